Background: an optimization exercise with open tools, aiming at small area. Do not read the settings as production practice.
At most, simulation tests tie the RTL to the original design; equivalence was not proved.
The runs stand in the order in which they began. Some may have run side by side, so a run need not build on the results above it, and the first need not be the original design.
The series may have gaps, and a smaller design here may also do less where the tests do not look.
For runs 1 and 2, only the layout was checked, not whether the RTL still works.

### config.mk
export PLATFORM = sky130hd
export DESIGN_NAME = dfe_top
export DESIGN_NICKNAME = dfe_top
export VERILOG_FILES = /design/flow/design.v
export SDC_FILE = /design/flow/constraint.sdc
export NUM_CORES = 4
export LEC_CHECK = 0
export CAP_MARGIN = 20
export CORE_MARGIN = 2
export CORE_UTILIZATION = 70
export CTS_BUF_LIST = sky130_fd_sc_hd__clkbuf_4 sky130_fd_sc_hd__clkbuf_8
export PLACE_DENSITY = 0.8
export SLEW_MARGIN = 20
export SYNTH_MEMORY_MAX_BITS = 16384
### constraint.sdc
create_clock -name core_clock -period 12.0 [get_ports {clk}]
set_input_delay 2.4000 -clock core_clock [delete_from_list [all_inputs] [get_ports {clk}]]
set_output_delay 2.4000 -clock core_clock [all_outputs]
set_load 0.01 [all_outputs]
### run.sh
#!/bin/bash
# synth_recipe.tcl (not shown) runs the flow's synth.tcl, then flattens the netlist and writes it again
# the make line also repeats each setting of config.mk as NAME=value (left out here)
make -C /OpenROAD-flow-scripts/flow DESIGN_CONFIG=/design/flow/config.mk WORK_HOME=/design/flow/orfs CLKGATE_MAP_FILE= SYNTH_SCRIPT=/design/flow/synth_recipe.tcl finish
### design.v
module dfe_delta_cb (
    input  wire [4:0] k,       
    input  wire [3:0] bc,      
    output reg  [3:0] lm,      
    output wire       b        
);
    reg [3:0] tl;
    always @(*) begin
        if (k <= 5'd13) begin
            lm = {1'b0, k[3:1]} + 4'd1;
            tl = {3'b110, k[0]};
        end else if (k == 5'd31) begin
            lm = 4'd12;
            tl = 4'b1000;
        end else if (k >= 5'd17) begin
            lm = 4'd13;
            tl = k[3:0] + 4'd1;
        end else begin
            lm = (k == 5'd14) ? 4'd7 : (k == 5'd15) ? 4'd8 : 4'd9;
            tl = 4'b1110;
        end
    end
    assign b = bc[3] | bc[2] | tl[bc[1:0]];
endmodule
module dfe_run_cb (
    input  wire [7:0] idx,     
    input  wire [4:0] bc,      
    output reg  [4:0] lm,      
    output wire       b        
);
    reg [8:0] tl;
    always @(*) begin
        if (idx == 8'd255) begin
            lm = 5'd6;  tl = 9'h07c;
        end else if (idx >= 8'd183) begin
            lm = 5'd18; tl = {1'b1, idx - 8'h42};
        end else if (idx >= 8'd49) begin
            lm = 5'd19; tl = {1'b1, idx + 8'h49};
        end else begin
            case (idx[5:0])
            6'd0: begin lm = 5'd1; tl = 9'h000; end
            6'd1: begin lm = 5'd2; tl = 9'h002; end
            6'd2: begin lm = 5'd2; tl = 9'h003; end
            6'd3: begin lm = 5'd2; tl = 9'h004; end
            6'd4: begin lm = 5'd3; tl = 9'h00a; end
            6'd5: begin lm = 5'd3; tl = 9'h00b; end
            6'd6: begin lm = 5'd3; tl = 9'h00c; end
            6'd7: begin lm = 5'd4; tl = 9'h01a; end
            6'd8: begin lm = 5'd4; tl = 9'h01b; end
            6'd9: begin lm = 5'd4; tl = 9'h01c; end
            6'd10: begin lm = 5'd5; tl = 9'h03a; end
            6'd11: begin lm = 5'd5; tl = 9'h03b; end
            6'd12: begin lm = 5'd5; tl = 9'h03c; end
            6'd13: begin lm = 5'd6; tl = 9'h07a; end
            6'd14: begin lm = 5'd6; tl = 9'h07b; end
            6'd15: begin lm = 5'd7; tl = 9'h0fa; end
            6'd16: begin lm = 5'd7; tl = 9'h0fb; end
            6'd17: begin lm = 5'd7; tl = 9'h0fc; end
            6'd18: begin lm = 5'd8; tl = 9'h1fa; end
            6'd19: begin lm = 5'd8; tl = 9'h1fb; end
            6'd20: begin lm = 5'd8; tl = 9'h1fc; end
            6'd21: begin lm = 5'd9; tl = 9'h1fa; end
            6'd22: begin lm = 5'd9; tl = 9'h1fb; end
            6'd23: begin lm = 5'd9; tl = 9'h1fc; end
            6'd24: begin lm = 5'd10; tl = 9'h1fa; end
            6'd25: begin lm = 5'd10; tl = 9'h1fb; end
            6'd26: begin lm = 5'd10; tl = 9'h1fc; end
            6'd27: begin lm = 5'd11; tl = 9'h1fa; end
            6'd28: begin lm = 5'd11; tl = 9'h1fb; end
            6'd29: begin lm = 5'd12; tl = 9'h1f8; end
            6'd30: begin lm = 5'd12; tl = 9'h1f9; end
            6'd31: begin lm = 5'd12; tl = 9'h1fa; end
            6'd32: begin lm = 5'd13; tl = 9'h1f6; end
            6'd33: begin lm = 5'd13; tl = 9'h1f7; end
            6'd34: begin lm = 5'd13; tl = 9'h1f8; end
            6'd35: begin lm = 5'd14; tl = 9'h1f2; end
            6'd36: begin lm = 5'd14; tl = 9'h1f3; end
            6'd37: begin lm = 5'd14; tl = 9'h1f4; end
            6'd38: begin lm = 5'd15; tl = 9'h1ea; end
            6'd39: begin lm = 5'd15; tl = 9'h1eb; end
            6'd40: begin lm = 5'd16; tl = 9'h1d8; end
            6'd41: begin lm = 5'd16; tl = 9'h1d9; end
            6'd42: begin lm = 5'd16; tl = 9'h1da; end
            6'd43: begin lm = 5'd17; tl = 9'h1b6; end
            6'd44: begin lm = 5'd17; tl = 9'h1b7; end
            6'd45: begin lm = 5'd17; tl = 9'h1b8; end
            6'd46: begin lm = 5'd18; tl = 9'h172; end
            6'd47: begin lm = 5'd18; tl = 9'h173; end
            6'd48: begin lm = 5'd18; tl = 9'h174; end
            default: begin lm = 5'd0; tl = 9'h000; end
            endcase
        end
    end
    wire [15:0] tx = {7'h7f, tl};
    assign b = bc[4] | tx[bc[3:0]];
endmodule
module dfe_top (
    input  wire        clk,
    input  wire        rst,
    input  wire        cmd_valid,
    output wire        cmd_ready,
    input  wire [63:0] cmd_data,
    input  wire [7:0]  reg_addr,
    output reg  [31:0] reg_rdata,
    output wire        sink_valid,
    output wire [7:0]  sink_data,
    input  wire        sink_ready,
    input  wire        sink_err
);
    localparam [1:0] S_UNCONF = 2'd0, S_IDLE = 2'd1, S_FRAME = 2'd2, S_ERROR = 2'd3;
    localparam [3:0] OP_NOP = 4'h0, OP_CONFIG = 4'h1, OP_FSTART = 4'h2, OP_PIXEL = 4'h3,
                     OP_PUTB = 4'h4, OP_FLUSH = 4'h5, OP_ENCD = 4'h6, OP_ENCR = 4'h7,
                     OP_CLEAR = 4'h8;
    localparam [2:0] R_OK = 3'd0, R_RESERVED = 3'd1, R_STATE = 3'd2, R_OPERAND = 3'd3,
                     R_MISMATCH = 3'd4, R_PENDING = 3'd5, R_OVERFLOW = 3'd6,
                     R_ABORT = 3'd7;
    localparam [3:0] Q_IDLE  = 4'd0,    
                     Q_MUL   = 4'd1,    
                     Q_RUNS  = 4'd2,    
                     Q_RUN   = 4'd3,    
                     Q_ESC   = 4'd4,    
                     Q_DP1   = 4'd5,    
                     Q_DP2   = 4'd6,    
                     Q_DCS   = 4'd7,    
                     Q_DCW   = 4'd8,    
                     Q_DRAW  = 4'd9,    
                     Q_PIXUP = 4'd10,   
                     Q_LAST  = 4'd11,   
                     Q_FLUSH = 4'd12,   
                     Q_PUT   = 4'd13;   
    reg [1:0]  state;
    reg [15:0] cfg_w, cfg_h;
    reg [31:0] length;
    reg [31:0] pix_idx;
    reg [31:0] run_len;
    reg [15:0] prev;
    reg [31:0] acc;
    reg [5:0]  free;
    reg [63:0] frame_bytes;
    reg [63:0] total_bytes;
    reg        done;
    reg [2:0]  resp;
    reg [3:0]  step;
    reg        em;            
    reg [1:0]  bi;            
    reg [4:0]  bc;            
    reg [31:0] x;             
    reg        is_pixel, is_encr, end_phase;
    assign cmd_ready = (step == Q_IDLE);
    function [31:0] inc32;
        input [31:0] a;
        input        cin;
        integer j;
        reg c;
        begin
            c = cin;
            for (j = 0; j < 32; j = j + 1) begin
                inc32[j] = a[j] ^ c;
                c = c & a[j];
            end
        end
    endfunction
    function [63:0] inc64;
        input [63:0] a;
        input        cin;
        integer j;
        reg c;
        begin
            c = cin;
            for (j = 0; j < 64; j = j + 1) begin
                inc64[j] = a[j] ^ c;
                c = c & a[j];
            end
        end
    endfunction
    function [32:0] add32;
        input [31:0] a;
        input [31:0] b;
        input        cin;
        integer j;
        reg c;
        begin
            c = cin;
            for (j = 0; j < 32; j = j + 1) begin
                add32[j] = a[j] ^ b[j] ^ c;
                c = (a[j] & b[j]) | (c & (a[j] ^ b[j]));
            end
            add32[32] = c;
        end
    endfunction
    function [16:0] add16;
        input [15:0] a;
        input [15:0] b;
        integer j;
        reg c;
        begin
            c = 1'b0;
            for (j = 0; j < 16; j = j + 1) begin
                add16[j] = a[j] ^ b[j] ^ c;
                c = (a[j] & b[j]) | (c & (a[j] ^ b[j]));
            end
            add16[16] = c;
        end
    endfunction
    wire [3:0]  op  = cmd_data[63:60];
    wire [15:0] c_w = cmd_data[31:16];
    wire [15:0] c_h = cmd_data[15:0];
    wire [31:0] c_a = cmd_data[31:0];
    wire [5:0]  c_n = cmd_data[37:32];
    reg reserved;
    always @(*) begin
        case (op)
            OP_NOP, OP_FLUSH, OP_CLEAR:           reserved = |cmd_data[59:0];
            OP_CONFIG, OP_FSTART, OP_PIXEL,
            OP_ENCD, OP_ENCR:                     reserved = |cmd_data[59:32];
            OP_PUTB:                              reserved = |cmd_data[59:38];
            default:                              reserved = 1'b1;
        endcase
    end
    wire st_cfg = (state == S_UNCONF) || (state == S_IDLE);
    reg state_ok;
    always @(*) begin
        case (op)
            OP_CONFIG:                       state_ok = st_cfg;
            OP_FSTART:                       state_ok = (state == S_IDLE);
            OP_PIXEL:                        state_ok = (state == S_FRAME);
            OP_PUTB, OP_FLUSH, OP_ENCD, OP_ENCR:
                                             state_ok = st_cfg;
            default:                         state_ok = 1'b1;
        endcase
    end
    wire acc_empty   = free[5];                      
    wire operand_bad = ((op == OP_CONFIG) && ((c_w == 16'd0) || (c_h == 16'd0))) ||
                       ((op == OP_PUTB) && (c_n > 6'd32)) ||
                       ((op == OP_PIXEL) && (c_a[31:16] != 16'd0));
    wire mismatch    = (op == OP_FSTART) && ((c_w != cfg_w) || (c_h != cfg_h));
    wire pending     = ((op == OP_CONFIG) || (op == OP_FSTART)) && !acc_empty;
    wire overflow    = (op == OP_ENCD) && (c_a == 32'h8000_0000);
    reg [2:0] rej_code;
    always @(*) begin
        if (reserved)         rej_code = R_RESERVED;
        else if (!state_ok)   rej_code = R_STATE;
        else if (operand_bad) rej_code = R_OPERAND;
        else if (mismatch)    rej_code = R_MISMATCH;
        else if (pending)     rej_code = R_PENDING;
        else if (overflow)    rej_code = R_OVERFLOW;
        else                  rej_code = R_OK;
    end
    wire acc_cmd = (step == Q_IDLE) && cmd_valid;        
    wire ok_cmd  = acc_cmd && (rej_code == R_OK);
    wire do_cfg  = ok_cmd && (op == OP_CONFIG);
    wire do_fst  = ok_cmd && (op == OP_FSTART);
    wire do_pix  = ok_cmd && (op == OP_PIXEL);
    wire do_clr  = ok_cmd && (op == OP_CLEAR);
    wire pix_inv = do_pix && (c_a[15:0] == 16'd0);       
    wire        run_step = (step == Q_RUNS) || (step == Q_RUN) || (step == Q_ESC);
    wire [31:0] add_a    = (run_step && !is_encr) ? run_len : x;
    reg  [31:0] add_b;
    reg         add_c;
    always @(*) begin
        add_b = 32'd0;
        add_c = 1'b0;
        case (step)
            Q_RUNS, Q_RUN, Q_ESC: add_b = 32'hffff_ff01;               
            Q_DP1:   begin add_b = {16'hffff, ~prev}; add_c = 1'b1; end  
            Q_DP2:   add_b = {32{x[31]}};                            
            Q_PIXUP: begin add_b = {16'd0, prev}; add_c = x[31]; end   
            default: ;
        endcase
    end
    wire [32:0] sum     = add32(add_a, add_b, add_c);
    wire        run_sat = sum[32];                   
    wire [7:0]  run_idx = run_sat ? 8'd255 : add_a[7:0];
    function [4:0] bitlen32;
        input [31:0] m;
        integer i;
        begin
            bitlen32 = 5'd0;
            for (i = 0; i < 32; i = i + 1)
                if (m[i]) bitlen32 = i + 1;
        end
    endfunction
    wire [4:0] dcat = bitlen32(x ^ {32{x[31]}});      
    wire [4:0] rlm;
    wire       rbit;
    wire [3:0] dlm;
    wire       dbit;
    dfe_run_cb   u_rcb (.idx(run_idx), .bc(bc), .lm(rlm), .b(rbit));
    dfe_delta_cb u_dcb (.k(dcat), .bc(bc[3:0]), .lm(dlm), .b(dbit));
    wire cur_bit = (step == Q_RUN) ? rbit : (step == Q_DCW) ? dbit : sum[bc];
    wire bit_step = (step == Q_RUN) || (step == Q_ESC) || (step == Q_DCW) ||
                    (step == Q_DRAW) || (step == Q_PUT);
    wire acc_full = (free == 6'd0);
    wire ins      = !em && bit_step && !acc_full;   
    wire fld_end  = ins && (bc == 5'd0);            
    wire [4:0]  pos = free[4:0] - 5'd1;
    wire [3:0]  p_lo = 4'b0001 << pos[1:0];
    wire [3:0]  p_md = 4'b0001 << pos[3:2];
    wire [31:0] hot;
    genvar gi;
    generate
        for (gi = 0; gi < 32; gi = gi + 1) begin : g_hot
            assign hot[gi] = p_lo[gi % 4] & p_md[(gi / 4) % 4] & (pos[4] == (gi / 16));
        end
    endgenerate
    assign sink_valid = em;
    assign sink_data  = (bi == 2'd0) ? acc[31:24] :
                        (bi == 2'd1) ? acc[23:16] :
                        (bi == 2'd2) ? acc[15:8]  : acc[7:0];
    wire last_byte = ({1'b0, free} + {2'b0, bi, 3'b000}) >= 7'd24;
    wire byte_ok   = em && sink_ready && !sink_err;
    wire abort     = em && sink_ready && sink_err;
    wire em_done   = byte_ok && last_byte;
    wire [16:0] mul_sum = add16(length[31:16], cfg_w & {16{length[0]}});
    wire        clr_tb = rst || do_cfg;
    wire        clr_fb = rst || do_cfg || do_fst;
    wire        clr_pr = rst || do_cfg || do_fst || do_clr;     
    wire        pix_up = (step == Q_PIXUP);
    wire        run_zero = pix_up ||
                           (end_phase && run_step && fld_end && !(step == Q_RUN && run_sat));
    wire        acc_clr = rst || do_clr || abort || em_done;
    always @(posedge clk) begin
        total_bytes <= clr_tb ? 64'd0 : inc64(total_bytes, byte_ok);
        frame_bytes <= clr_fb ? 64'd0 : inc64(frame_bytes, byte_ok && (state == S_FRAME));
        pix_idx     <= clr_pr ? 32'd0 : inc32(pix_idx, pix_inv || pix_up);
        run_len     <= (clr_pr || run_zero) ? 32'd0 : inc32(run_len, pix_inv);
        acc         <= acc_clr ? 32'd0 : (acc | (hot & {32{ins & cur_bit}}));
        if (clr_pr)
            prev <= 16'd0;
        else if (pix_up)
            prev <= sum[15:0];
        if (rst) begin
            cfg_w <= 16'd0;
            cfg_h <= 16'd0;
        end else if (do_cfg) begin
            cfg_w <= c_w;
            cfg_h <= c_h;
        end
        if (rst)
            length <= 32'd0;
        else if (do_cfg)
            length <= {16'd0, c_h};
        else if (step == Q_MUL)
            length <= {mul_sum, length[15:1]};
        if (acc_cmd)
            x <= c_a;
        else if (step == Q_DP1 || step == Q_DP2)
            x <= sum[31:0];
    end
    always @(posedge clk) begin
        if (rst) begin
            state <= S_UNCONF;
            free  <= 6'd32;
            done  <= 1'b0;
            resp  <= R_OK;
            step  <= Q_IDLE;
            em    <= 1'b0;
            bi    <= 2'd0;
        end else if (em) begin
            if (abort) begin
                state <= S_ERROR;
                resp  <= R_ABORT;
                free  <= 6'd32;
                done  <= 1'b0;
                step  <= Q_IDLE;
                em    <= 1'b0;
                bi    <= 2'd0;
            end else if (byte_ok) begin
                if (last_byte) begin
                    free <= 6'd32;
                    bi   <= 2'd0;
                    em   <= 1'b0;
                end else begin
                    bi <= bi + 2'd1;
                end
            end
        end else begin
            if (bit_step) begin
                if (acc_full) begin
                    em <= 1'b1;
                end else begin
                    free <= free - 6'd1;
                    if (bc != 5'd0)
                        bc <= bc - 5'd1;
                end
            end
            case (step)
                Q_IDLE: if (cmd_valid) begin
                    end_phase <= 1'b0;
                    is_encr   <= 1'b0;
                    is_pixel  <= 1'b0;
                    resp      <= rej_code;
                    if (rej_code == R_OK) begin
                        case (op)
                            OP_CONFIG: begin
                                bc    <= 5'd15;
                                done  <= 1'b0;
                                state <= S_IDLE;
                                step  <= Q_MUL;
                            end
                            OP_FSTART: begin
                                done  <= 1'b0;
                                state <= S_FRAME;
                            end
                            OP_PIXEL: begin
                                is_pixel <= 1'b1;
                                step     <= (c_a[15:0] != 16'd0) ? Q_RUNS : Q_LAST;
                            end
                            OP_PUTB: begin
                                bc <= c_n[4:0] - 5'd1;
                                if (c_n != 6'd0) step <= Q_PUT;
                            end
                            OP_FLUSH: step <= Q_FLUSH;
                            OP_ENCD:  step <= Q_DP2;
                            OP_ENCR: begin
                                is_encr <= 1'b1;
                                step    <= Q_RUNS;
                            end
                            OP_CLEAR: begin
                                free  <= 6'd32;
                                done  <= 1'b0;
                                state <= (cfg_w != 16'd0) ? S_IDLE : S_UNCONF;
                            end
                            default: ;
                        endcase
                    end
                end
                Q_MUL: begin
                    bc <= bc - 5'd1;
                    if (bc == 5'd0) step <= Q_IDLE;
                end
                Q_RUNS: begin
                    bc   <= rlm;
                    step <= Q_RUN;
                end
                Q_RUN, Q_ESC: if (fld_end) begin
                    if (step == Q_RUN && run_sat) begin
                        bc   <= 5'd31;
                        step <= Q_ESC;
                    end else if (is_encr) begin
                        step <= Q_IDLE;
                    end else if (end_phase) begin
                        step <= Q_FLUSH;
                    end else begin
                        step <= Q_DP1;
                    end
                end
                Q_DP1: step <= Q_DP2;
                Q_DP2: step <= Q_DCS;
                Q_DCS: begin
                    bc   <= {1'b0, dlm};
                    step <= Q_DCW;
                end
                Q_DCW: if (fld_end) begin
                    if (dcat != 5'd0) begin
                        bc   <= dcat - 5'd1;
                        step <= Q_DRAW;
                    end else begin
                        step <= is_pixel ? Q_PIXUP : Q_IDLE;
                    end
                end
                Q_DRAW: if (fld_end) begin
                    step <= is_pixel ? Q_PIXUP : Q_IDLE;
                end
                Q_PIXUP: step <= Q_LAST;
                Q_LAST: begin
                    if (pix_idx == length) begin
                        end_phase <= 1'b1;
                        step      <= Q_RUNS;
                    end else begin
                        step <= Q_IDLE;
                    end
                end
                Q_FLUSH: begin
                    if (free[5]) begin
                        if (end_phase) begin
                            state <= S_IDLE;
                            done  <= 1'b1;
                        end
                        step <= Q_IDLE;
                    end else begin
                        em <= 1'b1;
                    end
                end
                Q_PUT: if (fld_end) step <= Q_IDLE;
                default: step <= Q_IDLE;
            endcase
        end
    end
    wire [7:0] last_resp = (resp == R_ABORT) ? 8'h10 : {5'd0, resp};
    wire [7:0] err_cause = (state == S_ERROR) ? 8'h10 : 8'h00;
    always @(*) begin
        case (reg_addr)
            8'h00: reg_rdata = {8'd0, err_cause, last_resp, 4'd0, acc_empty, done, state};
            8'h04: reg_rdata = {cfg_w, cfg_h};
            8'h08: reg_rdata = length;
            8'h0C: reg_rdata = pix_idx;
            8'h10: reg_rdata = run_len;
            8'h14: reg_rdata = {16'd0, prev};
            8'h18: reg_rdata = acc;
            8'h20: reg_rdata = {26'd0, free};
            8'h24: reg_rdata = frame_bytes[31:0];
            8'h28: reg_rdata = frame_bytes[63:32];
            8'h2C: reg_rdata = total_bytes[31:0];
            8'h30: reg_rdata = total_bytes[63:32];
            8'h34: reg_rdata = 32'h0020_1020;    
            default: reg_rdata = 32'd0;
        endcase
    end
endmodule
==> results of run 1 <==
-- routing by layer --
| metal | global-route usage, % | overflow |
|---|---|---|
| met5 | 24.86 | 0 |
| met4 | 74.41 | 0 |
| met3 | 55.32 | 0 |
| met2 | 92.54 | 2 |
| met1 | 72.42 | 0 |
-- Yosys cell counts (32+ instances only) --
| master | instances |
|---|---|
| nor3_1 | 53 |
| fa_1 | 48 |
| a211oi_1 | 36 |
| xnor2_1 | 41 |
| o21ai_0 | 81 |
| a21oi_1 | 149 |
| nor4_1 | 41 |
| nor2_1 | 167 |
| clkbuf_1 | 137 |
| dfxtp_1 | 323 |
| inv_1 | 43 |
| nand2_1 | 307 |
| a22o_1 | 46 |
| a221oi_1 | 49 |
| nand4_1 | 32 |
| mux2i_1 | 34 |
| ha_1 | 220 |
| xor2_1 | 51 |
| a22oi_1 | 55 |
| and2_1 | 230 |
| nand3_1 | 67 |
| edfxtp_1 | 40 |
-- through the flow --
| stage | setup TNS, ns | utilization (%) |
|---|---|---|
| after global placement | -70.92 | 83.66 |
| after floorplan | -63.16 | - |
| after CTS | -66.60 | 88.96 |
| after detailed placement | -87.05 | 83.66 |
-- worst min path at each step --
stage                      endpoint  depth (start not counted)
after floorplan            cfg_h[8]                          2
after global placement    cfg_h[10]                          2
after detailed placement   cfg_h[4]                          2
after CTS                 cfg_h[10]                          2
-- repair_timing --
item,in CTS
gates cloned,1
gates resized for setup,75
endpoints found under the setup margin,87
setup buffers,19
pin swaps,22
endpoints found under the hold margin,0
-- cells by family after synthesis --
kind of cell	count (synthesis)
simple gates	1007
fa+ha+maj	268
compound gates	656
flops	363
buf+inv	218
xor+xnor	92
mux	68
==> impl_metrics.prom, run 1 <==
# TYPE chip_impl_metric gauge
chip_impl_metric{name="async_reset_ff_share",unit="%"} 0
chip_impl_metric{name="cts_inserted_buffers",unit=""} 59
chip_impl_metric{name="clock_path_buffers",unit=""} 3
chip_impl_metric{name="num_rows",unit=""} 67
chip_impl_metric{name="synth_cell_types",unit=""} 95
chip_impl_metric{name="starting_density",unit="%"} 70.74
chip_impl_metric{name="synth_adder_area_share",unit="%"} 15.69
chip_impl_metric{name="simple_logic_cell_fraction_of_the_synthesized_area",unit="%"} 21.31
chip_impl_metric{name="synth_xor_xnor_area_share",unit="%"} 3.405
chip_impl_metric{name="pre_cts_setup_slack",unit="ns"} -1.781
chip_impl_metric{name="overflow_left_after_global_routing",unit=""} 2
chip_impl_info{name="synth_top_flop_cell",value="dfxtp_1"} 1
chip_impl_metric{name="synth-compound-area-share",unit="%"} 19.93
chip_impl_metric{name="boundary_pins",unit=""} 119
chip_impl_metric{name="cts_max_level",unit=""} 2
chip_impl_metric{name="post-synth-top-area-fraction",unit="%"} 27.33
chip_impl_metric{name="netlist_instances",unit=""} 2672
chip_impl_info{name="clockRootBuffer",value="clkbuf_8"} 1
chip_impl_metric{name="ys.warnings.count",unit=""} 3
chip_impl_metric{name="grt_first_pass_wirelength",unit="µm"} 193100
chip_impl_info{name="outcome",value="aborted with a tool error"} 1
chip_impl_metric{name="die_h",unit="µm"} 187.9
chip_impl_metric{name="largest_net_degree_at_the_start_of_global_routing",unit=""} 65
chip_impl_metric{name="post_synth_instance_area",unit="µm²"} 23660
chip_impl_metric{name="horizontal_die_dimension",unit="µm"} 187.9
chip_impl_metric{name="syn-num-nets",unit=""} 3017
chip_impl_info{name="stop_stage",value="5_1_grt"} 1
chip_impl_metric{name="synth.avg_cell_area",unit="µm²"} 8.855
chip_impl_info{name="combinational_family_with_the_most_area_after_synthesis",value="simple AND/OR/NAND/NOR gates"} 1
chip_impl_metric{name="synth_mux_area_share",unit="%"} 3.548
chip_impl_metric{name="grt_pass1_vias",unit=""} 29960
chip_impl_metric{name="yosys_register_bits",unit=""} 363
chip_impl_metric{name="placement.io_buffers",unit=""} 118
chip_impl_info{name="error",value="[ERROR GRT-0116] Global routing finished with congestion. Check the congestion regions in the DRC Viewer."} 1
chip_impl_metric{name="dp_cells",unit=""} 3263
chip_impl_metric{name="placed_area",unit="µm²"} 27980
chip_impl_metric{name="place.gp.congestion",unit=""} 1.103
chip_impl_metric{name="grt.total_usage",unit="%"} 73.30
chip_impl_info{name="synth_top_area_cell",value="dfxtp_1"} 1
chip_impl_metric{name="place_hpwl",unit="µm"} 68060
chip_impl_info{name="synth_top_area_cells",value="dfxtp_1, ha_1, and2_1"} 1
chip_impl_metric{name="tritoncts_num_sinks",unit=""} 363
chip_impl_metric{name="holdBufCountCts",unit=""} 0
chip_impl_metric{name="ys_seq_area_share",unit="%"} 32.40
chip_impl_metric{name="synth_enable_flop_cells",unit=""} 40
==> run 2: changes to the inputs <==
--- a/design.v
+++ b/design.v
@@ -1,94 +1,65 @@
 module dfe_delta_cb (
-    input  wire [4:0] k,       
-    input  wire [3:0] bc,      
-    output reg  [3:0] lm,      
-    output wire       b        
+    input  wire       kz,
+    input  wire [4:0] km1,
+    input  wire [3:0] bc,
+    output reg  [3:0] lm,
+    output wire       b
 );
     reg [3:0] tl;
     always @(*) begin
-        if (k <= 5'd13) begin
-            lm = {1'b0, k[3:1]} + 4'd1;
-            tl = {3'b110, k[0]};
-        end else if (k == 5'd31) begin
+        if (kz) begin                            
+            lm = 4'd1;
+            tl = 4'b0000;
+        end else if (km1 <= 5'd12) begin         
+            lm = {1'b0, km1[3:1]} + {3'b000, km1[0]} + 4'd1;
+            tl = {3'b110, ~km1[0]};
+        end else if (km1 <= 5'd15) begin         
+            lm = km1[3:0] - 4'd6;
+            tl = 4'b1110;
+        end else if (km1 != 5'd30) begin         
+            lm = 4'd13;
+            tl = km1[3:0] + 4'd2;
+        end else begin                           
             lm = 4'd12;
             tl = 4'b1000;
-        end else if (k >= 5'd17) begin
-            lm = 4'd13;
-            tl = k[3:0] + 4'd1;
-        end else begin
-            lm = (k == 5'd14) ? 4'd7 : (k == 5'd15) ? 4'd8 : 4'd9;
-            tl = 4'b1110;
         end
     end
     assign b = bc[3] | bc[2] | tl[bc[1:0]];
 endmodule
-module dfe_run_cb (
-    input  wire [7:0] idx,     
-    input  wire [4:0] bc,      
-    output reg  [4:0] lm,      
-    output wire       b        
-);
+module dfe_run_cb (input wire [7:0] idx, input wire [4:0] bc, output reg [4:0] lm, output wire b);
+    reg [8:0] k;
+    always @(*) begin
+        lm = 5'd1; k = 9'd0;
+        if (idx >= 8'd255) begin lm = 5'd6; k = 9'd509; end
+        else if (idx >= 8'd183) begin lm = 5'd18; k = 9'd190; end
+        else if (idx >= 8'd49) begin lm = 5'd19; k = 9'd329; end
+        else if (idx >= 8'd46) begin lm = 5'd18; k = 9'd324; end
+        else if (idx >= 8'd43) begin lm = 5'd17; k = 9'd395; end
+        else if (idx >= 8'd40) begin lm = 5'd16; k = 9'd432; end
+        else if (idx >= 8'd38) begin lm = 5'd15; k = 9'd452; end
+        else if (idx >= 8'd35) begin lm = 5'd14; k = 9'd463; end
+        else if (idx >= 8'd32) begin lm = 5'd13; k = 9'd470; end
+        else if (idx >= 8'd29) begin lm = 5'd12; k = 9'd475; end
+        else if (idx >= 8'd27) begin lm = 5'd11; k = 9'd479; end
+        else if (idx >= 8'd24) begin lm = 5'd10; k = 9'd482; end
+        else if (idx >= 8'd21) begin lm = 5'd9; k = 9'd485; end
+        else if (idx >= 8'd18) begin lm = 5'd8; k = 9'd488; end
+        else if (idx >= 8'd15) begin lm = 5'd7; k = 9'd491; end
+        else if (idx >= 8'd13) begin lm = 5'd6; k = 9'd493; end
+        else if (idx >= 8'd10) begin lm = 5'd5; k = 9'd496; end
+        else if (idx >= 8'd7) begin lm = 5'd4; k = 9'd499; end
+        else if (idx >= 8'd4) begin lm = 5'd3; k = 9'd502; end
+        else if (idx >= 8'd1) begin lm = 5'd2; k = 9'd505; end
+        else if (idx >= 8'd0) begin lm = 5'd1; k = 9'd508; end
+    end
     reg [8:0] tl;
+    integer j;
+    reg c;
     always @(*) begin
-        if (idx == 8'd255) begin
-            lm = 5'd6;  tl = 9'h07c;
-        end else if (idx >= 8'd183) begin
-            lm = 5'd18; tl = {1'b1, idx - 8'h42};
-        end else if (idx >= 8'd49) begin
-            lm = 5'd19; tl = {1'b1, idx + 8'h49};
-        end else begin
-            case (idx[5:0])
-            6'd0: begin lm = 5'd1; tl = 9'h000; end
-            6'd1: begin lm = 5'd2; tl = 9'h002; end
-            6'd2: begin lm = 5'd2; tl = 9'h003; end
-            6'd3: begin lm = 5'd2; tl = 9'h004; end
-            6'd4: begin lm = 5'd3; tl = 9'h00a; end
-            6'd5: begin lm = 5'd3; tl = 9'h00b; end
-            6'd6: begin lm = 5'd3; tl = 9'h00c; end
-            6'd7: begin lm = 5'd4; tl = 9'h01a; end
-            6'd8: begin lm = 5'd4; tl = 9'h01b; end
-            6'd9: begin lm = 5'd4; tl = 9'h01c; end
-            6'd10: begin lm = 5'd5; tl = 9'h03a; end
-            6'd11: begin lm = 5'd5; tl = 9'h03b; end
-            6'd12: begin lm = 5'd5; tl = 9'h03c; end
-            6'd13: begin lm = 5'd6; tl = 9'h07a; end
-            6'd14: begin lm = 5'd6; tl = 9'h07b; end
-            6'd15: begin lm = 5'd7; tl = 9'h0fa; end
-            6'd16: begin lm = 5'd7; tl = 9'h0fb; end
-            6'd17: begin lm = 5'd7; tl = 9'h0fc; end
-            6'd18: begin lm = 5'd8; tl = 9'h1fa; end
-            6'd19: begin lm = 5'd8; tl = 9'h1fb; end
-            6'd20: begin lm = 5'd8; tl = 9'h1fc; end
-            6'd21: begin lm = 5'd9; tl = 9'h1fa; end
-            6'd22: begin lm = 5'd9; tl = 9'h1fb; end
-            6'd23: begin lm = 5'd9; tl = 9'h1fc; end
-            6'd24: begin lm = 5'd10; tl = 9'h1fa; end
-            6'd25: begin lm = 5'd10; tl = 9'h1fb; end
-            6'd26: begin lm = 5'd10; tl = 9'h1fc; end
-            6'd27: begin lm = 5'd11; tl = 9'h1fa; end
-            6'd28: begin lm = 5'd11; tl = 9'h1fb; end
-            6'd29: begin lm = 5'd12; tl = 9'h1f8; end
-            6'd30: begin lm = 5'd12; tl = 9'h1f9; end
-            6'd31: begin lm = 5'd12; tl = 9'h1fa; end
-            6'd32: begin lm = 5'd13; tl = 9'h1f6; end
-            6'd33: begin lm = 5'd13; tl = 9'h1f7; end
-            6'd34: begin lm = 5'd13; tl = 9'h1f8; end
-            6'd35: begin lm = 5'd14; tl = 9'h1f2; end
-            6'd36: begin lm = 5'd14; tl = 9'h1f3; end
-            6'd37: begin lm = 5'd14; tl = 9'h1f4; end
-            6'd38: begin lm = 5'd15; tl = 9'h1ea; end
-            6'd39: begin lm = 5'd15; tl = 9'h1eb; end
-            6'd40: begin lm = 5'd16; tl = 9'h1d8; end
-            6'd41: begin lm = 5'd16; tl = 9'h1d9; end
-            6'd42: begin lm = 5'd16; tl = 9'h1da; end
-            6'd43: begin lm = 5'd17; tl = 9'h1b6; end
-            6'd44: begin lm = 5'd17; tl = 9'h1b7; end
-            6'd45: begin lm = 5'd17; tl = 9'h1b8; end
-            6'd46: begin lm = 5'd18; tl = 9'h172; end
-            6'd47: begin lm = 5'd18; tl = 9'h173; end
-            6'd48: begin lm = 5'd18; tl = 9'h174; end
-            default: begin lm = 5'd0; tl = 9'h000; end
-            endcase
+        c = 1'b0;
+        for (j = 0; j < 9; j = j + 1) begin
+            tl[j] = (j < 8 ? idx[j] : 1'b0) ^ k[j] ^ c;
+            c = ((j < 8 ? idx[j] : 1'b0) & k[j]) | (c & ((j < 8 ? idx[j] : 1'b0) ^ k[j]));
         end
     end
     wire [15:0] tx = {7'h7f, tl};
@@ -127,7 +98,8 @@
                      Q_PIXUP = 4'd10,   
                      Q_LAST  = 4'd11,   
                      Q_FLUSH = 4'd12,   
-                     Q_PUT   = 4'd13;   
+                     Q_PUT   = 4'd13,   
+                     Q_SCAN  = 4'd14;   
     reg [1:0]  state;
     reg [15:0] cfg_w, cfg_h;
     reg [31:0] length;
@@ -146,6 +118,8 @@
     reg [4:0]  bc;            
     reg [31:0] x;             
     reg        is_pixel, is_encr, end_phase;
+    reg [4:0]  km1;           
+    reg        kz;            
     assign cmd_ready = (step == Q_IDLE);
     function [31:0] inc32;
         input [31:0] a;
@@ -271,22 +245,12 @@
     wire [32:0] sum     = add32(add_a, add_b, add_c);
     wire        run_sat = sum[32];                   
     wire [7:0]  run_idx = run_sat ? 8'd255 : add_a[7:0];
-    function [4:0] bitlen32;
-        input [31:0] m;
-        integer i;
-        begin
-            bitlen32 = 5'd0;
-            for (i = 0; i < 32; i = i + 1)
-                if (m[i]) bitlen32 = i + 1;
-        end
-    endfunction
-    wire [4:0] dcat = bitlen32(x ^ {32{x[31]}});      
     wire [4:0] rlm;
     wire       rbit;
     wire [3:0] dlm;
     wire       dbit;
     dfe_run_cb   u_rcb (.idx(run_idx), .bc(bc), .lm(rlm), .b(rbit));
-    dfe_delta_cb u_dcb (.k(dcat), .bc(bc[3:0]), .lm(dlm), .b(dbit));
+    dfe_delta_cb u_dcb (.kz(kz), .km1(km1), .bc(bc[3:0]), .lm(dlm), .b(dbit));
     wire cur_bit = (step == Q_RUN) ? rbit : (step == Q_DCW) ? dbit : sum[bc];
     wire bit_step = (step == Q_RUN) || (step == Q_ESC) || (step == Q_DCW) ||
                     (step == Q_DRAW) || (step == Q_PUT);
@@ -446,14 +410,29 @@
                     end
                 end
                 Q_DP1: step <= Q_DP2;
-                Q_DP2: step <= Q_DCS;
+                Q_DP2: begin
+                    bc   <= 5'd31;
+                    step <= Q_SCAN;
+                end
+                Q_SCAN: begin
+                    if (sum[bc] ^ x[31]) begin
+                        km1  <= bc;
+                        kz   <= 1'b0;
+                        step <= Q_DCS;
+                    end else if (bc == 5'd0) begin
+                        kz   <= 1'b1;
+                        step <= Q_DCS;
+                    end else begin
+                        bc <= bc - 5'd1;
+                    end
+                end
                 Q_DCS: begin
                     bc   <= {1'b0, dlm};
                     step <= Q_DCW;
                 end
                 Q_DCW: if (fld_end) begin
-                    if (dcat != 5'd0) begin
-                        bc   <= dcat - 5'd1;
+                    if (!kz) begin
+                        bc   <= km1;
                         step <= Q_DRAW;
                     end else begin
                         step <= is_pixel ? Q_PIXUP : Q_IDLE;
--- a/config.mk
+++ b/config.mk
@@ -7,8 +7,8 @@
 export LEC_CHECK = 0
 export CAP_MARGIN = 20
 export CORE_MARGIN = 2
-export CORE_UTILIZATION = 70
+export CORE_UTILIZATION = 50
 export CTS_BUF_LIST = sky130_fd_sc_hd__clkbuf_4 sky130_fd_sc_hd__clkbuf_8
-export PLACE_DENSITY = 0.8
+export PLACE_DENSITY = 0.62
 export SLEW_MARGIN = 20
 export SYNTH_MEMORY_MAX_BITS = 16384
==> impl_metrics.prom, run 2 <==
# TYPE chip_impl_metric gauge
chip_impl_info{name="outcome",value="finished with violations"} 1
chip_impl_info{name="violatedChecks",value="setup timing"} 1
chip_impl_info{name="synth_top_flop_cell",value="dfxtp_1"} 1
chip_impl_info{name="hold-path-endpoint",value="length[2]"} 1
chip_impl_info{name="critical-path-top-delay-family",value="adder cells"} 1
chip_impl_metric{name="min_period_over_period",unit="%"} 130.4
chip_impl_metric{name="num_rows",unit=""} 77
chip_impl_info{name="worst_r2r_endpoint",value="acc[24]"} 1
chip_impl_metric{name="worstSetupPathDepth",unit=""} 65
chip_impl_metric{name="global_route.usage.met2",unit="%"} 53.44
chip_impl_metric{name="cap_violations",unit=""} 0
chip_impl_metric{name="cts_inserted_buffers",unit=""} 66
chip_impl_metric{name="ys_seq_area_share",unit="%"} 35.05
chip_impl_metric{name="critical-path-max-stage-delay",unit="ns"} 0.50
chip_impl_metric{name="holdBufCountCts",unit=""} 0
chip_impl_metric{name="report.final.hold_viol_count",unit=""} 0
chip_impl_metric{name="route.detailed.wl_per_inst",unit="µm"} 25.76
chip_impl_metric{name="worst_slew_pin_slew",unit="ns"} 1.163
chip_impl_metric{name="path_clk_slew",unit="ns"} 0.06
chip_impl_metric{name="route.vias.total",unit=""} 20650
chip_impl_metric{name="critPathRequiredTime",unit="ns"} 12.58
chip_impl_metric{name="horizontal_die_dimension",unit="µm"} 215.6
chip_impl_metric{name="boundary_pins",unit=""} 119
chip_impl_metric{name="timing.clock.skew",unit="ns"} 0.02560
chip_impl_info{name="min_delay_path_class",value="reg -> reg"} 1
chip_impl_metric{name="place.gp.congestion",unit=""} 0.9733
chip_impl_metric{name="use_met3",unit="%"} 7.174
chip_impl_metric{name="post-synth-top-area-fraction",unit="%"} 28.88
chip_impl_metric{name="ys.warnings.count",unit=""} 3
chip_impl_metric{name="route.antenna.remaining_nets",unit=""} 0
chip_impl_metric{name="yosys_register_bits",unit=""} 369
chip_impl_metric{name="use_met1",unit="%"} 52.45
chip_impl_metric{name="async_reset_ff_share",unit="%"} 0
chip_impl_metric{name="drt_iter0_markers",unit=""} 2718
chip_impl_info{name="setup_repair_after_global_routing_missed_its_margin",value="yes"} 1
chip_impl_metric{name="number_of_design_rule_violations_left_after_detail_routing",unit=""} 0
chip_impl_metric{name="placement.io_buffers",unit=""} 118
chip_impl_info{name="grt-busiest-layer",value="met2"} 1
chip_impl_metric{name="core_area",unit="µm²"} 44220
chip_impl_info{name="clockRootBuffer",value="clkbuf_8"} 1
chip_impl_metric{name="overflow_left_after_global_routing",unit=""} 0
chip_impl_info{name="holdCritStartpoint",value="length[2]"} 1
chip_impl_info{name="critPathKind",value="reg -> reg"} 1
chip_impl_metric{name="r2r_setup_slack",unit="ns"} -3.65
chip_impl_metric{name="critical_path_buf_inv_count",unit=""} 7
chip_impl_metric{name="firstDrtPassIters",unit=""} 6
chip_impl_metric{name="synth_cell_types",unit=""} 95
chip_impl_metric{name="grt_first_pass_wirelength",unit="µm"} 125700
chip_impl_metric{name="timing.slew.headroom",unit="%"} 21.72
chip_impl_metric{name="post_synth_instance_area",unit="µm²"} 22390
chip_impl_metric{name="maxClockFrequency",unit="MHz"} 63.90
chip_impl_metric{name="drt-vias-per-instance",unit=""} 6.279
chip_impl_metric{name="area_delta_synth_final",unit="%"} 29.98
chip_impl_metric{name="tritoncts_num_sinks",unit=""} 369
chip_impl_info{name="cp-start-kind",value="flip-flop"} 1
chip_impl_metric{name="worst_hold_path.num_cells",unit=""} 2
chip_impl_metric{name="syn-num-nets",unit=""} 2730
chip_impl_metric{name="pre_cts_setup_slack",unit="ns"} -3.699
chip_impl_metric{name="critPathMaxFanout",unit=""} 8
chip_impl_metric{name="final-max-slew-violation-count",unit=""} 0
chip_impl_metric{name="insertion_delay_to_the_later_sink_of_the_worst_skew_pair",unit="ns"} 0.65
chip_impl_metric{name="synth.avg_cell_area",unit="µm²"} 9.368
chip_impl_metric{name="period_needed",unit="ns"} 15.65
chip_impl_metric{name="netlist_instances",unit=""} 2390
chip_impl_metric{name="synth_enable_flop_cells",unit=""} 46
chip_impl_metric{name="grt.total_usage",unit="%"} 35.96
chip_impl_info{name="regs_by_ff_count",value="frame_bytes: 64 flops, total_bytes: 64 flops"} 1
chip_impl_info{name="cp-startpoint",value="step[2]"} 1
chip_impl_metric{name="grt_pass1_vias",unit=""} 19820
chip_impl_metric{name="dieArea",unit="µm²"} 46490
chip_impl_info{name="synth_most_common_cell",value="dfxtp_1"} 1
chip_impl_metric{name="die_h",unit="µm"} 215.6
chip_impl_metric{name="fin_ws",unit="ns"} -3.648
chip_impl_metric{name="layout-drive-gt1-share",unit="%"} 23.99
chip_impl_metric{name="cts_max_level",unit=""} 3
chip_impl_metric{name="finalNetCount",unit=""} 2988
chip_impl_metric{name="diodes",unit=""} 0
chip_impl_metric{name="detail_route.wirelength",unit="µm"} 84740
chip_impl_info{name="cpMostUsedCell",value="fa_2"} 1
chip_impl_metric{name="place_hpwl",unit="µm"} 65000
chip_impl_metric{name="clock_path_buffers",unit=""} 3
chip_impl_info{name="crit_slowest_cell",value="fa_2"} 1
chip_impl_metric{name="grt_antenna_before_repair",unit=""} 0
chip_impl_info{name="yosys-top-cells-count",value="dfxtp_1, and2_1, nand2_1"} 1
chip_impl_metric{name="reg2regPathDepth",unit=""} 65
chip_impl_info{name="final_common_cell",value="dfxtp_1"} 1
chip_impl_info{name="endpoint_kind",value="flip-flop"} 1
chip_impl_metric{name="timing.final.setup_violations",unit=""} 70
chip_impl_metric{name="largest_net_degree_at_the_start_of_global_routing",unit=""} 64
chip_impl_info{name="tritoncts_clock_tree",value="done"} 1
chip_impl_metric{name="cp_data_arrival_time",unit="ns"} 16.23
chip_impl_info{name="worstReg2RegStart",value="step[2]"} 1
chip_impl_info{name="most_frequent_cells_in_the_layout",value="dfxtp_1, nand2_1, and2_1"} 1
chip_impl_info{name="synth_top_area_cells",value="dfxtp_1, ha_1, edfxtp_1"} 1
chip_impl_metric{name="starting_density",unit="%"} 50.63
chip_impl_info{name="synth_top_area_cell",value="dfxtp_1"} 1
[run 2: area by class of cell]
type / instances / area (µm²)
multi-input cells: 1831 / 15980
fillers: 3566 / 15120
flip-flops and latches: 369 / 7859
repair buffers: 332 / 2892
clock buffers: 102 / 1304
well taps: 592 / 740.7
inverters: 48 / 186.4
clock inverters: 15 / 137.6
[run 2: how the worst max path moves through the flow]
stage / endpoint / slack (ns)
2_1_floorplan: acc[24] / -3.14
3_3_place_gp: acc[24] / -3.56
3_5_place_dp: acc[24] / -3.70
4_1_cts: acc[5] / -3.59
5_1_grt: acc[24] / -4.09
6_report: acc[24] / -3.65
[run 2: what timing repair did]
item / CTS / global route
setup buffers: 18 / 6
pin swaps: 51 / 18
hold endpoints to repair: 0 / 0
resized for setup: 88 / 32
cloned: 1 / 3
endpoints found under the setup margin: 59 / 88
[run 2: worst reg2reg max path, delay by kind of cell, from the launching register on]
kind	cells	cell delay [ns]
AO/OA/AOI/OAI	12	1.82
buffers and inverters	7	0.52
flip-flops	1	0.37
adder cells (fa/ha/maj)	40	11.34
AND/OR/NAND/NOR	4	0.76
multiplexers	2	0.79
[run 2: cell families after synthesis]
kind of cell,synth area share [%]
muxes,3.185
DFF,35.05
AOI/OAI and AO/OA,19.50
adders and majority gates,16.51
buffers and inverters,3.425
xor gates and xnor gates,3.208
and+or+nand+nor,19.12
[run 2: metrics by stage]
| stage | TNS, ns | util, % | instances | area, µm² | hold slack [ns] |
|---|---|---|---|---|---|
| 2_1_floorplan | -100.91 | - | 2390 | 24230 | 0.4244 |
| 3_3_place_gp | -128.83 | 61.10 | 3144 | 27020 | 0.4955 |
| 3_5_place_dp | -134.67 | 61.10 | 3144 | 27020 | 0.5006 |
| 4_1_cts | -114.58 | 65.40 | 3280 | 28920 | 0.5155 |
| 5_1_grt | -144.55 | 65.81 | 3289 | 29100 | 0.5519 |
| 6_report | -117.34 | 65.81 | 3289 | 29100 | 0.5229 |
[run 2: per-layer routing]
| metal | routed length [µm] | share of wire (%) |
|---|---|---|
| met3 | 8862 | 10 |
| met5 | 0 | 0 |
| met4 | 2817 | 3.3 |
| met2 | 36150 | 43 |
| met1 | 36900 | 44 |
Power of run 2 is not shown: the default activity estimate is doubtful for this run.
==> run 3: changes to the inputs <==
--- a/design.v
+++ b/design.v
@@ -99,7 +99,8 @@
                      Q_LAST  = 4'd11,   
                      Q_FLUSH = 4'd12,   
                      Q_PUT   = 4'd13,   
-                     Q_SCAN  = 4'd14;   
+                     Q_SCAN  = 4'd14,   
+                     Q_DP3   = 4'd15;   
     reg [1:0]  state;
     reg [15:0] cfg_w, cfg_h;
     reg [31:0] length;
@@ -110,6 +111,7 @@
     reg [5:0]  free;
     reg [63:0] frame_bytes;
     reg [63:0] total_bytes;
+    reg        fb_c, tb_c;    
     reg        done;
     reg [2:0]  resp;
     reg [3:0]  step;
@@ -120,8 +122,9 @@
     reg        is_pixel, is_encr, end_phase;
     reg [4:0]  km1;           
     reg        kz;            
+    reg        creg;          
     assign cmd_ready = (step == Q_IDLE);
-    function [31:0] inc32;
+    function [32:0] inc32;           
         input [31:0] a;
         input        cin;
         integer j;
@@ -132,43 +135,17 @@
                 inc32[j] = a[j] ^ c;
                 c = c & a[j];
             end
+            inc32[32] = c;
         end
     endfunction
-    function [63:0] inc64;
-        input [63:0] a;
-        input        cin;
-        integer j;
-        reg c;
-        begin
-            c = cin;
-            for (j = 0; j < 64; j = j + 1) begin
-                inc64[j] = a[j] ^ c;
-                c = c & a[j];
-            end
-        end
-    endfunction
-    function [32:0] add32;
-        input [31:0] a;
-        input [31:0] b;
-        input        cin;
-        integer j;
-        reg c;
-        begin
-            c = cin;
-            for (j = 0; j < 32; j = j + 1) begin
-                add32[j] = a[j] ^ b[j] ^ c;
-                c = (a[j] & b[j]) | (c & (a[j] ^ b[j]));
-            end
-            add32[32] = c;
-        end
-    endfunction
-    function [16:0] add16;
+    function [16:0] add16;           
         input [15:0] a;
         input [15:0] b;
+        input        cin;
         integer j;
         reg c;
         begin
-            c = 1'b0;
+            c = cin;
             for (j = 0; j < 16; j = j + 1) begin
                 add16[j] = a[j] ^ b[j] ^ c;
                 c = (a[j] & b[j]) | (c & (a[j] ^ b[j]));
@@ -228,7 +205,8 @@
     wire do_clr  = ok_cmd && (op == OP_CLEAR);
     wire pix_inv = do_pix && (c_a[15:0] == 16'd0);       
     wire        run_step = (step == Q_RUNS) || (step == Q_RUN) || (step == Q_ESC);
-    wire [31:0] add_a    = (run_step && !is_encr) ? run_len : x;
+    wire [31:0] add_a    = (run_step && !is_encr) ? run_len :
+                           (step == Q_MUL)        ? {16'd0, length[31:16]} : x;
     reg  [31:0] add_b;
     reg         add_c;
     always @(*) begin
@@ -237,13 +215,17 @@
         case (step)
             Q_RUNS, Q_RUN, Q_ESC: add_b = 32'hffff_ff01;               
             Q_DP1:   begin add_b = {16'hffff, ~prev}; add_c = 1'b1; end  
-            Q_DP2:   add_b = {32{x[31]}};                            
+            Q_DP2, Q_DP3: add_b = {32{x[31]}};                       
             Q_PIXUP: begin add_b = {16'd0, prev}; add_c = x[31]; end   
+            Q_MUL:   add_b = {16'd0, cfg_w & {16{length[0]}}};        
             default: ;
         endcase
     end
-    wire [32:0] sum     = add32(add_a, add_b, add_c);
-    wire        run_sat = sum[32];                   
+    wire [16:0] sum_lo  = add16(add_a[15:0], add_b[15:0], add_c);
+    wire        hi_cin  = (run_step || (step == Q_DP3)) && creg;
+    wire [16:0] sum_hi  = add16(add_a[31:16], add_b[31:16], hi_cin);
+    wire [31:0] sum     = {sum_hi[15:0], sum_lo[15:0]};
+    wire        run_sat = (|add_a[31:8]) || (&add_a[7:0]);     
     wire [7:0]  run_idx = run_sat ? 8'd255 : add_a[7:0];
     wire [4:0] rlm;
     wire       rbit;
@@ -275,7 +257,12 @@
     wire byte_ok   = em && sink_ready && !sink_err;
     wire abort     = em && sink_ready && sink_err;
     wire em_done   = byte_ok && last_byte;
-    wire [16:0] mul_sum = add16(length[31:16], cfg_w & {16{length[0]}});
+    wire [32:0] tb_lo   = inc32(total_bytes[31:0], byte_ok);
+    wire [32:0] fb_lo   = inc32(frame_bytes[31:0], byte_ok && (state == S_FRAME));
+    wire [32:0] pix_nx  = inc32(pix_idx, pix_inv || pix_up);
+    wire [32:0] run_nx  = inc32(run_len, pix_inv);
+    wire [32:0] tb_hi   = inc32(total_bytes[63:32], tb_c);
+    wire [32:0] fb_hi   = inc32(frame_bytes[63:32], fb_c);
     wire        clr_tb = rst || do_cfg;
     wire        clr_fb = rst || do_cfg || do_fst;
     wire        clr_pr = rst || do_cfg || do_fst || do_clr;     
@@ -284,10 +271,14 @@
                            (end_phase && run_step && fld_end && !(step == Q_RUN && run_sat));
     wire        acc_clr = rst || do_clr || abort || em_done;
     always @(posedge clk) begin
-        total_bytes <= clr_tb ? 64'd0 : inc64(total_bytes, byte_ok);
-        frame_bytes <= clr_fb ? 64'd0 : inc64(frame_bytes, byte_ok && (state == S_FRAME));
-        pix_idx     <= clr_pr ? 32'd0 : inc32(pix_idx, pix_inv || pix_up);
-        run_len     <= (clr_pr || run_zero) ? 32'd0 : inc32(run_len, pix_inv);
+        total_bytes <= clr_tb ? 64'd0 : {tb_hi[31:0], tb_lo[31:0]};
+        frame_bytes <= clr_fb ? 64'd0 : {fb_hi[31:0], fb_lo[31:0]};
+        tb_c        <= !clr_tb && tb_lo[32];
+        fb_c        <= !clr_fb && fb_lo[32];
+        pix_idx     <= clr_pr ? 32'd0 : pix_nx[31:0];
+        run_len     <= (clr_pr || run_zero) ? 32'd0 : run_nx[31:0];
+        if (run_step || step == Q_DP2)
+            creg <= sum_lo[16];
         acc         <= acc_clr ? 32'd0 : (acc | (hot & {32{ins & cur_bit}}));
         if (clr_pr)
             prev <= 16'd0;
@@ -305,11 +296,15 @@
         else if (do_cfg)
             length <= {16'd0, c_h};
         else if (step == Q_MUL)
-            length <= {mul_sum, length[15:1]};
+            length <= {sum_lo, length[15:1]};
         if (acc_cmd)
             x <= c_a;
-        else if (step == Q_DP1 || step == Q_DP2)
-            x <= sum[31:0];
+        else if (step == Q_DP1)
+            x <= {{16{~sum_lo[16]}}, sum_lo[15:0]};      
+        else if (step == Q_DP2)
+            x[15:0] <= sum_lo[15:0];
+        else if (step == Q_DP3)
+            x[31:16] <= sum_hi[15:0];
     end
     always @(posedge clk) begin
         if (rst) begin
@@ -410,7 +405,8 @@
                     end
                 end
                 Q_DP1: step <= Q_DP2;
-                Q_DP2: begin
+                Q_DP2: step <= Q_DP3;
+                Q_DP3: begin
                     bc   <= 5'd31;
                     step <= Q_SCAN;
                 end
--- a/config.mk
+++ b/config.mk
@@ -8,7 +8,9 @@
 export CAP_MARGIN = 20
 export CORE_MARGIN = 2
 export CORE_UTILIZATION = 50
-export CTS_BUF_LIST = sky130_fd_sc_hd__clkbuf_4 sky130_fd_sc_hd__clkbuf_8
+export CTS_BUF_LIST = sky130_fd_sc_hd__clkbuf_8 sky130_fd_sc_hd__clkbuf_16
+export CTS_CLUSTER_DIAMETER = 120
+export CTS_CLUSTER_SIZE = 30
 export PLACE_DENSITY = 0.62
 export SLEW_MARGIN = 20
 export SYNTH_MEMORY_MAX_BITS = 16384
==> impl_metrics.prom, run 3 <==
# TYPE chip_impl_metric gauge
chip_impl_info{name="min_delay_path_class",value="reg -> reg"} 1
chip_impl_info{name="endpoint_kind",value="flip-flop"} 1
chip_impl_metric{name="overflow_left_after_global_routing",unit=""} 0
chip_impl_metric{name="route.detailed.wl_per_inst",unit="µm"} 27.37
chip_impl_info{name="outcome",value="timing/DRC/antenna clean"} 1
chip_impl_metric{name="cp_data_arrival_time",unit="ns"} 11.25
chip_impl_metric{name="cts_inserted_buffers",unit=""} 17
chip_impl_metric{name="synth_cell_types",unit=""} 94
chip_impl_info{name="critPathKind",value="reg -> reg"} 1
chip_impl_metric{name="finalNetCount",unit=""} 2847
chip_impl_info{name="synth_top_area_cell",value="dfxtp_1"} 1
chip_impl_metric{name="detail_route.wirelength",unit="µm"} 85480
chip_impl_metric{name="drt-vias-per-instance",unit=""} 6.411
chip_impl_metric{name="post-synth-top-area-fraction",unit="%"} 29.24
chip_impl_metric{name="placed_area",unit="µm²"} 23950
chip_impl_metric{name="report.final.hold_viol_count",unit=""} 0
chip_impl_metric{name="ys.warnings.count",unit=""} 3
chip_impl_metric{name="period_needed",unit="ns"} 10.77
chip_impl_metric{name="cts_max_level",unit=""} 1
chip_impl_metric{name="route.vias.total",unit=""} 20020
chip_impl_metric{name="grt_pass1_vias",unit=""} 19010
chip_impl_metric{name="critical-path-max-stage-delay",unit="ns"} 0.59
chip_impl_info{name="tritoncts_clock_tree",value="done"} 1
chip_impl_metric{name="grt.total_usage",unit="%"} 36.28
chip_impl_metric{name="timing.slew.headroom",unit="%"} 28.03
chip_impl_metric{name="post_synth_instance_area",unit="µm²"} 22250
chip_impl_metric{name="largest_net_degree_at_the_start_of_global_routing",unit=""} 65
chip_impl_metric{name="ys_seq_area_share",unit="%"} 35.58
chip_impl_metric{name="layout-drive-gt1-share",unit="%"} 5.336
chip_impl_metric{name="clock_path_buffers",unit=""} 3
chip_impl_metric{name="synth.avg_cell_area",unit="µm²"} 8.908
chip_impl_metric{name="area_delta_synth_final",unit="%"} 9.902
chip_impl_metric{name="number_of_design_rule_violations_left_after_detail_routing",unit=""} 0
chip_impl_metric{name="yosys_register_bits",unit=""} 372
chip_impl_metric{name="place.gp.congestion",unit=""} 0.9958
chip_impl_metric{name="reg2regPathDepth",unit=""} 32
chip_impl_metric{name="final-max-slew-violation-count",unit=""} 0
chip_impl_metric{name="count_of_cells_resized_by_post_cts_repair",unit=""} 0
chip_impl_metric{name="min_period_over_period",unit="%"} 89.77
chip_impl_metric{name="path_clk_slew",unit="ns"} 0.12
chip_impl_info{name="cp-start-kind",value="flip-flop"} 1
chip_impl_metric{name="timing.final.setup_violations",unit=""} 0
chip_impl_info{name="final_common_cell",value="dfxtp_1"} 1
chip_impl_metric{name="horizontal_die_dimension",unit="µm"} 215.0
chip_impl_info{name="crit_slowest_cell",value="o31ai_1"} 1
chip_impl_info{name="setup_repair_after_global_routing_missed_its_margin",value="no"} 1
chip_impl_metric{name="setup_tns",unit="ns"} 0
chip_impl_info{name="synth_top_flop_cell",value="dfxtp_1"} 1
chip_impl_metric{name="grt_first_pass_wirelength",unit="µm"} 126200
chip_impl_info{name="synth_most_common_cell",value="dfxtp_1"} 1
chip_impl_metric{name="die_h",unit="µm"} 215.0
chip_impl_info{name="cpMostUsedCell",value="fa_1"} 1
chip_impl_metric{name="starting_density",unit="%"} 50.54
chip_impl_metric{name="dieArea",unit="µm²"} 46210
chip_impl_metric{name="core_area",unit="µm²"} 44030
chip_impl_metric{name="async_reset_ff_share",unit="%"} 0
chip_impl_metric{name="final_design_area_no_fill",unit="µm²"} 24450
chip_impl_metric{name="maxClockFrequency",unit="MHz"} 92.83
chip_impl_info{name="regs_by_ff_count",value="frame_bytes: 64 flops, total_bytes: 64 flops"} 1
chip_impl_metric{name="grt_antenna_before_repair",unit=""} 1
chip_impl_metric{name="tritoncts_num_sinks",unit=""} 372
chip_impl_metric{name="n_fill_cell",unit=""} 4084
chip_impl_metric{name="placement.io_buffers",unit=""} 118
chip_impl_metric{name="cap_violations",unit=""} 0
chip_impl_metric{name="route.antenna.remaining_nets",unit=""} 0
chip_impl_metric{name="drt_iter0_markers",unit=""} 2410
chip_impl_info{name="synth_top_area_cells",value="dfxtp_1, ha_1, edfxtp_1"} 1
chip_impl_metric{name="holdBufCountCts",unit=""} 0
chip_impl_metric{name="critPathMaxFanout",unit=""} 38
chip_impl_info{name="most_frequent_cells_in_the_layout",value="dfxtp_1, nand2_1, ha_1"} 1
chip_impl_metric{name="syn-num-nets",unit=""} 2821
chip_impl_metric{name="worst_hold_path.num_cells",unit=""} 2
chip_impl_metric{name="num_rows",unit=""} 77
chip_impl_metric{name="cts_setup_buffers",unit=""} 0
chip_impl_metric{name="boundary_pins",unit=""} 119
chip_impl_metric{name="critPathRequiredTime",unit="ns"} 12.48
chip_impl_info{name="yosys-top-cells-count",value="dfxtp_1, nand2_1, ha_1"} 1
chip_impl_metric{name="timing.clock.skew",unit="ns"} 0.04546
chip_impl_metric{name="firstDrtPassIters",unit=""} 7
chip_impl_metric{name="place_hpwl",unit="µm"} 64920
chip_impl_metric{name="worst_slew_pin_slew",unit="ns"} 1.076
chip_impl_metric{name="synth_enable_flop_cells",unit=""} 47
chip_impl_metric{name="netlist_instances",unit=""} 2498
chip_impl_metric{name="insertion_delay_to_the_later_sink_of_the_worst_skew_pair",unit="ns"} 0.58
chip_impl_info{name="clockRootBuffer",value="clkbuf_16"} 1
==> run 3: worst paths after layout <==
| path | startpoint | to | slack, ns |
|---|---|---|---|
| setup / recovery | step[2] | acc[13] | 1.23 |
| hold / removal | acc[3] | acc[3] | 0.49 |
| setup reg to reg | step[2] | acc[13] | 1.23 |
| hold reg to reg | acc[3] | acc[3] | 0.49 |
==> run 3: kinds of logic after synthesis <==
| kind of cell | Yosys count | share of synthesized area, % |
|---|---|---|
| AND/OR/NAND/NOR | 933 | 20.91 |
| AO/OA/AOI/OAI | 622 | 19.02 |
| flip-flops | 372 | 35.58 |
| adder cells (fa/ha/maj) | 246 | 15.15 |
| buffers and inverters | 198 | 3.514 |
| XOR/XNOR | 83 | 3.301 |
| multiplexers | 44 | 2.525 |
==> run 3: layout make-up <==
class                   instances  area, µm²  area share, %
multi-input cells            1928      13630          55.74
inverters                      44      165.2         0.6754
flip-flops and latches        372       7918          32.38
well taps                     592      740.7          3.029
repair buffers                161       1499          6.129
diodes                          1      2.502        0.01023
clock buffers                  17      425.4          1.740
clock inverters                 8      73.82         0.3019
==> run 3: metrics by stage <==
step	std cells	util, %	hold slack (ns)	setup slack (ns)
after floorplan	2498	-	0.4206	2.234
after global placement	3097	54.38	0.4717	0.9732
after detailed placement	3097	54.39	0.4765	0.9056
after CTS	3122	55.52	0.4961	1.491
after global routing	3123	55.54	0.5268	0.8414
final	3123	55.54	0.4943	1.228
==> run 3: critical path, delay by kind of cell (launching register included) <==
family,cells,cell delay [ns]
buffers and inverters,4,0.69
muxes,1,0.28
and+or+nand+nor,5,1.27
DFF,1,0.33
adders and majority gates,15,5.86
AOI/OAI and AO/OA,7,2.23
==> run 3: metal layers <==
layer | track usage (%) | up-vias | part of all wire [%]
met4 | 15.56 | 0 | 4.9
met1 | 50.38 | 9730 | 42
met5 | 0 | - | 0
met3 | 6.341 | 161 | 9.1
li1 | - | 9137 | -
met2 | 55.56 | 993 | 44
Power of run 3 is not shown: the default activity estimate is doubtful for this run.
==> run 4: changes to the inputs <==
==> flow/run.sh (new file) <==
#!/bin/bash
cp standard.sh standard_sh_copy.txt
export BUFFER_PORTS_ARGS="-buffer_cell sky130_fd_sc_hd__buf_1"
bash standard.sh > standard.log 2>&1
==> standard.sh (new file) <==
#!/bin/bash
# synth_recipe.tcl (not shown) runs the flow's synth.tcl, then flattens the netlist and writes it again
# the make line also repeats each setting of config.mk as NAME=value (left out here)
make -C /OpenROAD-flow-scripts/flow DESIGN_CONFIG=/design/flow/config.mk WORK_HOME=/design/flow/orfs CLKGATE_MAP_FILE= SYNTH_SCRIPT=/design/flow/synth_recipe.tcl "${@:-finish}"
--- a/config.mk
+++ b/config.mk
@@ -8,9 +8,9 @@
 export CAP_MARGIN = 20
 export CORE_MARGIN = 2
 export CORE_UTILIZATION = 50
-export CTS_BUF_LIST = sky130_fd_sc_hd__clkbuf_8 sky130_fd_sc_hd__clkbuf_16
-export CTS_CLUSTER_DIAMETER = 120
-export CTS_CLUSTER_SIZE = 30
+export CTS_BUF_LIST = sky130_fd_sc_hd__clkbuf_16
+export CTS_CLUSTER_DIAMETER = 100
+export CTS_CLUSTER_SIZE = 20
 export PLACE_DENSITY = 0.62
 export SLEW_MARGIN = 20
 export SYNTH_MEMORY_MAX_BITS = 16384
removed: run.sh
==> impl_metrics.prom, run 4 <==
# TYPE chip_impl_metric gauge
chip_impl_info{name="outcome",value="timing/DRC/antenna clean"} 1
chip_impl_metric{name="grt.total_usage",unit="%"} 35.62
chip_impl_metric{name="area_delta_synth_final",unit="%"} 7.299
chip_impl_metric{name="core_area",unit="µm²"} 44030
chip_impl_metric{name="grt_pass1_vias",unit=""} 18930
chip_impl_metric{name="starting_density",unit="%"} 50.54
chip_impl_metric{name="cts_inserted_buffers",unit=""} 23
chip_impl_metric{name="critical-path-max-stage-delay",unit="ns"} 0.73
chip_impl_info{name="most_frequent_cells_in_the_layout",value="dfxtp_1, nand2_1, ha_1"} 1
chip_impl_metric{name="async_reset_ff_share",unit="%"} 0
chip_impl_info{name="cpMostUsedCell",value="fa_1"} 1
chip_impl_metric{name="route.vias.total",unit=""} 20090
chip_impl_metric{name="path_clk_slew",unit="ns"} 0.09
chip_impl_metric{name="cts_setup_buffers",unit=""} 0
chip_impl_metric{name="holdBufCountCts",unit=""} 0
chip_impl_info{name="synth_top_area_cell",value="dfxtp_1"} 1
chip_impl_info{name="endpoint_kind",value="flip-flop"} 1
chip_impl_metric{name="pre_cts_setup_slack",unit="ns"} 1.272
chip_impl_metric{name="largest_net_degree_at_the_start_of_global_routing",unit=""} 65
chip_impl_metric{name="worst_hold_slack",unit="ns"} 0.4954
chip_impl_metric{name="cts_max_level",unit=""} 1
chip_impl_metric{name="insertion_delay_to_the_later_sink_of_the_worst_skew_pair",unit="ns"} 0.60
chip_impl_info{name="crit_slowest_cell",value="dfxtp_1"} 1
chip_impl_metric{name="route.detailed.wl_per_inst",unit="µm"} 26.79
chip_impl_metric{name="use_met1",unit="%"} 50.35
chip_impl_metric{name="dieArea",unit="µm²"} 46210
chip_impl_info{name="min_delay_path_class",value="reg -> reg"} 1
chip_impl_metric{name="tritoncts_num_sinks",unit=""} 372
chip_impl_metric{name="placement.io_buffers",unit=""} 118
chip_impl_info{name="regs_by_ff_count",value="frame_bytes: 64 flops, total_bytes: 64 flops"} 1
chip_impl_metric{name="netlist_instances",unit=""} 2498
chip_impl_metric{name="grt_first_pass_wirelength",unit="µm"} 124800
chip_impl_info{name="grt-busiest-layer",value="met2"} 1
chip_impl_metric{name="boundary_pins",unit=""} 119
chip_impl_metric{name="timing.clock.skew",unit="ns"} 0.05618
chip_impl_info{name="tritoncts_clock_tree",value="done"} 1
chip_impl_metric{name="clock_path_buffers",unit=""} 3
chip_impl_metric{name="layout-drive-gt1-share",unit="%"} 5.593
chip_impl_metric{name="synth.avg_cell_area",unit="µm²"} 8.908
chip_impl_metric{name="report.final.hold_viol_count",unit=""} 0
chip_impl_metric{name="post-synth-top-area-fraction",unit="%"} 29.24
chip_impl_metric{name="global_route.usage.met2",unit="%"} 55.30
chip_impl_metric{name="fin_ws",unit="ns"} 1.452
chip_impl_metric{name="drt-vias-per-instance",unit=""} 6.411
chip_impl_metric{name="maxClockFrequency",unit="MHz"} 94.80
chip_impl_metric{name="timing.slew.headroom",unit="%"} 23.30
chip_impl_metric{name="firstDrtPassIters",unit=""} 7
chip_impl_info{name="final_common_cell",value="dfxtp_1"} 1
chip_impl_metric{name="count_of_cells_resized_by_post_cts_repair",unit=""} 0
chip_impl_metric{name="use_met3",unit="%"} 5.280
chip_impl_metric{name="drt_iter0_markers",unit=""} 2598
chip_impl_metric{name="route.antenna.remaining_nets",unit=""} 0
chip_impl_info{name="cp-start-kind",value="flip-flop"} 1
chip_impl_info{name="clockRootBuffer",value="clkbuf_16"} 1
chip_impl_metric{name="final_design_area_no_fill",unit="µm²"} 23880
chip_impl_metric{name="timing.final.setup_violations",unit=""} 0
chip_impl_metric{name="die_h",unit="µm"} 215.0
chip_impl_metric{name="ys_seq_area_share",unit="%"} 35.58
chip_impl_metric{name="critPathRequiredTime",unit="ns"} 12.29
chip_impl_metric{name="ys.warnings.count",unit=""} 3
chip_impl_metric{name="synth_enable_flop_cells",unit=""} 47
chip_impl_info{name="synth_top_flop_cell",value="dfxtp_1"} 1
chip_impl_metric{name="period_needed",unit="ns"} 10.55
chip_impl_metric{name="critPathMaxFanout",unit=""} 33
chip_impl_metric{name="post_synth_instance_area",unit="µm²"} 22250
chip_impl_metric{name="cap_violations",unit=""} 0
chip_impl_info{name="yosys-top-cells-count",value="dfxtp_1, nand2_1, ha_1"} 1
chip_impl_info{name="synth_most_common_cell",value="dfxtp_1"} 1
chip_impl_info{name="synth_top_area_cells",value="dfxtp_1, ha_1, edfxtp_1"} 1
chip_impl_info{name="critPathKind",value="reg -> reg"} 1
chip_impl_metric{name="overflow_left_after_global_routing",unit=""} 0
chip_impl_metric{name="min_period_over_period",unit="%"} 87.90
chip_impl_metric{name="grt_antenna_before_repair",unit=""} 3
chip_impl_metric{name="final-max-slew-violation-count",unit=""} 0
chip_impl_metric{name="synth_cell_types",unit=""} 94
chip_impl_metric{name="place_hpwl",unit="µm"} 64180
chip_impl_metric{name="syn-num-nets",unit=""} 2821
chip_impl_metric{name="place.gp.congestion",unit=""} 0.9746
chip_impl_metric{name="detail_route.wirelength",unit="µm"} 83950
chip_impl_metric{name="finalNetCount",unit=""} 2855
chip_impl_metric{name="number_of_design_rule_violations_left_after_detail_routing",unit=""} 0
chip_impl_metric{name="worst_slew_pin_slew",unit="ns"} 1.146
chip_impl_metric{name="horizontal_die_dimension",unit="µm"} 215.0
chip_impl_info{name="setup_repair_after_global_routing_missed_its_margin",value="no"} 1
chip_impl_metric{name="yosys_register_bits",unit=""} 372
chip_impl_metric{name="setup_tns",unit="ns"} 0
chip_impl_metric{name="placed_area",unit="µm²"} 23220
chip_impl_metric{name="cp_data_arrival_time",unit="ns"} 10.84
chip_impl_metric{name="num_rows",unit=""} 77
run 4: cell counts after synthesis:
Identical to the previous run, type by type.
run 4: routing by layer:
| metal | up-vias | wire (µm) |
|---|---|---|
| met5 | - | 32 |
| met4 | 4 | 3404 |
| met3 | 144 | 7649 |
| met2 | 1020 | 37150 |
| met1 | 9754 | 35720 |
| li1 | 9169 | - |
run 4: path summary, 6_finish.rpt:
| check | endpoint | slack (ns) | startpoint | cells past startpoint |
|---|---|---|---|---|
| worst min register to register | cfg_h[3] | 0.50 | cfg_h[3] | 2 |
| worst min-delay path | cfg_h[3] | 0.50 | cfg_h[3] | 2 |
| worst max-delay path | bc[0] | 1.45 | step[0] | 31 |
| worst max register to register | bc[0] | 1.45 | step[0] | 31 |
run 4: layout make-up:
| type | instances | area (µm²) |
|---|---|---|
| Timing Repair Buffer | 163 | 782.0 |
| Tap cell | 592 | 740.7 |
| Inverter | 44 | 165.2 |
| Multi-Input combinational cell | 1928 | 13630 |
| Clock buffer | 23 | 575.6 |
| Sequential cell | 372 | 7918 |
| Fill cell | 4216 | 20150 |
| Antenna cell | 3 | 7.507 |
| Clock inverter | 9 | 61.31 |
run 4: worst max-delay path, delay by kind of cell, from the launching register on:
family	cells	cell delay, ns
DFF	1	0.73
buffers and inverters	4	0.73
and+or+nand+nor	4	1.16
adders and majority gates	15	5.81
AOI/OAI and AO/OA	7	1.35
xor gates and xnor gates	1	0.46
run 4: kinds of logic after synthesis:
family	synth area share (%)
AO/OA/AOI/OAI	19.02
multiplexers	2.525
adder cells (fa/ha/maj)	15.15
AND/OR/NAND/NOR	20.91
buffers and inverters	3.514
XOR/XNOR	3.301
flip-flops	35.58
run 4: metrics by stage:
| step | util [%] | std cells |
|---|---|---|
| 6_report | 54.23 | 3134 |
| 5_1_grt | 54.22 | 3132 |
| 4_1_cts | 54.18 | 3130 |
| 3_5_place_dp | 52.74 | 3098 |
| 3_3_place_gp | 52.74 | 3098 |
| 2_1_floorplan | - | 2498 |
Power of run 4 is not shown: the default activity estimate is doubtful for this run.
==> run 5: changes to the inputs <==
--- a/config.mk
+++ b/config.mk
@@ -7,10 +7,10 @@
 export LEC_CHECK = 0
 export CAP_MARGIN = 20
 export CORE_MARGIN = 2
-export CORE_UTILIZATION = 50
+export CORE_UTILIZATION = 60
 export CTS_BUF_LIST = sky130_fd_sc_hd__clkbuf_16
 export CTS_CLUSTER_DIAMETER = 100
 export CTS_CLUSTER_SIZE = 20
-export PLACE_DENSITY = 0.62
+export PLACE_DENSITY = 0.72
 export SLEW_MARGIN = 20
 export SYNTH_MEMORY_MAX_BITS = 16384
==> impl_metrics.prom, run 5 <==
# TYPE chip_impl_metric gauge
chip_impl_metric{name="detail_route.wirelength.met1",unit="µm"} 31320
chip_impl_info{name="tritoncts_clock_tree",value="done"} 1
chip_impl_metric{name="synth_mux_area_share",unit="%"} 2.525
chip_impl_metric{name="worst_hold_path.num_cells",unit=""} 2
chip_impl_metric{name="r2r_setup_slack",unit="ns"} 1.38
chip_impl_info{name="synth_most_common_cell",value="dfxtp_1"} 1
chip_impl_metric{name="route.met3.wl",unit="µm"} 8867
chip_impl_metric{name="post_synth_instance_area",unit="µm²"} 22250
chip_impl_info{name="cp-start-kind",value="flip-flop"} 1
chip_impl_info{name="endpoint_kind",value="flip-flop"} 1
chip_impl_info{name="final_common_cell",value="dfxtp_1"} 1
chip_impl_metric{name="core_area",unit="µm²"} 36520
chip_impl_info{name="min_delay_path_class",value="reg -> reg"} 1
chip_impl_metric{name="synth_xor_xnor_area_share",unit="%"} 3.301
chip_impl_info{name="worst_r2r_endpoint",value="bc[0]"} 1
chip_impl_metric{name="clock_path_buffers",unit=""} 3
chip_impl_metric{name="overflow_left_after_global_routing",unit=""} 0
chip_impl_metric{name="route.detailed.wl_per_inst",unit="µm"} 26.70
chip_impl_metric{name="synth.avg_cell_area",unit="µm²"} 8.908
chip_impl_metric{name="simple_logic_cell_fraction_of_the_synthesized_area",unit="%"} 20.91
chip_impl_info{name="holdCritStartpoint",value="acc[3]"} 1
chip_impl_info{name="topmost_layer_with_routed_signal_wires",value="met4"} 1
chip_impl_metric{name="route.vias.total",unit=""} 20430
chip_impl_metric{name="starting_density",unit="%"} 60.92
chip_impl_metric{name="maxClockFrequency",unit="MHz"} 94.15
chip_impl_metric{name="critPathMaxFanout",unit=""} 48
chip_impl_metric{name="firstDrtPassIters",unit=""} 7
chip_impl_metric{name="path_clk_slew",unit="ns"} 0.09
chip_impl_info{name="most_frequent_cells_in_the_layout",value="dfxtp_1, nand2_1, ha_1"} 1
chip_impl_metric{name="horizontal_die_dimension",unit="µm"} 196.6
chip_impl_metric{name="insertion_delay_to_the_later_sink_of_the_worst_skew_pair",unit="ns"} 0.59
chip_impl_metric{name="route.antenna.remaining_nets",unit=""} 0
chip_impl_metric{name="netlist_instances",unit=""} 2498
chip_impl_metric{name="boundary_pins",unit=""} 119
chip_impl_metric{name="area_delta_synth_final",unit="%"} 6.394
chip_impl_metric{name="min_period_over_period",unit="%"} 88.52
chip_impl_metric{name="cts_setup_buffers",unit=""} 0
chip_impl_metric{name="tritoncts_num_sinks",unit=""} 372
chip_impl_metric{name="ys.warnings.count",unit=""} 3
chip_impl_info{name="hold-path-endpoint",value="acc[3]"} 1
chip_impl_info{name="clockRootBuffer",value="clkbuf_16"} 1
chip_impl_metric{name="drt-vias-per-instance",unit=""} 6.790
chip_impl_metric{name="place.gp.congestion",unit=""} 0.9989
chip_impl_metric{name="syn-num-nets",unit=""} 2821
chip_impl_info{name="synth_top_area_cell",value="dfxtp_1"} 1
chip_impl_metric{name="setup_tns",unit="ns"} 0
chip_impl_metric{name="synth_adder_area_share",unit="%"} 15.15
chip_impl_info{name="synth_top_flop_cell",value="dfxtp_1"} 1
chip_impl_metric{name="largest_net_degree_at_the_start_of_global_routing",unit=""} 65
chip_impl_metric{name="report.final.hold_viol_count",unit=""} 0
chip_impl_metric{name="async_reset_ff_share",unit="%"} 0
chip_impl_info{name="cpMostUsedCell",value="fa_1"} 1
chip_impl_metric{name="timing.clock.skew",unit="ns"} 0.02602
chip_impl_info{name="critPathKind",value="reg -> reg"} 1
chip_impl_info{name="synth_top_area_cells",value="dfxtp_1, ha_1, edfxtp_1"} 1
chip_impl_metric{name="grt.total_usage",unit="%"} 41.41
chip_impl_info{name="critical-path-top-delay-family",value="adder cells"} 1
chip_impl_metric{name="grt_pass1_vias",unit=""} 19310
chip_impl_metric{name="detailroute.wirelength.met2",unit="µm"} 34540
chip_impl_info{name="crit_slowest_cell",value="dfxtp_1"} 1
chip_impl_metric{name="drt_iter0_markers",unit=""} 2653
chip_impl_info{name="combinational_family_with_the_most_area_after_synthesis",value="simple AND/OR/NAND/NOR gates"} 1
chip_impl_metric{name="holdBufCountCts",unit=""} 0
chip_impl_metric{name="critical_path_buf_inv_count",unit=""} 5
chip_impl_info{name="yosys-top-cells-count",value="dfxtp_1, nand2_1, ha_1"} 1
chip_impl_metric{name="cp_data_arrival_time",unit="ns"} 10.94
chip_impl_metric{name="grt_antenna_before_repair",unit=""} 6
chip_impl_metric{name="dieArea",unit="µm²"} 38640
chip_impl_metric{name="final-max-slew-violation-count",unit=""} 0
chip_impl_metric{name="layout-drive-gt1-share",unit="%"} 5.402
chip_impl_metric{name="finalNetCount",unit=""} 2852
chip_impl_metric{name="timing.final.setup_violations",unit=""} 0
chip_impl_metric{name="placement.io_buffers",unit=""} 118
chip_impl_metric{name="cts_max_level",unit=""} 1
chip_impl_metric{name="yosys_register_bits",unit=""} 372
chip_impl_metric{name="num_rows",unit=""} 70
chip_impl_info{name="setup_repair_after_global_routing_missed_its_margin",value="no"} 1
chip_impl_metric{name="die_h",unit="µm"} 196.6
chip_impl_info{name="regs_by_ff_count",value="frame_bytes: 64 flops, total_bytes: 64 flops"} 1
chip_impl_metric{name="reg2regPathDepth",unit=""} 33
chip_impl_metric{name="synth_cell_types",unit=""} 94
chip_impl_metric{name="count_of_cells_resized_by_post_cts_repair",unit=""} 0
chip_impl_metric{name="cts_inserted_buffers",unit=""} 22
chip_impl_info{name="worstReg2RegStart",value="step[1]"} 1
chip_impl_metric{name="grt_first_pass_wirelength",unit="µm"} 120500
chip_impl_metric{name="number_of_design_rule_violations_left_after_detail_routing",unit=""} 0
chip_impl_metric{name="synth_enable_flop_cells",unit=""} 47
chip_impl_metric{name="timing.slew.headroom",unit="%"} 20.50
chip_impl_metric{name="post-synth-top-area-fraction",unit="%"} 29.24
chip_impl_metric{name="place_hpwl",unit="µm"} 60840
chip_impl_info{name="outcome",value="timing/DRC/antenna clean"} 1
chip_impl_metric{name="worst_slew_pin_slew",unit="ns"} 1.189
chip_impl_metric{name="critPathRequiredTime",unit="ns"} 12.32
chip_impl_metric{name="period_needed",unit="ns"} 10.62
chip_impl_metric{name="detail_route.wirelength",unit="µm"} 80340
chip_impl_metric{name="cap_violations",unit=""} 0
chip_impl_metric{name="ys_seq_area_share",unit="%"} 35.58
chip_impl_metric{name="synth-compound-area-share",unit="%"} 19.02
chip_impl_metric{name="critical-path-max-stage-delay",unit="ns"} 1.06
run 5: routing by layer:
| layer | track usage, % | vias to the layer above |
|---|---|---|
| met2 | 63.02 | 1247 |
| li1 | - | 9157 |
| met5 | 0 | - |
| met3 | 7.803 | 264 |
| met4 | 24.06 | 0 |
| met1 | 55.30 | 9764 |
run 5: how the worst max path moves through the flow:
stage,slack [ns],cells after the start,start,end
floorplan,2.23,40,cmd_data[23],run_len[31]
global placement,1.46,41,cmd_data[23],pix_idx[31]
detailed placement,1.20,41,cmd_data[23],run_len[31]
CTS,1.46,33,step[1],bc[0]
global route,0.74,33,step[1],acc[20]
finish,1.38,33,step[1],bc[0]
run 5: final cells by class:
cell class | count | area [µm²]
multi-input combinational | 1928 | 13620
fill | 3119 | 12850
sequential | 372 | 7918
timing repair buffer | 161 | 767.0
tap | 468 | 585.6
clock buffer | 22 | 550.5
inverter | 44 | 165.2
clock inverter | 9 | 51.30
antenna | 5 | 12.51
run 5: kinds of logic (layout without fill, tap and decap cells):
| kind of cell | Yosys count | after routing |
|---|---|---|
| compound gates | 622 | 622 |
| xor+xnor | 83 | 83 |
| fa+ha+maj | 246 | 246 |
| buf+inv | 198 | 236 |
| flops | 372 | 372 |
| mux | 44 | 44 |
| other cells | 0 | 5 |
| simple gates | 933 | 933 |
run 5: worst register-to-register path: cells and delay by family, from the launching register on:
family	cells	cell delay, ns
buffers and inverters	5	0.64
AOI/OAI and AO/OA	4	0.56
muxes	3	1.27
and+or+nand+nor	4	1.49
DFF	1	1.06
adders and majority gates	16	5.14
xor gates and xnor gates	1	0.20
run 5: stage by stage:
step | cell area [µm²] | hold slack (ns) | setup slack [ns] | util, % | instances
after floorplan | 22250 | 0.4206 | 2.234 | - | 2498
after global placement | 23060 | 0.4668 | 1.464 | 63.13 | 2973
after detailed placement | 23060 | 0.4799 | 1.199 | 63.13 | 2973
after CTS | 23660 | 0.4931 | 1.459 | 64.78 | 3004
after global routing | 23670 | 0.5118 | 0.7401 | 64.80 | 3006
final | 23670 | 0.4949 | 1.378 | 64.82 | 3009
Power of run 5 is not shown: the default activity estimate is doubtful for this run.
==> run 6: changes to the inputs <==
--- a/design.v
+++ b/design.v
@@ -112,14 +112,12 @@
     reg [63:0] frame_bytes;
     reg [63:0] total_bytes;
     reg        fb_c, tb_c;    
-    reg        done;
     reg [2:0]  resp;
     reg [3:0]  step;
     reg        em;            
-    reg [1:0]  bi;            
     reg [4:0]  bc;            
     reg [31:0] x;             
-    reg        is_pixel, is_encr, end_phase;
+    reg        end_phase;     
     reg [4:0]  km1;           
     reg        kz;            
     reg        creg;          
@@ -197,6 +195,9 @@
         else if (overflow)    rej_code = R_OVERFLOW;
         else                  rej_code = R_OK;
     end
+    wire in_frame = (state == S_FRAME);
+    wire pix_end  = (pix_idx == length);
+    wire done     = (state == S_IDLE) && pix_end;
     wire acc_cmd = (step == Q_IDLE) && cmd_valid;        
     wire ok_cmd  = acc_cmd && (rej_code == R_OK);
     wire do_cfg  = ok_cmd && (op == OP_CONFIG);
@@ -205,7 +206,7 @@
     wire do_clr  = ok_cmd && (op == OP_CLEAR);
     wire pix_inv = do_pix && (c_a[15:0] == 16'd0);       
     wire        run_step = (step == Q_RUNS) || (step == Q_RUN) || (step == Q_ESC);
-    wire [31:0] add_a    = (run_step && !is_encr) ? run_len :
+    wire [31:0] add_a    = (run_step && in_frame) ? run_len :
                            (step == Q_MUL)        ? {16'd0, length[31:16]} : x;
     reg  [31:0] add_b;
     reg         add_c;
@@ -250,10 +251,8 @@
         end
     endgenerate
     assign sink_valid = em;
-    assign sink_data  = (bi == 2'd0) ? acc[31:24] :
-                        (bi == 2'd1) ? acc[23:16] :
-                        (bi == 2'd2) ? acc[15:8]  : acc[7:0];
-    wire last_byte = ({1'b0, free} + {2'b0, bi, 3'b000}) >= 7'd24;
+    assign sink_data  = acc[31:24];
+    wire last_byte = (free >= 6'd24);
     wire byte_ok   = em && sink_ready && !sink_err;
     wire abort     = em && sink_ready && sink_err;
     wire em_done   = byte_ok && last_byte;
@@ -279,7 +278,8 @@
         run_len     <= (clr_pr || run_zero) ? 32'd0 : run_nx[31:0];
         if (run_step || step == Q_DP2)
             creg <= sum_lo[16];
-        acc         <= acc_clr ? 32'd0 : (acc | (hot & {32{ins & cur_bit}}));
+        acc         <= acc_clr ? 32'd0 :
+                       byte_ok ? {acc[23:0], 8'd0} : (acc | (hot & {32{ins & cur_bit}}));
         if (clr_pr)
             prev <= 16'd0;
         else if (pix_up)
@@ -310,27 +310,22 @@
         if (rst) begin
             state <= S_UNCONF;
             free  <= 6'd32;
-            done  <= 1'b0;
             resp  <= R_OK;
             step  <= Q_IDLE;
             em    <= 1'b0;
-            bi    <= 2'd0;
         end else if (em) begin
             if (abort) begin
                 state <= S_ERROR;
                 resp  <= R_ABORT;
                 free  <= 6'd32;
-                done  <= 1'b0;
                 step  <= Q_IDLE;
                 em    <= 1'b0;
-                bi    <= 2'd0;
             end else if (byte_ok) begin
                 if (last_byte) begin
                     free <= 6'd32;
-                    bi   <= 2'd0;
                     em   <= 1'b0;
                 end else begin
-                    bi <= bi + 2'd1;
+                    free <= free + 6'd8;
                 end
             end
         end else begin
@@ -346,23 +341,18 @@
             case (step)
                 Q_IDLE: if (cmd_valid) begin
                     end_phase <= 1'b0;
-                    is_encr   <= 1'b0;
-                    is_pixel  <= 1'b0;
                     resp      <= rej_code;
                     if (rej_code == R_OK) begin
                         case (op)
                             OP_CONFIG: begin
                                 bc    <= 5'd15;
-                                done  <= 1'b0;
                                 state <= S_IDLE;
                                 step  <= Q_MUL;
                             end
                             OP_FSTART: begin
-                                done  <= 1'b0;
                                 state <= S_FRAME;
                             end
                             OP_PIXEL: begin
-                                is_pixel <= 1'b1;
                                 step     <= (c_a[15:0] != 16'd0) ? Q_RUNS : Q_LAST;
                             end
                             OP_PUTB: begin
@@ -372,12 +362,10 @@
                             OP_FLUSH: step <= Q_FLUSH;
                             OP_ENCD:  step <= Q_DP2;
                             OP_ENCR: begin
-                                is_encr <= 1'b1;
                                 step    <= Q_RUNS;
                             end
                             OP_CLEAR: begin
                                 free  <= 6'd32;
-                                done  <= 1'b0;
                                 state <= (cfg_w != 16'd0) ? S_IDLE : S_UNCONF;
                             end
                             default: ;
@@ -396,7 +384,7 @@
                     if (step == Q_RUN && run_sat) begin
                         bc   <= 5'd31;
                         step <= Q_ESC;
-                    end else if (is_encr) begin
+                    end else if (!in_frame) begin
                         step <= Q_IDLE;
                     end else if (end_phase) begin
                         step <= Q_FLUSH;
@@ -431,15 +419,15 @@
                         bc   <= km1;
                         step <= Q_DRAW;
                     end else begin
-                        step <= is_pixel ? Q_PIXUP : Q_IDLE;
+                        step <= in_frame ? Q_PIXUP : Q_IDLE;
                     end
                 end
                 Q_DRAW: if (fld_end) begin
-                    step <= is_pixel ? Q_PIXUP : Q_IDLE;
+                    step <= in_frame ? Q_PIXUP : Q_IDLE;
                 end
                 Q_PIXUP: step <= Q_LAST;
                 Q_LAST: begin
-                    if (pix_idx == length) begin
+                    if (pix_end) begin
                         end_phase <= 1'b1;
                         step      <= Q_RUNS;
                     end else begin
@@ -450,7 +438,6 @@
                     if (free[5]) begin
                         if (end_phase) begin
                             state <= S_IDLE;
-                            done  <= 1'b1;
                         end
                         step <= Q_IDLE;
                     end else begin
--- a/config.mk
+++ b/config.mk
@@ -7,10 +7,10 @@
 export LEC_CHECK = 0
 export CAP_MARGIN = 20
 export CORE_MARGIN = 2
-export CORE_UTILIZATION = 60
+export CORE_UTILIZATION = 50
 export CTS_BUF_LIST = sky130_fd_sc_hd__clkbuf_16
 export CTS_CLUSTER_DIAMETER = 100
 export CTS_CLUSTER_SIZE = 20
-export PLACE_DENSITY = 0.72
+export PLACE_DENSITY = 0.62
 export SLEW_MARGIN = 20
 export SYNTH_MEMORY_MAX_BITS = 16384
==> impl_metrics.prom, run 6 <==
# TYPE chip_impl_metric gauge
chip_impl_info{name="outcome",value="timing/DRC/antenna clean"} 1
chip_impl_metric{name="timing.slew.headroom",unit="%"} 31.47
chip_impl_metric{name="ys_seq_area_share",unit="%"} 35.05
chip_impl_metric{name="setup_tns",unit="ns"} 0
chip_impl_metric{name="report.final.hold_viol_count",unit=""} 0
chip_impl_info{name="clockRootBuffer",value="clkbuf_16"} 1
chip_impl_metric{name="yosys_register_bits",unit=""} 367
chip_impl_metric{name="grt.total_usage",unit="%"} 35.95
chip_impl_metric{name="drt_iter0_markers",unit=""} 2875
chip_impl_info{name="cpMostUsedCell",value="ha_1"} 1
chip_impl_metric{name="route.detailed.wl_per_inst",unit="µm"} 27.44
chip_impl_metric{name="cts_max_level",unit=""} 1
chip_impl_metric{name="timing.clock.skew",unit="ns"} 0.03193
chip_impl_metric{name="ys.warnings.count",unit=""} 3
chip_impl_metric{name="post-synth-top-area-fraction",unit="%"} 28.97
chip_impl_metric{name="period_needed",unit="ns"} 10.91
chip_impl_info{name="synth_top_area_cell",value="dfxtp_1"} 1
chip_impl_metric{name="synth_cell_types",unit=""} 91
chip_impl_metric{name="route.antenna.remaining_nets",unit=""} 0
chip_impl_info{name="regs_by_ff_count",value="frame_bytes: 64 flops, total_bytes: 64 flops"} 1
chip_impl_metric{name="overflow_left_after_global_routing",unit=""} 0
chip_impl_info{name="endpoint_kind",value="flip-flop"} 1
chip_impl_metric{name="tritoncts_num_sinks",unit=""} 367
chip_impl_metric{name="cts_setup_buffers",unit=""} 0
chip_impl_metric{name="cp_data_arrival_time",unit="ns"} 11.38
chip_impl_metric{name="firstDrtPassIters",unit=""} 6
chip_impl_metric{name="count_of_cells_resized_by_post_cts_repair",unit=""} 0
chip_impl_metric{name="min_period_over_period",unit="%"} 90.90
chip_impl_metric{name="holdBufCountCts",unit=""} 0
chip_impl_metric{name="worst_slew_pin_slew",unit="ns"} 1.024
chip_impl_metric{name="detail_route.wirelength",unit="µm"} 84910
chip_impl_info{name="worstReg2RegStart",value="step[3]"} 1
chip_impl_info{name="holdCritStartpoint",value="prev[11]"} 1
chip_impl_info{name="synth_top_flop_cell",value="dfxtp_1"} 1
chip_impl_metric{name="num_rows",unit=""} 77
chip_impl_info{name="worst_r2r_endpoint",value="bc[0]"} 1
chip_impl_metric{name="timing.final.setup_violations",unit=""} 0
chip_impl_info{name="most_frequent_cells_in_the_layout",value="dfxtp_1, nand2_1, ha_1"} 1
chip_impl_info{name="min_delay_path_class",value="reg -> reg"} 1
chip_impl_metric{name="path_clk_slew",unit="ns"} 0.10
chip_impl_metric{name="post_synth_instance_area",unit="µm²"} 22250
chip_impl_metric{name="core_area",unit="µm²"} 44030
chip_impl_metric{name="route.vias.total",unit=""} 20330
chip_impl_metric{name="layout-drive-gt1-share",unit="%"} 7.046
chip_impl_info{name="hold-path-endpoint",value="prev[11]"} 1
chip_impl_metric{name="insertion_delay_to_the_later_sink_of_the_worst_skew_pair",unit="ns"} 0.61
chip_impl_metric{name="cts_inserted_buffers",unit=""} 23
chip_impl_metric{name="reg2regPathDepth",unit=""} 33
chip_impl_metric{name="finalNetCount",unit=""} 2811
chip_impl_info{name="crit_slowest_cell",value="or4_1"} 1
chip_impl_metric{name="syn-num-nets",unit=""} 2779
chip_impl_metric{name="netlist_instances",unit=""} 2459
chip_impl_metric{name="dieArea",unit="µm²"} 46200
chip_impl_info{name="setup_repair_after_global_routing_missed_its_margin",value="no"} 1
chip_impl_info{name="final_common_cell",value="dfxtp_1"} 1
chip_impl_metric{name="synth_enable_flop_cells",unit=""} 45
chip_impl_metric{name="critPathRequiredTime",unit="ns"} 12.47
chip_impl_metric{name="place.gp.congestion",unit=""} 1.015
chip_impl_metric{name="synth.avg_cell_area",unit="µm²"} 9.048
chip_impl_info{name="yosys-top-cells-count",value="dfxtp_1, nand2_1, ha_1"} 1
chip_impl_metric{name="largest_net_degree_at_the_start_of_global_routing",unit=""} 70
chip_impl_info{name="synth_top_area_cells",value="dfxtp_1, ha_1, edfxtp_1"} 1
chip_impl_metric{name="worst_hold_slack",unit="ns"} 0.5127
chip_impl_metric{name="boundary_pins",unit=""} 119
chip_impl_metric{name="worst_hold_path.num_cells",unit=""} 2
chip_impl_info{name="synth_most_common_cell",value="dfxtp_1"} 1
chip_impl_metric{name="critical-path-max-stage-delay",unit="ns"} 0.69
chip_impl_metric{name="place_hpwl",unit="µm"} 65370
chip_impl_metric{name="critPathMaxFanout",unit=""} 7
chip_impl_info{name="tritoncts_clock_tree",value="done"} 1
chip_impl_metric{name="clock_path_buffers",unit=""} 3
chip_impl_metric{name="number_of_design_rule_violations_left_after_detail_routing",unit=""} 0
chip_impl_metric{name="drt-vias-per-instance",unit=""} 6.570
chip_impl_metric{name="r2r_setup_slack",unit="ns"} 1.21
chip_impl_metric{name="horizontal_die_dimension",unit="µm"} 214.9
chip_impl_metric{name="die_h",unit="µm"} 214.9
chip_impl_info{name="critPathKind",value="in -> reg"} 1
chip_impl_metric{name="starting_density",unit="%"} 50.53
chip_impl_metric{name="final-max-slew-violation-count",unit=""} 0
chip_impl_metric{name="grt_first_pass_wirelength",unit="µm"} 125600
chip_impl_metric{name="grt_antenna_before_repair",unit=""} 3
chip_impl_metric{name="grt_pass1_vias",unit=""} 19180
chip_impl_metric{name="async_reset_ff_share",unit="%"} 0
chip_impl_info{name="cp-start-kind",value="input port"} 1
chip_impl_metric{name="maxClockFrequency",unit="MHz"} 91.68
chip_impl_metric{name="placement.io_buffers",unit=""} 118
chip_impl_metric{name="area_delta_synth_final",unit="%"} 7.536
chip_impl_metric{name="cap_violations",unit=""} 0
-- run 6: cell types whose count changed in the layout (fill, tap and decap cells not counted), sizes merged, moves of 7 or more --
cell and change:
xor2 +22, o21ai -52, mux2i -9, buf +7, a31o +20, nor4 +11, a22o +19, nor2 -15
xnor2 -24, a32o +8, nand2 -49, nor3 +13
-- run 6: logic make-up after synthesis --
kind of cell    share of synthesized area (%)
simple gates                            20.90
compound gates                          19.71
flops                                   35.05
fa+ha+maj                               14.95
buf+inv                                 3.847
xor+xnor                                3.189
mux                                     2.356
-- run 6: worst max path at each step --
stage                             end  cells past startpoint         start  slack [ns]
final                     pix_idx[31]                     43  cmd_data[23]        1.09
after global routing           km1[4]                     30       step[3]        0.64
after CTS                       bc[0]                     33       step[3]        1.19
after detailed placement  pix_idx[31]                     43  cmd_data[23]        0.62
after global placement    pix_idx[31]                     43  cmd_data[23]        0.71
after floorplan           pix_idx[30]                     41  cmd_data[23]        1.69
-- run 6: cell type report --
cell class,count,area [µm²]
fill,4145,20100
multi-input combinational,1882,13710
sequential,367,7797
timing repair buffer,169,827.0
tap,592,740.7
clock buffer,23,575.6
inverter,48,180.2
clock inverter,9,80.08
antenna,4,10.01
-- run 6: critical path: cells and delay by family --
| kind | cells | cell delay, ns |
|---|---|---|
| fa+ha+maj | 31 | 5.72 |
| simple gates | 8 | 2.50 |
| compound gates | 2 | 0.52 |
| xor+xnor | 1 | 0.15 |
| buf+inv | 1 | 0.12 |
-- run 6: metrics by stage --
step                      cell area (µm²)  setup WS (ns)  instances  utilization, %
final                               23930          1.093       3094           54.34
after global routing                23920         0.6441       3092           54.33
after floorplan                     22250          1.688       2459               -
after CTS                           23910          1.189       3090           54.30
after detailed placement            23250         0.6158       3058           52.81
after global placement              23250         0.7125       3058           52.81
-- run 6: layer usage --
layer / track usage, % / routed length (µm)
met1: 50.67 / 36060
met2: 53.31 / 36110
met3: 6.497 / 8289
met4: 16.83 / 4431
met5: 0 / 16
Power of run 6 is not shown: the default activity estimate is doubtful for this run.
==> run 7: changes to the inputs <==
==> config.mk (replaced) <==
export PLATFORM = sky130hd
export DESIGN_NAME = dfe_top
export DESIGN_NICKNAME = dfe_top
export VERILOG_FILES = /design/flow/design.v
export SDC_FILE = /design/flow/constraint.sdc
export NUM_CORES = 4
export LEC_CHECK = 0
export CAP_MARGIN = 10
export CORE_MARGIN = 2
export CORE_UTILIZATION = 50
export CTS_BUF_LIST = sky130_fd_sc_hd__clkbuf_8
export CTS_CLUSTER_DIAMETER = 80
export CTS_CLUSTER_SIZE = 16
export PLACE_DENSITY = 0.62
export SLEW_MARGIN = 10
export SYNTH_MEMORY_MAX_BITS = 16384
==> impl_metrics.prom, run 7 <==
# TYPE chip_impl_metric gauge
chip_impl_info{name="worstReg2RegStart",value="step[3]"} 1
chip_impl_metric{name="path_clk_slew",unit="ns"} 0.12
chip_impl_metric{name="firstDrtPassIters",unit=""} 8
chip_impl_metric{name="grt_pass1_vias",unit=""} 19200
chip_impl_metric{name="finalNetCount",unit=""} 2816
chip_impl_metric{name="post-synth-top-area-fraction",unit="%"} 28.97
chip_impl_metric{name="tritoncts_num_sinks",unit=""} 367
chip_impl_metric{name="core_area",unit="µm²"} 44030
chip_impl_metric{name="setup_tns",unit="ns"} 0
chip_impl_metric{name="critical_path_buf_inv_count",unit=""} 5
chip_impl_metric{name="syn-num-nets",unit=""} 2779
chip_impl_metric{name="yosys_register_bits",unit=""} 367
chip_impl_metric{name="die_h",unit="µm"} 214.9
chip_impl_metric{name="cts_setup_buffers",unit=""} 0
chip_impl_metric{name="place.gp.congestion",unit=""} 1.015
chip_impl_metric{name="critPathRequiredTime",unit="ns"} 12.29
chip_impl_info{name="clockRootBuffer",value="clkbuf_8"} 1
chip_impl_metric{name="layout-drive-gt1-share",unit="%"} 7.223
chip_impl_info{name="hold-path-endpoint",value="prev[11]"} 1
chip_impl_metric{name="r2r_setup_slack",unit="ns"} 1.16
chip_impl_metric{name="detail_route.wirelength",unit="µm"} 84970
chip_impl_metric{name="netlist_instances",unit=""} 2459
chip_impl_metric{name="worst_slew_pin_slew",unit="ns"} 1.259
chip_impl_info{name="endpoint_kind",value="flip-flop"} 1
chip_impl_info{name="synth_top_area_cell",value="dfxtp_1"} 1
chip_impl_info{name="yosys-top-cells-count",value="dfxtp_1, nand2_1, ha_1"} 1
chip_impl_metric{name="cap_violations",unit=""} 0
chip_impl_metric{name="synth_cell_types",unit=""} 91
chip_impl_metric{name="timing.final.setup_violations",unit=""} 0
chip_impl_info{name="cpMostUsedCell",value="fa_1"} 1
chip_impl_metric{name="synth_enable_flop_cells",unit=""} 45
chip_impl_metric{name="ys_seq_area_share",unit="%"} 35.05
chip_impl_info{name="final_common_cell",value="dfxtp_1"} 1
chip_impl_metric{name="synth_mux_area_share",unit="%"} 2.356
chip_impl_metric{name="synth-compound-area-share",unit="%"} 19.71
chip_impl_metric{name="async_reset_ff_share",unit="%"} 0
chip_impl_metric{name="synth_adder_area_share",unit="%"} 14.95
chip_impl_metric{name="post_synth_instance_area",unit="µm²"} 22250
chip_impl_info{name="synth_top_flop_cell",value="dfxtp_1"} 1
chip_impl_metric{name="reg2regPathDepth",unit=""} 30
chip_impl_metric{name="simple_logic_cell_fraction_of_the_synthesized_area",unit="%"} 20.90
chip_impl_metric{name="place_hpwl",unit="µm"} 65380
chip_impl_info{name="combinational_family_with_the_most_area_after_synthesis",value="simple AND/OR/NAND/NOR gates"} 1
chip_impl_metric{name="boundary_pins",unit=""} 119
chip_impl_metric{name="largest_net_degree_at_the_start_of_global_routing",unit=""} 70
chip_impl_metric{name="num_rows",unit=""} 77
chip_impl_metric{name="holdBufCountCts",unit=""} 0
chip_impl_metric{name="maxClockFrequency",unit="MHz"} 92.29
chip_impl_metric{name="timing.slew.headroom",unit="%"} 15.74
chip_impl_metric{name="grt.total_usage",unit="%"} 36.03
chip_impl_metric{name="overflow_left_after_global_routing",unit=""} 0
chip_impl_metric{name="cp_data_arrival_time",unit="ns"} 11.12
chip_impl_metric{name="min_period_over_period",unit="%"} 90.29
chip_impl_info{name="outcome",value="timing/DRC/antenna clean"} 1
chip_impl_info{name="min_delay_path_class",value="reg -> reg"} 1
chip_impl_info{name="cp-start-kind",value="flip-flop"} 1
chip_impl_info{name="synth_top_area_cells",value="dfxtp_1, ha_1, edfxtp_1"} 1
chip_impl_metric{name="ys.warnings.count",unit=""} 3
chip_impl_metric{name="drt_iter0_markers",unit=""} 2682
chip_impl_info{name="tritoncts_clock_tree",value="done"} 1
chip_impl_info{name="setup_repair_after_global_routing_missed_its_margin",value="no"} 1
chip_impl_info{name="most_frequent_cells_in_the_layout",value="dfxtp_1, nand2_1, ha_1"} 1
chip_impl_metric{name="grt_antenna_before_repair",unit=""} 5
chip_impl_metric{name="cts_max_level",unit=""} 1
chip_impl_info{name="synth_most_common_cell",value="dfxtp_1"} 1
chip_impl_metric{name="starting_density",unit="%"} 50.53
chip_impl_metric{name="route.antenna.remaining_nets",unit=""} 0
chip_impl_metric{name="period_needed",unit="ns"} 10.84
chip_impl_metric{name="n_fill_cell",unit=""} 4153
chip_impl_metric{name="final-max-slew-violation-count",unit=""} 0
chip_impl_metric{name="critical-path-max-stage-delay",unit="ns"} 0.83
chip_impl_metric{name="timing.clock.skew",unit="ns"} 0.05136
chip_impl_info{name="crit_slowest_cell",value="nor4_1"} 1
chip_impl_metric{name="cts_inserted_buffers",unit=""} 28
chip_impl_metric{name="grt_first_pass_wirelength",unit="µm"} 125600
chip_impl_metric{name="drt-vias-per-instance",unit=""} 6.562
chip_impl_metric{name="route.vias.total",unit=""} 20350
chip_impl_info{name="worst_r2r_endpoint",value="km1[1]"} 1
chip_impl_metric{name="area_delta_synth_final",unit="%"} 6.737
chip_impl_info{name="regs_by_ff_count",value="frame_bytes: 64 flops, total_bytes: 64 flops"} 1
chip_impl_metric{name="synth.avg_cell_area",unit="µm²"} 9.048
chip_impl_metric{name="count_of_cells_resized_by_post_cts_repair",unit=""} 0
chip_impl_metric{name="synth_xor_xnor_area_share",unit="%"} 3.189
chip_impl_metric{name="route.detailed.wl_per_inst",unit="µm"} 27.39
chip_impl_metric{name="number_of_design_rule_violations_left_after_detail_routing",unit=""} 0
chip_impl_metric{name="critPathMaxFanout",unit=""} 21
chip_impl_metric{name="dieArea",unit="µm²"} 46200
chip_impl_info{name="critPathKind",value="reg -> reg"} 1
chip_impl_info{name="holdCritStartpoint",value="prev[11]"} 1
chip_impl_metric{name="worst_hold_path.num_cells",unit=""} 2
chip_impl_metric{name="clock_path_buffers",unit=""} 3
chip_impl_metric{name="horizontal_die_dimension",unit="µm"} 214.9
chip_impl_metric{name="report.final.hold_viol_count",unit=""} 0
chip_impl_metric{name="insertion_delay_to_the_later_sink_of_the_worst_skew_pair",unit="ns"} 0.70
chip_impl_metric{name="placement.io_buffers",unit=""} 118
chip_impl_info{name="critical-path-top-delay-family",value="adder cells"} 1
run 7: cell counts after synthesis:
Identical to the previous run, type by type.
run 7: tightest hold or removal path, cell delays in order, from the launching register on:
cell and delay [ns]:
dfxtp_1 0.36, nand2_1 0.06, a21oi_1 0.05
run 7: worst max path at each step:
stage	slack, ns	from	depth (start not counted)	to
after floorplan	1.69	cmd_data[23]	41	pix_idx[30]
after global placement	0.71	cmd_data[23]	43	pix_idx[31]
after detailed placement	0.61	cmd_data[23]	43	pix_idx[31]
after CTS	1.15	step[3]	33	bc[0]
after global routing	0.58	step[3]	30	km1[1]
final	1.16	step[3]	30	km1[1]
run 7: through the flow:
step | hold WS [ns] | utilization (%) | std cells | instance area, µm² | setup slack [ns]
after floorplan | 0.4206 | - | 2459 | 22250 | 1.688
after global placement | 0.4783 | 52.81 | 3058 | 23250 | 0.7125
after detailed placement | 0.4888 | 52.81 | 3058 | 23250 | 0.6142
after CTS | 0.5077 | 53.91 | 3098 | 23740 | 1.151
after global routing | 0.5342 | 53.92 | 3099 | 23740 | 0.5797
final | 0.5139 | 53.94 | 3102 | 23750 | 1.165
run 7: cell type report:
| type | count | area [µm²] | share of cell area [%] |
|---|---|---|---|
| inverters | 48 | 180.2 | 0.7587 |
| clock buffers | 28 | 385.4 | 1.623 |
| multi-input cells | 1882 | 13700 | 57.71 |
| repair buffers | 169 | 827.0 | 3.483 |
| flip-flops and latches | 367 | 7797 | 32.83 |
| clock inverters | 12 | 102.6 | 0.4320 |
| well taps | 592 | 740.7 | 3.119 |
| diodes | 4 | 10.01 | 0.04215 |
run 7: cell families (layout without fill, tap and decap cells):
| kind of cell | Yosys count | in the layout |
|---|---|---|
| mux | 37 | 37 |
| simple gates | 898 | 898 |
| fa+ha+maj | 243 | 243 |
| other cells | 0 | 4 |
| flops | 367 | 367 |
| xor+xnor | 81 | 81 |
| compound gates | 623 | 623 |
| buf+inv | 210 | 257 |
run 7: per-layer routing:
metal	GRT usage [%]	wire length, µm
met5	0	26
met4	15.81	4275
met3	7.969	9080
met2	53.93	36210
met1	49.87	35370
Power of run 7 is not shown: the default activity estimate is doubtful for this run.
==> run 8: changes to the inputs <==
==> flow/run.sh (replaced) <==
#!/bin/bash
cp standard.sh standard_sh_copy.txt
export BUFFER_PORTS_ARGS="-buffer_cell sky130_fd_sc_hd__buf_1"
export PRE_GLOBAL_PLACE_TCL="$(pwd)/flow/pre_gp.tcl"
bash standard.sh > standard.log 2>&1
==> flow/pre_gp.tcl (new file) <==
# Remove synthesis buffers before placement, as timing-driven placement would.
remove_buffers
==> config.mk (replaced) <==
export PLATFORM = sky130hd
export DESIGN_NAME = dfe_top
export DESIGN_NICKNAME = dfe_top
export VERILOG_FILES = /design/flow/design.v
export SDC_FILE = /design/flow/constraint.sdc
export NUM_CORES = 4
export LEC_CHECK = 0
export CAP_MARGIN = 20
export CORE_MARGIN = 2
export CORE_UTILIZATION = 50
export CTS_BUF_LIST = sky130_fd_sc_hd__clkbuf_16
export CTS_CLUSTER_DIAMETER = 100
export CTS_CLUSTER_SIZE = 20
export GPL_TIMING_DRIVEN = 0
export PLACE_DENSITY = 0.62
export SLEW_MARGIN = 20
export SYNTH_MEMORY_MAX_BITS = 16384
==> impl_metrics.prom, run 8 <==
# TYPE chip_impl_metric gauge
chip_impl_metric{name="critPathMaxFanout",unit=""} 43
chip_impl_metric{name="post_synth_instance_area",unit="µm²"} 22250
chip_impl_metric{name="n_fill_cell",unit=""} 4118
chip_impl_info{name="crit_slowest_cell",value="dfxtp_2"} 1
chip_impl_metric{name="cts_inserted_buffers",unit=""} 23
chip_impl_metric{name="boundary_pins",unit=""} 119
chip_impl_metric{name="drt-vias-per-instance",unit=""} 6.479
chip_impl_metric{name="cts_max_level",unit=""} 1
chip_impl_metric{name="maxClockFrequency",unit="MHz"} 87.82
chip_impl_info{name="synth_top_area_cell",value="dfxtp_1"} 1
chip_impl_metric{name="place.gp.congestion",unit=""} 0.9689
chip_impl_metric{name="yosys_register_bits",unit=""} 367
chip_impl_metric{name="min_period_over_period",unit="%"} 94.89
chip_impl_metric{name="synth_cell_types",unit=""} 91
chip_impl_info{name="setup_repair_after_global_routing_missed_its_margin",value="no"} 1
chip_impl_metric{name="async_reset_ff_share",unit="%"} 0
chip_impl_info{name="critPathKind",value="reg -> reg"} 1
chip_impl_info{name="synth_top_flop_cell",value="dfxtp_1"} 1
chip_impl_metric{name="layout-drive-gt1-share",unit="%"} 7.016
chip_impl_metric{name="cp_data_arrival_time",unit="ns"} 11.80
chip_impl_metric{name="netlist_instances",unit=""} 2459
chip_impl_metric{name="path_clk_slew",unit="ns"} 0.09
chip_impl_info{name="cpMostUsedCell",value="fa_1"} 1
chip_impl_metric{name="insertion_delay_to_the_later_sink_of_the_worst_skew_pair",unit="ns"} 0.59
chip_impl_metric{name="placement.io_buffers",unit=""} 118
chip_impl_metric{name="post-synth-top-area-fraction",unit="%"} 28.97
chip_impl_info{name="final_common_cell",value="dfxtp_1"} 1
chip_impl_info{name="outcome",value="timing/DRC/antenna clean"} 1
chip_impl_metric{name="cap_violations",unit=""} 0
chip_impl_metric{name="ys.warnings.count",unit=""} 3
chip_impl_metric{name="route.vias.total",unit=""} 19920
chip_impl_metric{name="detail_route.wirelength",unit="µm"} 81940
chip_impl_metric{name="place_hpwl",unit="µm"} 63420
chip_impl_metric{name="grt_antenna_before_repair",unit=""} 3
chip_impl_metric{name="timing.clock.skew",unit="ns"} 0.02750
chip_impl_metric{name="firstDrtPassIters",unit=""} 6
chip_impl_metric{name="tritoncts_num_sinks",unit=""} 367
chip_impl_metric{name="final-seq-area",unit="µm²"} 7804
chip_impl_metric{name="dieArea",unit="µm²"} 46200
chip_impl_metric{name="dp_cells",unit=""} 3040
chip_impl_metric{name="overflow_left_after_global_routing",unit=""} 0
chip_impl_metric{name="report.final.hold_viol_count",unit=""} 0
chip_impl_metric{name="largest_net_degree_at_the_start_of_global_routing",unit=""} 48
chip_impl_info{name="min_delay_path_class",value="reg -> reg"} 1
chip_impl_metric{name="drt_iter0_markers",unit=""} 2634
chip_impl_metric{name="critPathRequiredTime",unit="ns"} 12.41
chip_impl_metric{name="syn-num-nets",unit=""} 2779
chip_impl_metric{name="final_cells",unit=""} 3074
chip_impl_info{name="synth_top_area_cells",value="dfxtp_1, ha_1, edfxtp_1"} 1
chip_impl_metric{name="area_delta_synth_final",unit="%"} 8.734
chip_impl_metric{name="clock_path_buffers",unit=""} 3
chip_impl_metric{name="number_of_design_rule_violations_left_after_detail_routing",unit=""} 0
chip_impl_info{name="cp-start-kind",value="flip-flop"} 1
chip_impl_metric{name="synth_enable_flop_cells",unit=""} 45
chip_impl_metric{name="grt_first_pass_wirelength",unit="µm"} 121300
chip_impl_info{name="clockRootBuffer",value="clkbuf_16"} 1
chip_impl_metric{name="starting_density",unit="%"} 50.53
chip_impl_metric{name="grt_pass1_vias",unit=""} 18810
chip_impl_metric{name="grt.total_usage",unit="%"} 34.61
chip_impl_metric{name="period_needed",unit="ns"} 11.39
chip_impl_metric{name="finalNetCount",unit=""} 2794
chip_impl_metric{name="worst_slew_pin_slew",unit="ns"} 1.139
chip_impl_metric{name="route.detailed.wl_per_inst",unit="µm"} 26.65
chip_impl_metric{name="route.antenna.remaining_nets",unit=""} 0
chip_impl_info{name="synth_most_common_cell",value="dfxtp_1"} 1
chip_impl_metric{name="ys_seq_area_share",unit="%"} 35.05
chip_impl_info{name="most_frequent_cells_in_the_layout",value="dfxtp_1, nand2_1, ha_1"} 1
chip_impl_metric{name="synth.avg_cell_area",unit="µm²"} 9.048
chip_impl_info{name="endpoint_kind",value="flip-flop"} 1
chip_impl_metric{name="horizontal_die_dimension",unit="µm"} 214.9
chip_impl_metric{name="core_area",unit="µm²"} 44030
chip_impl_metric{name="final_util",unit="%"} 54.95
chip_impl_metric{name="critical-path-max-stage-delay",unit="ns"} 0.78
chip_impl_metric{name="die_h",unit="µm"} 214.9
chip_impl_metric{name="timing.final.setup_violations",unit=""} 0
chip_impl_metric{name="final-max-slew-violation-count",unit=""} 0
chip_impl_info{name="yosys-top-cells-count",value="dfxtp_1, nand2_1, ha_1"} 1
chip_impl_metric{name="timing.slew.headroom",unit="%"} 23.80
chip_impl_info{name="regs_by_ff_count",value="frame_bytes: 64 flops, total_bytes: 64 flops"} 1
chip_impl_metric{name="combined_area_of_the_multi_input_logic_cells",unit="µm²"} 13850
chip_impl_metric{name="num_rows",unit=""} 77
chip_impl_info{name="tritoncts_clock_tree",value="done"} 1
-- run 8: cell counts after synthesis --
Identical to the previous run, type by type.
-- run 8: kinds of logic after synthesis --
logic type	count (synthesis)	synth area share (%)
simple gates	898	20.90
compound gates	623	19.71
flops	367	35.05
fa+ha+maj	243	14.95
buf+inv	210	3.847
xor+xnor	81	3.189
mux	37	2.356
-- run 8: path summary, 6_finish.rpt --
| kind | from | endpoint | slack, ns | cells after the start |
|---|---|---|---|---|
| max | step[2] | bc[0] | 0.61 | 33 |
| min | cfg_h[15] | cfg_h[15] | 0.50 | 2 |
| max reg2reg | step[2] | bc[0] | 0.61 | 33 |
| min reg2reg | cfg_h[15] | cfg_h[15] | 0.50 | 2 |
-- run 8: final cells by class --
type                       instances  share of cell area (%)
timing repair buffer             152                   3.982
inverter                          48                  0.7448
clock buffer                      23                   2.379
tap                              592                   3.062
multi-input combinational       1882                   57.24
sequential                       367                   32.26
clock inverter                     8                  0.3155
antenna                            2                 0.02069
-- run 8: per-layer routing --
layer / vias to the layer above / track usage [%] / part of all wire [%]
met5: - / 0 / 0.038
met4: 4 / 15.23 / 5.1
met3: 154 / 6.185 / 9.1
met2: 969 / 53.95 / 44
met1: 9714 / 47.02 / 42
li1: 9074 / - / -
-- run 8: worst max-delay path: cells and delay by family (launching register included) --
family	cells	cell delay, ns
adder cells (fa/ha/maj)	16	5.34
AO/OA/AOI/OAI	3	1.10
AND/OR/NAND/NOR	6	1.85
flip-flops	1	0.78
buffers and inverters	5	0.57
multiplexers	3	1.55
-- run 8: stage by stage --
step	TNS (ns)	hold WS, ns	worst slack [ns]	instance area, µm²
4_1_cts	0	0.4962	0.09517	24130
5_1_grt	0	0.5271	0.06598	24190
3_3_place_gp	-131.55	0.4751	-2.962	22760
2_1_floorplan	0	0.4206	1.688	22250
3_5_place_dp	-0.1036	0.4822	-0.02083	23470
6_report	0	0.4977	0.6129	24190
-- run 8: timing repair --
item,4_1_cts,5_1_grt
setup buffers,0,0
endpoints found under the setup margin,9,15
gates resized for setup,1,4
hold endpoints to repair,0,0
hold buffers,0,0
Power of run 8 is not shown: the default activity estimate is doubtful for this run.
==> run 9: changes to the inputs <==
==> flow/run.sh (replaced) <==
#!/bin/bash
cp standard.sh standard_sh_copy.txt
export BUFFER_PORTS_ARGS="-buffer_cell sky130_fd_sc_hd__buf_1"
bash standard.sh > standard.log 2>&1
==> config.mk (replaced) <==
export PLATFORM = sky130hd
export DESIGN_NAME = dfe_top
export DESIGN_NICKNAME = dfe_top
export VERILOG_FILES = /design/flow/design.v
export SDC_FILE = /design/flow/constraint.sdc
export NUM_CORES = 4
export LEC_CHECK = 0
export CAP_MARGIN = 10
export CORE_MARGIN = 2
export CORE_UTILIZATION = 50
export CTS_BUF_LIST = sky130_fd_sc_hd__clkbuf_8
export CTS_CLUSTER_DIAMETER = 60
export CTS_CLUSTER_SIZE = 12
export PLACE_DENSITY = 0.62
export SLEW_MARGIN = 10
export SYNTH_MEMORY_MAX_BITS = 16384
removed: flow/pre_gp.tcl
==> impl_metrics.prom, run 9 <==
# TYPE chip_impl_metric gauge
chip_impl_info{name="synth_top_area_cell",value="dfxtp_1"} 1
chip_impl_metric{name="synth_enable_flop_cells",unit=""} 45
chip_impl_metric{name="place.gp.congestion",unit=""} 1.015
chip_impl_metric{name="count_of_cells_resized_by_post_cts_repair",unit=""} 0
chip_impl_metric{name="detail_route.wirelength",unit="µm"} 85350
chip_impl_metric{name="cts_max_level",unit=""} 2
chip_impl_metric{name="report.final.hold_viol_count",unit=""} 0
chip_impl_info{name="clockRootBuffer",value="clkbuf_8"} 1
chip_impl_metric{name="overflow_left_after_global_routing",unit=""} 0
chip_impl_metric{name="tritoncts_num_sinks",unit=""} 367
chip_impl_metric{name="period_needed",unit="ns"} 10.82
chip_impl_metric{name="grt_pass1_vias",unit=""} 19380
chip_impl_metric{name="timing.slew.headroom",unit="%"} 16.62
chip_impl_metric{name="syn-num-nets",unit=""} 2779
chip_impl_metric{name="critical-path-max-stage-delay",unit="ns"} 0.67
chip_impl_metric{name="final-max-slew-violation-count",unit=""} 0
chip_impl_metric{name="drt-vias-per-instance",unit=""} 6.534
chip_impl_info{name="regs_by_ff_count",value="frame_bytes: 64 flops, total_bytes: 64 flops"} 1
chip_impl_metric{name="ys.warnings.count",unit=""} 3
chip_impl_metric{name="maxClockFrequency",unit="MHz"} 92.38
chip_impl_info{name="crit_slowest_cell",value="or4b_4"} 1
chip_impl_metric{name="route.detailed.wl_per_inst",unit="µm"} 27.29
chip_impl_metric{name="post-synth-top-area-fraction",unit="%"} 28.97
chip_impl_metric{name="min_period_over_period",unit="%"} 90.21
chip_impl_metric{name="cap_violations",unit=""} 0
chip_impl_info{name="synth_top_area_cells",value="dfxtp_1, ha_1, edfxtp_1"} 1
chip_impl_metric{name="area_delta_synth_final",unit="%"} 8.132
chip_impl_metric{name="synth.avg_cell_area",unit="µm²"} 9.048
chip_impl_metric{name="core_area",unit="µm²"} 44030
chip_impl_metric{name="die_h",unit="µm"} 214.9
chip_impl_metric{name="insertion_delay_to_the_later_sink_of_the_worst_skew_pair",unit="ns"} 0.67
chip_impl_metric{name="boundary_pins",unit=""} 119
chip_impl_info{name="setup_repair_after_global_routing_missed_its_margin",value="no"} 1
chip_impl_info{name="outcome",value="timing/DRC/antenna clean"} 1
chip_impl_metric{name="path_clk_slew",unit="ns"} 0.07
chip_impl_metric{name="ys_seq_area_share",unit="%"} 35.05
chip_impl_metric{name="drt_iter0_markers",unit=""} 2616
chip_impl_metric{name="route.vias.total",unit=""} 20440
chip_impl_metric{name="critPathRequiredTime",unit="ns"} 12.35
chip_impl_metric{name="setup_tns",unit="ns"} 0
chip_impl_metric{name="post_synth_instance_area",unit="µm²"} 22250
chip_impl_metric{name="netlist_instances",unit=""} 2459
chip_impl_metric{name="yosys_register_bits",unit=""} 367
chip_impl_info{name="tritoncts_clock_tree",value="done"} 1
chip_impl_info{name="final_common_cell",value="dfxtp_1"} 1
chip_impl_metric{name="timing.final.setup_violations",unit=""} 0
chip_impl_metric{name="critPathMaxFanout",unit=""} 21
chip_impl_metric{name="cts_setup_buffers",unit=""} 0
chip_impl_metric{name="number_of_design_rule_violations_left_after_detail_routing",unit=""} 0
chip_impl_metric{name="place_hpwl",unit="µm"} 65380
chip_impl_metric{name="grt.total_usage",unit="%"} 36.30
chip_impl_metric{name="layout-drive-gt1-share",unit="%"} 8.139
chip_impl_metric{name="largest_net_degree_at_the_start_of_global_routing",unit=""} 70
chip_impl_metric{name="dieArea",unit="µm²"} 46200
chip_impl_metric{name="grt_first_pass_wirelength",unit="µm"} 125800
chip_impl_info{name="endpoint_kind",value="flip-flop"} 1
chip_impl_info{name="cpMostUsedCell",value="fa_1"} 1
chip_impl_info{name="most_frequent_cells_in_the_layout",value="dfxtp_1, nand2_1, ha_1"} 1
chip_impl_info{name="cp-start-kind",value="flip-flop"} 1
chip_impl_metric{name="r2r_setup_slack",unit="ns"} 1.18
chip_impl_info{name="synth_top_flop_cell",value="dfxtp_1"} 1
chip_impl_info{name="min_delay_path_class",value="reg -> reg"} 1
chip_impl_metric{name="worst_slew_pin_slew",unit="ns"} 1.246
chip_impl_metric{name="num_rows",unit=""} 77
chip_impl_metric{name="holdBufCountCts",unit=""} 0
chip_impl_metric{name="cts_inserted_buffers",unit=""} 42
chip_impl_metric{name="timing.clock.skew",unit="ns"} 0.06415
chip_impl_info{name="synth_most_common_cell",value="dfxtp_1"} 1
chip_impl_metric{name="finalNetCount",unit=""} 2831
chip_impl_metric{name="starting_density",unit="%"} 50.53
chip_impl_metric{name="synth_cell_types",unit=""} 91
chip_impl_metric{name="grt_antenna_before_repair",unit=""} 4
chip_impl_metric{name="placement.io_buffers",unit=""} 118
chip_impl_info{name="critPathKind",value="reg -> reg"} 1
chip_impl_metric{name="async_reset_ff_share",unit="%"} 0
chip_impl_metric{name="clock_path_buffers",unit=""} 3
chip_impl_metric{name="route.antenna.remaining_nets",unit=""} 0
chip_impl_info{name="yosys-top-cells-count",value="dfxtp_1, nand2_1, ha_1"} 1
chip_impl_metric{name="cp_data_arrival_time",unit="ns"} 11.17
chip_impl_metric{name="horizontal_die_dimension",unit="µm"} 214.9
chip_impl_metric{name="firstDrtPassIters",unit=""} 6
run 9: cell counts after synthesis:
No cell type changed its count.
run 9: per-layer routing:
layer | track usage, % | vias to the layer above | share of wire (%)
li1 | - | 9147 | -
met4 | 17.55 | 2 | 5.2
met2 | 53.71 | 1135 | 42
met1 | 49.56 | 9948 | 42
met3 | 8.931 | 207 | 11
met5 | 0 | - | 0.013
run 9: final cells by class:
cell class	instances	area [µm²]
Fill cell	4141	19970
Multi-Input combinational cell	1882	13700
Sequential cell	367	7797
Timing Repair Buffer	170	838.3
Tap cell	592	740.7
Clock buffer	46	633.1
Inverter	48	180.2
Clock inverter	18	151.4
Antenna cell	5	12.51
run 9: critical path, delay by kind of cell (launching register included):
family	cells	cell delay, ns
adder cells (fa/ha/maj)	16	5.33
flip-flops	1	0.56
AO/OA/AOI/OAI	1	0.19
buffers and inverters	5	0.60
multiplexers	4	1.65
AND/OR/NAND/NOR	7	2.20
run 9: logic make-up after synthesis:
| group | after synthesis | share of synthesized area [%] |
|---|---|---|
| simple gates | 898 | 20.90 |
| compound gates | 623 | 19.71 |
| flops | 367 | 35.05 |
| fa+ha+maj | 243 | 14.95 |
| buf+inv | 210 | 3.847 |
| xor+xnor | 81 | 3.189 |
| mux | 37 | 2.356 |
run 9: through the flow:
stage / util [%] / setup slack (ns) / hold slack [ns] / instance area, µm² / std cells
2_1_floorplan: - / 1.688 / 0.4206 / 22250 / 2459
3_3_place_gp: 52.81 / 0.7125 / 0.4783 / 23250 / 3058
3_5_place_dp: 52.81 / 0.6142 / 0.4888 / 23250 / 3058
4_1_cts: 54.59 / 1.164 / 0.5026 / 24030 / 3122
5_1_grt: 54.62 / 0.6139 / 0.5258 / 24050 / 3124
6_report: 54.64 / 1.175 / 0.5108 / 24060 / 3128
run 9: worst paths after layout:
kind	startpoint	end	depth (start not counted)
min	acc[2]	acc[2]	1
max reg2reg	step[3]	bc[0]	33
max	step[3]	bc[0]	33
min reg2reg	acc[2]	acc[2]	1
Power of run 9 is not shown: the default activity estimate is doubtful for this run.
==> run 10: changes to the inputs <==
==> config.mk (replaced) <==
export PLATFORM = sky130hd
export DESIGN_NAME = dfe_top
export DESIGN_NICKNAME = dfe_top
export VERILOG_FILES = /design/flow/design.v
export SDC_FILE = /design/flow/constraint.sdc
export NUM_CORES = 4
export LEC_CHECK = 0
export CAP_MARGIN = 20
export CORE_MARGIN = 2
export CORE_UTILIZATION = 50
export CTS_BUF_LIST = sky130_fd_sc_hd__clkbuf_8
export CTS_CLUSTER_DIAMETER = 70
export CTS_CLUSTER_SIZE = 14
export PLACE_DENSITY = 0.62
export SLEW_MARGIN = 20
export SYNTH_MEMORY_MAX_BITS = 16384
==> impl_metrics.prom, run 10 <==
# TYPE chip_impl_metric gauge
chip_impl_metric{name="synth-compound-area-share",unit="%"} 19.71
chip_impl_metric{name="drt-vias-per-instance",unit=""} 6.539
chip_impl_metric{name="synth_adder_area_share",unit="%"} 14.95
chip_impl_metric{name="grt_pass1_vias",unit=""} 19300
chip_impl_info{name="min_delay_path_class",value="reg -> reg"} 1
chip_impl_info{name="endpoint_kind",value="flip-flop"} 1
chip_impl_metric{name="synth_mux_area_share",unit="%"} 2.356
chip_impl_metric{name="critPathRequiredTime",unit="ns"} 12.50
chip_impl_metric{name="min_period_over_period",unit="%"} 90.51
chip_impl_info{name="critPathKind",value="in -> reg"} 1
chip_impl_metric{name="grt_first_pass_wirelength",unit="µm"} 125700
chip_impl_metric{name="final_cells",unit=""} 3112
chip_impl_metric{name="dp_cells",unit=""} 3058
chip_impl_info{name="synth_most_common_cell",value="dfxtp_1"} 1
chip_impl_metric{name="grt_antenna_before_repair",unit=""} 4
chip_impl_metric{name="final_design_area_no_fill",unit="µm²"} 23880
chip_impl_metric{name="detail_route.wirelength",unit="µm"} 85060
chip_impl_metric{name="route.vias.total",unit=""} 20350
chip_impl_metric{name="synth_cell_types",unit=""} 91
chip_impl_metric{name="report.final.hold_viol_count",unit=""} 0
chip_impl_info{name="critical-path-top-delay-family",value="adder cells"} 1
chip_impl_metric{name="core_area",unit="µm²"} 44030
chip_impl_metric{name="cts_setup_buffers",unit=""} 0
chip_impl_info{name="most_frequent_cells_in_the_layout",value="dfxtp_1, nand2_1, ha_1"} 1
chip_impl_metric{name="num_rows",unit=""} 77
chip_impl_metric{name="place_hpwl",unit="µm"} 65370
chip_impl_metric{name="cts_inserted_buffers",unit=""} 35
chip_impl_metric{name="holdBufCountCts",unit=""} 0
chip_impl_info{name="cpMostUsedCell",value="ha_1"} 1
chip_impl_metric{name="synth.avg_cell_area",unit="µm²"} 9.048
chip_impl_metric{name="worst_slew_pin_slew",unit="ns"} 1.016
chip_impl_metric{name="horizontal_die_dimension",unit="µm"} 214.9
chip_impl_info{name="final_common_cell",value="dfxtp_1"} 1
chip_impl_info{name="yosys-top-cells-count",value="dfxtp_1, nand2_1, ha_1"} 1
chip_impl_metric{name="overflow_left_after_global_routing",unit=""} 0
chip_impl_metric{name="largest_net_degree_at_the_start_of_global_routing",unit=""} 70
chip_impl_metric{name="starting_density",unit="%"} 50.53
chip_impl_metric{name="synth_enable_flop_cells",unit=""} 45
chip_impl_metric{name="clock_path_buffers",unit=""} 3
chip_impl_metric{name="die_h",unit="µm"} 214.9
chip_impl_info{name="synth_top_area_cells",value="dfxtp_1, ha_1, edfxtp_1"} 1
chip_impl_metric{name="path_clk_slew",unit="ns"} 0.09
chip_impl_info{name="combinational_family_with_the_most_area_after_synthesis",value="simple AND/OR/NAND/NOR gates"} 1
chip_impl_metric{name="tritoncts_num_sinks",unit=""} 367
chip_impl_metric{name="timing.final.setup_violations",unit=""} 0
chip_impl_metric{name="netlist_instances",unit=""} 2459
chip_impl_metric{name="ys.warnings.count",unit=""} 3
chip_impl_metric{name="area_delta_synth_final",unit="%"} 7.316
chip_impl_metric{name="async_reset_ff_share",unit="%"} 0
chip_impl_metric{name="simple_logic_cell_fraction_of_the_synthesized_area",unit="%"} 20.90
chip_impl_metric{name="finalNetCount",unit=""} 2823
chip_impl_metric{name="number_of_design_rule_violations_left_after_detail_routing",unit=""} 0
chip_impl_metric{name="ys_seq_area_share",unit="%"} 35.05
chip_impl_info{name="outcome",value="timing/DRC/antenna clean"} 1
chip_impl_metric{name="timing.slew.headroom",unit="%"} 31.34
chip_impl_metric{name="critical_path_buf_inv_count",unit=""} 1
chip_impl_metric{name="layout-drive-gt1-share",unit="%"} 7.744
chip_impl_metric{name="yosys_register_bits",unit=""} 367
chip_impl_info{name="clockRootBuffer",value="clkbuf_8"} 1
chip_impl_info{name="tritoncts_clock_tree",value="done"} 1
chip_impl_metric{name="critical-path-max-stage-delay",unit="ns"} 0.67
chip_impl_metric{name="boundary_pins",unit=""} 119
chip_impl_metric{name="drt_iter0_markers",unit=""} 2778
chip_impl_metric{name="post_synth_instance_area",unit="µm²"} 22250
chip_impl_metric{name="count_of_cells_resized_by_post_cts_repair",unit=""} 0
chip_impl_metric{name="placed_area",unit="µm²"} 23250
chip_impl_info{name="setup_repair_after_global_routing_missed_its_margin",value="no"} 1
chip_impl_metric{name="maxClockFrequency",unit="MHz"} 92.07
chip_impl_metric{name="period_needed",unit="ns"} 10.86
chip_impl_metric{name="firstDrtPassIters",unit=""} 6
chip_impl_metric{name="timing.clock.skew",unit="ns"} 0.03101
chip_impl_metric{name="cp_data_arrival_time",unit="ns"} 11.36
chip_impl_metric{name="post-synth-top-area-fraction",unit="%"} 28.97
chip_impl_info{name="regs_by_ff_count",value="frame_bytes: 64 flops, total_bytes: 64 flops"} 1
chip_impl_info{name="synth_top_flop_cell",value="dfxtp_1"} 1
chip_impl_metric{name="insertion_delay_to_the_later_sink_of_the_worst_skew_pair",unit="ns"} 0.65
chip_impl_metric{name="synth_xor_xnor_area_share",unit="%"} 3.189
chip_impl_metric{name="cap_violations",unit=""} 0
chip_impl_metric{name="dieArea",unit="µm²"} 46200
chip_impl_metric{name="cts_max_level",unit=""} 2
chip_impl_metric{name="route.antenna.remaining_nets",unit=""} 0
chip_impl_metric{name="worst_hold_slack",unit="ns"} 0.5076
chip_impl_metric{name="final-max-slew-violation-count",unit=""} 0
chip_impl_info{name="crit_slowest_cell",value="or4_1"} 1
chip_impl_metric{name="route.detailed.wl_per_inst",unit="µm"} 27.33
chip_impl_metric{name="grt.total_usage",unit="%"} 36.19
chip_impl_metric{name="place.gp.congestion",unit=""} 1.015
chip_impl_metric{name="syn-num-nets",unit=""} 2779
chip_impl_info{name="synth_top_area_cell",value="dfxtp_1"} 1
chip_impl_info{name="cp-start-kind",value="input port"} 1
chip_impl_metric{name="critPathMaxFanout",unit=""} 7
chip_impl_metric{name="placement.io_buffers",unit=""} 118
chip_impl_metric{name="setup_tns",unit="ns"} 0
[run 10: final cells by class]
| class | count | area, µm² |
|---|---|---|
| multi-input combinational | 1882 | 13710 |
| tap | 592 | 740.7 |
| sequential | 367 | 7797 |
| clock inverter | 15 | 102.6 |
| fill | 4155 | 20150 |
| antenna | 2 | 5.005 |
| inverter | 48 | 180.2 |
| timing repair buffer | 169 | 827.0 |
| clock buffer | 37 | 509.2 |
[run 10: final timing paths]
kind,start,endpoint,slack [ns],depth (start not counted)
setup / recovery,cmd_data[23],pix_idx[31],1.14,43
hold / removal,acc[2],acc[2],0.51,1
setup reg to reg,step[3],km1[0],1.18,30
hold reg to reg,acc[2],acc[2],0.51,1
[run 10: stage by stage]
| step | utilization (%) | setup slack [ns] |
|---|---|---|
| 4_1_cts | 54.20 | 1.205 |
| 2_1_floorplan | - | 1.688 |
| 6_report | 54.23 | 1.139 |
| 3_3_place_gp | 52.81 | 0.7125 |
| 5_1_grt | 54.23 | 0.6639 |
| 3_5_place_dp | 52.81 | 0.6158 |
[run 10: worst reg2reg max path, delay by kind of cell (launching register included)]
family | cells | cell delay [ns]
AND/OR/NAND/NOR | 4 | 2.02
flip-flops | 1 | 0.59
buffers and inverters | 5 | 0.58
AO/OA/AOI/OAI | 1 | 0.33
multiplexers | 4 | 1.64
adder cells (fa/ha/maj) | 16 | 5.31
[run 10: metal layers]
layer | track usage [%] | up-vias | part of all wire, %
met2 | 53.67 | 1209 | 42
met5 | 0 | - | 0.036
li1 | - | 9125 | -
met4 | 17.34 | 4 | 5.2
met1 | 50.46 | 9799 | 42
met3 | 7.190 | 211 | 11
[run 10: cell families after synthesis]
logic type	Yosys count
XOR/XNOR	81
adder cells (fa/ha/maj)	243
AND/OR/NAND/NOR	898
AO/OA/AOI/OAI	623
flip-flops	367
multiplexers	37
buffers and inverters	210
Power of run 10 is not shown: the default activity estimate is doubtful for this run.
==> run 11: changes to the inputs <==
--- a/config.mk
+++ b/config.mk
@@ -8,9 +8,9 @@
 export CAP_MARGIN = 20
 export CORE_MARGIN = 2
 export CORE_UTILIZATION = 50
-export CTS_BUF_LIST = sky130_fd_sc_hd__clkbuf_8
-export CTS_CLUSTER_DIAMETER = 70
-export CTS_CLUSTER_SIZE = 14
+export CTS_BUF_LIST = sky130_fd_sc_hd__clkbuf_16
+export CTS_CLUSTER_DIAMETER = 120
+export CTS_CLUSTER_SIZE = 25
 export PLACE_DENSITY = 0.62
 export SLEW_MARGIN = 20
 export SYNTH_MEMORY_MAX_BITS = 16384
==> impl_metrics.prom, run 11 <==
# TYPE chip_impl_metric gauge
chip_impl_info{name="clockRootBuffer",value="clkbuf_16"} 1
chip_impl_info{name="yosys-top-cells-count",value="dfxtp_1, nand2_1, ha_1"} 1
chip_impl_info{name="setup_repair_after_global_routing_missed_its_margin",value="no"} 1
chip_impl_metric{name="reg2regPathDepth",unit=""} 30
chip_impl_metric{name="worst_hold_path.num_cells",unit=""} 1
chip_impl_metric{name="dieArea",unit="µm²"} 46200
chip_impl_info{name="most_frequent_cells_in_the_layout",value="dfxtp_1, nand2_1, ha_1"} 1
chip_impl_info{name="hold-path-endpoint",value="acc[2]"} 1
chip_impl_metric{name="grt.total_usage",unit="%"} 35.81
chip_impl_info{name="min_delay_path_class",value="reg -> reg"} 1
chip_impl_metric{name="place.gp.congestion",unit=""} 1.015
chip_impl_metric{name="cts_setup_buffers",unit=""} 0
chip_impl_info{name="final_common_cell",value="dfxtp_1"} 1
chip_impl_metric{name="dp_cells",unit=""} 3058
chip_impl_metric{name="n_fill_cell",unit=""} 4155
chip_impl_metric{name="route.vias.total",unit=""} 20270
chip_impl_info{name="outcome",value="timing/DRC/antenna clean"} 1
chip_impl_metric{name="place_hpwl",unit="µm"} 65370
chip_impl_metric{name="area_delta_synth_final",unit="%"} 7.013
chip_impl_metric{name="boundary_pins",unit=""} 119
chip_impl_metric{name="report.final.hold_viol_count",unit=""} 0
chip_impl_metric{name="cp_data_arrival_time",unit="ns"} 11.37
chip_impl_metric{name="num_rows",unit=""} 77
chip_impl_metric{name="timing.clock.skew",unit="ns"} 0.05163
chip_impl_metric{name="drt_iter0_markers",unit=""} 2728
chip_impl_metric{name="firstDrtPassIters",unit=""} 7
chip_impl_metric{name="overflow_left_after_global_routing",unit=""} 0
chip_impl_metric{name="starting_density",unit="%"} 50.53
chip_impl_metric{name="core_area",unit="µm²"} 44030
chip_impl_metric{name="route.detailed.wl_per_inst",unit="µm"} 27.36
chip_impl_metric{name="synth_enable_flop_cells",unit=""} 45
chip_impl_metric{name="path_clk_slew",unit="ns"} 0.10
chip_impl_metric{name="timing.slew.headroom",unit="%"} 31.97
chip_impl_metric{name="r2r_setup_slack",unit="ns"} 1.21
chip_impl_info{name="endpoint_kind",value="flip-flop"} 1
chip_impl_info{name="regs_by_ff_count",value="frame_bytes: 64 flops, total_bytes: 64 flops"} 1
chip_impl_metric{name="cts_inserted_buffers",unit=""} 19
chip_impl_metric{name="critPathRequiredTime",unit="ns"} 12.45
chip_impl_metric{name="tritoncts_num_sinks",unit=""} 367
chip_impl_metric{name="maxClockFrequency",unit="MHz"} 91.57
chip_impl_metric{name="grt_first_pass_wirelength",unit="µm"} 125000
chip_impl_info{name="synth_top_area_cells",value="dfxtp_1, ha_1, edfxtp_1"} 1
chip_impl_metric{name="die_h",unit="µm"} 214.9
chip_impl_metric{name="horizontal_die_dimension",unit="µm"} 214.9
chip_impl_metric{name="number_of_design_rule_violations_left_after_detail_routing",unit=""} 0
chip_impl_metric{name="drt-vias-per-instance",unit=""} 6.563
chip_impl_metric{name="final_cells",unit=""} 3089
chip_impl_metric{name="grt_antenna_before_repair",unit=""} 4
chip_impl_metric{name="synth_cell_types",unit=""} 91
chip_impl_metric{name="ys.warnings.count",unit=""} 3
chip_impl_metric{name="placement.io_buffers",unit=""} 118
chip_impl_metric{name="timing.final.setup_violations",unit=""} 0
chip_impl_metric{name="post-synth-top-area-fraction",unit="%"} 28.97
chip_impl_metric{name="final_design_area_no_fill",unit="µm²"} 23810
chip_impl_metric{name="ys_seq_area_share",unit="%"} 35.05
chip_impl_metric{name="netlist_instances",unit=""} 2459
chip_impl_metric{name="grt_pass1_vias",unit=""} 19090
chip_impl_metric{name="post_synth_instance_area",unit="µm²"} 22250
chip_impl_metric{name="clock_path_buffers",unit=""} 3
chip_impl_metric{name="count_of_cells_resized_by_post_cts_repair",unit=""} 0
chip_impl_metric{name="worst_slew_pin_slew",unit="ns"} 1.006
chip_impl_metric{name="setup_tns",unit="ns"} 0
chip_impl_info{name="cp-start-kind",value="input port"} 1
chip_impl_metric{name="insertion_delay_to_the_later_sink_of_the_worst_skew_pair",unit="ns"} 0.59
chip_impl_info{name="synth_top_flop_cell",value="dfxtp_1"} 1
chip_impl_metric{name="critical-path-max-stage-delay",unit="ns"} 0.68
chip_impl_metric{name="critPathMaxFanout",unit=""} 7
chip_impl_metric{name="syn-num-nets",unit=""} 2779
chip_impl_info{name="holdCritStartpoint",value="acc[2]"} 1
chip_impl_info{name="synth_top_area_cell",value="dfxtp_1"} 1
chip_impl_metric{name="async_reset_ff_share",unit="%"} 0
chip_impl_metric{name="min_period_over_period",unit="%"} 91.01
chip_impl_metric{name="detail_route.wirelength",unit="µm"} 84530
chip_impl_info{name="synth_most_common_cell",value="dfxtp_1"} 1
chip_impl_info{name="worst_r2r_endpoint",value="km1[3]"} 1
chip_impl_metric{name="layout-drive-gt1-share",unit="%"} 6.856
chip_impl_metric{name="cts_max_level",unit=""} 1
chip_impl_metric{name="holdBufCountCts",unit=""} 0
chip_impl_info{name="cpMostUsedCell",value="ha_1"} 1
chip_impl_info{name="worstReg2RegStart",value="step[3]"} 1
chip_impl_metric{name="route.antenna.remaining_nets",unit=""} 0
chip_impl_metric{name="cap_violations",unit=""} 0
chip_impl_metric{name="synth.avg_cell_area",unit="µm²"} 9.048
chip_impl_metric{name="yosys_register_bits",unit=""} 367
chip_impl_metric{name="largest_net_degree_at_the_start_of_global_routing",unit=""} 70
chip_impl_metric{name="final-max-slew-violation-count",unit=""} 0
chip_impl_metric{name="period_needed",unit="ns"} 10.92
chip_impl_info{name="critPathKind",value="in -> reg"} 1
chip_impl_metric{name="placed_area",unit="µm²"} 23250
chip_impl_metric{name="finalNetCount",unit=""} 2807
chip_impl_info{name="tritoncts_clock_tree",value="done"} 1
chip_impl_info{name="crit_slowest_cell",value="or4_1"} 1
## run 11: cell counts after synthesis
Identical to the previous run, type by type.
## run 11: through the flow
step                utilization (%)  worst slack [ns]  hold WS, ns
floorplan                         -             1.688       0.4206
global placement              52.81            0.7125       0.4783
detailed placement            52.81            0.6158       0.4888
CTS                           54.04             1.179       0.5064
global route                  54.07            0.6432       0.5333
finish                        54.08             1.079       0.5123
## run 11: area by class of cell
| type | count | area (µm²) | area share [%] |
|---|---|---|---|
| antenna | 3 | 7.507 | 0.03153 |
| inverter | 48 | 180.2 | 0.7567 |
| sequential | 367 | 7797 | 32.75 |
| clock inverter | 9 | 66.31 | 0.2785 |
| timing repair buffer | 169 | 827.0 | 3.474 |
| multi-input combinational | 1882 | 13710 | 57.60 |
| clock buffer | 19 | 475.5 | 1.997 |
| tap | 592 | 740.7 | 3.111 |
## run 11: how the worst max path moves through the flow
stage	endpoint	startpoint	cells past startpoint
floorplan	pix_idx[30]	cmd_data[23]	41
global placement	pix_idx[31]	cmd_data[23]	43
detailed placement	pix_idx[31]	cmd_data[23]	43
CTS	pix_idx[31]	cmd_data[23]	43
global route	km1[4]	step[3]	30
finish	pix_idx[31]	cmd_data[23]	43
## run 11: kinds of logic after synthesis
group	after synthesis	share of synthesized area (%)
flip-flops	367	35.05
adder cells (fa/ha/maj)	243	14.95
buffers and inverters	210	3.847
AND/OR/NAND/NOR	898	20.90
AO/OA/AOI/OAI	623	19.71
multiplexers	37	2.356
XOR/XNOR	81	3.189
## run 11: critical path, delay by kind of cell
kind                     cells  cell delay, ns
adder cells (fa/ha/maj)     31            5.70
buffers and inverters        1            0.12
XOR/XNOR                     1            0.15
AO/OA/AOI/OAI                2            0.51
AND/OR/NAND/NOR              8            2.50
## run 11: layer usage
metal	routed length, µm	track usage, %
met1	36070	50.78
met2	35570	53.39
met3	8595	6.157
met4	4273	15.93
met5	13	0
Power of run 11 is not shown: the default activity estimate is doubtful for this run.
==> run 12: changes to the inputs <==
--- a/config.mk
+++ b/config.mk
@@ -7,10 +7,10 @@
 export LEC_CHECK = 0
 export CAP_MARGIN = 20
 export CORE_MARGIN = 2
-export CORE_UTILIZATION = 50
+export CORE_UTILIZATION = 45
 export CTS_BUF_LIST = sky130_fd_sc_hd__clkbuf_16
 export CTS_CLUSTER_DIAMETER = 120
 export CTS_CLUSTER_SIZE = 25
-export PLACE_DENSITY = 0.62
+export PLACE_DENSITY = 0.6
 export SLEW_MARGIN = 20
 export SYNTH_MEMORY_MAX_BITS = 16384
==> impl_metrics.prom, run 12 <==
# TYPE chip_impl_metric gauge
chip_impl_metric{name="cts_inserted_buffers",unit=""} 19
chip_impl_metric{name="layout-drive-gt1-share",unit="%"} 6.931
chip_impl_info{name="final_common_cell",value="dfxtp_1"} 1
chip_impl_info{name="most_frequent_cells_in_the_layout",value="dfxtp_1, nand2_1, ha_1"} 1
chip_impl_info{name="synth_top_area_cells",value="dfxtp_1, ha_1, edfxtp_1"} 1
chip_impl_metric{name="starting_density",unit="%"} 45.55
chip_impl_metric{name="timing.clock.skew",unit="ns"} 0.02952
chip_impl_metric{name="boundary_pins",unit=""} 119
chip_impl_metric{name="timing.final.setup_violations",unit=""} 0
chip_impl_metric{name="cts_setup_buffers",unit=""} 0
chip_impl_metric{name="netlist_instances",unit=""} 2459
chip_impl_metric{name="critical_path_buf_inv_count",unit=""} 1
chip_impl_metric{name="largest_net_degree_at_the_start_of_global_routing",unit=""} 71
chip_impl_metric{name="holdBufCountCts",unit=""} 0
chip_impl_info{name="crit_slowest_cell",value="or4_1"} 1
chip_impl_metric{name="worst_slew_pin_slew",unit="ns"} 1.089
chip_impl_metric{name="critPathRequiredTime",unit="ns"} 12.43
chip_impl_info{name="synth_top_flop_cell",value="dfxtp_1"} 1
chip_impl_metric{name="n_fill_cell",unit=""} 4727
chip_impl_info{name="regs_by_ff_count",value="frame_bytes: 64 flops, total_bytes: 64 flops"} 1
chip_impl_info{name="cp-start-kind",value="input port"} 1
chip_impl_metric{name="clock_path_buffers",unit=""} 3
chip_impl_metric{name="place_hpwl",unit="µm"} 66210
chip_impl_info{name="setup_repair_after_global_routing_missed_its_margin",value="no"} 1
chip_impl_metric{name="cp_data_arrival_time",unit="ns"} 11.36
chip_impl_metric{name="synth_enable_flop_cells",unit=""} 45
chip_impl_metric{name="ys_seq_area_share",unit="%"} 35.05
chip_impl_metric{name="drt-vias-per-instance",unit=""} 6.409
chip_impl_metric{name="tritoncts_num_sinks",unit=""} 367
chip_impl_metric{name="horizontal_die_dimension",unit="µm"} 226.4
chip_impl_info{name="endpoint_kind",value="flip-flop"} 1
chip_impl_info{name="clockRootBuffer",value="clkbuf_16"} 1
chip_impl_info{name="critical-path-top-delay-family",value="adder cells"} 1
chip_impl_info{name="synth_most_common_cell",value="dfxtp_1"} 1
chip_impl_metric{name="detail_route.wirelength.met1",unit="µm"} 36950
chip_impl_info{name="synth_top_area_cell",value="dfxtp_1"} 1
chip_impl_metric{name="grt_pass1_vias",unit=""} 18930
chip_impl_metric{name="dieArea",unit="µm²"} 51240
chip_impl_metric{name="min_period_over_period",unit="%"} 91.05
chip_impl_metric{name="num_rows",unit=""} 81
chip_impl_metric{name="drt_iter0_markers",unit=""} 2614
chip_impl_metric{name="yosys_register_bits",unit=""} 367
chip_impl_metric{name="post_synth_instance_area",unit="µm²"} 22250
chip_impl_metric{name="cts_max_level",unit=""} 1
chip_impl_metric{name="placement.io_buffers",unit=""} 118
chip_impl_metric{name="post-synth-top-area-fraction",unit="%"} 28.97
chip_impl_info{name="outcome",value="timing/DRC/antenna clean"} 1
chip_impl_metric{name="route.detailed.wl_per_inst",unit="µm"} 27.06
chip_impl_info{name="cpMostUsedCell",value="ha_1"} 1
chip_impl_info{name="topmost_layer_with_routed_signal_wires",value="met5"} 1
chip_impl_metric{name="overflow_left_after_global_routing",unit=""} 0
chip_impl_metric{name="synth.avg_cell_area",unit="µm²"} 9.048
chip_impl_metric{name="async_reset_ff_share",unit="%"} 0
chip_impl_metric{name="number_of_design_rule_violations_left_after_detail_routing",unit=""} 0
chip_impl_metric{name="die_h",unit="µm"} 226.4
chip_impl_metric{name="timing.slew.headroom",unit="%"} 27.13
chip_impl_metric{name="critPathMaxFanout",unit=""} 7
chip_impl_metric{name="period_needed",unit="ns"} 10.93
chip_impl_metric{name="detailroute.wirelength.met2",unit="µm"} 36810
chip_impl_metric{name="route.antenna.remaining_nets",unit=""} 0
chip_impl_metric{name="firstDrtPassIters",unit=""} 8
chip_impl_metric{name="finalNetCount",unit=""} 2809
chip_impl_metric{name="grt_first_pass_wirelength",unit="µm"} 125700
chip_impl_metric{name="core_area",unit="µm²"} 48850
chip_impl_metric{name="final_util",unit="%"} 48.94
chip_impl_metric{name="place.gp.congestion",unit=""} 0.9859
chip_impl_metric{name="syn-num-nets",unit=""} 2779
chip_impl_info{name="min_delay_path_class",value="reg -> reg"} 1
chip_impl_metric{name="critical-path-max-stage-delay",unit="ns"} 0.68
chip_impl_metric{name="cap_violations",unit=""} 0
chip_impl_metric{name="maxClockFrequency",unit="MHz"} 91.52
chip_impl_metric{name="path_clk_slew",unit="ns"} 0.11
chip_impl_metric{name="grt.total_usage",unit="%"} 33.00
chip_impl_metric{name="final_design_area_no_fill",unit="µm²"} 23910
chip_impl_metric{name="report.final.hold_viol_count",unit=""} 0
chip_impl_info{name="critPathKind",value="in -> reg"} 1
chip_impl_metric{name="synth_cell_types",unit=""} 91
chip_impl_metric{name="count_of_cells_resized_by_post_cts_repair",unit=""} 0
chip_impl_metric{name="ys.warnings.count",unit=""} 3
chip_impl_metric{name="route.met3.wl",unit="µm"} 8456
chip_impl_info{name="yosys-top-cells-count",value="dfxtp_1, nand2_1, ha_1"} 1
chip_impl_metric{name="area_delta_synth_final",unit="%"} 7.463
chip_impl_metric{name="placed_area",unit="µm²"} 23350
chip_impl_metric{name="detail_route.wirelength",unit="µm"} 85600
chip_impl_metric{name="grt_antenna_before_repair",unit=""} 4
chip_impl_metric{name="final-max-slew-violation-count",unit=""} 0
chip_impl_info{name="tritoncts_clock_tree",value="done"} 1
chip_impl_metric{name="insertion_delay_to_the_later_sink_of_the_worst_skew_pair",unit="ns"} 0.57
chip_impl_metric{name="route.vias.total",unit=""} 20270
chip_impl_metric{name="setup_tns",unit="ns"} 0
-- run 12: cell count changes in the layout (fill, tap and decap cells not counted) --
| cell | change |
|---|---|
| nor2_2 | -1 |
| inv_8 | -1 |
| inv_1 | -1 |
| buf_2 | +1 |
| clkinv_2 | +1 |
| nor2_1 | +1 |
| buf_4 | +2 |
| clkinvlp_4 | +1 |
| clkbuf_2 | -1 |
-- run 12: logic make-up (layout without fill, tap and decap cells) --
kind of cell | after synthesis | count (layout) | synth area share (%)
AND/OR/NAND/NOR | 898 | 898 | 20.90
AO/OA/AOI/OAI | 623 | 623 | 19.71
flip-flops | 367 | 367 | 35.05
adder cells (fa/ha/maj) | 243 | 243 | 14.95
buffers and inverters | 210 | 247 | 3.847
XOR/XNOR | 81 | 81 | 3.189
multiplexers | 37 | 37 | 2.356
other | 0 | 3 | 0
-- run 12: path summary, 6_finish.rpt --
check | to | start | depth (start not counted) | slack, ns
setup / recovery | pix_idx[31] | cmd_data[23] | 43 | 1.07
hold / removal | prev[11] | prev[11] | 2 | 0.51
setup reg to reg | km1[1] | step[0] | 31 | 1.15
hold reg to reg | prev[11] | prev[11] | 2 | 0.51
-- run 12: area by class of cell --
type | instances | area, µm² | share of cell area (%)
Clock buffer | 19 | 475.5 | 1.989
Multi-Input combinational cell | 1882 | 13710 | 57.35
Tap cell | 664 | 830.8 | 3.475
Clock inverter | 9 | 63.81 | 0.2669
Sequential cell | 367 | 7797 | 32.61
Timing Repair Buffer | 171 | 842.1 | 3.522
Antenna cell | 3 | 7.507 | 0.03140
Inverter | 48 | 180.2 | 0.7536
-- run 12: per-stage QoR --
stage	std cells	setup slack [ns]	hold WS [ns]
5_1_grt	3161	0.6226	0.5380
4_1_cts	3159	1.177	0.5075
6_report	3163	1.074	0.5144
3_3_place_gp	3131	0.6759	0.4774
3_5_place_dp	3131	0.6230	0.4899
2_1_floorplan	2459	1.688	0.4206
-- run 12: per-layer routing --
metal  track usage (%)  vias up
met4             11.57        4
met1             47.38     9957
met5                 0        -
met3             5.235      148
met2             50.13     1067
li1                  -     9097
-- run 12: worst register-to-register path, delay by kind of cell, from the launching register on --
kind,cells,cell delay (ns)
AOI/OAI and AO/OA,1,0.34
adders and majority gates,16,5.32
buffers and inverters,6,0.88
DFF,1,0.44
muxes,4,1.66
and+or+nand+nor,4,1.88
Power of run 12 is not shown: the default activity estimate is doubtful for this run.
==> run 13: changes to the inputs <==
--- a/config.mk
+++ b/config.mk
@@ -7,10 +7,10 @@
 export LEC_CHECK = 0
 export CAP_MARGIN = 20
 export CORE_MARGIN = 2
-export CORE_UTILIZATION = 45
+export CORE_UTILIZATION = 55
 export CTS_BUF_LIST = sky130_fd_sc_hd__clkbuf_16
 export CTS_CLUSTER_DIAMETER = 120
 export CTS_CLUSTER_SIZE = 25
-export PLACE_DENSITY = 0.6
+export PLACE_DENSITY = 0.66
 export SLEW_MARGIN = 20
 export SYNTH_MEMORY_MAX_BITS = 16384
==> impl_metrics.prom, run 13 <==
# TYPE chip_impl_metric gauge
chip_impl_info{name="outcome",value="timing/DRC/antenna clean"} 1
chip_impl_metric{name="min_period_over_period",unit="%"} 90.50
chip_impl_metric{name="firstDrtPassIters",unit=""} 6
chip_impl_metric{name="synth_xor_xnor_area_share",unit="%"} 3.189
chip_impl_info{name="setup_repair_after_global_routing_missed_its_margin",value="no"} 1
chip_impl_info{name="synth_top_area_cells",value="dfxtp_1, ha_1, edfxtp_1"} 1
chip_impl_metric{name="insertion_delay_to_the_later_sink_of_the_worst_skew_pair",unit="ns"} 0.57
chip_impl_info{name="cpMostUsedCell",value="ha_1"} 1
chip_impl_metric{name="critPathMaxFanout",unit=""} 7
chip_impl_metric{name="cts_max_level",unit=""} 1
chip_impl_metric{name="largest_net_degree_at_the_start_of_global_routing",unit=""} 66
chip_impl_metric{name="cp_data_arrival_time",unit="ns"} 11.29
chip_impl_info{name="cp-start-kind",value="input port"} 1
chip_impl_metric{name="place.gp.congestion",unit=""} 1.021
chip_impl_info{name="regs_by_ff_count",value="frame_bytes: 64 flops, total_bytes: 64 flops"} 1
chip_impl_metric{name="n_fill_cell",unit=""} 3620
chip_impl_metric{name="cts_setup_buffers",unit=""} 0
chip_impl_metric{name="number_of_design_rule_violations_left_after_detail_routing",unit=""} 0
chip_impl_metric{name="route.detailed.wl_per_inst",unit="µm"} 27.32
chip_impl_metric{name="path_clk_slew",unit="ns"} 0.10
chip_impl_metric{name="placement.io_buffers",unit=""} 118
chip_impl_metric{name="async_reset_ff_share",unit="%"} 0
chip_impl_metric{name="r2r_setup_slack",unit="ns"} 1.34
chip_impl_metric{name="final-max-slew-violation-count",unit=""} 0
chip_impl_metric{name="num_rows",unit=""} 73
chip_impl_metric{name="ys_seq_area_share",unit="%"} 35.05
chip_impl_info{name="synth_top_area_cell",value="dfxtp_1"} 1
chip_impl_metric{name="final_util",unit="%"} 59.55
chip_impl_metric{name="count_of_cells_resized_by_post_cts_repair",unit=""} 0
chip_impl_metric{name="overflow_left_after_global_routing",unit=""} 0
chip_impl_metric{name="detail_route.wirelength",unit="µm"} 82440
chip_impl_metric{name="tritoncts_num_sinks",unit=""} 367
chip_impl_metric{name="maxClockFrequency",unit="MHz"} 92.08
chip_impl_metric{name="drt-vias-per-instance",unit=""} 6.723
chip_impl_metric{name="dieArea",unit="µm²"} 42080
chip_impl_metric{name="starting_density",unit="%"} 55.87
chip_impl_metric{name="area_delta_synth_final",unit="%"} 6.579
chip_impl_metric{name="boundary_pins",unit=""} 119
chip_impl_info{name="most_frequent_cells_in_the_layout",value="dfxtp_1, nand2_1, ha_1"} 1
chip_impl_metric{name="ys.warnings.count",unit=""} 3
chip_impl_metric{name="critical-path-max-stage-delay",unit="ns"} 0.65
chip_impl_metric{name="timing.clock.skew",unit="ns"} 0.03233
chip_impl_metric{name="die_h",unit="µm"} 205.1
chip_impl_metric{name="route.antenna.remaining_nets",unit=""} 0
chip_impl_metric{name="horizontal_die_dimension",unit="µm"} 205.1
chip_impl_info{name="crit_slowest_cell",value="or4_1"} 1
chip_impl_info{name="clockRootBuffer",value="clkbuf_16"} 1
chip_impl_metric{name="synth_cell_types",unit=""} 91
chip_impl_metric{name="clock_path_buffers",unit=""} 3
chip_impl_metric{name="timing.slew.headroom",unit="%"} 23.22
chip_impl_metric{name="drt_iter0_markers",unit=""} 2579
chip_impl_info{name="critPathKind",value="in -> reg"} 1
chip_impl_metric{name="simple_logic_cell_fraction_of_the_synthesized_area",unit="%"} 20.90
chip_impl_metric{name="report.final.hold_viol_count",unit=""} 0
chip_impl_info{name="combinational_family_with_the_most_area_after_synthesis",value="simple AND/OR/NAND/NOR gates"} 1
chip_impl_metric{name="synth-compound-area-share",unit="%"} 19.71
chip_impl_metric{name="setup_tns",unit="ns"} 0
chip_impl_info{name="endpoint_kind",value="flip-flop"} 1
chip_impl_metric{name="syn-num-nets",unit=""} 2779
chip_impl_metric{name="grt_first_pass_wirelength",unit="µm"} 121800
chip_impl_metric{name="netlist_instances",unit=""} 2459
chip_impl_metric{name="layout-drive-gt1-share",unit="%"} 6.902
chip_impl_metric{name="synth_adder_area_share",unit="%"} 14.95
chip_impl_metric{name="synth_mux_area_share",unit="%"} 2.356
chip_impl_info{name="synth_most_common_cell",value="dfxtp_1"} 1
chip_impl_metric{name="post_synth_instance_area",unit="µm²"} 22250
chip_impl_metric{name="period_needed",unit="ns"} 10.86
chip_impl_metric{name="timing.final.setup_violations",unit=""} 0
chip_impl_metric{name="core_area",unit="µm²"} 39820
chip_impl_metric{name="route.vias.total",unit=""} 20290
chip_impl_info{name="yosys-top-cells-count",value="dfxtp_1, nand2_1, ha_1"} 1
chip_impl_info{name="min_delay_path_class",value="reg -> reg"} 1
chip_impl_metric{name="critPathRequiredTime",unit="ns"} 12.43
chip_impl_metric{name="holdBufCountCts",unit=""} 0
chip_impl_metric{name="place_hpwl",unit="µm"} 63690
chip_impl_info{name="tritoncts_clock_tree",value="done"} 1
chip_impl_metric{name="grt.total_usage",unit="%"} 38.89
chip_impl_metric{name="post-synth-top-area-fraction",unit="%"} 28.97
chip_impl_metric{name="synth.avg_cell_area",unit="µm²"} 9.048
chip_impl_metric{name="worst_slew_pin_slew",unit="ns"} 1.150
chip_impl_info{name="final_common_cell",value="dfxtp_1"} 1
chip_impl_metric{name="finalNetCount",unit=""} 2806
chip_impl_metric{name="grt_antenna_before_repair",unit=""} 4
chip_impl_metric{name="cap_violations",unit=""} 0
chip_impl_metric{name="cts_inserted_buffers",unit=""} 19
chip_impl_metric{name="synth_enable_flop_cells",unit=""} 45
chip_impl_info{name="synth_top_flop_cell",value="dfxtp_1"} 1
chip_impl_metric{name="grt_pass1_vias",unit=""} 18790
chip_impl_metric{name="yosys_register_bits",unit=""} 367
==> run 13: cell counts after synthesis <==
Identical to the previous run, type by type.
==> run 13: final cells by class <==
cell class	instances	area (µm²)	share of cell area, %
multi-input cells	1882	13720	57.85
flip-flops and latches	367	7799	32.89
repair buffers	168	819.5	3.456
well taps	525	656.9	2.770
clock buffers	19	475.5	2.005
inverters	48	180.2	0.7598
clock inverters	8	62.56	0.2638
diodes	1	2.502	0.01055
==> run 13: logic make-up (layout without fill, tap and decap cells) <==
| logic type | count (synthesis) | count (layout) |
|---|---|---|
| and+or+nand+nor | 898 | 898 |
| muxes | 37 | 37 |
| xor gates and xnor gates | 81 | 81 |
| DFF | 367 | 367 |
| AOI/OAI and AO/OA | 623 | 623 |
| adders and majority gates | 243 | 243 |
| buffers and inverters | 210 | 243 |
| other | 0 | 1 |
==> run 13: worst paths after layout <==
path,cells past startpoint,to,startpoint
worst max-delay path,43,pix_idx[31],cmd_data[23]
worst max register to register,31,km1[3],step[1]
worst min register to register,1,acc[5],acc[5]
worst min-delay path,1,acc[5],acc[5]
==> run 13: worst max-delay path: cells and delay by family <==
kind	cells	cell delay (ns)
adder cells (fa/ha/maj)	31	5.68
AND/OR/NAND/NOR	8	2.43
AO/OA/AOI/OAI	2	0.50
buffers and inverters	1	0.15
XOR/XNOR	1	0.13
==> run 13: stage by stage <==
stage	setup slack (ns)	hold WS, ns	std cells	cell area (µm²)
finish	1.140	0.5086	3018	23710
floorplan	1.688	0.4206	2459	22250
CTS	1.109	0.5034	3017	23700
global placement	0.7336	0.4736	2990	23160
detailed placement	0.6281	0.4843	2990	23160
global route	0.7119	0.5318	3017	23710
==> run 13: per-layer routing <==
metal | GRT usage, % | wire length (µm)
met1 | 53.24 | 33480
met2 | 58.76 | 35420
met5 | 0 | 24
met3 | 8.066 | 8935
met4 | 18.11 | 4578
Power of run 13 is not shown: the default activity estimate is doubtful for this run.

separate check: timing with driven ports:
How much do the figures lean on ideal ports? The routed layouts below were timed once more, with nothing changed but the port constraints. Step 1, drivers: a clkbuf_16 drives clk and a buf_2 each remaining input, both assumed. Step 2 adds t to the input delays and takes it off the output delays; t is the mean of the earliest and latest rising clock arrival at the registers after step 1. Input paths then give back, and output paths get back, about the clock's delay inside the block. Three values: no drivers, after step 1, after step 2; two values: the first two.
| run | shift t [ns] | setup WS [ns] | hold slack, ns | worst setup path after step 2 | worst register clock-pin slew, ns |
|---|---|---|---|---|---|
| run 2 | 0.699 | -3.648 / -3.648 / -3.648 | 0.523 / 0.523 / 0.523 | register to register | 0.07 / 0.07 |
| run 3 | 0.617 | 1.228 / 1.228 / 0.870 | 0.494 / 0.494 / 0.494 | input to register | 0.12 / 0.12 |
| run 4 | 0.632 | 1.452 / 1.452 / 1.232 | 0.495 / 0.495 / 0.495 | input to register | 0.10 / 0.10 |
| run 5 | 0.629 | 1.378 / 1.378 / 1.095 | 0.495 / 0.495 / 0.495 | input to register | 0.10 / 0.10 |
| run 6 | 0.651 | 1.093 / 1.132 / 0.481 | 0.513 / 0.513 / 0.513 | input to register | 0.10 / 0.10 |
| run 7 | 0.732 | 1.165 / 1.165 / 0.506 | 0.514 / 0.514 / 0.514 | input to register | 0.12 / 0.12 |
| run 8 | 0.639 | 0.613 / 0.613 / 0.190 | 0.498 / 0.498 / 0.498 | input to register | 0.09 / 0.09 |
| run 9 | 0.696 | 1.175 / 1.175 / 0.527 | 0.511 / 0.511 / 0.511 | input to register | 0.09 / 0.09 |
| run 10 | 0.685 | 1.139 / 1.172 / 0.486 | 0.508 / 0.508 / 0.508 | input to register | 0.11 / 0.11 |
| run 11 | 0.619 | 1.079 / 1.115 / 0.496 | 0.512 / 0.512 / 0.512 | input to register | 0.11 / 0.11 |
| run 12 | 0.618 | 1.074 / 1.116 / 0.498 | 0.514 / 0.514 / 0.514 | input to register | 0.11 / 0.11 |
| run 13 | 0.609 | 1.140 / 1.175 / 0.566 | 0.509 / 0.509 / 0.509 | input to register | 0.11 / 0.11 |
For run 7, which loses most, drivers alone change the setup slack by 0.000 ns; drivers and shift together by -0.659 ns.
